This design comes from an exercise in tuning for small area, a short achievable clock period and few clock cycles on the open sky130 flow, not from production work. Only simulation tests tie the RTL to the original design; equivalence was not proved. Runs are listed by start time; runs that overlapped did not see each other's results, and the first one shown may already differ from the original design. Some runs may be left out. An edit can pass the tests and still lose a function that they never use. Power is estimated from default activity; no workload was simulated. The flow treats the clock pin as an ideal source, which a real chip does not have.

==> design.v <==
module oob_dispatcher #(
    parameter NREG    = 8,      
    parameter PMAX    = 8,      
    parameter PKT_MAX = 2048    
) (
    input  wire        clk,
    input  wire        rst,
    input  wire        cfg_we,
    input  wire [7:0]  cfg_addr,
    input  wire [7:0]  cfg_data,
    input  wire        in_valid,
    output wire        in_ready,
    input  wire        in_tick,
    input  wire [7:0]  in_data,
    output reg         rsp_valid,
    input  wire        rsp_ready,
    output reg  [7:0]  rsp_data,
    output reg         oob_valid,
    input  wire        oob_ready,
    output reg  [2:0]  oob_kind,
    output reg  [2:0]  oob_reg,
    output reg  [3:0]  oob_cid,
    output reg  [11:0] oob_len,
    output reg  [7:0]  oob_data
);
    localparam K_DATA  = 3'd0;
    localparam K_END   = 3'd1;
    localparam K_BAD   = 3'd2;
    localparam K_SHORT = 3'd3;
    localparam K_EVENT = 3'd4;
    localparam P_SCAN    = 2'd0;
    localparam P_HDR     = 2'd1;
    localparam P_PAYLOAD = 2'd2;
    reg [NREG*PMAX*8-1:0] pat;        
    reg [NREG*4-1:0]      plen;       
    reg [NREG-1:0]        pbulk;      
    reg [15:0]            timeout;
    integer r, k;
    always @(posedge clk) begin
        if (cfg_we && !cfg_addr[7] && !cfg_addr[3])
            pat[{cfg_addr[6:4], cfg_addr[2:0]}*8 +: 8] <= cfg_data;
    end
    always @(posedge clk) begin
        if (rst) begin
            plen    <= {NREG*4{1'b0}};
            pbulk   <= {NREG{1'b0}};
            timeout <= 16'd100;
        end else if (cfg_we) begin
            if (!cfg_addr[7]) begin
                if (cfg_addr[3]) begin
                    plen[cfg_addr[6:4]*4 +: 4] <= cfg_data[3:0];
                    pbulk[cfg_addr[6:4]]       <= cfg_data[4];
                end
            end else if (cfg_addr == 8'h80) begin
                timeout[7:0] <= cfg_data;
            end else if (cfg_addr == 8'h81) begin
                timeout[15:8] <= cfg_data;
            end
        end
    end
    reg [1:0]           phase;
    reg [NREG*4-1:0]    cur;          
    reg [PMAX*8-1:0]    hold;         
    reg [3:0]           hold_n;
    reg [PMAX*8-1:0]    rel_buf;      
    reg [3:0]           rel_n;
    reg [3:0]           rel_i;
    reg                 end_pend;     
    reg [2:0]           f_reg;
    reg [2:0]           f_hcnt;
    reg [31:0]          f_hdr;        
    reg [3:0]           f_cid;
    reg [11:0]          f_len;
    reg [11:0]          f_cnt;
    reg [16:0]          f_t;
    wire busy = (rel_i != rel_n) || oob_valid || end_pend;
    assign in_ready = !busy;
    wire take      = in_valid && in_ready;
    wire take_byte = take && !in_tick;
    wire take_tick = take && in_tick;
    reg [3:0]           cr, lr;
    reg [7:0]           pc;
    reg [NREG*4-1:0]    ncur;
    reg [NREG-1:0]      hit;
    reg                 any_hit;
    reg [2:0]           win;
    reg [3:0]           cmax;
    reg [3:0]           relcnt;
    reg [2*PMAX*8-1:0]  w;            
    reg [PMAX*8-1:0]    new_hold;
    always @(*) begin
        for (r = 0; r < NREG; r = r + 1) begin
            lr = plen[r*4 +: 4];
            pc = pat[(r*PMAX + {29'd0, cur[r*4 +: 3]})*8 +: 8];
            if (in_data == pc)
                cr = cur[r*4 +: 4] + 4'd1;
            else if (cur[r*4 +: 4] != 4'd0 && in_data == pat[r*PMAX*8 +: 8])
                cr = 4'd1;
            else
                cr = 4'd0;
            hit[r] = (lr != 4'd0) && (cr == lr);
            ncur[r*4 +: 4] = (lr == 4'd0 || hit[r]) ? 4'd0 : cr;
        end
        any_hit = |hit;
        win     = 3'd0;
        for (r = NREG - 1; r >= 0; r = r - 1)
            if (hit[r]) win = r[2:0];
        cmax = 4'd0;
        for (r = 0; r < NREG; r = r + 1)
            if (ncur[r*4 +: 4] > cmax) cmax = ncur[r*4 +: 4];
        w = {2*PMAX*8{1'b0}};
        for (k = 0; k <= PMAX; k = k + 1)
            w[k*8 +: 8] = (k < hold_n) ? hold[k*8 +: 8] : in_data;
        if (any_hit) relcnt = hold_n + 4'd1 - plen[win*4 +: 4];
        else         relcnt = hold_n + 4'd1 - cmax;
        new_hold = w[relcnt*8 +: PMAX*8];
    end
    function is_dec(input [7:0] b);
        is_dec = (b >= 8'h30) && (b <= 8'h39);
    endfunction
    function is_hex(input [7:0] b);
        is_hex = is_dec(b) || (b >= 8'h41 && b <= 8'h46) || (b >= 8'h61 && b <= 8'h66);
    endfunction
    function [3:0] hexval(input [7:0] b);
        hexval = is_dec(b) ? b[3:0] : b[3:0] + 4'd9;
    endfunction
    wire [7:0]  h0 = f_hdr[7:0];
    wire [7:0]  h1 = f_hdr[15:8];
    wire [7:0]  h2 = f_hdr[23:16];
    wire [7:0]  h3 = f_hdr[31:24];
    wire [13:0] hdr_len = h1[3:0] * 14'd1000 + h2[3:0] * 14'd100
                        + h3[3:0] * 14'd10 + {10'd0, in_data[3:0]};
    wire        hdr_ok  = is_hex(h0) && is_dec(h1) && is_dec(h2) && is_dec(h3)
                       && is_dec(in_data) && (hdr_len <= PKT_MAX);
    always @(posedge clk) begin
        if (rst) begin
            phase     <= P_SCAN;
            cur       <= {NREG*4{1'b0}};
            hold_n    <= 4'd0;
            rel_n     <= 4'd0;
            rel_i     <= 4'd0;
            end_pend  <= 1'b0;
            rsp_valid <= 1'b0;
            oob_valid <= 1'b0;
            f_hcnt    <= 3'd0;
            f_cnt     <= 12'd0;
            f_t       <= 17'd0;
        end else begin
            if (rsp_valid && rsp_ready) begin
                rel_i <= rel_i + 4'd1;
                if (rel_i + 4'd1 != rel_n)
                    rsp_data <= rel_buf[(rel_i + 4'd1)*8 +: 8];
                else
                    rsp_valid <= 1'b0;
            end else if (!rsp_valid && rel_i != rel_n) begin
                rsp_valid <= 1'b1;
                rsp_data  <= rel_buf[rel_i*8 +: 8];
            end
            if (oob_valid && oob_ready) begin
                oob_valid <= 1'b0;
            end else if (!oob_valid && end_pend) begin
                oob_valid <= 1'b1;
                oob_kind  <= K_END;
                oob_reg   <= f_reg;
                oob_cid   <= f_cid;
                oob_len   <= f_len;
                end_pend  <= 1'b0;
            end
            if (take_tick) begin
                if (phase != P_SCAN) begin
                    if (f_t == 17'd1) begin
                        oob_valid <= 1'b1;
                        oob_kind  <= K_SHORT;
                        oob_reg   <= f_reg;
                        phase     <= P_SCAN;
                    end
                    f_t <= f_t - 17'd1;
                end
            end else if (take_byte) begin
                case (phase)
                P_SCAN: begin
                    rel_buf <= w[PMAX*8-1:0];
                    rel_n   <= relcnt;
                    rel_i   <= 4'd0;
                    if (any_hit) begin
                        cur    <= {NREG*4{1'b0}};
                        hold_n <= 4'd0;
                        f_reg  <= win;
                        if (pbulk[win]) begin
                            phase  <= P_HDR;
                            f_hcnt <= 3'd0;
                            f_t    <= {1'b0, timeout} + 17'd1;
                        end else begin
                            oob_valid <= 1'b1;
                            oob_kind  <= K_EVENT;
                            oob_reg   <= win;
                        end
                    end else begin
                        cur    <= ncur;
                        hold_n <= cmax;
                        hold   <= new_hold;
                    end
                end
                P_HDR: begin
                    f_t <= {1'b0, timeout} + 17'd1;
                    if (f_hcnt != 3'd4) begin
                        f_hdr[f_hcnt[1:0]*8 +: 8] <= in_data;
                        f_hcnt <= f_hcnt + 3'd1;
                    end else if (hdr_ok) begin
                        f_cid <= hexval(h0);
                        f_len <= hdr_len[11:0];
                        f_cnt <= 12'd0;
                        if (hdr_len == 14'd0) begin
                            oob_valid <= 1'b1;
                            oob_kind  <= K_END;
                            oob_reg   <= f_reg;
                            oob_cid   <= hexval(h0);
                            oob_len   <= 12'd0;
                            phase     <= P_SCAN;
                        end else begin
                            phase <= P_PAYLOAD;
                        end
                    end else begin
                        oob_valid <= 1'b1;
                        oob_kind  <= K_BAD;
                        oob_reg   <= f_reg;
                        phase     <= P_SCAN;
                    end
                end
                default: begin  
                    f_t       <= {1'b0, timeout} + 17'd1;
                    oob_valid <= 1'b1;
                    oob_kind  <= K_DATA;
                    oob_reg   <= f_reg;
                    oob_cid   <= f_cid;
                    oob_data  <= in_data;
                    f_cnt     <= f_cnt + 12'd1;
                    if (f_cnt + 12'd1 == f_len) begin
                        end_pend <= 1'b1;
                        phase    <= P_SCAN;
                    end
                end
                endcase
            end
        end
    end
endmodule
==> run.sh <==
#!/bin/bash
# synth_recipe.tcl (not shown) runs the flow's synth.tcl, then flattens the netlist and writes it again
# the make line also repeats each setting of config.mk as NAME=value (left out here)
make -C /OpenROAD-flow-scripts/flow DESIGN_CONFIG=/design/flow/config.mk WORK_HOME=/design/flow/orfs CLKGATE_MAP_FILE= SYNTH_SCRIPT=/design/flow/synth_recipe.tcl finish
==> config.mk <==
export PLATFORM = sky130hd
export DESIGN_NAME = oob_dispatcher
export DESIGN_NICKNAME = oob_dispatcher
export VERILOG_FILES = /design/flow/design.v
export SDC_FILE = /design/flow/constraint.sdc
export NUM_CORES = 4
export LEC_CHECK = 0
export CAP_MARGIN = 20
export CORE_MARGIN = 2
export CORE_UTILIZATION = 40
export PLACE_DENSITY = 0.6
export SLEW_MARGIN = 20
==> constraint.sdc <==
create_clock -name core_clock -period 16.0 [get_ports {clk}]
set_input_delay 3.2000 -clock core_clock [delete_from_list [all_inputs] [get_ports {clk}]]
set_output_delay 3.2000 -clock core_clock [all_outputs]
set_load 0.01 [all_outputs]
==> run notes, run 1 <==
- The run finished with no timing, DRC or antenna violations.
- The routed wirelength normalized by instance count is 22.8 um.
- Signal routing reaches up to met5.
- The top flip-flop cell by instance count after synthesis is sky130_fd_sc_hd__edfxtp_1.
- Among all cell types in the netlist, the one instantiated most often is sky130_fd_sc_hd__edfxtp_1.
- After detailed routing, the total wire length is 148 mm.
- The routed metal-1 wirelength is 66.5 mm.
- Yosys mapped a number of flops with a built-in enable equal to 729.
- Counting every net in the synthesized netlist gives 4684.
- The synthesized design devotes to its leading area cell type 42.2% of total area.
- The TritonCTS clock tree is built.
- The time the worst path needs with I/O delays and setup is 15240 ps.
- After clock tree synthesis, the clock-pin slew on the worst setup and hold paths is 60 ps.
- The post-route cell area is 59100 um^2.
- After detailed routing, the number of vias per cell comes to 5.78.
- The synthesized area per cell is 11.5 um^2.
- The number of warning messages in the yosys log is 2.
- The number of global-route vias before repair is 36000.
- The count of nets left with antenna violations once routing finished came out at 0.
- The H-tree was split into 3 levels.
- The peak per-stage delay on the critical path is 600 ps.
- Yosys mapped the design onto 102 distinct sky130hd cell types.
- In this run the cell area measured after placement is 55700 um^2.
- The count of final hold-check violations is 0.
- The clock network accounts for 42.6% of the total power.
- Compared with the post-synthesis result, the final layout area differs by 14.0%.
- The later-pin clock latency in the skew report is 720 ps.
- Summed over all nets, the switching power comes to 1370 uW.
- The die is 364 um wide.
- The synthesized cell area is 51900 um^2.
- The area of the die is 133000 um^2.
- The share of final-layout standard cells stronger than drive strength 1 is 25.0%.
- The maximum net fanout on the critical path is 17.
- Detailed placement ended at an HPWL of 99.8 mm.
- The total iterations of the first detailed-routing run is 7.
- The number of violations of the max-capacitance limit is 0.
- The root buffer selected by CTS is sky130_fd_sc_hd__clkbuf_16.
- The register with the most flip-flops in the layout has 512 of them.
- The wire length of the first global-routing pass is 222 mm.
- Synthesis inferred 866 register bits.
- The total power consumption of the routed design is 5440 uW.
- Setup total negative slack on the finished layout was measured at 0 ps.
- The headroom to the max-slew limit is 21.3%.
- The number of hold buffers added after CTS was 0.
- The critical path capture point type is a flip-flop.
- Once the floorplan was initialized, standard cells occupied 40.2% of the core.
- Synthesis produced 4505 cells.
- The critical path's slowest cell is sky130_fd_sc_hd__fa_2.
- The sequential-to-total area share from yosys stat is 47.5%.
- The maximum clock rate is 65.6 MHz.
- The share of total power dissipated in sequential elements is 47.1%.
- The internal portion of the total power is 4070 uW.
- The clock tree buffer depth is 3.
- The leakage power summed over all cells is 0.0208 uW.
- In this run the standard cell core region covers 129000 um^2.
- Summed over all nets, wire length on met2 after detailed routing comes to 66.2 mm.
- The share of synthesized flip-flops with an asynchronous set or reset is 0%.
- For the pin with the worst max-slew slack, the measured transition is 1180 ps.
- Sorting the synthesized cells by area gives the leading types as sky130_fd_sc_hd__edfxtp_1, sky130_fd_sc_hd__mux2_2, sky130_fd_sc_hd__dfxtp_1.
- Port buffering added 71 buffers.
- The switching share of power is 25.1%.
- In this run the worst hold path is classified as flip-flop to flip-flop.
- The cell accounting for the most synthesized area is sky130_fd_sc_hd__edfxtp_1.
- On the final layout, the worst hold slack is 477 ps.
- The final layout contains 4834 nets.
- For this run, design rule violations remaining after detail routing come to 0.
- For the final database, setup skew stands at 36.4 ps.
- In the synthesized netlist, the cells that appear most often are sky130_fd_sc_hd__edfxtp_1, sky130_fd_sc_hd__mux2_2, sky130_fd_sc_hd__nor2_1.
- For this design the ratio of total power to cell area is 92.0 nW/um^2.
- The data required time at the worst endpoint is 16460 ps.
- After the first detailed-routing iteration, the DRC count stood at 3502.
- For this run the aggregate overflow at the end of global routing stands at 0.
- IR analysis of the VDD net gives a maximum drop of 0.0816 mV.
- The largest net degree at the start of global routing is 178.
- The total track usage is 21.8%.
- The critical path is of the input pin to flip-flop type.
- Clock tree synthesis inserted a total of 99 buffers.
- Measured along the y axis, the die boundary spans 364 um.
- Summing over every cut layer, the via total after detailed routing is 37400.
- The combinational power share is 10.3%.
- The initial antenna violation count is 7.
- The max-slew violation count is 0.
- The category of the worst setup path launch point is an input pin.
- The data arrival time of the critical path is 15700 ps.
- In the finished design, the share of the clock period the worst path needs comes to 95.2%.
- The total clock sinks is 866.
- The routability congestion estimate is 0.929.
- The total length of routed met3 wires is 9.75 mm.
- The initialized floorplan defines 132 standard-cell rows.
- The final number of setup-violating endpoints is 0.
- The boundary pin count is 72.
## final cells by class
type / instances / area, um^2
repair buffers: 322 / 2710
well taps: 1742 / 2180
inverters: 165 / 621
flip-flops and latches: 866 / 24600
fillers: 11900 / 70000
multi-input cells: 3201 / 25700
diodes: 3 / 7.51
clock buffers: 122 / 2670
clock inverters: 61 / 592
## stage by stage
stage	utilization, %	cells	setup WS, ps
detailed placement	43.1	6287	-490
finish	45.8	6482	764
floorplan	-	4505	27.9
global placement	43.1	6287	-106
global route	45.8	6480	-45.2
CTS	45.6	6470	220
## power groups by stage
stage	clock network (uW)	registers, uW	logic, uW
6_report	2320	2560	562
5_1_grt	2440	2570	608
4_1_cts	2360	2560	556
3_5_place_dp	0	2610	554
3_3_place_gp	0	2600	547
2_1_floorplan	0	2610	354
## per-layer routing
| layer | vias to the layer above | global-route usage, % |
|---|---|---|
| li1 | 17300 | - |
| met1 | 18800 | 30.3 |
| met2 | 1113 | 33.9 |
| met3 | 255 | 4.11 |
| met4 | 8 | 8.01 |
| met5 | - | 0 |
## worst max-delay path: cells and delay by family
family / cells / cell delay (ps)
compound gates: 35 / 4600
simple gates: 21 / 3030
fa+ha+maj: 9 / 2780
buf+inv: 8 / 1330
mux: 3 / 580
xor+xnor: 1 / 170
## cells in the final DEF (no fill, tap or decap), drive strengths merged, types with 23 or more instances in the layout
| master | count |
|---|---|
| a211oi | 78 |
| a21oi | 199 |
| a22oi | 76 |
| a31oi | 37 |
| and2 | 38 |
| and3 | 67 |
| buf | 268 |
| clkbuf | 122 |
| clkdlybuf4s50 | 54 |
| clkinv | 39 |
| dfxtp | 137 |
| edfxtp | 729 |
| ha | 130 |
| inv | 166 |
| mux2 | 575 |
| mux2i | 249 |
| mux4 | 85 |
| nand2 | 283 |
| nand2b | 23 |
| nand3 | 93 |
| nand4 | 32 |
| nor2 | 346 |
| nor2b | 35 |
| nor3 | 112 |
| nor4 | 27 |
| o21ai | 172 |
| o22ai | 29 |
| or3 | 23 |
| xnor2 | 112 |
| xor2 | 103 |
## final timing paths
check / start / endpoint / slack (ps) / depth (start not counted)
worst max-delay path: in_data[4] / hold[7]$_DFFE_PP_ / 760 / 77
worst min-delay path: f_t[7]$_SDFFE_PP0P_ / f_t[7]$_SDFFE_PP0P_ / 480 / 2
worst min register to register: f_t[7]$_SDFFE_PP0P_ / f_t[7]$_SDFFE_PP0P_ / 480 / 2
worst max register to register: cur[4]$_SDFFE_PP0P_ / hold[7]$_DFFE_PP_ / 1790 / 77
## cell families after synthesis
logic type | Yosys count | synth area share, %
simple gates | 1141 | 10.5
mux | 909 | 21.0
flops | 866 | 47.5
compound gates | 788 | 10.1
buf+inv | 438 | 3.44
xor+xnor | 215 | 3.63
fa+ha+maj | 148 | 3.83
## repair_timing
| action | 4_1_cts | 5_1_grt |
|---|---|---|
| hold endpoints to repair | 0 | 0 |
| gates resized for setup | 0 | 31 |
| setup endpoints to repair | 0 | 67 |
| setup buffers | 0 | 9 |
Testbench counts, summed over its fixed seeds: cycles 184,908.
==> run 2: changes to the inputs <==
==> design.v (replaced) <==
module oob_dispatcher #(
    parameter NREG    = 8,      
    parameter PMAX    = 8,      
    parameter PKT_MAX = 2048    
) (
    input  wire        clk,
    input  wire        rst,
    input  wire        cfg_we,
    input  wire [7:0]  cfg_addr,
    input  wire [7:0]  cfg_data,
    input  wire        in_valid,
    output wire        in_ready,
    input  wire        in_tick,
    input  wire [7:0]  in_data,
    output reg         rsp_valid,
    input  wire        rsp_ready,
    output reg  [7:0]  rsp_data,
    output wire        oob_valid,
    input  wire        oob_ready,
    output wire [2:0]  oob_kind,
    output wire [2:0]  oob_reg,
    output wire [3:0]  oob_cid,
    output wire [11:0] oob_len,
    output wire [7:0]  oob_data
);
    localparam K_DATA  = 3'd0;
    localparam K_END   = 3'd1;
    localparam K_BAD   = 3'd2;
    localparam K_SHORT = 3'd3;
    localparam K_EVENT = 3'd4;
    localparam P_SCAN    = 2'd0;
    localparam P_HDR     = 2'd1;
    localparam P_PAYLOAD = 2'd2;
    integer r, k;
    reg [NREG*PMAX*8-1:0] pat;        
    reg [NREG*4-1:0]      plen;       
    reg [NREG-1:0]        pbulk;      
    reg [15:0]            timeout;
    always @(posedge clk) begin
        if (cfg_we && !cfg_addr[7] && !cfg_addr[3])
            pat[{cfg_addr[6:4], cfg_addr[2:0]}*8 +: 8] <= cfg_data;
    end
    always @(posedge clk) begin
        if (rst) begin
            plen    <= {NREG*4{1'b0}};
            pbulk   <= {NREG{1'b0}};
            timeout <= 16'd100;
        end else if (cfg_we) begin
            if (!cfg_addr[7]) begin
                if (cfg_addr[3]) begin
                    plen[cfg_addr[6:4]*4 +: 4] <= cfg_data[3:0];
                    pbulk[cfg_addr[6:4]]       <= cfg_data[4];
                end
            end else if (cfg_addr == 8'h80) begin
                timeout[7:0] <= cfg_data;
            end else if (cfg_addr == 8'h81) begin
                timeout[15:8] <= cfg_data;
            end
        end
    end
    reg        t_v, t_tick;
    reg [7:0]  t_b;
    reg        k_v, k_tick;
    reg [7:0]  k_b;
    assign in_ready = !k_v;
    wire take = in_valid && !k_v;
    wire go;                           
    always @(posedge clk) begin
        if (rst) begin
            t_v <= 1'b0;
            k_v <= 1'b0;
        end else if (!t_v || go) begin
            if (k_v) begin
                t_v <= 1'b1;
                k_v <= 1'b0;
            end else begin
                t_v <= take;
            end
        end else if (take) begin
            k_v <= 1'b1;
        end
    end
    always @(posedge clk) begin
        if (!t_v || go) begin
            t_tick <= k_v ? k_tick : in_tick;
            t_b    <= k_v ? k_b    : in_data;
        end
        if (!k_v) begin
            k_tick <= in_tick;
            k_b    <= in_data;
        end
    end
    reg [1:0]        phase;
    reg [NREG*4-1:0] cur;             
    reg [2:0]        hcnt;            
    reg              h_ok;            
    reg              h_lt, h_eq;      
    reg              h_zero;          
    reg [2:0]        f_reg;
    reg [3:0]        f_cid;
    reg [11:0]       f_len;           
    reg [11:0]       f_cnt;           
    reg [15:0]       f_tc;            
    reg              s2_v;
    reg [7:0]        s2_b;
    reg [3:0]        s2_drop;         
    reg [7:0]        q_mem [0:7];
    reg [3:0]        q_wp, q_rp, q_rd;
    reg              o_v, o_te;
    reg [2:0]        o_kind, o_reg;
    reg [7:0]        o_data;
    reg              x_v, x_te;
    reg [2:0]        x_kind, x_reg;
    reg [7:0]        x_data;
    reg [7:0]        pc, p0;
    reg              m, m0;
    reg [3:0]        cu, lr, cr;
    reg [NREG*4-1:0] ncur;
    reg [NREG-1:0]   hit;
    reg              any_hit;
    reg [2:0]        win;
    reg [3:0]        win_len;
    always @(*) begin
        for (r = 0; r < NREG; r = r + 1) begin
            cu = cur[r*4 +: 4];
            lr = plen[r*4 +: 4];
            pc = pat[(r*PMAX + {29'd0, cu[2:0]})*8 +: 8];
            p0 = pat[r*PMAX*8 +: 8];
            m  = (t_b == pc);
            m0 = (t_b == p0);
            if (m)       cr = cu + 4'd1;
            else if (m0) cr = 4'd1;
            else         cr = 4'd0;
            hit[r] = (lr != 4'd0) && (m ? (cu + 4'd1 == lr) : (m0 && lr == 4'd1));
            ncur[r*4 +: 4] = (lr == 4'd0 || hit[r]) ? 4'd0 : cr;
        end
        any_hit = |hit;
        win     = 3'd0;
        for (r = NREG - 1; r >= 0; r = r - 1)
            if (hit[r]) win = r[2:0];
        win_len = plen[win*4 +: 4];
    end
    function is_dec(input [7:0] b);
        is_dec = (b >= 8'h30) && (b <= 8'h39);
    endfunction
    function is_hex(input [7:0] b);
        is_hex = is_dec(b) || (b >= 8'h41 && b <= 8'h46) || (b >= 8'h61 && b <= 8'h66);
    endfunction
    function [3:0] hexval(input [7:0] b);
        hexval = is_dec(b) ? b[3:0] : b[3:0] + 4'd9;
    endfunction
    reg  [3:0]  ref_d;
    always @(*) begin
        case (hcnt[1:0])
            2'd1:    ref_d = 4'd2;
            2'd2:    ref_d = 4'd0;
            2'd3:    ref_d = 4'd4;
            default: ref_d = 4'd8;
        endcase
    end
    wire        b_dec  = is_dec(t_b);
    wire [3:0]  b_dig  = t_b[3:0];
    wire        d_lt   = b_dig < ref_d;
    wire        d_eq   = b_dig == ref_d;
    wire        n_ok   = h_ok && b_dec;
    wire        n_lt   = h_lt || (h_eq && d_lt);
    wire        n_eq   = h_eq && d_eq;
    wire        n_zero = h_zero && (b_dig == 4'd0);
    wire [11:0] len10  = {f_len[8:0], 3'd0} + {f_len[10:0], 1'b0} + {8'd0, b_dig};
    wire        hdr_good = n_ok && (n_lt || n_eq);
    wire        is_scan = (phase == P_SCAN);
    wire        is_hdr  = (phase == P_HDR);
    wire [3:0]  q_cnt   = q_wp - q_rd;
    wire        last    = (f_cnt + 12'd1 == f_len);
    wire        tmo     = (f_tc == timeout);
    wire block = x_v
              || (is_hdr && o_v)
              || ({1'b0, q_cnt} + {4'd0, s2_v} >= 5'd8);
    assign go = t_v && !block;
    wire go_byte = go && !t_tick;
    wire go_tick = go && t_tick;
    reg        rec_v, rec_te;
    reg [2:0]  rec_kind, rec_reg;
    always @(*) begin
        rec_v    = 1'b0;
        rec_te   = 1'b0;
        rec_kind = K_DATA;
        rec_reg  = f_reg;
        if (go_tick) begin
            if (!is_scan && tmo) begin
                rec_v    = 1'b1;
                rec_kind = K_SHORT;
            end
        end else if (go_byte) begin
            case (phase)
            P_SCAN: begin
                if (any_hit && !pbulk[win]) begin
                    rec_v    = 1'b1;
                    rec_kind = K_EVENT;
                    rec_reg  = win;
                end
            end
            P_HDR: begin
                if (hcnt == 3'd4) begin
                    if (!hdr_good) begin
                        rec_v    = 1'b1;
                        rec_kind = K_BAD;
                    end else if (n_zero) begin
                        rec_v    = 1'b1;
                        rec_kind = K_END;
                    end
                end
            end
            default: begin
                rec_v  = 1'b1;
                rec_te = last;
            end
            endcase
        end
    end
    always @(posedge clk) begin
        if (rst) begin
            phase <= P_SCAN;
            cur   <= {NREG*4{1'b0}};
            s2_v  <= 1'b0;
        end else begin
            s2_v <= go_byte && is_scan;
            if (go_tick) begin
                if (!is_scan) begin
                    f_tc <= f_tc + 16'd1;
                    if (tmo) phase <= P_SCAN;
                end
            end else if (go_byte) begin
                case (phase)
                P_SCAN: begin
                    cur <= any_hit ? {NREG*4{1'b0}} : ncur;
                    if (any_hit) begin
                        f_reg <= win;
                        if (pbulk[win]) begin
                            phase <= P_HDR;
                            hcnt  <= 3'd0;
                            f_tc  <= 16'd0;
                        end
                    end
                end
                P_HDR: begin
                    f_tc <= 16'd0;
                    hcnt <= hcnt + 3'd1;
                    if (hcnt == 3'd0) begin
                        h_ok   <= is_hex(t_b);
                        f_cid  <= hexval(t_b);
                        h_lt   <= 1'b0;
                        h_eq   <= 1'b1;
                        h_zero <= 1'b1;
                        f_len  <= 12'd0;
                    end else begin
                        h_ok   <= n_ok;
                        h_lt   <= n_lt;
                        h_eq   <= n_eq;
                        h_zero <= n_zero;
                        f_len  <= len10;
                        if (hcnt == 3'd4) begin
                            f_cnt <= 12'd0;
                            if (!hdr_good || n_zero) phase <= P_SCAN;
                            else                     phase <= P_PAYLOAD;
                        end
                    end
                end
                default: begin
                    f_tc  <= 16'd0;
                    f_cnt <= f_cnt + 12'd1;
                    if (last) phase <= P_SCAN;
                end
                endcase
            end
        end
    end
    always @(posedge clk) begin
        s2_b    <= t_b;
        s2_drop <= any_hit ? win_len : 4'd0;
    end
    reg [3:0] hmax;
    always @(*) begin
        hmax = 4'd0;
        for (r = 0; r < NREG; r = r + 1)
            if (cur[r*4 +: 4] > hmax) hmax = cur[r*4 +: 4];
    end
    wire [3:0] wp_n = q_wp + 4'd1 - s2_drop;
    wire       q_rel = (q_rd != q_rp);
    always @(posedge clk) begin
        if (s2_v)
            q_mem[q_wp[2:0]] <= s2_b;
    end
    always @(posedge clk) begin
        if (rst) begin
            q_wp      <= 4'd0;
            q_rp      <= 4'd0;
            q_rd      <= 4'd0;
            rsp_valid <= 1'b0;
        end else begin
            if (s2_v) begin
                q_wp <= wp_n;
                q_rp <= wp_n - hmax;
            end
            if (!rsp_valid || rsp_ready) begin
                rsp_valid <= q_rel;
                if (q_rel) q_rd <= q_rd + 4'd1;
            end
        end
    end
    always @(posedge clk) begin
        if ((!rsp_valid || rsp_ready) && q_rel)
            rsp_data <= q_mem[q_rd[2:0]];
    end
    wire o_pop  = o_v && oob_ready;
    wire o_free = !o_v || (o_pop && !o_te);
    always @(posedge clk) begin
        if (rst) begin
            o_v <= 1'b0;
            x_v <= 1'b0;
        end else begin
            if (o_pop && o_te) begin
                o_kind <= K_END;
                o_te   <= 1'b0;
            end else if (o_free) begin
                if (x_v) begin
                    o_v    <= 1'b1;
                    o_kind <= x_kind;
                    o_reg  <= x_reg;
                    o_data <= x_data;
                    o_te   <= x_te;
                end else begin
                    o_v    <= rec_v;
                    o_kind <= rec_kind;
                    o_reg  <= rec_reg;
                    o_data <= t_b;
                    o_te   <= rec_te;
                end
            end
            if (o_free && x_v) begin
                x_v <= 1'b0;
            end else if (rec_v && !(o_free && !x_v)) begin
                x_v    <= 1'b1;
                x_kind <= rec_kind;
                x_reg  <= rec_reg;
                x_data <= t_b;
                x_te   <= rec_te;
            end
        end
    end
    assign oob_valid = o_v;
    assign oob_kind  = o_kind;
    assign oob_reg   = o_reg;
    assign oob_data  = o_data;
    assign oob_cid   = f_cid;
    assign oob_len   = f_len;
endmodule
==> run 2 against run 1 <==
  * Combinational power is 16% lower
  * Critical path type is now flip-flop to flip-flop
  * Cell count is 27% lower
  * Clock power is 8% lower
  * Highest routed layer unchanged
  * Area after synthesis is 17% lower
==> run notes, run 2 <==
- The leakage power summed over all cells is 0.0161 uW.
- In the routed design, unresolved DRC markers number 0.
- After routing, the total negative slack on setup checks comes to 0 ps.
- The post-route cell area is 48200 um^2.
- The clock-pin slew reported for the worst setup and hold paths after clock tree synthesis is 70 ps.
- Measured along the y axis, the die boundary spans 332 um.
- The initial utilization of the core area, before any placement, comes to 40.2%.
- The data required time at the worst endpoint is 16550 ps.
- The share of synthesized flip-flops with an asynchronous set or reset is 0%.
- The worst setup path is captured at a flip-flop.
- In this run the worst path has a maximum fanout of 21.
- The total iterations of the first detailed-routing run is 7.
- 72 I/O pins were placed.
- The number of nets handed over by synthesis was 3303.
- In the layout the commonest cells are sky130_fd_sc_hd__edfxtp_1, sky130_fd_sc_hd__mux2_2, sky130_fd_sc_hd__nor2_1.
- The count of final hold-check violations is 0.
- The number of global-route vias before repair was 26400.
- Sequential elements use 53.4% of the synthesized area.
- The count of mapped cells out of synthesis is 3187.
- The worst slack after detailed placement is 2210 ps.
- By startpoint and endpoint, the worst setup path is classified as flip-flop to flip-flop.
- Buffers added to address setup during post-CTS repair amount to 0.
- The number of clock buffers added by TritonCTS is 92.
- The number of warning messages in the yosys log is 1.
- The area inside the core boundary is 107000 um^2.
- The total routed wirelength is 109 mm.
- The violation count after the first detailed-route iteration is 2204.
- The number of H-tree levels is 3.
- Gates resized during post-CTS repair numbered 0.
- The count of buffers added on input and output ports is 71.
- The flip-flop count of the largest register, all copies and words added is 512.
- The detailed router placed 26700 vias in this run.
- The worst-case setup margin in the final layout is 2080 ps.
- The die covers 110000 um^2.
- Headroom to the max-slew limit came out at 8.55%.
- The clock tree buffer depth is 3.
- The count of unique library cells instantiated by Yosys is 79.
- The worst setup path is launched from a flip-flop.
- Broken down by cell family, the worst path's largest delay share belongs to compound AO/OA/AOI/OAI gates.
- Clock latency on the worst-skew pair, taken at its later pin, is 660 ps.
- The post-route clock skew is 27.5 ps.
- The max-slew violation count is 0.
- The path category of the worst min-delay check is flip-flop to flip-flop.
- The most frequent standard cell in the layout excluding fill and tap cells is sky130_fd_sc_hd__edfxtp_1.
- The hold buffer count at CTS is 0.
- The run finished with no timing, DRC or antenna violations.
- The peak ir drop on the vdd network is 0.0716 mV.
- The synthesized area per cell is 13.5 um^2.
- The routed wirelength normalized by instance count is 23.1 um.
- The filler cell count is 9506.
- In this run, synthesis produced a sequential element count of 806.
- The cell area after placement is 45200 um^2.
- The count of nets after finishing is 3357.
- Ranked by instance count, the synthesized netlist is headed by sky130_fd_sc_hd__edfxtp_1, sky130_fd_sc_hd__mux2_2, sky130_fd_sc_hd__nor2_1.
- The time the worst path needs with I/O delays and setup is 13920 ps.
- The initial antenna violation count is 2.
- In this design, the stage delay of the slowest critical-path cell is 950 ps.
- Across every metal layer, demand over resource in global routing totals 19.4%.
- The most frequent cell on the critical path is sky130_fd_sc_hd__ha_1.
- Of the cells placed in the final design, the portion with a size suffix greater than 1 is 27.8%.
- After global routing the overflow that remains totals 0.
- The portion of synthesized cell area occupied by the leading cell type is 47.4%.
- The synthesized cell area is 42900 um^2.
- The post-synthesis to final-layout area growth is 12.4%.
- The data arrival time of the critical path is 14470 ps.
- By instance count, the leading cell after synthesis is sky130_fd_sc_hd__edfxtp_1.
- For this design, the slowest cell found on the critical path is sky130_fd_sc_hd__dfxtp_1.
- The number of buffers and inverters on the critical path is 2.
- The number of cell rows is 120.
- Timing would allow up to 71.8 MHz.
- The largest net degree at the start of global routing is 175.
- The total clock sinks is 806.
- Across the run, the number of max-cap violations was 0.
- The number of diodes is 0.
- In this run the register-to-register setup slack is 2080 ps.
- The top flip-flop cell by instance count after synthesis is sky130_fd_sc_hd__edfxtp_1.
- The tree is rooted in a sky130_fd_sc_hd__clkbuf_16.
- Routability-driven placement finished with a final weighted congestion of 0.892.
- Setup violations remaining at the end of the flow were counted as 0.
- In this run the horizontal extent of the chip is 332 um.
- The count of nets left with antenna violations once routing finished came out at 0.
- The tightest hold path in the finished design has a slack of 458 ps.
- The detailed placer's ending HPWL is 69.1 mm.
- TritonCTS built the clock tree.
- For the pin with the worst max-slew slack, the measured transition is 1370 ps.
- The wire length of the first global-routing pass is 165 mm.
- Yosys attributes the largest share of cell area to sky130_fd_sc_hd__edfxtp_1, sky130_fd_sc_hd__mux2_2, sky130_fd_sc_hd__mux4_2.
- Setup repair after global routing left no endpoint under its margin.
- The count of flip-flops with a built-in enable after synthesis is 677.
- In the routed layout, each cell is associated on average with a via count of 5.66.
- Dividing total power by cell area gives a power density of 103 nW/um^2.
- The biggest area contributor in the post-synthesis netlist is sky130_fd_sc_hd__edfxtp_1.
- In the finished design, the share of the clock period the worst path needs comes to 87.0%.
-- run 2: cell types whose count changed after synthesis, sizes merged, moves of 50 or more --
cell / delta
edfxtp: -52
and3: -53
ha: -50
a21oi: -139
a211oi: -64
nor3: -72
mux2i: -144
o21ai: -121
nor2: -56
mux4: +59
inv: -87
nand2: -133
clkbuf: -82
-- run 2: kinds of logic after synthesis --
kind of cell               Yosys count  share of synthesized area [%]
AOI/OAI and AO/OA                  285                           4.56
xor gates and xnor gates           265                           5.41
adders and majority gates           87                           2.61
buffers and inverters              244                           2.24
DFF                                806                           53.4
muxes                              780                           23.9
and+or+nand+nor                    720                           7.87
-- run 2: cell type report --
cell class                      instances  area [um^2]  area share (%)
Timing Repair Buffer                  130         1140            2.37
Multi-Input combinational cell       2137        19100            39.6
Inverter                               74          278           0.576
Sequential cell                       806        22900            47.5
Clock buffer                          125         2610            5.41
Clock inverter                         45          415           0.861
Tap cell                             1403         1760            3.64
-- run 2: final timing paths --
kind              cells after the start                    end             startpoint
setup reg to reg                     62   q_rp[3]$_SDFFE_PP0P_    cur[1]$_SDFFE_PP0P_
setup / recovery                     62   q_rp[3]$_SDFFE_PP0P_    cur[1]$_SDFFE_PP0P_
hold reg to reg                       2  pbulk[2]$_SDFFE_PP0P_  pbulk[2]$_SDFFE_PP0P_
hold / removal                        2  pbulk[2]$_SDFFE_PP0P_  pbulk[2]$_SDFFE_PP0P_
-- run 2: power by group --
part	internal [uW]	switching, uW	total (uW)	leakage, uW
registers	2350	34.6	2390	0.00728
clock network	1250	873	2130	0.00149
logic	184	288	472	0.00730
-- run 2: metal layers --
layer	global-route usage (%)	up-vias	part of all wire (%)
met4	6.37	4	2.8
met3	2.67	158	5.1
met5	0	-	0.025
met2	30.9	707	46
met1	27.5	13600	46
li1	-	12300	-
-- run 2: stage by stage --
stage | util (%) | instances | total power, uW
finish | 45.2 | 4720 | 4980
detailed placement | 42.3 | 4550 | 2900
floorplan | - | 3187 | 2730
global placement | 42.3 | 4550 | 2900
global route | 45.2 | 4720 | 5160
CTS | 45.2 | 4720 | 5030
-- run 2: worst register-to-register path, delay by kind of cell, from the launching register on --
kind                     cells  cell delay [ps]
AO/OA/AOI/OAI               26             5270
XOR/XNOR                     2              360
adder cells (fa/ha/maj)     10             3120
buffers and inverters        2              180
flip-flops                   1              950
multiplexers                 4             1300
AND/OR/NAND/NOR             18             2630
Testbench counts for the RTL of run 2, summed over its fixed seeds: cycles 86,940.
==> run 3: changes to the inputs <==
--- a/design.v
+++ b/design.v
@@ -37,8 +37,14 @@
     reg [NREG-1:0]        pbulk;      
     reg [15:0]            timeout;
-    always @(posedge clk) begin
-        if (cfg_we && !cfg_addr[7] && !cfg_addr[3])
-            pat[{cfg_addr[6:4], cfg_addr[2:0]}*8 +: 8] <= cfg_data;
-    end
+    genvar gr, gk;
+    generate
+        for (gr = 0; gr < NREG; gr = gr + 1) begin : g_pr
+            for (gk = 0; gk < PMAX; gk = gk + 1) begin : g_pk
+                always @(posedge clk)
+                    if (cfg_we && cfg_addr == {1'b0, gr[2:0], 1'b0, gk[2:0]})
+                        pat[(gr*PMAX + gk)*8 +: 8] <= cfg_data;
+            end
+        end
+    endgenerate
     always @(posedge clk) begin
         if (rst) begin
@@ -139,5 +145,8 @@
         for (r = NREG - 1; r >= 0; r = r - 1)
             if (hit[r]) win = r[2:0];
-        win_len = plen[win*4 +: 4];
+        win_len = 4'd0;
+        for (r = 0; r < NREG; r = r + 1)
+            if (hit[r] && !(|(hit & ((1 << r) - 1))))
+                win_len = win_len | plen[r*4 +: 4];
     end
     function is_dec(input [7:0] b);
@@ -171,10 +180,10 @@
     wire        is_scan = (phase == P_SCAN);
     wire        is_hdr  = (phase == P_HDR);
-    wire [3:0]  q_cnt   = q_wp - q_rd;
+    reg         q_full;           
     wire        last    = (f_cnt + 12'd1 == f_len);
     wire        tmo     = (f_tc == timeout);
     wire block = x_v
               || (is_hdr && o_v)
-              || ({1'b0, q_cnt} + {4'd0, s2_v} >= 5'd8);
+              || (q_full && is_scan && !t_tick);
     assign go = t_v && !block;
     wire go_byte = go && !t_tick;
@@ -278,13 +287,21 @@
     always @(posedge clk) begin
         s2_b    <= t_b;
-        s2_drop <= any_hit ? win_len : 4'd0;
+        s2_drop <= win_len;
     end
+    reg [7:1] th;
     reg [3:0] hmax;
     always @(*) begin
-        hmax = 4'd0;
+        th = 7'd0;
         for (r = 0; r < NREG; r = r + 1)
-            if (cur[r*4 +: 4] > hmax) hmax = cur[r*4 +: 4];
+            for (k = 1; k < 8; k = k + 1)
+                if (cur[r*4 +: 3] >= k) th[k] = 1'b1;
+        hmax[3] = 1'b0;
+        hmax[2] = th[4];
+        hmax[1] = (th[2] && !th[4]) || th[6];
+        hmax[0] = (th[1] && !th[2]) || (th[3] && !th[4]) || (th[5] && !th[6]) || th[7];
     end
     wire [3:0] wp_n = q_wp + 4'd1 - s2_drop;
+    wire [3:0] wp_x = s2_v ? wp_n : q_wp;     
+    wire [3:0] q_fill = wp_x - q_rd;          
     wire       q_rel = (q_rd != q_rp);
     always @(posedge clk) begin
@@ -297,6 +314,8 @@
             q_rp      <= 4'd0;
             q_rd      <= 4'd0;
+            q_full    <= 1'b0;
             rsp_valid <= 1'b0;
         end else begin
+            q_full <= ({1'b0, q_fill} + {4'd0, go_byte && is_scan} >= 5'd8);
             if (s2_v) begin
                 q_wp <= wp_n;
==> run 3 against run 2 <==
  * Still clean on timing, DRC and antenna
  * Final area decreased by 14%
  * Maximum frequency increased by 140%
  * Synthesized cell count decreased by 16%
  * Via count decreased by 16%
  * Utilization increased by 0.66 points
  * Non-clock buffer count decreased by 20
  * Area after synthesis decreased by 15%
  * Sequential power decreased by 3%
==> run notes, run 3 <==
- The slew at the pin closest to its max-slew limit is 1100 ps.
- Setup repair after global routing left no endpoint under its margin.
- The flip-flop count of the largest register, all copies and words added is 512.
- The count of flip-flops with a built-in enable after synthesis is 677.
- After synthesis, the netlist uses 86 different library cells.
- The post-route clock skew is 20.0 ps.
- The synthesized design contains 807 register bits.
- The first detailed-routing pass ran for 7 iterations.
- TritonCTS built the clock tree.
- The critical path's slowest cell is sky130_fd_sc_hd__clkdlybuf4s50_1.
- The root buffer selected by CTS is sky130_fd_sc_hd__clkbuf_16.
- The detailed placer's ending HPWL is 64.5 mm.
- The via count is 22500.
- On the final layout, the worst hold slack is 475 ps.
- The worst path needs 5840 ps of the cycle, external delays included.
- The initial antenna violation count is 1.
- Using the TritonRoute via totals, the vias-per-cell ratio works out to 5.63.
- The area inside the core boundary is 90100 um^2.
- The horizontal die dimension is 306 um.
- After clock tree synthesis, the clock-pin slew on the worst setup and hold paths is 60 ps.
- The run finished with no timing, DRC or antenna violations.
- The synthesized cell area is 36500 um^2.
- The commonest cells after synthesis are sky130_fd_sc_hd__edfxtp_1, sky130_fd_sc_hd__nor2_1, sky130_fd_sc_hd__mux2i_1.
- The total congestion overflow is 0.
- Max-cap violations in this run came to 0.
- Leaving out fill and tap cells, the most frequent cell in the layout is sky130_fd_sc_hd__edfxtp_1.
- Ranked by total cell area, the synthesized netlist is headed by sky130_fd_sc_hd__edfxtp_1, sky130_fd_sc_hd__dfxtp_1, sky130_fd_sc_hd__mux2i_1.
- The critical setup path kind is input pin to flip-flop.
- The routed design has 98.0 mm of wire.
- Entering global routing, the biggest net connects 89 pins.
- The area of all sequential standard cells is 22900 um^2.
- The wire length of the first global-routing pass is 146 mm.
- The fraction of the cycle the final worst path needs is 36.5%.
- Counting every instance in the synthesized netlist gives 2666.
- The total power consumption of the routed design is 4680 uW.
- The finished cells cover 41300 um^2.
- Summing all placed instances gives a cell area of 38400 um^2.
- The count of cells resized by post-cts repair is 0.
- The most frequent cell after synthesis is sky130_fd_sc_hd__edfxtp_1.
- Dividing total power by cell area gives a power density of 113 nW/um^2.
- The layout has 7924 filler cells.
- The analysis attributes to cell leakage a power of 0.0136 uW.
- The headroom to the max-slew limit is 26.4%.
- The area of the die is 93600 um^2.
- The data arrival time of the critical path is 6330 ps.
- The library cells used most frequently in the layout, excluding fill and tap cells, are sky130_fd_sc_hd__edfxtp_1, sky130_fd_sc_hd__nor2_1, sky130_fd_sc_hd__mux2i_1.
- The synthesized area per cell is 13.7 um^2.
- The maximum net fanout on the critical path is 14.
- The net count of the finished layout is 2875.
- STA classifies the critical path startpoint as an input pin.
- Of the cells placed in the final design, the portion with a size suffix greater than 1 is 11.5%.
- The data required time at the worst endpoint is 16480 ps.
- The clock tree buffer depth is 3.
- The share of synthesized flip-flops with an asynchronous set or reset is 0%.
- After synthesis, the largest area contributor takes up 55.8% of total cell area.
- The total track usage is 20.9%.
- The top flip-flop cell by instance count after synthesis is sky130_fd_sc_hd__edfxtp_1.
- The peak ir drop on the vdd network is 0.100 mV.
- The violation count after the first detailed-route iteration is 2290.
- The routability congestion estimate is 0.947.
- The count of input and output buffers is 71.
- The final sum of negative setup slack is 0 ps.
- The number of warning messages in the yosys log is 1.
- In this design, the stage delay of the slowest critical-path cell is 790 ps.
- Counting every sink on the clock net gives 807.
- The final number of setup-violating endpoints is 0.
- The number of cell rows is 110.
- The largest total area in the synthesized netlist belongs to sky130_fd_sc_hd__edfxtp_1.
- The maximum clock rate is 171 MHz.
- The clock reaches the later pin of the worst-skew pair after 640 ps.
- Counting stages on the worst path, the most repeated cell is sky130_fd_sc_hd__ha_1.
- Synthesis produced a netlist with a net count of 2790.
- The hold buffer count at CTS is 0.
- The multi-input combinational cell area is 12800 um^2.
- The y dimension of the die is 306 um.
- The number of global-route vias before repair was 22600.
- Traced cell by cell, the critical path runs through clkdlybuf4s50_1 -> inv_1 -> ha_1 -> ha_1 -> nor4bb_1 -> nor2b_1 -> and2_1 -> nand2_1 -> a22oi_1 -> nor2_1.
- Buffers added to address setup during post-CTS repair amount to 0.
- The max-slew violation count is 0.
- Clock tree synthesis inserted a total of 84 buffers.
- Pin placement for this block handled 72 I/O pins.
- After detailed routing, the average wire length per cell comes to 24.5 um.
- The post-synthesis to final-layout area growth is 13.3%.
- The detail route stage leaves a number of antenna-violating nets equal to 0.
- The initial core utilization is 40.4%.
- The count of final hold-check violations was 0.
- The count of unresolved DRC violations after routing is 0.
- In this run the worst hold path is classified as flip-flop to flip-flop.
- For this run, the register share of the synthesized area comes to 62.9%.
- The worst setup path is captured at a flip-flop.
- The H-tree was split into 3 levels.
- Cells fill 45.8% of the core in the end.
-- run 3: final timing paths --
kind	slack [ps]	to	depth (start not counted)	from
worst max register to register	10240	x_data[5]$_DFFE_PP_	14	cur[20]$_SDFFE_PP0P_
worst min register to register	470	k_b[2]$_DFF_P_	1	k_b[2]$_DFF_P_
worst max-delay path	10160	plen[30]$_SDFFE_PP0P_	10	cfg_addr[4]
worst min-delay path	470	k_b[2]$_DFF_P_	1	k_b[2]$_DFF_P_
-- run 3: through the flow --
stage | setup slack [ps] | instances
2_1_floorplan | 10520 | 2666
3_3_place_gp | 9710 | 3840
3_5_place_dp | 9590 | 3840
4_1_cts | 10160 | 3993
5_1_grt | 9870 | 3994
6_report | 10160 | 3997
-- run 3: layout make-up --
class / count / area share, %
Multi-Input combinational cell: 1668 / 30.9
Clock inverter: 44 / 1.40
Sequential cell: 807 / 55.5
Tap cell: 1176 / 3.56
Clock buffer: 109 / 5.57
Timing Repair Buffer: 110 / 2.33
Antenna cell: 3 / 0.0182
Inverter: 80 / 0.727
-- run 3: power by group --
part           total (uW)  switching [uW]  internal (uW)
Clock                2050             812           1240
Sequential           2330            21.5           2310
Combinational         295             181            114
Total                4680            1010           3670
-- run 3: cells by family after synthesis --
kind of cell,share of synthesized area [%]
multiplexers,10.9
XOR/XNOR,5.24
buffers and inverters,2.18
flip-flops,62.9
AND/OR/NAND/NOR,9.54
adder cells (fa/ha/maj),3.29
AO/OA/AOI/OAI,5.98
-- run 3: critical path, delay by kind of cell --
| kind | cells | cell delay (ps) |
|---|---|---|
| simple gates | 5 | 1410 |
| buf+inv | 2 | 930 |
| fa+ha+maj | 2 | 580 |
| compound gates | 1 | 210 |
-- run 3: per-layer routing --
metal | up-vias | routed length, um | track usage [%]
li1 | 10200 | - | -
met1 | 11300 | 42300 | 28.4
met2 | 838 | 45500 | 33.2
met3 | 176 | 6630 | 3.80
met4 | 0 | 3550 | 8.39
met5 | - | 0 | 0
Testbench counts for the RTL of run 3, summed over its fixed seeds: cycles 86,940.
==> run 4: changes to the inputs <==
--- a/config.mk
+++ b/config.mk
@@ -10,3 +10,4 @@
 export CORE_UTILIZATION = 40
 export PLACE_DENSITY = 0.6
+export SETUP_SLACK_MARGIN = 5
 export SLEW_MARGIN = 20
==> run 4 against run 3 <==
  * Power is the same
  * Cell count is the same
  * Combinational power is essentially flat
  * Largest cell class unchanged
==> run notes, run 4 <==
- In this run the core area contains 110 standard-cell rows.
- The count of final hold-check violations is 0.
- Clock latency on the worst-skew pair, taken at its later pin, is 640 ps.
- The clock tree synthesis step divided the H-tree into 3 levels.
- The total clock sinks is 807.
- The wire length of the first global-routing pass is 146 mm.
- The data arrival time of the critical path is 6330 ps.
- The root buffer selected by CTS is sky130_fd_sc_hd__clkbuf_16.
- After the first detailed-routing iteration, the DRC count stood at 2290.
- The library cells used most frequently in the layout, excluding fill and tap cells, are sky130_fd_sc_hd__edfxtp_1, sky130_fd_sc_hd__nor2_1, sky130_fd_sc_hd__mux2i_1.
- For this run, the leading register cell type out of synthesis is sky130_fd_sc_hd__edfxtp_1.
- Buffers placed on the I/O ports in this run total 71.
- Setup violations remaining at the end of the flow were counted as 0.
- For this run, the total global-route usage over all layers was measured as 20.9%.
- The launch point of the worst reg-to-reg path is cur[20]$_SDFFE_PP0P_.
- Using the TritonRoute via totals, the vias-per-cell ratio works out to 5.63.
- The post-route netlist has 11.5% of its cells at a drive strength greater than 1.
- After detailed placement, the total cell area comes to 38400 um^2.
- The core region is 90100 um^2.
- The routed wirelength normalized by instance count is 24.5 um.
- VDD sags by at most 0.100 mV.
- The worst-case setup margin in the final layout is 10160 ps.
- Tracing the worst setup path back leads to its startpoint at cfg_addr[4].
- The total congestion overflow is 0.
- The most frequent cell after synthesis is sky130_fd_sc_hd__edfxtp_1.
- For the pin with the worst max-slew slack, the measured transition is 1100 ps.
- The fraction of the cycle the final worst path needs is 36.5%.
- The final sum of negative setup slack is 0 ps.
- The category of the worst setup path launch point is an input pin.
- The portion of synthesized cell area occupied by the leading cell type is 55.8%.
- Setup repair after global routing left no endpoint under its margin.
- Relative to the synthesized area, the layout overhead comes to 13.3%.
- The horizontal die dimension is 306 um.
- The sequential-to-total area share from yosys stat is 62.9%.
- The power per cell area is 113 nW/um^2.
- The largest net degree at the start of global routing is 89.
- The routed layout has 22500 vias.
- The y dimension of the die is 306 um.
- The number of buffers created by CTS is 84.
- The count of unresolved DRC violations after routing is 0.
- The data required time at the worst endpoint is 16480 ps.
- The analysis attributes to cell leakage a power of 0.0136 uW.
- Cells fill 45.8% of the core in the end.
- Once the clock tree was built, the resizer swapped 0 gates to a different size.
- The number of global-route vias before repair is 22600.
- The clock passes through at most 3 buffers.
- The destination of the worst register-to-register timing path is x_data[5]$_DFFE_PP_.
- The clock-pin slew reported for the worst setup and hold paths after clock tree synthesis is 60 ps.
- Buffers added to address setup during post-CTS repair amount to 0.
- The length in cells of the worst reg-to-reg path is 14.
- The count of mapped cells out of synthesis is 2666.
- By area the synthesized netlist is led by sky130_fd_sc_hd__edfxtp_1, sky130_fd_sc_hd__dfxtp_1, sky130_fd_sc_hd__mux2i_1.
- The netlist uses 86 different library cells.
- The worst path needs 5840 ps of the cycle, external delays included.
- The flow ran to the end and the layout has no timing, DRC or antenna violations.
- The cell accounting for the most synthesized area is sky130_fd_sc_hd__edfxtp_1.
- The mapped netlist covers 36500 um^2.
- The critical path capture point type is a flip-flop.
- The count of flip-flops with a built-in enable after synthesis is 677.
- On the final layout, the worst clock skew is 20.0 ps.
- The total iterations of the first detailed-routing run is 7.
- The slack of the worst reg-to-reg path is 10240 ps.
- Routability-driven placement finished with a final weighted congestion of 0.947.
- The TritonCTS clock tree is built.
- Max-cap violations in this run came to 0.
- The commonest cells after synthesis are sky130_fd_sc_hd__edfxtp_1, sky130_fd_sc_hd__nor2_1, sky130_fd_sc_hd__mux2i_1.
- The number of nets still failing antenna checks after routing is 0.
- The initial core utilization is 40.4%.
- The max-slew violation count came to 0.
- Timing analysis after detailed placement gives a worst setup slack of 9590 ps.
- 72 I/O pins were placed.
- The flip-flop count of the largest register, all copies and words added is 512.
- The headroom to the max-slew limit is 26.4%.
- For this run, the top clock speed supported by timing is 171 MHz.
- The initial antenna violation count came to 1.
- The setup path with the least slack is of type input pin to flip-flop.
- Detailed placement finished with a half-perimeter wire length of 64.5 mm.
- The critical path ends at plen[30]$_SDFFE_PP0P_.
- The post-route cell area is 41300 um^2.
- For this run, the number of Yosys warnings is 1.
- The hold buffer count at CTS is 0.
- The post-synthesis net count is 2790.
- The synthesized flop and latch total is 807.
- For this run, asynchronously set or reset flops after synthesis account for 0%.
- The synthesized area per cell is 13.7 um^2.
- The most frequent standard cell in the layout excluding fill and tap cells is sky130_fd_sc_hd__edfxtp_1.
- The path category of the worst min-delay check is flip-flop to flip-flop.
- The area of the die is 93600 um^2.
- After detailed routing, the total wire length is 98.0 mm.
- In this run the worst path has a maximum fanout of 14.
- In the final design database the tool counted 2875 nets.
## run 4: final cells by class
type	count	area, um^2
fill	7924	48800
sequential	807	22900
multi-input combinational	1668	12800
clock buffer	109	2300
tap	1176	1470
timing repair buffer	110	961
clock inverter	44	581
inverter	80	300
antenna	3	7.51
## run 4: critical path: stages
cell	delay (ps)
sky130_fd_sc_hd__clkdlybuf4s50_1	790
sky130_fd_sc_hd__inv_1	140
sky130_fd_sc_hd__ha_1	280
sky130_fd_sc_hd__ha_1	300
sky130_fd_sc_hd__nor4bb_1	640
sky130_fd_sc_hd__nor2b_1	310
sky130_fd_sc_hd__and2_1	260
sky130_fd_sc_hd__nand2_1	140
sky130_fd_sc_hd__a22oi_1	210
sky130_fd_sc_hd__nor2_1	60
## run 4: metal layers
layer,vias to the layer above,share of wire [%],global-route usage [%],wire length (um)
met5,-,0,0,0
met4,0,3.6,8.39,3550
met3,176,6.8,3.80,6630
met2,838,46,33.2,45500
met1,11300,43,28.4,42300
li1,10200,-,-,-
## run 4: worst min-delay path by stage
stage,from,to,cells after the start
after floorplan,t_b[4]$_DFFE_PP_,s2_b[4]$_DFF_P_,0
after global placement,k_b[1]$_DFF_P_,k_b[1]$_DFF_P_,1
after detailed placement,k_b[1]$_DFF_P_,k_b[1]$_DFF_P_,1
after CTS,k_b[1]$_DFF_P_,k_b[1]$_DFF_P_,1
after global routing,k_b[7]$_DFF_P_,k_b[7]$_DFF_P_,1
final,k_b[2]$_DFF_P_,k_b[2]$_DFF_P_,1
## run 4: through the flow
stage	hold slack (ps)	cells	total power (uW)
2_1_floorplan	363	2666	2540
3_3_place_gp	457	3840	2670
3_5_place_dp	458	3840	2670
4_1_cts	480	3993	4720
5_1_grt	489	3994	4820
6_report	475	3997	4680
## run 4: cells by family (layout without fill, tap and decap cells)
family | after synthesis | count (layout) | synth area share, %
AO/OA/AOI/OAI | 323 | 323 | 5.98
adder cells (fa/ha/maj) | 93 | 93 | 3.29
other | 0 | 3 | 0
buffers and inverters | 191 | 343 | 2.18
flip-flops | 807 | 807 | 62.9
XOR/XNOR | 218 | 218 | 5.24
AND/OR/NAND/NOR | 726 | 726 | 9.54
multiplexers | 308 | 308 | 10.9
## run 4: power breakdown
| group | total [uW] | switching (uW) | internal, uW |
|---|---|---|---|
| combinational | 295 | 181 | 114 |
| clock | 2050 | 812 | 1240 |
| sequential | 2330 | 21.5 | 2310 |
==> run 5: changes to the inputs <==
--- a/design.v
+++ b/design.v
@@ -34,5 +34,6 @@
     integer r, k;
     reg [NREG*PMAX*8-1:0] pat;        
-    reg [NREG*4-1:0]      plen;       
+    reg [NREG-1:0]        pen;        
+    reg [NREG*3-1:0]      plm;        
     reg [NREG-1:0]        pbulk;      
     reg [15:0]            timeout;
@@ -47,21 +48,29 @@
         end
     endgenerate
-    always @(posedge clk) begin
-        if (rst) begin
-            plen    <= {NREG*4{1'b0}};
-            pbulk   <= {NREG{1'b0}};
-            timeout <= 16'd100;
-        end else if (cfg_we) begin
-            if (!cfg_addr[7]) begin
-                if (cfg_addr[3]) begin
-                    plen[cfg_addr[6:4]*4 +: 4] <= cfg_data[3:0];
-                    pbulk[cfg_addr[6:4]]       <= cfg_data[4];
+    generate
+        for (gr = 0; gr < NREG; gr = gr + 1) begin : g_len
+            always @(posedge clk) begin
+                if (rst) begin
+                    pen[gr]   <= 1'b0;
+                    pbulk[gr] <= 1'b0;
+                end else if (cfg_we && cfg_addr == {1'b0, gr[2:0], 4'b1000}) begin
+                    pen[gr]   <= (cfg_data[3:0] != 4'd0);
+                    pbulk[gr] <= cfg_data[4];
                 end
-            end else if (cfg_addr == 8'h80) begin
-                timeout[7:0] <= cfg_data;
-            end else if (cfg_addr == 8'h81) begin
-                timeout[15:8] <= cfg_data;
             end
+            always @(posedge clk)
+                if (cfg_we && cfg_addr == {1'b0, gr[2:0], 4'b1000})
+                    plm[gr*3 +: 3] <= cfg_data[2:0] - 3'd1;
         end
+    endgenerate
+    always @(posedge clk) begin
+        if (rst)
+            timeout[7:0] <= 8'd100;
+        else if (cfg_we && cfg_addr == 8'h80)
+            timeout[7:0] <= cfg_data;
+        if (rst)
+            timeout[15:8] <= 8'd0;
+        else if (cfg_we && cfg_addr == 8'h81)
+            timeout[15:8] <= cfg_data;
     end
     reg        t_v, t_tick;
@@ -98,5 +107,5 @@
     end
     reg [1:0]        phase;
-    reg [NREG*4-1:0] cur;             
+    reg [NREG*3-1:0] cur;             
     reg [2:0]        hcnt;            
     reg              h_ok;            
@@ -109,6 +118,6 @@
     reg [15:0]       f_tc;            
     reg              s2_v;
-    reg [7:0]        s2_b;
-    reg [3:0]        s2_drop;         
+    reg              s2_hit;          
+    reg [2:0]        s2_lm;           
     reg [7:0]        q_mem [0:7];
     reg [3:0]        q_wp, q_rp, q_rd;
@@ -121,32 +130,35 @@
     reg [7:0]        pc, p0;
     reg              m, m0;
-    reg [3:0]        cu, lr, cr;
-    reg [NREG*4-1:0] ncur;
-    reg [NREG-1:0]   hit;
-    reg              any_hit;
-    reg [2:0]        win;
-    reg [3:0]        win_len;
+    reg [2:0]        cu, lm, cr;
+    reg [NREG*3-1:0] ncur;
+    reg [NREG-1:0]   hit, first;
+    reg              any_hit, win_bulk;
+    reg [2:0]        win, win_lm;
     always @(*) begin
         for (r = 0; r < NREG; r = r + 1) begin
-            cu = cur[r*4 +: 4];
-            lr = plen[r*4 +: 4];
-            pc = pat[(r*PMAX + {29'd0, cu[2:0]})*8 +: 8];
+            cu = cur[r*3 +: 3];
+            lm = plm[r*3 +: 3];
+            pc = pat[(r*PMAX + {29'd0, cu})*8 +: 8];
             p0 = pat[r*PMAX*8 +: 8];
             m  = (t_b == pc);
             m0 = (t_b == p0);
-            if (m)       cr = cu + 4'd1;
-            else if (m0) cr = 4'd1;
-            else         cr = 4'd0;
-            hit[r] = (lr != 4'd0) && (m ? (cu + 4'd1 == lr) : (m0 && lr == 4'd1));
-            ncur[r*4 +: 4] = (lr == 4'd0 || hit[r]) ? 4'd0 : cr;
+            if (m)       cr = cu + 3'd1;
+            else if (m0) cr = 3'd1;
+            else         cr = 3'd0;
+            hit[r] = pen[r] && (m ? (cu == lm) : (m0 && lm == 3'd0));
+            ncur[r*3 +: 3] = (!pen[r] || hit[r]) ? 3'd0 : cr;
         end
         any_hit = |hit;
-        win     = 3'd0;
-        for (r = NREG - 1; r >= 0; r = r - 1)
-            if (hit[r]) win = r[2:0];
-        win_len = 4'd0;
         for (r = 0; r < NREG; r = r + 1)
-            if (hit[r] && !(|(hit & ((1 << r) - 1))))
-                win_len = win_len | plen[r*4 +: 4];
+            first[r] = hit[r] && !(|(hit & ((1 << r) - 1)));
+        win      = 3'd0;
+        win_lm   = 3'd0;
+        win_bulk = 1'b0;
+        for (r = 0; r < NREG; r = r + 1)
+            if (first[r]) begin
+                win      = win | r[2:0];
+                win_lm   = win_lm | plm[r*3 +: 3];
+                win_bulk = win_bulk | pbulk[r];
+            end
     end
     function is_dec(input [7:0] b);
@@ -204,5 +216,5 @@
             case (phase)
             P_SCAN: begin
-                if (any_hit && !pbulk[win]) begin
+                if (any_hit && !win_bulk) begin
                     rec_v    = 1'b1;
                     rec_kind = K_EVENT;
@@ -231,5 +243,5 @@
         if (rst) begin
             phase <= P_SCAN;
-            cur   <= {NREG*4{1'b0}};
+            cur   <= {NREG*3{1'b0}};
             s2_v  <= 1'b0;
         end else begin
@@ -241,18 +253,14 @@
                 end
             end else if (go_byte) begin
+                f_tc <= 16'd0;
                 case (phase)
                 P_SCAN: begin
-                    cur <= any_hit ? {NREG*4{1'b0}} : ncur;
-                    if (any_hit) begin
-                        f_reg <= win;
-                        if (pbulk[win]) begin
-                            phase <= P_HDR;
-                            hcnt  <= 3'd0;
-                            f_tc  <= 16'd0;
-                        end
-                    end
+                    cur   <= any_hit ? {NREG*3{1'b0}} : ncur;
+                    f_reg <= win;
+                    hcnt  <= 3'd0;
+                    if (any_hit && win_bulk)
+                        phase <= P_HDR;
                 end
                 P_HDR: begin
-                    f_tc <= 16'd0;
                     hcnt <= hcnt + 3'd1;
                     if (hcnt == 3'd0) begin
@@ -277,5 +285,4 @@
                 end
                 default: begin
-                    f_tc  <= 16'd0;
                     f_cnt <= f_cnt + 12'd1;
                     if (last) phase <= P_SCAN;
@@ -286,6 +293,6 @@
     end
     always @(posedge clk) begin
-        s2_b    <= t_b;
-        s2_drop <= win_len;
+        s2_hit <= any_hit;
+        s2_lm  <= win_lm;
     end
     reg [7:1] th;
@@ -295,5 +302,5 @@
         for (r = 0; r < NREG; r = r + 1)
             for (k = 1; k < 8; k = k + 1)
-                if (cur[r*4 +: 3] >= k) th[k] = 1'b1;
+                if (cur[r*3 +: 3] >= k) th[k] = 1'b1;
         hmax[3] = 1'b0;
         hmax[2] = th[4];
@@ -301,11 +308,11 @@
         hmax[0] = (th[1] && !th[2]) || (th[3] && !th[4]) || (th[5] && !th[6]) || th[7];
     end
-    wire [3:0] wp_n = q_wp + 4'd1 - s2_drop;
+    wire [3:0] wp_n = s2_hit ? q_wp - {1'b0, s2_lm} : q_wp + 4'd1;
     wire [3:0] wp_x = s2_v ? wp_n : q_wp;     
     wire [3:0] q_fill = wp_x - q_rd;          
     wire       q_rel = (q_rd != q_rp);
     always @(posedge clk) begin
-        if (s2_v)
-            q_mem[q_wp[2:0]] <= s2_b;
+        if (go_byte && is_scan)
+            q_mem[wp_x[2:0]] <= t_b;
     end
     always @(posedge clk) begin
--- a/config.mk
+++ b/config.mk
@@ -10,4 +10,3 @@
 export CORE_UTILIZATION = 40
 export PLACE_DENSITY = 0.6
-export SETUP_SLACK_MARGIN = 5
 export SLEW_MARGIN = 20
==> run 5 against run 4 <==
  * Clock power about the same
  * Register-to-register slack lost 50 ps
  * Sequential share of layout area grew 0.75 points
  * Worst setup slack better by 40 ps
  * Still clean on timing, DRC and antenna
  * Largest power group unchanged
  * Global-route usage decreased by 0.23 points
  * Via count down 4.2%
  * Critical path depth is 1 higher
  * Worst hold slack got worse by 1.6 ps
  * Clock skew barely moved
==> run notes, run 5 <==
- The detail-routed via count per cell is 5.65.
- Measured along the x axis, the die boundary spans 303 um.
- The total iterations of the first detailed-routing run is 6.
- The average instance in the mapped netlist occupies 14.4 um^2.
- In the final design database the tool counted 2699 nets.
- The largest single stage delay on the critical path is 1040 ps.
- The initial antenna violation count is 2.
- For this run, the number of Yosys warnings is 1.
- The total power consumption of the routed design is 4580 uW.
- Setup repair after global routing left no endpoint under its margin.
- In this run the worst path has a maximum fanout of 24.
- The detailed placer's ending HPWL is 60.9 mm.
- The number of gates resized after CTS was 0.
- The destination of the worst register-to-register timing path is x_data[0]$_DFFE_PP_.
- The max-slew violation count is 0.
- In this run the biggest area consumer among cell types represents 58.7% of the synthesized area.
- In this run, flip-flops and latches consume 49.9% of the power.
- Of all flip-flops after synthesis, the portion carrying an async set or reset was 0%.
- Across all register-to-register paths, the minimum setup slack is 10190 ps.
- Synthesis produced 2490 cells.
- After synthesis, flip-flops and latches occupy 63.7% of the total area.
- For hold timing, the worst endpoint is k_b[0]$_DFF_P_.
- For this run the aggregate overflow at the end of global routing stands at 0.
- The floorplan has 109 rows.
- The first routing iteration left 2052 violations.
- Clock skew on the completed layout was measured at 19.5 ps.
- For this run, the total global-route usage over all layers was measured as 20.6%.
- The area inside the core boundary is 88600 um^2.
- In this run the tool buffered the top-level ports with 71 buffer cells.
- The number of buffers created by CTS is 82.
- The total internal power is 3570 uW.
- The power per cell area is 113 nW/um^2.
- In this run the power spent charging and discharging nets is 1010 uW.
- The register with the most flip-flops in the layout has 512 of them.
- After detailed routing, the average wire length per cell comes to 24.9 um.
- The worst hold path begins at k_b[0]$_DFF_P_.
- After synthesis the netlist holds a flip-flop and latch count of 791.
- The congestion estimate from routability-driven global placement came to 0.924.
- Counting instances in the post-synthesis netlist gives the leading cell types as sky130_fd_sc_hd__edfxtp_1, sky130_fd_sc_hd__nor2_1, sky130_fd_sc_hd__mux2i_1.
- Per report_power, the clock group accounts for 44.2% of the total.
- The filler cell count is 7713.
- Walking the worst path, the cells encountered are mux2i_1 -> mux4_2 -> xor2_1 -> o211ai_1 -> nor4b_4 -> mux2_2 -> and2_0 -> o31ai_1 -> o211ai_2 -> nor2_1 -> o21a_1.
- Measured in cells, the most critical reg-to-reg path has a length of 11.
- The number of nets handed over by synthesis was 2609.
- The critical path capture point type is a flip-flop.
- The H-tree was split into 3 levels.
- For this design, the CTS-stage hold fixing added 0 buffers.
- Across the VDD grid, the largest voltage drop is 0.0916 mV.
- The first global-routing pass estimated 140 mm of wire.
- The count of unresolved DRC violations after routing is 0.
- The count of final hold-check violations is 0.
- Once the floorplan was initialized, standard cells occupied 40.5% of the core.
- The top flip-flop cell by instance count after synthesis is sky130_fd_sc_hd__edfxtp_1.
- In this run the critical register-to-register path is launched from cur[0]$_SDFFE_PP0P_.
- After layout, the minimum clock period comes to 5810 ps.
- The slew at the pin closest to its max-slew limit is 1120 ps.
- In this run the vertical extent of the chip is 303 um.
- The critical path's slowest cell is sky130_fd_sc_hd__dfxtp_1.
- The TritonCTS clock tree is built.
- The count of unique library cells instantiated by Yosys is 80.
- The worst setup path is launched from a flip-flop.
- The fraction of the cycle the final worst path needs is 36.3%.
- The clock tree buffer depth is 3.
- By area the synthesized netlist is led by sky130_fd_sc_hd__edfxtp_1, sky130_fd_sc_hd__dfxtp_1, sky130_fd_sc_hd__mux4_2.
- The switching share of power is 22.0%.
- After routing, the total negative slack on setup checks comes to 0 ps.
- The final number of setup-violating endpoints is 0.
- 0 antenna diodes ended up in the layout.
- The most frequent cell after synthesis is sky130_fd_sc_hd__edfxtp_1.
- Of the cells placed in the final design, the portion with a size suffix greater than 1 is 13.1%.
- Counting flops with a built-in enable in the synthesized netlist gives 701.
- The largest total area in the synthesized netlist belongs to sky130_fd_sc_hd__edfxtp_1.
- The most frequent standard cell in the layout excluding fill and tap cells is sky130_fd_sc_hd__edfxtp_1.
- The cell area that synthesis handed to floorplanning was 35900 um^2.
- Across the whole layout, storage elements account for 22900 um^2.
- In the layout the commonest cells are sky130_fd_sc_hd__edfxtp_1, sky130_fd_sc_hd__nor2_1, sky130_fd_sc_hd__mux2i_1.
- The maximum clock rate is 172 MHz.
- The worst pin sits at a relative slew slack of 25.2%.
- The number of violations of the max-capacitance limit is 0.
- Relative to the synthesized area, the layout overhead comes to 13.3%.
- The multi-input combinational cells in the finished layout cover a total of 12200 um^2.
- In this run the post-CTS setup repair buffer count came out at 0.
- The data arrival time of the critical path is 6060 ps.
- The root buffer selected by CTS is sky130_fd_sc_hd__clkbuf_16.
- The number of global-route vias before repair is 21500.
- The combinational power share is 5.9%.
- The boundary pin count is 72.
- The number of nets still failing antenna checks after routing is 0.
- After clock tree synthesis, the clock-pin slew on the worst setup and hold paths is 60 ps.
- Once layout is complete, the utilization of the core stands at 45.8%.
- The path category of the worst min-delay check is flip-flop to flip-flop.
- Along the worst hold path, the cell count comes to 1.
- The later-pin clock latency in the skew report is 640 ps.
- The total clock sinks is 791.
- The critical setup path kind is flip-flop to flip-flop.
- The run finished with no timing, DRC or antenna violations.
- The largest net degree at the start of global routing is 75.
- The die covers 92100 um^2.
- Data on the critical path is required at its endpoint by 16250 ps.
- The routed layout has 21500 vias.
- The total routed wirelength is 94.8 mm.
- Summed over all cells, the static leakage comes to 0.0134 uW.
- Hold is met by 473 ps.
[run 5: changes by cell type after synthesis, sizes merged, moves of 24 or more]
cell    change
o22ai      -29
edfxtp     +24
dfxtp      -40
a21oi      -24
xor2       +40
xnor2      -47
mux2i      -47
nor2       -52
[run 5: cell type report]
| type | count | share of cell area, % |
|---|---|---|
| sequential | 791 | 56.3 |
| multi-input combinational | 1524 | 30.0 |
| clock buffer | 96 | 5.38 |
| tap | 1165 | 3.59 |
| timing repair buffer | 114 | 2.43 |
| clock inverter | 56 | 1.69 |
| inverter | 67 | 0.625 |
[run 5: cells by family (layout without fill, tap and decap cells)]
kind of cell | count (synthesis) | after routing | share of synthesized area (%)
mux | 283 | 283 | 11.0
compound gates | 254 | 254 | 5.05
xor+xnor | 211 | 211 | 5.15
flops | 791 | 791 | 63.7
simple gates | 688 | 688 | 9.59
fa+ha+maj | 88 | 88 | 3.18
buf+inv | 175 | 333 | 2.33
[run 5: how the worst max path moves through the flow]
stage,from,end
CTS,cur[0]$_SDFFE_PP0P_,x_data[0]$_DFFE_PP_
global placement,cfg_addr[2],pat[189]$_DFFE_PP_
global route,cur[0]$_SDFFE_PP0P_,x_kind[1]$_DFFE_PP_
detailed placement,cfg_addr[2],pat[57]$_DFFE_PP_
finish,cur[0]$_SDFFE_PP0P_,x_data[0]$_DFFE_PP_
floorplan,rst,f_tc[0]$_SDFFCE_PN0P_
[run 5: worst max-delay path: cells and delay by family, from the launching register on]
family                    cells  cell delay (ps)
muxes                         3             1200
DFF                           1             1040
and+or+nand+nor               3             1090
xor gates and xnor gates      1              180
AOI/OAI and AO/OA             4             1900
[run 5: layer usage]
layer  global-route usage, %  wire [um]  vias to the layer above
met3                    4.30       6600                      182
li1                        -          -                     9681
met4                    7.46       3510                        4
met1                    27.6      40000                    10800
met2                    33.4      44600                      828
met5                       0         23                        -
[run 5: power groups by stage]
stage	sequential, uW	combinational (uW)	clock [uW]
after floorplan	2340	137	0
after global placement	2330	267	0
after detailed placement	2330	271	0
after CTS	2290	272	2060
after global routing	2290	292	2140
final	2290	270	2020
[run 5: per-stage QoR]
step           setup slack [ps]  cell area (um^2)  instances
6_report                  10190             40600       3813
5_1_grt                    9780             40600       3813
4_1_cts                   10210             40600       3813
3_5_place_dp               9850             37700       3661
3_3_place_gp               9900             37700       3661
2_1_floorplan             10780             35900       2490
Testbench counts for the RTL of run 5, summed over its fixed seeds: cycles 86,940.
==> run 6: changes to the inputs <==
--- a/config.mk
+++ b/config.mk
@@ -9,4 +9,5 @@
 export CORE_MARGIN = 2
 export CORE_UTILIZATION = 40
+export CTS_BUF_LIST = sky130_fd_sc_hd__clkbuf_4 sky130_fd_sc_hd__clkbuf_8
 export PLACE_DENSITY = 0.6
 export SLEW_MARGIN = 20
==> run 6 against run 5 <==
  * Highest routed layer unchanged
  * Area after synthesis did not move
  * Critical endpoint is now x_data[7]$_DFFE_PP_
  * Critical path depth unchanged
  * Global-route usage rose by 0.16 points
  * Still clean on timing, DRC and antenna
==> run notes, run 6 <==
- The run finished with no timing, DRC or antenna violations.
- The worst slack after detailed placement is 9850 ps.
- The detailed placer's ending HPWL is 60.9 mm.
- CTS placed an instance of sky130_fd_sc_hd__clkbuf_8 at the clock tree root.
- For this run, the post-layout net count is 2750.
- The netlist uses 80 different library cells.
- The number of cell rows is 109.
- The max-slew violation count is 0.
- The highest metal layer with signal wires is met5.
- The first global-routing pass estimated 140 mm of wire.
- The number of antenna diodes in the final layout is 0.
- Summing the areas of all and, or, nand and nor instances in the mapped netlist gives 9.59% of the synthesized area.
- The analysis attributes to cell leakage a power of 0.0134 uW.
- The share of final-layout standard cells stronger than drive strength 1 is 15.8%.
- The number of nets handed over by synthesis was 2609.
- The top cell type by area accounts for 58.7% of the synthesized area.
- The initial core utilization is 40.5%.
- The maximum net fanout on the critical path is 24.
- Entering global routing, the biggest net connects 75 pins.
- The parity-gate share of the synthesized area counting xor and xnor cells is 5.15%.
- The detail-routed via count per cell is 5.62.
- Before antenna repair, the detailed router went through 6 iterations.
- The worst-case setup margin in the final layout is 10200 ps.
- The final sum of negative setup slack is 0 ps.
- The routed design uses 6.56 mm of met3 wire.
- The total overflow left after global routing is 0.
- For this run, design rule violations remaining after detail routing come to 0.
- The boundary pin count is 72.
- The number of global-route vias before repair is 22000.
- In the synthesized netlist, mux cells make up 11.0% of the area.
- Setup violations remaining at the end of the flow were counted as 0.
- Buffers inserted during clock tree synthesis total 133.
- For this run, the share of the core covered by cells in the final layout is 45.7%.
- The category of the worst setup path launch point is a flip-flop.
- In this run the worst hold path is classified as flip-flop to flip-flop.
- STA classifies the critical path endpoint as a flip-flop.
- The routability congestion estimate is 0.924.
- Leaving out fill and tap cells, the most frequent cell in the layout is sky130_fd_sc_hd__edfxtp_1.
- The number of violations of the max-capacitance limit is 0.
- The register with the most flip-flops in the layout has 512 of them.
- Post-CTS repair changed the size of 0 cells.
- The data required time at the worst endpoint is 16400 ps.
- The via count is 21900.
- Global routing used 20.8% of the available tracks.
- For this run, the number of Yosys warnings is 1.
- The adder-cell area share of the yosys netlist is 3.18%.
- Between clock sinks in the finished design, the worst skew comes to 39.1 ps.
- The count of input and output buffers is 71.
- The detail route stage leaves a number of antenna-violating nets equal to 0.
- The count of final hold-check violations is 0.
- In this run the mean area of a mapped cell was 14.4 um^2.
- Setup repair after global routing left no endpoint under its margin.
- The worst path uses 36.2% of the clock period.
- The clock period could shrink to 5800 ps.
- The initial antenna violation count is 3.
- After clock tree synthesis, the clock-pin slew on the worst setup and hold paths is 60 ps.
- The power per cell area is 109 nW/um^2.
- The number of H-tree levels is 4.
- The share of synthesized flip-flops with an asynchronous set or reset is 0%.
- The routed wirelength normalized by instance count is 24.4 um.
- The routed metal-1 wirelength is 40.7 mm.
- The area of the die is 92100 um^2.
- IR analysis of the VDD net gives a maximum drop of 0.0779 mV.
- Excluding fillers, the count of instances in the completed layout stands at 3903.
- The compound-gate portion of the synthesized area is 5.05%.
- The first routing iteration left 2001 violations.
- The length in cells of the worst reg-to-reg path is 11.
- The number of placed instances, taps included, is 3661.
- Counting instances, the worst hold path has a depth of 1.
- The sequential-to-total area share from yosys stat is 63.7%.
- The maximum clock rate is 173 MHz.
- TritonCTS built the clock tree.
- The area inside the core boundary is 88600 um^2.
- After synthesis, the largest family of logic cells by area is multiplexers.
- The synthesized cell area is 35900 um^2.
- The top cell types in the final layout, fill and taps aside, are sky130_fd_sc_hd__edfxtp_1, sky130_fd_sc_hd__nor2_1, sky130_fd_sc_hd__clkbuf_8.
- The clock reaches the later pin of the worst-skew pair after 790 ps.
- Headroom to the max-slew limit came out at 24.1%.
- Yosys attributes the largest share of cell area to sky130_fd_sc_hd__edfxtp_1, sky130_fd_sc_hd__dfxtp_1, sky130_fd_sc_hd__mux4_2.
- In this run the horizontal extent of the chip is 303 um.
- In the detailed route, the total length drawn on met2 is 44.5 mm.
- For this block, the routed nets add up to 95.4 mm of wire.
- After synthesis, the most frequently instantiated cells are sky130_fd_sc_hd__edfxtp_1, sky130_fd_sc_hd__nor2_1, sky130_fd_sc_hd__mux2i_1.
- Hold repair after CTS inserted 0 buffers.
- Synthesis handed over a netlist of 2490 instances.
- Among all flip-flop cells after synthesis, the most frequent one is sky130_fd_sc_hd__edfxtp_1.
- The cell accounting for the most synthesized area is sky130_fd_sc_hd__edfxtp_1.
- The data arrival time of the critical path is 6190 ps.
- The post-synthesis to final-layout area growth is 12.9%.
- The y dimension of the die is 303 um.
- The critical setup path kind is flip-flop to flip-flop.
- The number of buffers inserted to repair setup after CTS is 0.
- The clock passes through at most 3 buffers.
- The synthesized flop and latch total is 791.
- Among all cell types in the netlist, the one instantiated most often is sky130_fd_sc_hd__edfxtp_1.
- The count of flip-flops with a built-in enable after synthesis is 701.
- For the pin with the worst max-slew slack, the measured transition is 1140 ps.
- The total clock sinks is 791.
==> run 6: cell counts after synthesis <==
No cell type changed its count.
==> run 6: logic make-up after synthesis <==
logic type / count (synthesis)
buffers and inverters: 175
and+or+nand+nor: 688
muxes: 283
adders and majority gates: 88
AOI/OAI and AO/OA: 254
DFF: 791
xor gates and xnor gates: 211
==> run 6: area by class of cell <==
type                    instances  area (um^2)
well taps                    1165         1460
multi-input cells            1524        12200
fillers                      7763        48200
clock inverters                54          428
clock buffers                 188         2320
repair buffers                114          988
inverters                      67          254
flip-flops and latches        791        22900
==> run 6: worst paths after layout <==
path                  startpoint                  end  slack (ps)
max reg2reg  cur[0]$_SDFFE_PP0P_  x_data[7]$_DFFE_PP_       10200
min reg2reg       k_b[0]$_DFF_P_       k_b[0]$_DFF_P_         470
min               k_b[0]$_DFF_P_       k_b[0]$_DFF_P_         470
max          cur[0]$_SDFFE_PP0P_  x_data[7]$_DFFE_PP_       10200
==> run 6: routing by layer <==
metal | up-vias | GRT usage, %
met5 | - | 0
met4 | 4 | 8.86
met3 | 212 | 4.03
met2 | 929 | 33.2
met1 | 11000 | 27.8
li1 | 9802 | -
==> run 6: critical path, stage by stage, from the launching register on <==
cell                       delay, ps
sky130_fd_sc_hd__dfxtp_1        1030
sky130_fd_sc_hd__mux2i_1         240
sky130_fd_sc_hd__mux4_2          530
sky130_fd_sc_hd__xor2_1          180
sky130_fd_sc_hd__o211ai_1        170
sky130_fd_sc_hd__nor4b_4         440
sky130_fd_sc_hd__mux2_2          430
sky130_fd_sc_hd__and2_0          250
sky130_fd_sc_hd__o31ai_1         720
sky130_fd_sc_hd__o211ai_2        300
sky130_fd_sc_hd__nor2_1          400
sky130_fd_sc_hd__o21a_1          720
==> run 6: through the flow <==
stage | hold WS (ps) | total power [uW] | instance area [um^2]
floorplan | 446 | 2480 | 35900
global placement | 461 | 2600 | 37700
detailed placement | 464 | 2600 | 37700
CTS | 475 | 4460 | 40500
global route | 491 | 4560 | 40500
finish | 473 | 4420 | 40500
==> run 6: report_power, final <==
group	internal (uW)	leakage (uW)	switching, uW
registers	2280	0.00708	10.7
logic	96.9	0.00491	173
clock network	1040	0.00144	819
==> run 7: changes to the inputs <==
--- a/design.v
+++ b/design.v
@@ -76,4 +76,6 @@
     reg        t_v, t_tick;
     reg [7:0]  t_b;
+    reg        p_v, p_tick;
+    reg [7:0]  p_b;
     reg        k_v, k_tick;
     reg [7:0]  k_b;
@@ -81,23 +83,33 @@
     wire take = in_valid && !k_v;
     wire go;                           
+    wire t_free = !t_v || go;          
     always @(posedge clk) begin
         if (rst) begin
             t_v <= 1'b0;
+            p_v <= 1'b0;
             k_v <= 1'b0;
-        end else if (!t_v || go) begin
-            if (k_v) begin
-                t_v <= 1'b1;
-                k_v <= 1'b0;
-            end else begin
-                t_v <= take;
+        end else begin
+            if (t_free)
+                t_v <= p_v;
+            if (!p_v || t_free) begin
+                if (k_v) begin
+                    p_v <= 1'b1;
+                    k_v <= 1'b0;
+                end else begin
+                    p_v <= take;
+                end
+            end else if (take) begin
+                k_v <= 1'b1;
             end
-        end else if (take) begin
-            k_v <= 1'b1;
         end
     end
     always @(posedge clk) begin
-        if (!t_v || go) begin
-            t_tick <= k_v ? k_tick : in_tick;
-            t_b    <= k_v ? k_b    : in_data;
+        if (t_free) begin
+            t_tick <= p_tick;
+            t_b    <= p_b;
+        end
+        if (!p_v || t_free) begin
+            p_tick <= k_v ? k_tick : in_tick;
+            p_b    <= k_v ? k_b    : in_data;
         end
         if (!k_v) begin
@@ -108,4 +120,6 @@
     reg [1:0]        phase;
     reg [NREG*3-1:0] cur;             
+    reg [NREG-1:0]   e_c, e_1, e_0;
+    reg [NREG-1:0]   md_c, md_1;
     reg [2:0]        hcnt;            
     reg              h_ok;            
@@ -128,24 +142,43 @@
     reg [2:0]        x_kind, x_reg;
     reg [7:0]        x_data;
-    reg [7:0]        pc, p0;
+    reg [7:0]        pc;
     reg              m, m0;
-    reg [2:0]        cu, lm, cr;
+    reg [2:0]        cu, lm, cr, ci;
     reg [NREG*3-1:0] ncur;
-    reg [NREG-1:0]   hit, first;
+    reg [NREG-1:0]   hit, first, adv_c, adv_1;
+    reg [NREG-1:0]   ne_c, ne_1, ne_0;
     reg              any_hit, win_bulk;
     reg [2:0]        win, win_lm;
+    wire             adv;              
+    function [7:0] sel8(input [63:0] v, input [2:0] i);
+        reg [7:0] a, b, c, d;
+        begin
+            a = i[0] ? v[15:8]  : v[7:0];
+            b = i[0] ? v[31:24] : v[23:16];
+            c = i[0] ? v[47:40] : v[39:32];
+            d = i[0] ? v[63:56] : v[55:48];
+            a = i[1] ? b : a;
+            c = i[1] ? d : c;
+            sel8 = i[2] ? c : a;
+        end
+    endfunction
     always @(*) begin
         for (r = 0; r < NREG; r = r + 1) begin
             cu = cur[r*3 +: 3];
             lm = plm[r*3 +: 3];
-            pc = pat[(r*PMAX + {29'd0, cu})*8 +: 8];
-            p0 = pat[r*PMAX*8 +: 8];
-            m  = (t_b == pc);
-            m0 = (t_b == p0);
+            m  = md_c[r] ? e_c[r] : md_1[r] ? e_1[r] : e_0[r];
+            m0 = e_0[r];
             if (m)       cr = cu + 3'd1;
             else if (m0) cr = 3'd1;
             else         cr = 3'd0;
-            hit[r] = pen[r] && (m ? (cu == lm) : (m0 && lm == 3'd0));
+            hit[r]   = pen[r] && (m ? (cu == lm) : (m0 && lm == 3'd0));
+            adv_c[r] = pen[r] && m && !(cu == lm);
+            adv_1[r] = pen[r] && !m && m0 && !(lm == 3'd0);
             ncur[r*3 +: 3] = (!pen[r] || hit[r]) ? 3'd0 : cr;
+            ci = adv ? cu + 3'd1 : cu;
+            pc = sel8(pat[r*PMAX*8 +: PMAX*8], ci);
+            ne_c[r] = (p_b == pc);
+            ne_1[r] = (p_b == pat[(r*PMAX + 1)*8 +: 8]);
+            ne_0[r] = (p_b == pat[r*PMAX*8 +: 8]);
         end
         any_hit = |hit;
@@ -201,4 +234,5 @@
     wire go_byte = go && !t_tick;
     wire go_tick = go && t_tick;
+    assign adv = go_byte && is_scan;
     reg        rec_v, rec_te;
     reg [2:0]  rec_kind, rec_reg;
@@ -244,46 +278,27 @@
             phase <= P_SCAN;
             cur   <= {NREG*3{1'b0}};
+            md_c  <= {NREG{1'b0}};
+            md_1  <= {NREG{1'b0}};
             s2_v  <= 1'b0;
         end else begin
             s2_v <= go_byte && is_scan;
             if (go_tick) begin
-                if (!is_scan) begin
-                    f_tc <= f_tc + 16'd1;
-                    if (tmo) phase <= P_SCAN;
-                end
+                if (!is_scan && tmo) phase <= P_SCAN;
             end else if (go_byte) begin
-                f_tc <= 16'd0;
                 case (phase)
                 P_SCAN: begin
                     cur   <= any_hit ? {NREG*3{1'b0}} : ncur;
-                    f_reg <= win;
-                    hcnt  <= 3'd0;
+                    md_c  <= any_hit ? {NREG{1'b0}} : adv_c;
+                    md_1  <= any_hit ? {NREG{1'b0}} : adv_1;
                     if (any_hit && win_bulk)
                         phase <= P_HDR;
                 end
                 P_HDR: begin
-                    hcnt <= hcnt + 3'd1;
-                    if (hcnt == 3'd0) begin
-                        h_ok   <= is_hex(t_b);
-                        f_cid  <= hexval(t_b);
-                        h_lt   <= 1'b0;
-                        h_eq   <= 1'b1;
-                        h_zero <= 1'b1;
-                        f_len  <= 12'd0;
-                    end else begin
-                        h_ok   <= n_ok;
-                        h_lt   <= n_lt;
-                        h_eq   <= n_eq;
-                        h_zero <= n_zero;
-                        f_len  <= len10;
-                        if (hcnt == 3'd4) begin
-                            f_cnt <= 12'd0;
-                            if (!hdr_good || n_zero) phase <= P_SCAN;
-                            else                     phase <= P_PAYLOAD;
-                        end
+                    if (hcnt == 3'd4) begin
+                        if (!hdr_good || n_zero) phase <= P_SCAN;
+                        else                     phase <= P_PAYLOAD;
                     end
                 end
                 default: begin
-                    f_cnt <= f_cnt + 12'd1;
                     if (last) phase <= P_SCAN;
                 end
@@ -292,4 +307,47 @@
         end
     end
+    always @(posedge clk) begin
+        if (go_tick) begin
+            if (!is_scan)
+                f_tc <= f_tc + 16'd1;
+        end else if (go_byte) begin
+            f_tc <= 16'd0;
+            case (phase)
+            P_SCAN: begin
+                f_reg <= win;
+                hcnt  <= 3'd0;
+            end
+            P_HDR: begin
+                hcnt <= hcnt + 3'd1;
+                if (hcnt == 3'd0) begin
+                    h_ok   <= is_hex(t_b);
+                    f_cid  <= hexval(t_b);
+                    h_lt   <= 1'b0;
+                    h_eq   <= 1'b1;
+                    h_zero <= 1'b1;
+                    f_len  <= 12'd0;
+                end else begin
+                    h_ok   <= n_ok;
+                    h_lt   <= n_lt;
+                    h_eq   <= n_eq;
+                    h_zero <= n_zero;
+                    f_len  <= len10;
+                    if (hcnt == 3'd4)
+                        f_cnt <= 12'd0;
+                end
+            end
+            default: begin
+                f_cnt <= f_cnt + 12'd1;
+            end
+            endcase
+        end
+    end
+    always @(posedge clk) begin
+        if (t_free) begin
+            e_c <= ne_c;
+            e_1 <= ne_1;
+            e_0 <= ne_0;
+        end
+    end
     always @(posedge clk) begin
         s2_hit <= any_hit;
--- a/config.mk
+++ b/config.mk
@@ -9,5 +9,4 @@
 export CORE_MARGIN = 2
 export CORE_UTILIZATION = 40
-export CTS_BUF_LIST = sky130_fd_sc_hd__clkbuf_4 sky130_fd_sc_hd__clkbuf_8
 export PLACE_DENSITY = 0.6
 export SLEW_MARGIN = 20
==> run 7 against run 6 <==
  * Still clean on timing, DRC and antenna
  * Register-to-register slack better by 1100 ps
  * Synthesized cell count is 39% higher
  * Die area is 20% higher
==> run notes, run 7 <==
- After clock tree synthesis, the clock-pin slew on the worst setup and hold paths is 60 ps.
- The post-route clock skew is 25.0 ps.
- The most common cell in the synthesized netlist is sky130_fd_sc_hd__edfxtp_1.
- The count of input and output buffers is 71.
- The floorplan step defined a core boundary enclosing 107000 um^2.
- The root buffer cell chosen for the clock tree is sky130_fd_sc_hd__clkbuf_16.
- The worst slack after detailed placement is 9850 ps.
- The area of all sequential standard cells is 24200 um^2.
- The number of warning messages in the yosys log is 1.
- The initialized floorplan defines 120 standard-cell rows.
- The top flip-flop cell by instance count after synthesis is sky130_fd_sc_hd__edfxtp_1.
- The peak per-stage delay on the critical path is 940 ps.
- The combinational power share is 6.7%.
- Global routing finished with a remaining overflow of 0.
- The area of the die is 111000 um^2.
- The number of buffers created by CTS is 88.
- Measured against its own limit, the worst slew margin works out to 23.2%.
- The cell accounting for the most synthesized area is sky130_fd_sc_hd__edfxtp_1.
- The initial antenna violation count is 1.
- After synthesis the netlist holds a flip-flop and latch count of 841.
- For this run, the total global-route usage over all layers was measured as 21.5%.
- At the pin with the least slew margin, the transition time is 1150 ps.
- Detailed routing inserted a total of 28700 vias.
- The switching share of power is 22.8%.
- The length in cells of the worst reg-to-reg path is 11.
- The clock network is responsible for 42.9% of the overall power.
- The internal portion of the total power is 3710 uW.
- The multi-input combinational cell area is 17900 um^2.
- The most frequent cell on the critical path is sky130_fd_sc_hd__nor2_1.
- The end of the critical path is pat[412]$_DFFE_PP_.
- After the last flow step, the layout net total stands at 3585.
- For this configuration, the core starts out at a cell density of 40.3%.
- The boundary pin count is 72.
- In the layout the commonest cells are sky130_fd_sc_hd__edfxtp_1, sky130_fd_sc_hd__mux2i_1, sky130_fd_sc_hd__nor2_1.
- The count of cells resized by post-cts repair is 0.
- Across the VDD grid, the largest voltage drop is 0.0841 mV.
- Buffers added to address setup during post-CTS repair amount to 0.
- The count of unresolved DRC violations after routing is 0.
- Setup violations remaining at the end of the flow were counted as 0.
- The post-synthesis net count is 3570.
- Derived from the worst setup path, the maximum achievable clock frequency is 179 MHz.
- The total power consumption of the routed design is 4810 uW.
- The number of violations of the max-capacitance limit is 0.
- The count of mapped cells out of synthesis is 3453.
- The number of hold buffers added after CTS was 0.
- For this design the ratio of total power to cell area is 99.8 nW/um^2.
- The data arrival time of the critical path is 5860 ps.
- The horizontal die dimension is 333 um.
- The tightest hold path in the finished design has a slack of 467 ps.
- The launch point of the worst reg-to-reg path is x_v$_SDFFE_PP0P_.
- The filler cell count is 9737.
- The switching power is 1100 uW.
- The count of flip-flops with a built-in enable after synthesis is 734.
- The critical path depth in cells is 4.
- The worst-case setup margin in the final layout is 10410 ps.
- The worst path uses 34.9% of the clock period.
- The worst setup path startpoint is cfg_addr[3].
- Dividing the detail-routed wire length by the instance count gives 24.6 um.
- The leakage power summed over all cells is 0.0166 uW.
- The detail-routed via count per cell is 5.81.
- A synthesized cell averages 12.5 um^2.
- The later-pin clock latency in the skew report is 670 ps.
- The cell area that synthesis handed to floorplanning was 43200 um^2.
- The number of buffers and inverters on the critical path is 1.
- Detailed placement ended at an HPWL of 79.4 mm.
- The clock tree buffer depth is 3.
- The critical path is of the input pin to flip-flop type.
- The most frequent standard cell in the layout excluding fill and tap cells is sky130_fd_sc_hd__edfxtp_1.
- The cell family with the largest share of critical-path delay is simple AND/OR/NAND/NOR gates.
- The critical path goes through clkdlybuf4s50_1 -> nor2_1 -> nand3_1 -> nor2_1.
- Yosys attributes the largest share of cell area to sky130_fd_sc_hd__edfxtp_1, sky130_fd_sc_hd__mux2i_1, sky130_fd_sc_hd__dfxtp_1.
- The count of final hold-check violations was 0.
- The share of final-layout standard cells stronger than drive strength 1 is 10.2%.
- The critical path capture point type is a flip-flop.
- The area growth from synthesis to layout is 11.5%.
- The worst setup path is launched from an input pin.
- In this run the register-to-register setup slack is 11310 ps.
- On the critical path, the stage with the largest delay is an instance of sky130_fd_sc_hd__nor2_1.
- By count the netlist is led by sky130_fd_sc_hd__edfxtp_1, sky130_fd_sc_hd__mux2i_1, sky130_fd_sc_hd__nor2_1.
- The worst hold path belongs to the class flip-flop to flip-flop.
- Setup repair after global routing left no endpoint under its margin.
- The first routing iteration left 2856 violations.
- The endpoint identified for the worst register-to-register timing path is e_c[5]$_DFFE_PP_.
- The count of unique library cells instantiated by Yosys is 89.
- The number of global-route vias before repair is 27600.
- The y dimension of the die is 333 um.
- The routed design could run at a clock period as short as 5590 ps.
- The utilization of the core after routing is 45.0%.
- The wire length of the first global-routing pass is 181 mm.
- The max-slew violation count is 0.
- Counting flops with an async set or reset pin after synthesis yields a share of 0%.
- The routability congestion estimate is 0.925.
- For this run, the detailed router's first-pass iteration total came to 8.
- Once detail routing completed, the nets flagged for antenna violations numbered 0.
- The clock drives 841 sinks.
- For this run, the register share of the synthesized area comes to 55.9%.
- In this run the worst path has a maximum fanout of 8.
- The data required time at the worst endpoint is 16270 ps.
- Setup total negative slack on the finished layout was measured at 0 ps.
- The top cell type by area accounts for 51.0% of the synthesized area.
- The largest net degree at the start of global routing is 79.
- TritonCTS built the clock tree.
- The flip-flop count of the largest register, all copies and words added is 512.
- 0 antenna diodes ended up in the layout.
- The run finished with no timing, DRC or antenna violations.
- After detailed routing, the total wire length is 121 mm.
- The number of H-tree levels is 3.
- The portion of total power attributed to sequential cells is 50.5%.
==> run 7: cell count changes in the layout (fill, tap and decap cells not counted), sizes merged, moves of 84 or more <==
cell	delta
a211oi	+158
clkbuf	-84
xnor2	+132
a21oi	+176
mux2i	+188
nor2b	+144
==> run 7: cells by family (layout without fill, tap and decap cells) <==
logic type	Yosys count	after routing	synth area share, %
AO/OA/AOI/OAI	624	624	9.24
XOR/XNOR	310	310	6.36
adder cells (fa/ha/maj)	86	86	2.58
buffers and inverters	284	372	2.69
flip-flops	841	841	55.9
multiplexers	450	450	12.9
AND/OR/NAND/NOR	858	858	10.3
==> run 7: layer usage <==
layer / vias up / global-route usage, % / part of all wire [%]
met5: - / 0 / 0
met4: 0 / 5.48 / 2.3
met3: 192 / 2.69 / 6.2
met2: 1032 / 33.8 / 46
met1: 14400 / 31.4 / 46
li1: 13100 / - / -
==> run 7: power groups by stage <==
stage	sequential [uW]	combinational (uW)	clock, uW
3_5_place_dp	2480	323	0
3_3_place_gp	2470	319	0
6_report	2430	321	2060
2_1_floorplan	2470	191	0
5_1_grt	2430	348	2190
4_1_cts	2430	324	2100
==> run 7: final cells by class <==
class                   count  share of cell area (%)
repair buffers            143                    2.51
inverters                  66                   0.529
well taps                1403                    3.64
clock buffers             104                    4.76
multi-input cells        2328                    37.2
flip-flops and latches    841                    50.2
clock inverters            59                    1.21
==> run 7: worst reg2reg max path, delay by kind of cell, from the launching register on <==
family / cells / cell delay (ps)
AOI/OAI and AO/OA: 2 / 610
xor gates and xnor gates: 1 / 160
buffers and inverters: 3 / 1460
DFF: 1 / 800
muxes: 1 / 410
and+or+nand+nor: 4 / 1140
==> run 7: worst min-delay path by stage <==
| stage | start | to | slack, ps | depth (start not counted) |
|---|---|---|---|---|
| after global routing | k_tick$_DFF_P_ | k_tick$_DFF_P_ | 490 | 1 |
| after CTS | md_c[3]$_SDFFE_PP0P_ | md_c[3]$_SDFFE_PP0P_ | 470 | 2 |
| after detailed placement | md_c[7]$_SDFFE_PP0P_ | md_c[7]$_SDFFE_PP0P_ | 460 | 2 |
| after floorplan | p_tick$_DFFE_PP_ | t_tick$_DFFE_PP_ | 400 | 0 |
| final | md_1[2]$_SDFFE_PP0P_ | md_1[2]$_SDFFE_PP0P_ | 470 | 2 |
| after global placement | md_c[7]$_SDFFE_PP0P_ | md_c[7]$_SDFFE_PP0P_ | 450 | 2 |
==> run 7: stage by stage <==
stage | area, um^2 | instances
after floorplan | 43200 | 3453
after global placement | 45300 | 4781
after detailed placement | 45300 | 4781
after CTS | 48200 | 4944
after global routing | 48200 | 4944
final | 48200 | 4944
Testbench counts for the RTL of run 7, summed over its fixed seeds: cycles 86,948.
==> run 8: changes to the inputs <==
--- a/design.v
+++ b/design.v
@@ -38,4 +38,11 @@
     reg [NREG-1:0]        pbulk;      
     reg [15:0]            timeout;
+    reg        c_we;
+    reg [7:0]  c_addr, c_data;
+    always @(posedge clk) begin
+        c_we   <= cfg_we && !rst;
+        c_addr <= cfg_addr;
+        c_data <= cfg_data;
+    end
     genvar gr, gk;
     generate
@@ -43,6 +50,6 @@
             for (gk = 0; gk < PMAX; gk = gk + 1) begin : g_pk
                 always @(posedge clk)
-                    if (cfg_we && cfg_addr == {1'b0, gr[2:0], 1'b0, gk[2:0]})
-                        pat[(gr*PMAX + gk)*8 +: 8] <= cfg_data;
+                    if (c_we && c_addr == {1'b0, gr[2:0], 1'b0, gk[2:0]})
+                        pat[(gr*PMAX + gk)*8 +: 8] <= c_data;
             end
         end
@@ -54,12 +61,12 @@
                     pen[gr]   <= 1'b0;
                     pbulk[gr] <= 1'b0;
-                end else if (cfg_we && cfg_addr == {1'b0, gr[2:0], 4'b1000}) begin
-                    pen[gr]   <= (cfg_data[3:0] != 4'd0);
-                    pbulk[gr] <= cfg_data[4];
+                end else if (c_we && c_addr == {1'b0, gr[2:0], 4'b1000}) begin
+                    pen[gr]   <= (c_data[3:0] != 4'd0);
+                    pbulk[gr] <= c_data[4];
                 end
             end
             always @(posedge clk)
-                if (cfg_we && cfg_addr == {1'b0, gr[2:0], 4'b1000})
-                    plm[gr*3 +: 3] <= cfg_data[2:0] - 3'd1;
+                if (c_we && c_addr == {1'b0, gr[2:0], 4'b1000})
+                    plm[gr*3 +: 3] <= c_data[2:0] - 3'd1;
         end
     endgenerate
@@ -67,10 +74,10 @@
         if (rst)
             timeout[7:0] <= 8'd100;
-        else if (cfg_we && cfg_addr == 8'h80)
-            timeout[7:0] <= cfg_data;
+        else if (c_we && c_addr == 8'h80)
+            timeout[7:0] <= c_data;
         if (rst)
             timeout[15:8] <= 8'd0;
-        else if (cfg_we && cfg_addr == 8'h81)
-            timeout[15:8] <= cfg_data;
+        else if (c_we && c_addr == 8'h81)
+            timeout[15:8] <= c_data;
     end
     reg        t_v, t_tick;
==> run 8 against run 7 <==
  * Maximum frequency is 11% higher
  * Power is 1.5% higher
  * Cell count is 13% lower
  * Clock skew increased by 9.5 ps
  * Via count down 16%
  * Utilization up 0.74 points
  * Largest power group unchanged
==> run notes, run 8 <==
- The critical path is of the flip-flop to output pin type.
- The count of final hold-check violations is 0.
- The signal on the critical path passes through inv_1 -> clkdlybuf4s50_1.
- The count of unique library cells instantiated by Yosys is 77.
- The core region is 96400 um^2.
- The slack of the worst reg-to-reg path is 11210 ps.
- The count of input and output buffers is 71.
- The adder-cell area share of the yosys netlist is 2.97%.
- Counting instances in the post-synthesis netlist gives the leading cell types as sky130_fd_sc_hd__edfxtp_1, sky130_fd_sc_hd__nand3_1, sky130_fd_sc_hd__nor2_1.
- The routability congestion estimate is 0.926.
- The filler cell count is 8574.
- The largest net degree at the start of global routing is 75.
- The detail-routed via count per cell is 5.63.
- Total power for the finished layout comes to 4880 uW.
- The post-synthesis net count is 2986.
- For this run, the number of Yosys warnings is 1.
- The boundary pin count is 72.
- The routed layout has 24200 vias.
- The peak ir drop on the vdd network is 0.0804 mV.
- The path with the worst hold slack has its endpoint at md_1[0]$_SDFFE_PP0P_.
- The post-route clock skew is 34.5 ps.
- Setup repair after global routing left no endpoint under its margin.
- The dominant combinational cell family by area after synthesis is simple AND/OR/NAND/NOR gates.
- The worst hold path belongs to the class flip-flop to flip-flop.
- The number of buffers inserted to repair setup after CTS is 0.
- In the layout the commonest cells are sky130_fd_sc_hd__edfxtp_1, sky130_fd_sc_hd__nand3_1, sky130_fd_sc_hd__nor2_1.
- The multi-input combinational cell area is 13500 um^2.
- The total clock sinks is 858.
- The post-synthesis to final-layout area growth is 13.7%.
- The power per cell area is 111 nW/um^2.
- The clock tree buffer depth is 3.
- The area of the die is 99500 um^2.
- Setup violations remaining at the end of the flow were counted as 0.
- The destination of the worst register-to-register timing path is e_c[5]$_DFFE_PP_.
- The critical path's slowest cell is sky130_fd_sc_hd__dfxtp_1.
- The initial utilization of the core area, before any placement, comes to 40.2%.
- After synthesis, flip-flops and latches occupy 63.2% of the total area.
- The flow ran to the end and the layout has no timing, DRC or antenna violations.
- Together, buffers and inverters on the worst path number 2.
- The startpoint of the lowest-slack hold path is md_1[0]$_SDFFE_PP0P_.
- The initialized floorplan defines 114 standard-cell rows.
- The slew at the pin closest to its max-slew limit is 1070 ps.
- The finished layout holds 4302 standard cells, fillers aside.
- In this run the tightest slew margin relative to its limit is 28.6%.
- The parity-gate share of the synthesized area counting xor and xnor cells is 7.03%.
- The launch point of the worst reg-to-reg path is x_v$_SDFFE_PP0P_.
- The clock-pin slew reported for the worst setup and hold paths after clock tree synthesis is 60 ps.
- The synthesized cell area is 38800 um^2.
- Once the clock tree was built, the resizer swapped 0 gates to a different size.
- For the worst flop-to-flop path, the logic depth is 12.
- Once layout is done, the placed cells without fillers occupy 44100 um^2.
- The most frequent cell after synthesis is sky130_fd_sc_hd__edfxtp_1.
- Measured along the x axis, the die boundary spans 315 um.
- STA classifies the critical path startpoint as a flip-flop.
- For this run, asynchronously set or reset flops after synthesis account for 0%.
- The synthesized netlist devotes 5.31% of its cell area to compound gates.
- Clock tree synthesis inserted a total of 90 buffers.
- The root buffer selected by CTS is sky130_fd_sc_hd__clkbuf_16.
- The violation count after the first detailed-route iteration is 2706.
- The number of global-route vias before repair is 24600.
- Timing would allow up to 198 MHz.
- The cell area after placement is 41100 um^2.
- Of all nets on the critical path, the largest fanout is 11.
- The count of flip-flops with a built-in enable after synthesis is 734.
- The basic-gate share of the synthesized area counting and, or, nand and nor cells is 10.9%.
- Summed over all instances, the cell type with the most area after synthesis is sky130_fd_sc_hd__edfxtp_1.
- The synthesized flop and latch total is 858.
- Of the cells placed in the final design, the portion with a size suffix greater than 1 is 11.7%.
- The analysis attributes to cell leakage a power of 0.0146 uW.
- Once detail routing completed, the nets flagged for antenna violations numbered 0.
- The later-pin clock latency in the skew report is 670 ps.
- The number of H-tree levels is 3.
- The worst hold path was traced through 2 stages.
- The number of instances in the placed design is 4131.
- The portion of synthesized cell area occupied by the leading cell type is 56.8%.
- The fraction of the cycle the final worst path needs is 31.5%.
- Across every metal layer, demand over resource in global routing totals 19.9%.
- The worst setup path is captured at an output pin.
- The total routed wirelength is 98.8 mm.
- In this design, the stage delay of the slowest critical-path cell is 620 ps.
- The count of unresolved DRC violations after routing is 0.
- Sorting the synthesized cells by area gives the leading types as sky130_fd_sc_hd__edfxtp_1, sky130_fd_sc_hd__dfxtp_1, sky130_fd_sc_hd__mux4_2.
- The flip-flop count of the largest register, all copies and words added is 512.
- The detailed placer's ending HPWL is 63.2 mm.
- The cell family with the largest share of critical-path delay is flip-flops.
- After detailed routing, the average wire length per cell comes to 23.0 um.
- Counting every instance in the synthesized netlist gives 2866.
- The final sum of negative setup slack is 0 ps.
- The smallest clock period supported by the final layout is computed as 5050 ps.
- The mux share of post-synthesis cell area is 8.37%.
- Max-cap violations in this run came to 0.
- The initial antenna violation count is 3.
- Hold repair after CTS inserted 0 buffers.
- The count of nets after finishing is 3067.
- Averaged over all synthesized cells, the footprint is 13.5 um^2.
- The area of all sequential standard cells is 24500 um^2.
- The first global-routing pass estimated 150 mm of wire.
- The most frequent standard cell in the layout excluding fill and tap cells is sky130_fd_sc_hd__edfxtp_1.
- Data on the critical path is required at its endpoint by 12800 ps.
- The max-slew violation count came to 0.
- For this run, the leading register cell type out of synthesis is sky130_fd_sc_hd__edfxtp_1.
- The first detailed-routing pass took 5 iterations.
- TritonCTS built the clock tree.
- The total congestion overflow is 0.
- The data arrival time of the critical path is 1850 ps.
- The y dimension of the die is 315 um.
run 8: worst max path at each step:
| stage | from | to | slack, ps | cells after the start |
|---|---|---|---|---|
| 5_1_grt | k_v$_SDFFE_PP0P_ | in_ready | 10770 | 2 |
| 3_5_place_dp | oob_ready | o_data[4]$_DFFE_PP_ | 10730 | 4 |
| 2_1_floorplan | rst | x_data[0]$_DFFE_PP_ | 10910 | 3 |
| 6_report | k_v$_SDFFE_PP0P_ | in_ready | 10950 | 2 |
| 4_1_cts | k_v$_SDFFE_PP0P_ | in_ready | 10850 | 2 |
| 3_3_place_gp | oob_ready | o_data[3]$_DFFE_PP_ | 10820 | 4 |
run 8: final cells by class:
| class | count | area share [%] |
|---|---|---|
| inverter | 73 | 0.624 |
| antenna | 2 | 0.0114 |
| sequential | 858 | 55.7 |
| clock buffer | 116 | 5.44 |
| multi-input combinational | 1793 | 30.7 |
| tap | 1276 | 3.62 |
| clock inverter | 53 | 1.34 |
| timing repair buffer | 131 | 2.64 |
run 8: kinds of logic (layout without fill, tap and decap cells):
kind of cell / count (synthesis) / after routing
fa+ha+maj: 89 / 89
compound gates: 340 / 340
other cells: 0 / 2
buf+inv: 215 / 373
mux: 215 / 215
simple gates: 851 / 851
flops: 858 / 858
xor+xnor: 298 / 298
run 8: power breakdown:
part	switching, uW	total (uW)	internal [uW]
sequential	14.2	2470	2450
clock	895	2110	1220
combinational	182	301	119
total	1090	4880	3790
run 8: per-layer routing:
metal | track usage (%) | routed length (um) | up-vias
met2 | 32.2 | 46500 | 917
met4 | 6.56 | 3190 | 2
met3 | 3.00 | 6720 | 194
met1 | 27.5 | 42300 | 12100
li1 | - | - | 11000
met5 | 0 | 12 | -
run 8: worst register-to-register path, delay by kind of cell (launching register included):
family	cells	cell delay, ps
flops	1	310
xor+xnor	2	570
buf+inv	4	1720
mux	2	770
simple gates	4	1180
run 8: metrics by stage:
| step | util [%] | setup slack (ps) | hold WS (ps) |
|---|---|---|---|
| 4_1_cts | 45.7 | 10850 | 470 |
| 3_5_place_dp | 42.6 | 10730 | 461 |
| 5_1_grt | 45.7 | 10770 | 490 |
| 2_1_floorplan | - | 10910 | 400 |
| 3_3_place_gp | 42.5 | 10820 | 455 |
| 6_report | 45.7 | 10950 | 468 |
Testbench counts for the RTL of run 8, summed over its fixed seeds: cycles 86,948.
==> run 9: changes to the inputs <==
==> flow/run.sh (new file) <==
#!/bin/bash
# The standard layout (standard.sh), with two changes to how it is built:
# the port buffers are buf_4 cells instead of the resizer's default pick,
# and clock tree synthesis inserts no dummy loads. The SDC, the clock
# period and every other step are the standard flow's own.
set -uo pipefail
export BUFFER_PORTS_ARGS="-buffer_cell sky130_fd_sc_hd__buf_4"
export CTS_ARGS="-sink_clustering_enable -repair_clock_nets -dont_use_dummy_load"
bash standard.sh > standard.log 2>&1
==> standard.sh (new file) <==
#!/bin/bash
# synth_recipe.tcl (not shown) runs the flow's synth.tcl, then flattens the netlist and writes it again
# the make line also repeats each setting of config.mk as NAME=value (left out here)
make -C /OpenROAD-flow-scripts/flow DESIGN_CONFIG=/design/flow/config.mk WORK_HOME=/design/flow/orfs CLKGATE_MAP_FILE= SYNTH_SCRIPT=/design/flow/synth_recipe.tcl "${@:-finish}"
removed: run.sh
==> run 9 against run 8 <==
  * Count of clock-buffer cells in the layout fell by 23
  * Die area did not move
  * Power fell by 6.5%
  * Sequential power barely moved
  * Worst hold slack improved by 3.2 ps
==> run notes, run 9 <==
- The area of all sequential standard cells is 24500 um^2.
- For this run, the detailed router's first-pass iteration total came to 6.
- Counting every sink on the clock net gives 858.
- The count of mapped cells out of synthesis is 2866.
- The worst setup path is of the flip-flop to output pin kind.
- Leaving out fill and tap cells, the most frequent cell in the layout is sky130_fd_sc_hd__edfxtp_1.
- STA classifies the critical path startpoint as a flip-flop.
- The wire length of the first global-routing pass is 150 mm.
- The count of buffering cells on the critical path with inverters included is 2.
- The detail-routed via count per cell is 5.75.
- TritonCTS built the clock tree.
- The routed wirelength normalized by instance count is 23.6 um.
- The die covers 99500 um^2.
- The data required time at the worst endpoint is 12800 ps.
- The commonest cells after synthesis are sky130_fd_sc_hd__edfxtp_1, sky130_fd_sc_hd__nand3_1, sky130_fd_sc_hd__nor2_1.
- The worst pin sits at a relative slew slack of 23.9%.
- The final route contains 24300 vias.
- Of the cells placed in the final design, the portion with a size suffix greater than 1 is 12.9%.
- Clock skew on the completed layout was measured at 77.3 ps.
- In the global route stage, overall resource usage came out at 19.9%.
- In this run the tool buffered the top-level ports with 71 buffer cells.
- The multi-input combinational cell area is 13500 um^2.
- For hold timing, the worst endpoint is md_1[0]$_SDFFE_PP0P_.
- The maximum net fanout on the critical path is 11.
- Once the clock tree was built, the setup fixing pass inserted 0 buffers.
- The count of final hold-check violations was 0.
- After clock tree synthesis, the clock-pin slew on the worst setup and hold paths is 50 ps.
- In this run the mean area of a mapped cell was 13.5 um^2.
- The y dimension of the die is 315 um.
- The total routed wirelength is 99.6 mm.
- At the pin with the least slew margin, the transition time is 1130 ps.
- Adding up every negative setup slack in the final design gives 0 ps.
- Timing would allow up to 212 MHz.
- The number of nets still failing antenna checks after routing is 0.
- The critical path's slowest cell is sky130_fd_sc_hd__dfxtp_1.
- The violation count after the first detailed-route iteration is 2352.
- The later-pin clock latency in the skew report is 660 ps.
- For this run, the number of Yosys warnings is 1.
- The final number of setup-violating endpoints is 0.
- The length in cells of the worst reg-to-reg path is 12.
- After detailed routing, the number of remaining DRC violations is 0.
- The worst register-to-register path begins at x_v$_SDFFE_PP0P_.
- The number of gates resized after CTS was 0.
- The number of H-tree levels is 3.
- Sequential cells account for 54.1% of the total power.
- The number of diodes is 0.
- By instance count, the leading cell after synthesis is sky130_fd_sc_hd__edfxtp_1.
- The switching power is 986 uW.
- The flow ran to the end and the layout has no timing, DRC or antenna violations.
- The number of violations of the max-capacitance limit is 0.
- The hold buffer count at CTS is 0.
- The filler cell count is 8623.
- The worst hold path belongs to the class flip-flop to flip-flop.
- The routability congestion estimate is 0.943.
- The clock network fraction of design power is 39.4%.
- The worst setup path startpoint is k_v$_SDFFE_PP0P_.
- The sequential-to-total area share from yosys stat is 63.2%.
- The startpoint of the lowest-slack hold path is md_1[0]$_SDFFE_PP0P_.
- The detailed placer's ending HPWL is 63.6 mm.
- The count of nets after finishing is 3071.
- In this run, synthesis produced a sequential element count of 858.
- The peak per-stage delay on the critical path is 620 ps.
- The internal power of the cells totals 3580 uW.
- The destination of the worst register-to-register timing path is e_c[6]$_DFFE_PP_.
- The worst hold path was traced through 2 stages.
- The cell accounting for the most synthesized area is sky130_fd_sc_hd__edfxtp_1.
- The data arrival time of the critical path is 1520 ps.
- The critical path runs through a total of 2 cells.
- The synthesized cell area is 38800 um^2.
- The leakage power summed over all cells is 0.0143 uW.
- The synthesized design contains 734 enable-type register cells.
- Across the VDD grid, the largest voltage drop is 0.0725 mV.
- The worst path uses 29.5% of the clock period.
- In the layout the commonest cells are sky130_fd_sc_hd__edfxtp_1, sky130_fd_sc_hd__nand3_1, sky130_fd_sc_hd__nor2_1.
- The total congestion overflow is 0.
- After synthesis, the cell types taking the most area are sky130_fd_sc_hd__edfxtp_1, sky130_fd_sc_hd__dfxtp_1, sky130_fd_sc_hd__mux4_2.
- The combinational power share is 6.5%.
- The share of synthesized flip-flops with an asynchronous set or reset is 0%.
- In this run the power density over the cells is 106 nW/um^2.
- The flip-flop count of the largest register, all copies and words added is 512.
- Net switching is 21.6% of the power.
- The root buffer selected by CTS is sky130_fd_sc_hd__clkbuf_16.
- Once the floorplan was initialized, standard cells occupied 40.2% of the core.
- For this design the top-level I/O count stands at 72.
- Of the post-synthesis cell area, the dominant cell type holds 56.8%.
- The slack of the worst reg-to-reg path is 11460 ps.
- The cell family contributing the most delay on the critical path is flip-flops.
- The count of unique library cells instantiated by Yosys is 77.
- The most used flip-flop cell after synthesis is sky130_fd_sc_hd__edfxtp_1.
- STA classifies the critical path endpoint as an output pin.
- Summing internal, switching and leakage power gives 4570 uW.
- The number of global-route vias before repair came to 24500.
- Synthesis produced a netlist with a net count of 2986.
- The max-slew violation count is 0.
- The initial antenna violation count was 0.
- The signal on the critical path passes through inv_1 -> buf_4.
- The time the worst path needs with I/O delays and setup is 4720 ps.
- The number of cell rows is 114.
- Setup repair after global routing left no endpoint under its margin.
- The post-synthesis to final-layout area growth is 11.5%.
- Measured along the x axis, the die boundary spans 315 um.
- The clock tree buffer depth is 3.
- Buffers inserted during clock tree synthesis total 93.
- After floorplanning, the core was sized to cover 96400 um^2.
- Entering global routing, the biggest net connects 91 pins.
run 9: cell types whose count changed in the layout (fill, tap and decap cells not counted), moves of 9 or more:
cell / previous run / this run
sky130_fd_sc_hd__clkinv_2: 15 / 1
sky130_fd_sc_hd__clkinv_1: 12 / 0
sky130_fd_sc_hd__clkdlybuf4s50_1: 70 / 0
sky130_fd_sc_hd__buf_4: 60 / 132
sky130_fd_sc_hd__clkbuf_1: 21 / 0
sky130_fd_sc_hd__bufinv_16: 9 / 0
run 9: cell type report:
| class | count | share of cell area [%] |
|---|---|---|
| Timing Repair Buffer | 132 | 2.29 |
| Sequential cell | 858 | 56.7 |
| Tap cell | 1276 | 3.69 |
| Clock buffer | 93 | 5.38 |
| Inverter | 73 | 0.637 |
| Multi-Input combinational cell | 1793 | 31.2 |
run 9: power groups by stage:
stage	Combinational [uW]	Sequential (uW)	Clock, uW
after floorplan	177	2530	0
after CTS	299	2470	1840
after global routing	323	2470	1910
after global placement	292	2510	0
after detailed placement	299	2520	0
final	297	2470	1800
run 9: per-stage QoR:
step	util (%)	setup slack [ps]	area, um^2	std cells	hold slack, ps
floorplan	-	10910	38800	2866	400
global placement	42.4	11220	40900	4132	453
detailed placement	42.4	11140	40900	4132	454
CTS	44.8	11180	43200	4225	471
global route	44.8	11130	43200	4225	486
finish	44.8	11280	43200	4225	471
run 9: cell families (layout without fill, tap and decap cells):
logic type               count (synthesis)  count (layout)  synth area share [%]
multiplexers                           215             215                  8.37
AO/OA/AOI/OAI                          340             340                  5.31
adder cells (fa/ha/maj)                 89              89                  2.97
flip-flops                             858             858                  63.2
XOR/XNOR                               298             298                  7.03
AND/OR/NAND/NOR                        851             851                  10.9
buffers and inverters                  215             298                  2.20
run 9: how the worst max path moves through the flow:
stage / to / slack (ps)
floorplan: x_data[0]$_DFFE_PP_ / 10910
global placement: x_reg[2]$_DFFE_PP_ / 11220
detailed placement: x_reg[1]$_DFFE_PP_ / 11140
CTS: in_ready / 11180
global route: in_ready / 11130
finish: in_ready / 11280
run 9: worst min-delay path, cell delays in order (launching register included):
cell	delay (ps)
sky130_fd_sc_hd__dfxtp_1	320
sky130_fd_sc_hd__nand2_1	60
sky130_fd_sc_hd__a21oi_1	50
run 9: per-layer routing:
layer  vias to the layer above  global-route usage (%)  wire length, um
met5                         -                       0                0
met2                       929                    32.4            47000
li1                      10900                       -                -
met3                       190                    3.39             6630
met1                     12300                    27.5            43200
met4                         0                    5.50             2680
==> run 10: changes to the inputs <==
--- a/design.v
+++ b/design.v
@@ -87,5 +87,6 @@
     reg        k_v, k_tick;
     reg [7:0]  k_b;
-    assign in_ready = !k_v;
+    reg        rdy;
+    assign in_ready = rdy;
     wire take = in_valid && !k_v;
     wire go;                           
@@ -96,4 +97,5 @@
             p_v <= 1'b0;
             k_v <= 1'b0;
+            rdy <= 1'b1;
         end else begin
             if (t_free)
@@ -103,4 +105,5 @@
                     p_v <= 1'b1;
                     k_v <= 1'b0;
+                    rdy <= 1'b1;
                 end else begin
                     p_v <= take;
@@ -108,4 +111,5 @@
             end else if (take) begin
                 k_v <= 1'b1;
+                rdy <= 1'b0;
             end
         end
@@ -157,5 +161,5 @@
     reg              any_hit, win_bulk;
     reg [2:0]        win, win_lm;
-    wire             adv;              
+    wire             t_scan = t_v && !t_tick && (phase == P_SCAN);
     function [7:0] sel8(input [63:0] v, input [2:0] i);
         reg [7:0] a, b, c, d;
@@ -183,5 +187,5 @@
             adv_1[r] = pen[r] && !m && m0 && !(lm == 3'd0);
             ncur[r*3 +: 3] = (!pen[r] || hit[r]) ? 3'd0 : cr;
-            ci = adv ? cu + 3'd1 : cu;
+            ci = t_scan ? cu + 3'd1 : cu;
             pc = sel8(pat[r*PMAX*8 +: PMAX*8], ci);
             ne_c[r] = (p_b == pc);
@@ -241,5 +245,4 @@
     wire go_byte = go && !t_tick;
     wire go_tick = go && t_tick;
-    assign adv = go_byte && is_scan;
     reg        rec_v, rec_te;
     reg [2:0]  rec_kind, rec_reg;
==> run 10 against run 9 <==
  * Critical path depth fell by 1
  * Largest cell class unchanged
  * Sequential cell count rose by 1
  * Register-to-register slack improved by 650 ps
  * Via count fell by 11%
  * Worst setup slack improved by 220 ps
  * Still clean on timing, DRC and antenna
  * Sequential power barely moved
  * Maximum frequency rose by 4.9%
  * Global-route usage fell by 1.6 points
  * Non-clock buffer count fell by 26
  * First-iteration DRC count fell by 28%
==> run notes, run 10 <==
- For the worst-skew pair, the clock arrives at the later sink with an insertion delay of 640 ps.
- Entering global routing, the biggest net connects 75 pins.
- The total congestion overflow is 0.
- The number of cell rows is 113.
- The number of violations of the max-capacitance limit is 0.
- In the synthesized netlist the async set-or-reset flop fraction comes to 0%.
- In this run the number of H-tree levels came out at 3.
- The hold buffer count at CTS is 0.
- The first global-routing pass estimated 138 mm of wire.
- The detailed placer's ending HPWL is 57.8 mm.
- The flip-flop count of the largest register, all copies and words added is 512.
- The count of input and output buffers is 71.
- The number of warning messages in the yosys log is 1.
- The data required time at the worst endpoint is 12800 ps.
- The y dimension of the die is 315 um.
- The worst setup path is launched from a flip-flop.
- Setup violations remaining at the end of the flow were counted as 0.
- The top flip-flop cell by instance count after synthesis is sky130_fd_sc_hd__edfxtp_1.
- The synthesized cell area is 38600 um^2.
- The cell accounting for the most synthesized area is sky130_fd_sc_hd__edfxtp_1.
- The synthesized flop and latch total is 859.
- The fraction of the cycle the final worst path needs is 28.1%.
- The filler cell count is 8368.
- The max-slew violation count is 0.
- Counting flops with a built-in enable in the synthesized netlist gives 734.
- The total iterations of the first detailed-routing run is 6.
- The final sum of negative setup slack is 0 ps.
- Sorting the synthesized cells by area gives the leading types as sky130_fd_sc_hd__edfxtp_1, sky130_fd_sc_hd__mux4_2, sky130_fd_sc_hd__dfxtp_1.
- The count of final hold-check violations was 0.
- At the worst endpoint, the arrival time is 1300 ps.
- The power per cell area is 106 nW/um^2.
- The most frequent standard cell in the layout excluding fill and tap cells is sky130_fd_sc_hd__edfxtp_1.
- The TritonCTS clock tree is built.
- Dividing the detail-routed wire length by the instance count gives 23.1 um.
- The horizontal die dimension is 315 um.
- The count of buffering cells on the critical path with inverters included is 1.
- Summed over all layers, the routed wires come to 90.1 mm.
- After detailed placement, the total cell area comes to 40400 um^2.
- For this configuration, the core starts out at a cell density of 40.5%.
- Post-CTS timing repair inserted 0 buffers for setup.
- In the routed design, unresolved DRC markers number 0.
- The maximum clock rate is 222 MHz.
- Synthesis produced a netlist whose cell count is 2547.
- Yosys mapped the design onto 80 distinct sky130hd cell types.
- The worst pin sits at a relative slew slack of 26.6%.
- The flow ran to the end and the layout has no timing, DRC or antenna violations.
- The time the worst path needs with I/O delays and setup is 4500 ps.
- The root buffer selected by CTS is sky130_fd_sc_hd__clkbuf_16.
- The cell family with the largest share of critical-path delay is flip-flops.
- The average instance in the mapped netlist occupies 15.2 um^2.
- The maximum net fanout on the critical path is 5.
- The initial antenna violation count is 0.
- The core region is 95300 um^2.
- The worst slack on hold paths is 467 ps.
- After routing the design area is 42600 um^2.
- Relative to the synthesized area, the layout overhead comes to 10.4%.
- The signal on the critical path passes through buf_4.
- After the first detailed-routing iteration, the DRC count stood at 1690.
- The boundary pin count is 72.
- The number of global-route vias before repair came to 22500.
- Once layout is complete, the utilization of the core stands at 44.7%.
- The detail-routed via count per cell is 5.55.
- The peak ir drop on the vdd network is 0.0841 mV.
- The top cell types in the final layout, fill and taps aside, are sky130_fd_sc_hd__edfxtp_1, sky130_fd_sc_hd__nor2_1, sky130_fd_sc_hd__xnor2_1.
- The tree built by TritonCTS fans out to 859 sinks.
- After synthesis, the most frequently instantiated cells are sky130_fd_sc_hd__edfxtp_1, sky130_fd_sc_hd__nor2_1, sky130_fd_sc_hd__xnor2_1.
- The most common cell in the synthesized netlist is sky130_fd_sc_hd__edfxtp_1.
- In this run the remaining antenna-violating nets after routing total 0.
- The repair_antennas step left the layout with diodes totalling 0.
- The number of buffers created by CTS is 89.
- Sequential cells were found to cover 63.6% of the synthesized design area.
- The area of the die is 99000 um^2.
- The clock-pin slew reported for the worst setup and hold paths after clock tree synthesis is 60 ps.
- When the netlist entered floorplanning its net count stood at 2666.
- At the end of routability-driven placement, the weighted congestion stood at 0.919.
- The post-route netlist has 15.0% of its cells at a drive strength greater than 1.
- The leakage power summed over all cells is 0.0145 uW.
- The total track usage is 18.3%.
- For the final database, setup skew stands at 56.1 ps.
- For the pin with the worst max-slew slack, the measured transition is 1090 ps.
- The count of cells resized by post-cts repair is 0.
- The worst setup path is captured at an output pin.
- The clock passes through at most 3 buffers.
- In this run the worst hold path is classified as flip-flop to flip-flop.
- Summed over its instances, the top area cell type makes up 57.1% of the synthesized netlist area.
- The via count is 21600.
- Setup repair after global routing left no endpoint under its margin.
- The critical setup path kind is flip-flop to output pin.
- The peak per-stage delay on the critical path is 510 ps.
- For this run, the post-layout net count is 2755.
- The slowest stage of the critical path belongs to the cell sky130_fd_sc_hd__edfxtp_1.
-- run 10: area by class of cell --
| type | instances | area, um^2 | share of cell area, % |
|---|---|---|---|
| clock buffer | 89 | 2230 | 5.23 |
| multi-input combinational | 1509 | 13200 | 30.9 |
| sequential | 859 | 24600 | 57.6 |
| tap | 1265 | 1580 | 3.72 |
| inverter | 71 | 267 | 0.626 |
| timing repair buffer | 106 | 796 | 1.87 |
-- run 10: kinds of logic after synthesis --
kind of cell / count (synthesis) / synth area share [%]
xor+xnor: 302 / 7.04
compound gates: 197 / 3.72
buf+inv: 179 / 2.35
fa+ha+maj: 88 / 2.95
simple gates: 642 / 8.05
flops: 859 / 63.6
mux: 280 / 12.3
-- run 10: worst paths after layout --
| path | startpoint | to | slack [ps] | depth (start not counted) |
|---|---|---|---|---|
| max | f_len[10]$_SDFFCE_PN0P_ | oob_len[10] | 11500 | 1 |
| min | md_1[1]$_SDFFE_PP0P_ | md_1[1]$_SDFFE_PP0P_ | 470 | 2 |
| max reg2reg | e_0[5]$_DFFE_PP_ | x_data[4]$_DFFE_PP_ | 12110 | 8 |
| min reg2reg | md_1[1]$_SDFFE_PP0P_ | md_1[1]$_SDFFE_PP0P_ | 470 | 2 |
-- run 10: worst min-delay path, stage by stage, from the launching register on --
cell,delay (ps)
sky130_fd_sc_hd__dfxtp_1,320
sky130_fd_sc_hd__nand2_1,60
sky130_fd_sc_hd__a21oi_1,50
-- run 10: where the power goes --
| part | internal [uW] | total [uW] | switching (uW) | leakage (uW) |
|---|---|---|---|---|
| Clock | 971 | 1740 | 773 | 0.00110 |
| Combinational | 116 | 283 | 168 | 0.00570 |
| Sequential | 2460 | 2480 | 20.0 | 0.00775 |
| Total | 3540 | 4510 | 961 | 0.0145 |
-- run 10: through the flow --
step / worst slack, ps / total power, uW / std cells
final: 11500 / 4510 / 3899
after global routing: 11430 / 4660 / 3899
after CTS: 11460 / 4560 / 3899
after detailed placement: 10970 / 2810 / 3810
after global placement: 11000 / 2810 / 3810
after floorplan: 11290 / 2710 / 2547
-- run 10: routing by layer --
metal,track usage [%],part of all wire [%],up-vias
met1,25.3,44,11000
met4,5.43,2.7,0
met5,0,0,-
li1,-,-,9750
met3,2.67,5.7,153
met2,30.0,48,703
Testbench counts for the RTL of run 10, summed over its fixed seeds: cycles 86,948.
==> run 11: changes to the inputs <==
==> flow/run.sh (replaced) <==
#!/bin/bash
# The standard layout (standard.sh), with three changes to how it is built:
# the port buffers are buf_4 cells instead of the resizer's default pick,
# clock tree synthesis inserts no dummy loads, and timing repair aims for
# a setup margin beyond the flow settings' range, so that it sizes the
# design's paths for a shorter period than the one it is signed off at.
# The SDC, the clock period and every other step are the standard flow's own.
set -uo pipefail
export BUFFER_PORTS_ARGS="-buffer_cell sky130_fd_sc_hd__buf_4"
export CTS_ARGS="-sink_clustering_enable -repair_clock_nets -dont_use_dummy_load"
export SETUP_SLACK_MARGIN=11.5
bash standard.sh > standard.log 2>&1
==> run 11 against run 10 <==
  * Power increased by 0.29%
  * Global-route usage about the same
  * Register-to-register slack got worse by 120 ps
  * Largest power group unchanged
  * Cell count increased by 0.23%
  * Routed wire length increased by 0.46%
  * Clock skew decreased by 9.5 ps
  * First-iteration DRC count decreased by 12%
  * Area after synthesis unchanged
  * Critical path depth unchanged
  * Combinational power about the same
  * Critical path type unchanged
  * Worst setup slack improved by 64 ps
==> run notes, run 11 <==
- Among all cell types in the netlist, the one instantiated most often is sky130_fd_sc_hd__edfxtp_1.
- Relative to the synthesized area, the layout overhead comes to 10.7%.
- Setup total negative slack on the finished layout was measured at 0 ps.
- The adder-cell area share of the yosys netlist is 2.95%.
- The detail route stage leaves a number of antenna-violating nets equal to 0.
- The post-route clock skew is 46.7 ps.
- Input and output buffers added on the ports amount to 71.
- The number of warning messages in the yosys log is 1.
- Among all stages on the critical path, the largest delay is contributed by sky130_fd_sc_hd__edfxtp_1.
- The post-synthesis net count is 2666.
- Clock-pin slew was measured on the worst setup and hold paths at 50 ps.
- STA classifies the critical path startpoint as a flip-flop.
- The total congestion overflow is 0.
- The initial antenna violation count is 0.
- The sequential-to-total area share from yosys stat is 63.6%.
- After synthesis, the largest family of logic cells by area is multiplexers.
- The region available for standard cell placement spans 95300 um^2.
- The number of diodes is 0.
- At the placement stage, the worst setup path has a slack of 11170 ps.
- The flow ran to the end and the layout has no timing, DRC or antenna violations.
- By area the synthesized netlist is led by sky130_fd_sc_hd__edfxtp_1, sky130_fd_sc_hd__mux4_2, sky130_fd_sc_hd__dfxtp_1.
- The clock passes through at most 3 buffers.
- At the later pin of the worst-skew pair, clock insertion delay measures 630 ps.
- In this run the tightest slew margin relative to its limit is 26.9%.
- The clock net in this run drives a total of 859 sinks.
- Dividing the synthesized area by the synthesized cell count gives 15.2 um^2.
- The biggest area contributor in the post-synthesis netlist is sky130_fd_sc_hd__edfxtp_1.
- The routed wirelength normalized by instance count is 23.2 um.
- The synthesized flop and latch total is 859.
- Of the post-synthesis cell area, the dominant cell type holds 57.1%.
- The number of global-route vias before repair is 22300.
- The total track usage is 18.3%.
- The number of H-tree levels is 3.
- Setup violations remaining at the end of the flow were counted as 0.
- The library cell used most frequently in the layout, excluding fill and tap cells, is sky130_fd_sc_hd__edfxtp_1.
- The critical path goes through buf_4.
- The maximum net fanout on the critical path is 3.
- The time the worst path needs with I/O delays and setup is 4430 ps.
- The fraction of the cycle the final worst path needs is 27.7%.
- The count of cells resized by post-cts repair is 0.
- The first detailed-routing pass took 6 iterations.
- The wire-length estimate of the detail-placed layout is 58.4 mm.
- In this run the clock root is driven by a sky130_fd_sc_hd__clkbuf_16.
- The parity-gate share of the synthesized area counting xor and xnor cells is 7.04%.
- The count of flip-flops with a built-in enable after synthesis is 734.
- The horizontal die dimension is 315 um.
- The tool flagged a number of max-cap violations equal to 0.
- The largest net degree at the start of global routing is 87.
- The hold buffer count at CTS is 0.
- The power per cell area is 106 nW/um^2.
- The mux share of post-synthesis cell area is 12.3%.
- At the worst endpoint, the arrival time is 1230 ps.
- The cell count after synthesis came out at 2547.
- The routed design has 90.5 mm of wire.
- By count the netlist is led by sky130_fd_sc_hd__edfxtp_1, sky130_fd_sc_hd__nor2_1, sky130_fd_sc_hd__xnor2_1.
- In the final design database the tool counted 2764 nets.
- For this block, the via count after detailed routing is 21700.
- The initial core utilization is 40.5%.
- The detail-routed via count per cell is 5.55.
- The count of unresolved DRC violations after routing is 0.
- The peak per-stage delay on the critical path is 450 ps.
- The floorplan step defined a die boundary enclosing 99000 um^2.
- Summing the areas of all and, or, nand and nor instances in the mapped netlist gives 8.05% of the synthesized area.
- TritonCTS built the clock tree.
- The maximum clock rate is 226 MHz.
- The number of cell rows is 113.
- The first global-routing pass estimated 137 mm of wire.
- The count of final hold-check violations is 0.
- The count of buffering cells on the critical path with inverters included is 1.
- At the pin with the least slew margin, the transition time is 1090 ps.
- The number of buffers inserted to repair setup after CTS is 10.
- Power comes to 4520 uW.
- The count of unique library cells instantiated by Yosys is 80.
- The peak ir drop on the vdd network is 0.0971 mV.
- The top flip-flop cell by instance count after synthesis is sky130_fd_sc_hd__edfxtp_1.
- The worst-case setup margin in the final layout is 11570 ps.
- Cells with a size suffix above 1 make up 15.4% of the layout.
- The y dimension of the die is 315 um.
- The critical setup path kind is flip-flop to output pin.
- The register with the most flip-flops in the layout has 512 of them.
- In the layout the commonest cells are sky130_fd_sc_hd__edfxtp_1, sky130_fd_sc_hd__nor2_1, sky130_fd_sc_hd__xnor2_1.
- The congestion estimate from routability-driven global placement came to 0.908.
- The leakage power summed over all cells is 0.0146 uW.
- The utilization of the core after routing is 44.8%.
- The path category of the worst min-delay check is flip-flop to flip-flop.
- The share of synthesized flip-flops with an asynchronous set or reset is 0%.
- The data required time at the worst endpoint is 12800 ps.
- The kind of cell with the highest combined delay along the critical path is flip-flops.
- After filler insertion, the fill cell instance count of the layout stands at 8419.
- The violation count after the first detailed-route iteration is 1491.
- The synthesized netlist occupies a cell area of 38600 um^2.
- Setup repair after global routing left no endpoint under its margin.
- The boundary pin count is 72.
- The max-slew violation count is 0.
- Clock tree synthesis inserted a total of 90 buffers.
- The critical path capture point type is an output pin.
- The compound-gate portion of the synthesized area is 3.72%.
-- run 11: where the power goes --
part           internal, uW  leakage (uW)  switching (uW)
combinational           116       0.00574             168
sequential             2460       0.00775            18.9
clock                   981       0.00111             777
-- run 11: final timing paths --
kind,from,cells past startpoint,to,slack [ps]
hold reg to reg,md_1[6]$_SDFFE_PP0P_,2,md_1[6]$_SDFFE_PP0P_,470
setup / recovery,f_len[9]$_SDFFCE_PN0P_,1,oob_len[9],11570
setup reg to reg,cur[21]$_SDFFE_PP0P_,8,x_reg[2]$_DFFE_PP_,11990
hold / removal,md_1[6]$_SDFFE_PP0P_,2,md_1[6]$_SDFFE_PP0P_,470
-- run 11: layout make-up --
type                       count  area (um^2)  area share, %
inverter                      71          267          0.624
clock buffer                  90         2250           5.27
multi-input combinational   1509        13200           30.9
sequential                   859        24600           57.5
timing repair buffer         114          856           2.00
tap                         1265         1580           3.71
-- run 11: worst reg2reg max path, stage by stage, from the launching register on --
cell and delay [ps]:
sky130_fd_sc_hd__dfxtp_1 730, sky130_fd_sc_hd__xor2_1 190, sky130_fd_sc_hd__nor4b_1 350, sky130_fd_sc_hd__mux2i_1 210, sky130_fd_sc_hd__nor3_1 260, sky130_fd_sc_hd__o31ai_1 160
sky130_fd_sc_hd__a2111oi_0 790, sky130_fd_sc_hd__o31ai_1 240, sky130_fd_sc_hd__a21oi_2 670
-- run 11: cells by family (layout without fill, tap and decap cells) --
kind of cell,Yosys count,in the layout
AOI/OAI and AO/OA,197,197
xor gates and xnor gates,302,302
adders and majority gates,88,88
buffers and inverters,179,275
DFF,859,859
muxes,280,280
and+or+nand+nor,642,642
-- run 11: stage by stage --
stage | hold slack, ps | instances | instance area (um^2)
final | 469 | 3908 | 42700
after detailed placement | 460 | 3808 | 40400
after CTS | 466 | 3908 | 42700
after global placement | 454 | 3808 | 40400
after floorplan | 400 | 2547 | 38600
after global routing | 488 | 3908 | 42700
-- run 11: per-layer routing --
| layer | GRT usage (%) | wire length [um] |
|---|---|---|
| met5 | 0 | 0 |
| met1 | 25.2 | 39700 |
| met3 | 2.81 | 5020 |
| met4 | 5.78 | 2670 |
| met2 | 30.0 | 43200 |
==> run 12: changes to the inputs <==
--- a/flow/run.sh
+++ b/flow/run.sh
@@ -8,5 +8,5 @@
 set -uo pipefail
 export BUFFER_PORTS_ARGS="-buffer_cell sky130_fd_sc_hd__buf_4"
-export CTS_ARGS="-sink_clustering_enable -repair_clock_nets -dont_use_dummy_load"
-export SETUP_SLACK_MARGIN=11.5
+export CTS_ARGS="-sink_clustering_enable -repair_clock_nets -dont_use_dummy_load -sink_clustering_size 30 -sink_clustering_max_diameter 150"
+export SETUP_SLACK_MARGIN=12
 bash standard.sh > standard.log 2>&1
==> run 12 against run 11 <==
  * Sequential power hardly changed
  * Final area decreased by 2.7%
  * Still clean on timing, DRC and antenna
  * Maximum frequency rose by 1.4%
  * Power decreased by 16%
  * Register-to-register slack better by 300 ps
  * Global-route usage fell by 0.56 points
  * Synthesized cell count is the same
  * Cell count shrank 1.2%
  * Critical endpoint is now oob_len[6]
  * First-iteration DRC count up 42%
  * Via count down 1.9%
  * Sequential share of layout area grew 1.6 points
==> run notes, run 12 <==
- The flow ran to the end and the layout has no timing, DRC or antenna violations.
- The portion of synthesized cell area occupied by the leading cell type is 57.1%.
- Global routing used 17.8% of the available tracks.
- The leakage power summed over all cells is 0.0140 uW.
- The number of cell rows is 113.
- The path class of the tightest hold or removal check is flip-flop to flip-flop.
- The number of standard cells in the layout, taps in and fillers out is 3863.
- The number of violations of the max-capacitance limit is 0.
- The post-synthesis to final-layout area growth is 7.76%.
- In this run, CTS created clock tree buffers numbering 34.
- Ranked by instance count, the synthesized netlist is headed by sky130_fd_sc_hd__edfxtp_1, sky130_fd_sc_hd__nor2_1, sky130_fd_sc_hd__xnor2_1.
- Counting flops and latches in the post-synthesis netlist gives 859.
- The number of instances in the placed design is 3810.
- The core region is 95300 um^2.
- The largest net degree at the start of global routing is 75.
- The boundary pin count is 72.
- For the worst setup path, the data required time is 12800 ps.
- The critical path's slowest cell is sky130_fd_sc_hd__edfxtp_1.
- The count of final hold-check violations came to 0.
- In the routed layout, each cell is associated on average with a via count of 5.51.
- The routability congestion estimate is 0.911.
- The first global-routing pass estimated 134 mm of wire.
- The synthesized netlist devotes 3.72% of its cell area to compound gates.
- The initial core utilization is 40.5%.
- The pre-antenna-repair detailed-routing pass consisted of 8 iterations.
- The repair_antennas step left the layout with diodes totalling 0.
- The synthesized area per cell is 15.2 um^2.
- The count of unresolved DRC violations after routing is 0.
- In this run, the number of DRC markers left after iteration 0 of detailed routing was 2115.
- The final sum of negative setup slack is 0 ps.
- The critical setup path kind is flip-flop to output pin.
- The die covers 99000 um^2.
- Setup repair after global routing could not meet its margin everywhere.
- The initial antenna violation count is 0.
- For this run, the number of Yosys warnings is 1.
- The critical path capture point type is an output pin.
- Setup violations remaining at the end of the flow were counted as 0.
- For this run, the register share of the synthesized area comes to 63.6%.
- The cell count of the worst hold path is 2.
- The launch point of the worst reg-to-reg path is t_tick$_DFFE_PP_.
- The maximum clock rate is 229 MHz.
- The worst pin sits at a relative slew slack of 21.4%.
- The top flip-flop cell by instance count after synthesis is sky130_fd_sc_hd__edfxtp_1.
- The clock drives 859 sinks.
- TritonCTS built the clock tree.
- The root buffer cell chosen for the clock tree is sky130_fd_sc_hd__clkbuf_16.
- The endpoint identified for the worst register-to-register timing path is e_c[3]$_DFFE_PP_.
- In the layout the commonest cells are sky130_fd_sc_hd__edfxtp_1, sky130_fd_sc_hd__nor2_1, sky130_fd_sc_hd__xnor2_1.
- The synthesized netlist devotes 2.95% of its cell area to adder and majority cells.
- The synthesized cell area is 38600 um^2.
- The share of synthesized flip-flops with an asynchronous set or reset is 0%.
- Across the VDD grid, the largest voltage drop is 0.0633 mV.
- The worst slack on hold paths is 480 ps.
- After detailed routing, the total wire length is 88.6 mm.
- The number of global-route vias before repair came to 21800.
- For this design the ratio of total power to cell area is 91.3 nW/um^2.
- Walking the worst path, the cells encountered are buf_6.
- The synthesized netlist devotes 8.05% of its cell area to simple gates.
- For this run, the slowest stage of the critical path takes 450 ps.
- The mux share of post-synthesis cell area is 12.3%.
- The y dimension of the die is 315 um.
- The fraction of the cycle the final worst path needs is 27.3%.
- Once detailed placement completed, the half-perimeter wirelength came to 57.5 mm.
- Dividing the detail-routed wire length by the instance count gives 22.9 um.
- The kind of cell with the highest combined delay along the critical path is flip-flops.
- Synthesis handed over a netlist of 2547 instances.
- For hold timing, the worst endpoint is md_1[4]$_SDFFE_PP0P_.
- At the pin with the least slew margin, the transition time is 1170 ps.
- The filler cell count is 8535.
- After clock tree synthesis, the clock-pin slew on the worst setup and hold paths is 120 ps.
- Summed over all layers, the global routing overflow is 0.
- Counting along the longest clock path gives a buffer depth of 3.
- The later-pin clock latency in the skew report is 610 ps.
- Data on the critical path arrives at its endpoint at 1170 ps.
- The biggest area contributor in the post-synthesis netlist is sky130_fd_sc_hd__edfxtp_1.
- The library cell used most frequently in the layout, excluding fill and tap cells, is sky130_fd_sc_hd__edfxtp_1.
- The category of the worst setup path launch point is a flip-flop.
- The count of flip-flops with a built-in enable after synthesis is 734.
- In the final layout, the share of cells above drive strength 1 is 14.2%.
- The most frequent cell after synthesis is sky130_fd_sc_hd__edfxtp_1.
- The count of nets after finishing is 2719.
- The slack of the worst reg-to-reg path is 12290 ps.
- The floorplan step set the die width to 315 um.
- In the post-synthesis netlist, the biggest area contributors are sky130_fd_sc_hd__edfxtp_1, sky130_fd_sc_hd__mux4_2, sky130_fd_sc_hd__dfxtp_1.
- The via count is 21300.
- The post-route clock skew is 78.0 ps.
- The maximum net fanout on the critical path is 2.
- In this run the remaining antenna-violating nets after routing total 0.
- The length in cells of the worst reg-to-reg path is 9.
- Counting distinct cell types in the post-synthesis netlist gives 80.
- The parity-gate share of the synthesized area counting xor and xnor cells is 7.04%.
- The utilization of the core after routing is 43.6%.
- The register with the most flip-flops in the layout has 512 of them.
- The H-tree was split into 2 levels.
- Input and output buffers added on the ports amount to 71.
- The startpoint of the lowest-slack hold path is md_1[4]$_SDFFE_PP0P_.
- The max-slew violation count is 0.
- Subtracting the final worst setup slack from the clock period gives 4370 ps.
- The number of buffers and inverters on the critical path is 1.
- After synthesis, the largest family of logic cells by area is multiplexers.
- The number of nets in the synthesized netlist is 2666.
run 12: cell types whose count changed in the layout (fill, tap and decap cells not counted), moves of 2 or more:
cell / delta
sky130_fd_sc_hd__nand2b_4: +2
sky130_fd_sc_hd__buf_4: -29
sky130_fd_sc_hd__buf_6: +38
sky130_fd_sc_hd__nand2b_1: -2
sky130_fd_sc_hd__clkbuf_16: -56
sky130_fd_sc_hd__dfxtp_1: -3
sky130_fd_sc_hd__inv_1: -2
sky130_fd_sc_hd__dfxtp_2: +2
run 12: layout make-up:
| class | instances | area [um^2] | area share, % |
|---|---|---|---|
| Clock buffer | 34 | 851 | 2.05 |
| Inverter | 71 | 270 | 0.650 |
| Multi-Input combinational cell | 1509 | 13200 | 31.8 |
| Sequential cell | 859 | 24600 | 59.1 |
| Tap cell | 1265 | 1580 | 3.81 |
| Timing Repair Buffer | 125 | 1090 | 2.62 |
run 12: worst max-delay path by stage:
| stage | from | endpoint | slack [ps] | cells after the start |
|---|---|---|---|---|
| floorplan | rst | o_data[0]$_DFFE_PP_ | 11830 | 4 |
| global placement | rst | cur[16]$_SDFFE_PP0P_ | 11410 | 3 |
| detailed placement | rst | pen[6]$_SDFFE_PP0P_ | 11370 | 3 |
| CTS | f_len[6]$_SDFFCE_PN0P_ | oob_len[6] | 11590 | 1 |
| global route | f_len[0]$_SDFFCE_PN0P_ | oob_len[0] | 11580 | 1 |
| finish | f_len[6]$_SDFFCE_PN0P_ | oob_len[6] | 11630 | 1 |
run 12: what timing repair did:
item                       in CTS  in global routing
setup buffers                  15                  3
hold buffers                    0                  0
setup endpoints to repair     113                115
resized for setup              28                 20
run 12: cells by family (layout without fill, tap and decap cells):
logic type | after synthesis | in the layout
buf+inv | 179 | 230
compound gates | 197 | 197
fa+ha+maj | 88 | 88
xor+xnor | 302 | 302
flops | 859 | 859
mux | 280 | 280
simple gates | 642 | 642
run 12: through the flow:
step | setup WS, ps | total power [uW] | instance area [um^2]
2_1_floorplan | 11830 | 2720 | 38700
4_1_cts | 11590 | 3830 | 41500
3_3_place_gp | 11410 | 2810 | 40400
3_5_place_dp | 11370 | 2810 | 40400
6_report | 11630 | 3800 | 41600
5_1_grt | 11580 | 3930 | 41600
run 12: power by group:
part	total [uW]	switching, uW	internal [uW]
logic	297	173	124
registers	2470	17.6	2450
clock network	1030	643	388
run 12: worst register-to-register path, cell delays in order, from the launching register on:
cell and delay (ps):
sky130_fd_sc_hd__edfxtp_1 510, sky130_fd_sc_hd__nor4b_4 240, sky130_fd_sc_hd__buf_4 620, sky130_fd_sc_hd__nor2_1 200, sky130_fd_sc_hd__a21oi_4 630, sky130_fd_sc_hd__mux4_1 690, sky130_fd_sc_hd__mux2i_1 180, sky130_fd_sc_hd__xor2_1 220
sky130_fd_sc_hd__nand4_1 130, sky130_fd_sc_hd__nor2_1 180
run 12: metal layers:
| layer | GRT usage, % | routed length [um] |
|---|---|---|
| met4 | 3.55 | 1540 |
| met2 | 29.9 | 43000 |
| met3 | 2.03 | 4850 |
| met5 | 0 | 0 |
| met1 | 25.0 | 39200 |
==> run 13: changes to the inputs <==
--- a/design.v
+++ b/design.v
@@ -237,6 +237,6 @@
     wire        is_hdr  = (phase == P_HDR);
     reg         q_full;           
-    wire        last    = (f_cnt + 12'd1 == f_len);
-    wire        tmo     = (f_tc == timeout);
+    wire        last    = (f_cnt == 12'd1);
+    wire        tmo     = (f_tc == 16'd0);
     wire block = x_v
               || (is_hdr && o_v)
@@ -320,7 +320,7 @@
         if (go_tick) begin
             if (!is_scan)
-                f_tc <= f_tc + 16'd1;
+                f_tc <= f_tc - 16'd1;
         end else if (go_byte) begin
-            f_tc <= 16'd0;
+            f_tc <= timeout;
             case (phase)
             P_SCAN: begin
@@ -344,9 +344,9 @@
                     f_len  <= len10;
                     if (hcnt == 3'd4)
-                        f_cnt <= 12'd0;
+                        f_cnt <= len10;
                 end
             end
             default: begin
-                f_cnt <= f_cnt + 12'd1;
+                f_cnt <= f_cnt - 12'd1;
             end
             endcase
--- a/flow/run.sh
+++ b/flow/run.sh
@@ -8,5 +8,5 @@
 set -uo pipefail
 export BUFFER_PORTS_ARGS="-buffer_cell sky130_fd_sc_hd__buf_4"
-export CTS_ARGS="-sink_clustering_enable -repair_clock_nets -dont_use_dummy_load -sink_clustering_size 30 -sink_clustering_max_diameter 150"
+export CTS_ARGS="-sink_clustering_enable -repair_clock_nets -dont_use_dummy_load -sink_clustering_size 24 -sink_clustering_max_diameter 120"
 export SETUP_SLACK_MARGIN=12
 bash standard.sh > standard.log 2>&1
==> run 13 against run 12 <==
  * Power grew 3.0%
  * Combinational power hardly changed
  * Final area is essentially flat
  * Register-to-register slack got worse by 40 ps
  * First-iteration DRC count decreased by 6.6%
  * Area after synthesis decreased by 1.1%
  * Largest power group unchanged
==> run notes, run 13 <==
- The run finished with no timing, DRC or antenna violations.
- After detailed routing, the total wire length is 90.8 mm.
- The portion of synthesized cell area occupied by the leading cell type is 57.7%.
- The worst slack on hold paths is 464 ps.
- The total clock sinks is 859.
- Counting every net in the synthesized netlist gives 2645.
- Power spread over the standard cell area amounts to 94.0 nW/um^2.
- Clock tree synthesis inserted a total of 42 buffers.
- The initial utilization of the core area, before any placement, comes to 40.3%.
- STA classifies the critical path startpoint as a flip-flop.
- After the first detailed-routing iteration, the DRC count stood at 1976.
- Signal routing reaches up to met4.
- The total congestion overflow is 0.
- The count of nets after finishing is 2717.
- Counting cells, the worst reg-to-reg path comes to 9.
- The worst path uses 27.5% of the clock period.
- The slew at the pin closest to its max-slew limit is 1140 ps.
- After synthesis, the most frequently instantiated cells are sky130_fd_sc_hd__edfxtp_1, sky130_fd_sc_hd__nor2_1, sky130_fd_sc_hd__xnor2_1.
- The area inside the core boundary is 94700 um^2.
- The critical path goes through buf_6.
- The number of diodes is 0.
- Summed over all nets, wire length on met2 after detailed routing comes to 44.9 mm.
- The cell family contributing the most delay on the critical path is flip-flops.
- Global routing used 18.4% of the available tracks across all layers.
- The count of unresolved DRC violations after routing is 0.
- The leakage power summed over all cells is 0.0140 uW.
- By area the synthesized netlist is led by sky130_fd_sc_hd__edfxtp_1, sky130_fd_sc_hd__mux4_2, sky130_fd_sc_hd__dfxtp_1.
- The data arrival time of the critical path is 1210 ps.
- The data required time at the worst endpoint is 12800 ps.
- In the synthesized netlist the dominant register cell turns out to be sky130_fd_sc_hd__edfxtp_1.
- In this run the worst path has a maximum fanout of 3.
- The filler cells instantiated in the layout total 8355.
- Setup violations remaining at the end of the flow were counted as 0.
- Dividing the synthesized area by the synthesized cell count gives 15.1 um^2.
- The startpoint of the lowest-slack hold path is md_1[6]$_SDFFE_PP0P_.
- The time the worst path needs with I/O delays and setup is 4410 ps.
- The initial antenna violation count was 0.
- Leaving out fill and tap cells, the most frequent cells in the layout are sky130_fd_sc_hd__edfxtp_1, sky130_fd_sc_hd__nor2_1, sky130_fd_sc_hd__xnor2_1.
- The flip-flop count of the largest register, all copies and words added is 512.
- The routed metal-1 wirelength is 39.5 mm.
- The share of the Yosys chip area taken by registers is 64.3%.
- The boundary pin count is 72.
- Clock-pin slew was measured on the worst setup and hold paths at 100 ps.
- The die is 313 um wide.
- The cell accounting for the most synthesized area is sky130_fd_sc_hd__edfxtp_1.
- After detailed routing, the average wire length per cell comes to 23.5 um.
- The design draws 3910 uW.
- The headroom to the max-slew limit is 23.8%.
- In the synthesized netlist, the number of instances is 2525.
- The path category of the worst min-delay check is flip-flop to flip-flop.
- The count of unique library cells instantiated by Yosys is 85.
- In the detailed route, the total length drawn on met3 is 4.51 mm.
- The slowest stage of the critical path is the sky130_fd_sc_hd__edfxtp_1 cell.
- The detailed placer's ending HPWL is 58.5 mm.
- The number of global-route vias before repair is 22000.
- The clock passes through at most 3 buffers.
- The number of violations of the max-capacitance limit is 0.
- Across the routed clock network, the largest skew measured is 56.2 ps.
- The root buffer selected by CTS is sky130_fd_sc_hd__clkbuf_16.
- The path with the worst hold slack has its endpoint at md_1[6]$_SDFFE_PP0P_.
- The share of final-layout standard cells stronger than drive strength 1 is 16.1%.
- Setup repair after global routing could not meet its margin everywhere.
- For this run, the number of Yosys warnings is 1.
- The max-slew violation count is 0.
- The final sum of negative setup slack is 0 ps.
- Routability-driven placement finished with a final weighted congestion of 0.919.
- The maximum clock rate is 227 MHz.
- The first detailed-routing pass took 6 iterations.
- The floorplan step set the die height to 313 um.
- The wire length of the first global-routing pass is 138 mm.
- The endpoint identified for the worst register-to-register timing path is e_c[0]$_DFFE_PP_.
- The clock reaches the later pin of the worst-skew pair after 610 ps.
- The count of input and output buffers is 71.
- The synthesized flop and latch total is 859.
- The H-tree was split into 2 levels.
- The most frequent standard cell in the layout excluding fill and tap cells is sky130_fd_sc_hd__edfxtp_1.
- The most common cell in the synthesized netlist is sky130_fd_sc_hd__edfxtp_1.
- The slack of the worst reg-to-reg path is 12250 ps.
- The critical path capture point type is an output pin.
- The detail-routed via count per cell is 5.55.
- The share of synthesized flip-flops with an asynchronous set or reset is 0%.
- TritonCTS built the clock tree.
- The cell count of the worst hold path is 2.
- After clock tree synthesis, the flow added hold-fix buffers numbering 0.
- The critical setup path kind is flip-flop to output pin.
- After synthesis the cells add up to 38200 um^2.
- The post-synthesis to final-layout area growth is 8.99%.
- The peak per-stage delay on the critical path is 460 ps.
- After floorplanning, the core was divided into 113 placement rows.
- Yosys mapped a number of flops with a built-in enable equal to 734.
- The count of buffering cells on the critical path with inverters included is 1.
- The via count is 21400.
- The worst-case IR drop observed on VDD is 0.0779 mV.
- The die covers 97900 um^2.
- The count of final hold-check violations was 0.
- Entering global routing, the biggest net connects 75 pins.
- The detail route stage leaves a number of antenna-violating nets equal to 0.
- The launch point of the worst reg-to-reg path is phase[1]$_SDFFE_PP0P_.
run 13: cell count changes after synthesis, sizes merged, moves of 8 or more:
cell	change
nand4	-8
a32o	+12
and2	-8
clkbuf	+25
nand3	-21
a21oi	+16
a31oi	+9
and3	-11
mux2i	-14
xor2	-15
buf	-22
run 13: kinds of logic after synthesis:
kind of cell	count (synthesis)	synth area share [%]
XOR/XNOR	275	6.31
AO/OA/AOI/OAI	242	4.58
AND/OR/NAND/NOR	608	7.80
buffers and inverters	189	2.15
adder cells (fa/ha/maj)	89	3.02
flip-flops	859	64.3
multiplexers	263	11.8
run 13: area by class of cell:
class                           count  area (um^2)  share of cell area (%)
Sequential cell                   859        24600                    59.0
Multi-Input combinational cell   1477        12900                    30.9
Tap cell                         1265         1580                    3.80
Timing Repair Buffer              139         1240                    2.97
Clock buffer                       42         1050                    2.53
Inverter                           78          303                   0.728
run 13: repair_timing:
item,CTS,global route
pin swaps,1,1
setup buffers,16,11
gates resized for setup,34,13
endpoints found under the setup margin,71,66
run 13: power by group:
group / internal [uW] / switching, uW / total, uW / leakage (uW)
Sequential: 2450 / 18.7 / 2470 / 0.00774
Combinational: 123 / 173 / 296 / 0.00569
Clock: 471 / 673 / 1140 / 0.000518
Total: 3050 / 865 / 3910 / 0.0140
run 13: through the flow:
| stage | util (%) | instances | setup WS [ps] | area [um^2] |
|---|---|---|---|---|
| after floorplan | - | 2525 | 11710 | 38200 |
| after global placement | 42.4 | 3791 | 11080 | 40100 |
| after detailed placement | 42.4 | 3791 | 10990 | 40100 |
| after CTS | 43.7 | 3849 | 11540 | 41400 |
| after global routing | 43.9 | 3860 | 11520 | 41600 |
| final | 43.9 | 3860 | 11590 | 41600 |
run 13: routing by layer:
| layer | up-vias | GRT usage (%) |
|---|---|---|
| met5 | - | 0 |
| met4 | 0 | 3.82 |
| met3 | 99 | 2.15 |
| met2 | 617 | 31.5 |
| met1 | 11100 | 25.3 |
| li1 | 9649 | - |
run 13: worst max-delay path by stage:
stage	start	end	depth (start not counted)
2_1_floorplan	oob_ready	x_data[0]$_DFFE_PP_	5
3_3_place_gp	rst	cur[6]$_SDFFE_PP0P_	4
3_5_place_dp	rst	cur[6]$_SDFFE_PP0P_	4
4_1_cts	f_len[5]$_SDFFCE_PN0P_	oob_len[5]	1
5_1_grt	f_len[5]$_SDFFCE_PN0P_	oob_len[5]	1
6_report	f_len[5]$_SDFFCE_PN0P_	oob_len[5]	1
Testbench counts for the RTL of run 13, summed over its fixed seeds: cycles 86,948.
==> run 14: changes to the inputs <==
--- a/design.v
+++ b/design.v
@@ -83,6 +83,4 @@
     reg        t_v, t_tick;
     reg [7:0]  t_b;
-    reg        p_v, p_tick;
-    reg [7:0]  p_b;
     reg        k_v, k_tick;
     reg [7:0]  k_b;
@@ -95,32 +93,23 @@
         if (rst) begin
             t_v <= 1'b0;
-            p_v <= 1'b0;
             k_v <= 1'b0;
             rdy <= 1'b1;
-        end else begin
-            if (t_free)
-                t_v <= p_v;
-            if (!p_v || t_free) begin
-                if (k_v) begin
-                    p_v <= 1'b1;
-                    k_v <= 1'b0;
-                    rdy <= 1'b1;
-                end else begin
-                    p_v <= take;
-                end
-            end else if (take) begin
-                k_v <= 1'b1;
-                rdy <= 1'b0;
-            end
+        end else if (t_free) begin
+            if (k_v) begin
+                t_v <= 1'b1;
+                k_v <= 1'b0;
+                rdy <= 1'b1;
+            end else begin
+                t_v <= take;
+            end
+        end else if (take) begin
+            k_v <= 1'b1;
+            rdy <= 1'b0;
         end
     end
     always @(posedge clk) begin
         if (t_free) begin
-            t_tick <= p_tick;
-            t_b    <= p_b;
-        end
-        if (!p_v || t_free) begin
-            p_tick <= k_v ? k_tick : in_tick;
-            p_b    <= k_v ? k_b    : in_data;
+            t_tick <= k_v ? k_tick : in_tick;
+            t_b    <= k_v ? k_b    : in_data;
         end
         if (!k_v) begin
@@ -131,6 +120,4 @@
     reg [1:0]        phase;
     reg [NREG*3-1:0] cur;             
-    reg [NREG-1:0]   e_c, e_1, e_0;
-    reg [NREG-1:0]   md_c, md_1;
     reg [2:0]        hcnt;            
     reg              h_ok;            
@@ -155,11 +142,9 @@
     reg [7:0]        pc;
     reg              m, m0;
-    reg [2:0]        cu, lm, cr, ci;
+    reg [2:0]        cu, lm, cr;
     reg [NREG*3-1:0] ncur;
-    reg [NREG-1:0]   hit, first, adv_c, adv_1;
-    reg [NREG-1:0]   ne_c, ne_1, ne_0;
+    reg [NREG-1:0]   hit, first;
     reg              any_hit, win_bulk;
     reg [2:0]        win, win_lm;
-    wire             t_scan = t_v && !t_tick && (phase == P_SCAN);
     function [7:0] sel8(input [63:0] v, input [2:0] i);
         reg [7:0] a, b, c, d;
@@ -178,18 +163,12 @@
             cu = cur[r*3 +: 3];
             lm = plm[r*3 +: 3];
-            m  = md_c[r] ? e_c[r] : md_1[r] ? e_1[r] : e_0[r];
-            m0 = e_0[r];
+            pc = sel8(pat[r*PMAX*8 +: PMAX*8], cu);
+            m  = (t_b == pc);
+            m0 = (t_b == pat[r*PMAX*8 +: 8]);
             if (m)       cr = cu + 3'd1;
             else if (m0) cr = 3'd1;
             else         cr = 3'd0;
             hit[r]   = pen[r] && (m ? (cu == lm) : (m0 && lm == 3'd0));
-            adv_c[r] = pen[r] && m && !(cu == lm);
-            adv_1[r] = pen[r] && !m && m0 && !(lm == 3'd0);
             ncur[r*3 +: 3] = (!pen[r] || hit[r]) ? 3'd0 : cr;
-            ci = t_scan ? cu + 3'd1 : cu;
-            pc = sel8(pat[r*PMAX*8 +: PMAX*8], ci);
-            ne_c[r] = (p_b == pc);
-            ne_1[r] = (p_b == pat[(r*PMAX + 1)*8 +: 8]);
-            ne_0[r] = (p_b == pat[r*PMAX*8 +: 8]);
         end
         any_hit = |hit;
@@ -288,6 +267,4 @@
             phase <= P_SCAN;
             cur   <= {NREG*3{1'b0}};
-            md_c  <= {NREG{1'b0}};
-            md_1  <= {NREG{1'b0}};
             s2_v  <= 1'b0;
         end else begin
@@ -299,6 +276,4 @@
                 P_SCAN: begin
                     cur   <= any_hit ? {NREG*3{1'b0}} : ncur;
-                    md_c  <= any_hit ? {NREG{1'b0}} : adv_c;
-                    md_1  <= any_hit ? {NREG{1'b0}} : adv_1;
                     if (any_hit && win_bulk)
                         phase <= P_HDR;
@@ -353,11 +328,4 @@
         end
     end
-    always @(posedge clk) begin
-        if (t_free) begin
-            e_c <= ne_c;
-            e_1 <= ne_1;
-            e_0 <= ne_0;
-        end
-    end
     always @(posedge clk) begin
         s2_hit <= any_hit;
==> run 14 against run 13 <==
  * Largest cell class unchanged
  * Non-clock buffer count grew 57
  * Clock skew shrank 3.5 ps
  * Sequential cell count shrank 50
  * Combinational power grew 15%
  * Final area shrank 3.0%
  * Worst hold slack gained 17 ps
  * Die area shrank 5.5%
  * Cell count is essentially flat
==> run notes, run 14 <==
- The area of all sequential standard cells is 23300 um^2.
- Summed over all failing endpoints, the final setup total negative slack is 0 ps.
- Synthesis produced 2556 cells.
- Sequential elements use 64.4% of the synthesized area.
- The number of clock buffers added by TritonCTS is 39.
- The clock network burns 28.5% of the power.
- In this run, synthesis produced a sequential element count of 809.
- The die is 304 um tall.
- The initialized floorplan defines 110 standard-cell rows.
- The initial antenna violation count is 0.
- After synthesis, the share of flip-flops with an asynchronous set or reset is 0%.
- The run finished with no timing, DRC or antenna violations.
- Clock latency on the worst-skew pair, taken at its later pin, is 620 ps.
- For this design the static power due to leakage is 0.0134 uW.
- The total iterations of the first detailed-routing run is 5.
- The critical setup path kind is flip-flop to output pin.
- Per report_power, the combinational group accounts for 9.0% of the total.
- The share of final-layout standard cells stronger than drive strength 1 is 17.7%.
- For hold timing, the worst endpoint is k_b[7]$_DFF_P_.
- Dividing the detail-routed wire length by the instance count gives 24.7 um.
- The most critical setup path has its startpoint at o_reg[2]$_DFFE_PP_.
- Global routing used 20.3% of the available tracks across all layers.
- The critical path capture point type is an output pin.
- The switching share of power is 22.7%.
- The total clock sinks is 809.
- From left edge to right edge, the die measures 304 um.
- After detailed placement, the total cell area comes to 37800 um^2.
- The die covers 92500 um^2.
- The top flip-flop cell by instance count after synthesis is sky130_fd_sc_hd__edfxtp_1.
- The total congestion overflow is 0.
- Setup repair after global routing could not meet its margin everywhere.
- The number of global-route vias before repair is 22200.
- The destination of the worst register-to-register timing path is o_reg[1]$_DFFE_PP_.
- The slack of the worst reg-to-reg path is 11860 ps.
- The peak ir drop on the vdd network is 0.0760 mV.
- The data arrival time of the critical path is 1280 ps.
- Counting flops with a built-in enable in the synthesized netlist gives 701.
- Between clock sinks in the finished design, the worst skew comes to 52.7 ps.
- The most frequent standard cell in the layout excluding fill and tap cells is sky130_fd_sc_hd__edfxtp_1.
- TritonCTS built the clock tree.
- Dividing the final minimum period by the clock period gives 28.0%.
- The root buffer selected by CTS is sky130_fd_sc_hd__clkbuf_16.
- Together, buffers and inverters on the worst path number 1.
- Traced cell by cell, the critical path runs through buf_6.
- The total internal power is 2900 uW.
- During I/O placement, the number of pins put on the boundary was 72.
- The number of H-tree levels is 2.
- The detailed router finished its first iteration with 2206 violations.
- Summing every instance area after synthesis gives 36000 um^2.
- The flip-flop count of the largest register, all copies and words added is 512.
- The total routed wirelength is 95.2 mm.
- In this design, the largest share of critical-path delay is due to flip-flops.
- The routability congestion estimate is 0.903.
- The maximum clock rate is 223 MHz.
- Summed over all nets, the switching power comes to 850 uW.
- In this run, flip-flops and latches consume 62.5% of the power.
- The multi-input combinational cell area is 12300 um^2.
- Along the worst path, the maximum fanout reaches 1.
- The area inside the core boundary is 89600 um^2.
- The headroom to the max-slew limit is 20.0%.
- The path category of the worst min-delay check is flip-flop to flip-flop.
- Sorting the synthesized cells by area gives the leading types as sky130_fd_sc_hd__edfxtp_1, sky130_fd_sc_hd__dfxtp_1, sky130_fd_sc_hd__mux2i_1.
- The synthesized design spends more area on one cell type than any other, namely sky130_fd_sc_hd__edfxtp_1.
- The via count is 22000.
- The count of final hold-check violations came to 0.
- In the routed design, unresolved DRC markers number 0.
- The max-slew violation count is 0.
- The peak per-stage delay on the critical path is 510 ps.
- The most frequent cell after synthesis is sky130_fd_sc_hd__edfxtp_1.
- The slew at the pin closest to its max-slew limit is 1180 ps.
- The wire length of the first global-routing pass is 143 mm.
- With fillers left out, the area of the finished cells amounts to 40300 um^2.
- The top cell type by area accounts for 58.4% of the synthesized area.
- The number of nets still failing antenna checks after routing is 0.
- Once the floorplan was initialized, standard cells occupied 40.2% of the core.
- The filler cell count is 7866.
- The startpoint of the lowest-slack hold path is k_b[7]$_DFF_P_.
- The largest net degree at the start of global routing is 75.
- The area growth from synthesis to layout is 11.9%.
- The power per cell area is 92.9 nW/um^2.
- In the synthesized netlist, the cells that appear most often are sky130_fd_sc_hd__edfxtp_1, sky130_fd_sc_hd__nor2_1, sky130_fd_sc_hd__mux2i_1.
- In the layout the commonest cells are sky130_fd_sc_hd__edfxtp_1, sky130_fd_sc_hd__nor2_1, sky130_fd_sc_hd__mux2i_1.
- The clock tree buffer depth is 3.
- For this run, the post-layout net count is 2804.
- Along the worst hold path, the cell count comes to 1.
- The worst path in the final design needs a cycle of 4480 ps, including I/O delays and setup.
- For this run, the number of Yosys warnings is 1.
- The synthesized area per cell is 14.1 um^2.
- Measured in cells, the most critical reg-to-reg path has a length of 14.
- During placement, the flow inserted port buffers numbering 71.
- The slowest stage of the critical path is the sky130_fd_sc_hd__edfxtp_1 cell.
- The number of diodes is 0.
- The launch point of the worst reg-to-reg path is cur[18]$_SDFFE_PP0P_.
- The final number of setup-violating endpoints is 0.
- The post-synthesis net count is 2675.
- At the worst endpoint, the required time is 12800 ps.
- The detailed placer's ending HPWL is 61.0 mm.
- In the routed layout, each cell is associated on average with a via count of 5.70.
- The count of unique library cells instantiated by Yosys is 78.
- The category of the worst setup path launch point is a flip-flop.
- Max-cap violations in this run came to 0.
- The hold buffer count at CTS is 0.
- After clock tree synthesis, the clock-pin slew on the worst setup and hold paths is 90 ps.
run 14: cell types whose count changed after synthesis, sizes merged, moves of 27 or more:
cell    previous run  this run
xnor2            181       102
mux4             144        52
nand4             72        44
nand2            120       153
mux2i             93       162
mux2              26        97
nor2             248       221
nor3              23        58
o22ai              2        30
xor2              94        57
edfxtp           734       701
run 14: logic make-up (layout without fill, tap and decap cells):
logic type | after synthesis | count (layout) | synth area share, %
adder cells (fa/ha/maj) | 88 | 88 | 3.16
AO/OA/AOI/OAI | 325 | 325 | 6.20
AND/OR/NAND/NOR | 676 | 676 | 9.12
buffers and inverters | 188 | 315 | 2.41
multiplexers | 311 | 311 | 10.9
XOR/XNOR | 159 | 159 | 3.86
flip-flops | 809 | 809 | 64.4
run 14: worst max path at each step:
stage	cells past startpoint	to	slack, ps
after floorplan	3	x_data[0]$_DFFE_PP_	11730
after global placement	11	x_kind[1]$_DFFE_PP_	10780
after detailed placement	11	x_kind[0]$_DFFE_PP_	10650
after CTS	1	oob_data[2]	11470
after global routing	1	oob_data[2]	11480
final	1	oob_reg[2]	11520
run 14: routing by layer:
| layer | vias to the layer above | GRT usage (%) | share of wire (%) |
|---|---|---|---|
| met3 | 129 | 2.21 | 5.4 |
| met1 | 11300 | 27.7 | 43 |
| met5 | - | 0 | 0 |
| met2 | 697 | 34.6 | 49 |
| met4 | 0 | 5.14 | 2.4 |
| li1 | 9879 | - | - |
run 14: repair_timing:
action | CTS | global route
gates cloned | 4 | 0
pin swaps | 17 | 7
setup endpoints to repair | 98 | 82
setup buffers | 71 | 11
gates resized for setup | 130 | 38
run 14: layout make-up:
class / count / share of cell area, %
flip-flops and latches: 809 / 57.7
multi-input cells: 1559 / 30.4
repair buffers: 196 / 5.01
well taps: 1176 / 3.65
clock buffers: 39 / 2.42
inverters: 80 / 0.772
run 14: per-stage QoR:
step / hold WS [ps] / total power, uW / std cells / setup WS, ps / util (%)
floorplan: 436 / 2590 / 2556 / 11730 / -
global placement: 453 / 2690 / 3734 / 10780 / 42.2
detailed placement: 460 / 2700 / 3734 / 10650 / 42.2
CTS: 483 / 3770 / 3848 / 11470 / 44.8
global route: 492 / 3870 / 3859 / 11480 / 45.0
finish: 482 / 3750 / 3859 / 11520 / 45.0
run 14: power groups by stage:
stage	sequential [uW]	combinational [uW]	clock [uW]
6_report	2340	339	1070
5_1_grt	2340	363	1160
4_1_cts	2340	334	1090
3_5_place_dp	2390	309	0
3_3_place_gp	2390	303	0
2_1_floorplan	2400	187	0
Testbench counts for the RTL of run 14, summed over its fixed seeds: cycles 86,940.
==> run 15: changes to the inputs <==
--- a/design.v
+++ b/design.v
@@ -293,4 +293,17 @@
     end
     always @(posedge clk) begin
+        if (rst) begin
+            f_cid <= 4'd0;
+            f_len <= 12'd0;
+        end else if (go_byte && is_hdr) begin
+            if (hcnt == 3'd0) begin
+                f_cid <= hexval(t_b);
+                f_len <= 12'd0;
+            end else begin
+                f_len <= len10;
+            end
+        end
+    end
+    always @(posedge clk) begin
         if (go_tick) begin
             if (!is_scan)
@@ -307,9 +320,7 @@
                 if (hcnt == 3'd0) begin
                     h_ok   <= is_hex(t_b);
-                    f_cid  <= hexval(t_b);
                     h_lt   <= 1'b0;
                     h_eq   <= 1'b1;
                     h_zero <= 1'b1;
-                    f_len  <= 12'd0;
                 end else begin
                     h_ok   <= n_ok;
@@ -317,5 +328,4 @@
                     h_eq   <= n_eq;
                     h_zero <= n_zero;
-                    f_len  <= len10;
                     if (hcnt == 3'd4)
                         f_cnt <= len10;
@@ -372,5 +382,7 @@
     end
     always @(posedge clk) begin
-        if ((!rsp_valid || rsp_ready) && q_rel)
+        if (rst)
+            rsp_data <= 8'd0;
+        else if ((!rsp_valid || rsp_ready) && q_rel)
             rsp_data <= q_mem[q_rd[2:0]];
     end
@@ -379,6 +391,9 @@
     always @(posedge clk) begin
         if (rst) begin
-            o_v <= 1'b0;
-            x_v <= 1'b0;
+            o_v    <= 1'b0;
+            o_kind <= K_DATA;
+            o_reg  <= 3'd0;
+            o_data <= 8'd0;
+            x_v    <= 1'b0;
         end else begin
             if (o_pop && o_te) begin
--- a/flow/run.sh
+++ b/flow/run.sh
@@ -8,5 +8,5 @@
 set -uo pipefail
 export BUFFER_PORTS_ARGS="-buffer_cell sky130_fd_sc_hd__buf_4"
-export CTS_ARGS="-sink_clustering_enable -repair_clock_nets -dont_use_dummy_load -sink_clustering_size 24 -sink_clustering_max_diameter 120"
+export CTS_ARGS="-sink_clustering_enable -repair_clock_nets -dont_use_dummy_load -sink_clustering_size 22 -sink_clustering_max_diameter 110"
 export SETUP_SLACK_MARGIN=12
 bash standard.sh > standard.log 2>&1
==> run 15 against run 14 <==
  * Still clean on timing, DRC and antenna
  * Power is 0.50% higher
  * Register-to-register slack got worse by 50 ps
  * Count of clock-buffer cells in the layout rose by 5
  * Non-clock buffer count is 36 higher
  * Combinational power is 11% lower
  * Worst hold slack worse by 25 ps
  * Largest cell class unchanged
==> run notes, run 15 <==
- In the global route stage, overall resource usage came out at 20.2%.
- The first detailed-routing pass ran for 5 iterations.
- The synthesized area per cell is 13.7 um^2.
- Excluding fillers, the count of instances in the completed layout stands at 3971.
- Of the post-synthesis cell area, the dominant cell type holds 55.3%.
- The number of hold buffers added after CTS was 0.
- The count of final hold-check violations is 0.
- The slew at the pin closest to its max-slew limit is 1130 ps.
- The number of warning messages in the yosys log is 1.
- Once the floorplan was initialized, standard cells occupied 40.2% of the core.
- TritonCTS built the clock tree.
- The number of H-tree levels is 2.
- The via count is 22400.
- Power spread over the standard cell area amounts to 91.8 nW/um^2.
- The final number of setup-violating endpoints is 0.
- The slowest stage of the critical path is the sky130_fd_sc_hd__dfxtp_4 cell.
- The top flip-flop cell by instance count after synthesis is sky130_fd_sc_hd__edfxtp_1.
- The total clock sinks is 809.
- The worst setup path startpoint is o_kind[2]$_SDFFE_PP0N_.
- The post-route netlist has 19.9% of its cells at a drive strength greater than 1.
- Using the TritonRoute via totals, the vias-per-cell ratio works out to 5.65.
- The routed wirelength normalized by instance count is 24.4 um.
- The leakage power summed over all cells is 0.0137 uW.
- The number of instances in the placed design is 3806.
- Walking the worst path, the cells encountered are buf_6.
- Synthesis produced a netlist with a net count of 2755.
- The worst pin sits at a relative slew slack of 24.4%.
- The time the worst path needs with I/O delays and setup is 4290 ps.
- The final critical path takes up 26.8% of the cycle.
- The core region is 89600 um^2.
- Ranked by total cell area, the synthesized netlist is headed by sky130_fd_sc_hd__edfxtp_1, sky130_fd_sc_hd__dfxtp_1, sky130_fd_sc_hd__mux2i_1.
- The share of synthesized flip-flops with an asynchronous set or reset is 0%.
- Once detail routing completed, the nets flagged for antenna violations numbered 0.
- The top cell types in the final layout, fill and taps aside, are sky130_fd_sc_hd__edfxtp_1, sky130_fd_sc_hd__nor2_1, sky130_fd_sc_hd__mux2i_1.
- Setup repair after global routing could not meet its margin everywhere.
- The largest total area in the synthesized netlist belongs to sky130_fd_sc_hd__edfxtp_1.
- The initial antenna violation count is 2.
- The synthesized cell area is 36000 um^2.
- The most frequent standard cell in the layout excluding fill and tap cells is sky130_fd_sc_hd__edfxtp_1.
- The tightest min-delay check is of the flip-flop to flip-flop type.
- Entering global routing, the biggest net connects 75 pins.
- In this run the number of cells on the critical path is 1.
- The worst register-to-register path has a setup slack of 11810 ps.
- For the worst flop-to-flop path, the logic depth is 17.
- The critical path capture point type is an output pin.
- The data arrival time of the critical path is 1090 ps.
- By instance count, the leading cell after synthesis is sky130_fd_sc_hd__edfxtp_1.
- The maximum clock rate is 233 MHz.
- The critical setup path kind is flip-flop to output pin.
- The post-synthesis to final-layout area growth is 14.0%.
- The data required time at the worst endpoint is 12800 ps.
- The sequential-to-total area share from yosys stat is 63.4%.
- The total routed wirelength is 97.1 mm.
- The max-slew violation count is 0.
- After the last flow step, the layout net total stands at 2915.
- In this run the critical register-to-register path is launched from cur[4]$_SDFFE_PP0P_.
- OpenSTA, run right after detailed placement, puts the worst setup slack at 10030 ps.
- The violation count after the first detailed-route iteration is 2101.
- Together, buffers and inverters on the worst path number 1.
- Clock latency on the worst-skew pair, taken at its later pin, is 620 ps.
- After technology mapping, the gate count stands at 2636.
- For the final routed database, the setup TNS stands at 0 ps.
- The worst-case setup margin in the final layout is 11710 ps.
- 72 I/O pins were placed.
- VDD sags by at most 0.0606 mV.
- The number of buffers created by CTS is 44.
- The category of the worst setup path launch point is a flip-flop.
- The first global-routing pass estimated 142 mm of wire.
- The flip-flop count of the largest register, all copies and words added is 512.
- The y dimension of the die is 304 um.
- The commonest cells after synthesis are sky130_fd_sc_hd__edfxtp_1, sky130_fd_sc_hd__nor2_1, sky130_fd_sc_hd__mux2i_1.
- The floorplan has 110 rows.
- Counting flops and latches in the post-synthesis netlist gives 809.
- In the routed design, unresolved DRC markers number 0.
- The detailed placer's ending HPWL is 62.5 mm.
- Clock-pin slew was measured on the worst setup and hold paths at 100 ps.
- The destination of the worst register-to-register timing path is x_data[4]$_DFFE_PP_.
- The count of unique library cells instantiated by Yosys is 83.
- The number of violations of the max-capacitance limit is 0.
- The horizontal die dimension is 304 um.
- The number of global-route vias before repair is 22500.
- Following the worst setup path forward leads to its endpoint at oob_kind[2].
- The total power consumption of the routed design is 3770 uW.
- Between clock sinks in the finished design, the worst skew comes to 62.1 ps.
- The count of input and output buffers is 71.
- The area of the die is 92400 um^2.
- The total congestion overflow is 0.
- The peak per-stage delay on the critical path is 370 ps.
- Counting flops with a built-in enable in the synthesized netlist gives 663.
- The cell family with the largest share of critical-path delay is flip-flops.
- The congestion estimate from routability-driven global placement came to 0.903.
- In this run the deepest clock path goes through 3 buffers.
- In this run the worst path has a maximum fanout of 2.
- The startpoint identified for the worst hold timing path is pbulk[0]$_SDFFE_PP0P_.
- In this run the clock root is driven by a sky130_fd_sc_hd__clkbuf_16.
- The flow ran to the end and the layout has no timing, DRC or antenna violations.
## run 15: cell count changes after synthesis, moves of 24 or more
cell	before	now
sky130_fd_sc_hd__mux2i_1	160	189
sky130_fd_sc_hd__dfxtp_1	108	146
sky130_fd_sc_hd__mux2_2	82	57
sky130_fd_sc_hd__a21oi_1	61	92
sky130_fd_sc_hd__nand3_1	53	28
sky130_fd_sc_hd__xor2_1	57	81
sky130_fd_sc_hd__edfxtp_1	701	663
## run 15: how the worst min path moves through the flow
stage                     depth (start not counted)                     end  slack, ps
after floorplan                                   2   pbulk[4]$_SDFFE_PP0P_        430
after global placement                            2  f_len[11]$_SDFFE_PP0P_        440
after detailed placement                          2   pbulk[0]$_SDFFE_PP0P_        450
after CTS                                         2   pbulk[0]$_SDFFE_PP0P_        460
after global routing                              2   pbulk[0]$_SDFFE_PP0P_        480
final                                             2   pbulk[0]$_SDFFE_PP0P_        460
## run 15: layer usage
| layer | vias up | global-route usage, % | wire, um |
|---|---|---|---|
| li1 | 10200 | - | - |
| met1 | 11300 | 28.1 | 42700 |
| met2 | 742 | 33.2 | 45900 |
| met3 | 143 | 2.31 | 5470 |
| met4 | 0 | 6.57 | 3040 |
| met5 | - | 0 | 0 |
## run 15: metrics by stage
stage          hold WS, ps  util (%)  area [um^2]
6_report               457      45.8        41000
3_3_place_gp           445      42.2        37800
3_5_place_dp           448      42.2        37800
2_1_floorplan          431         -        36100
4_1_cts                461      44.8        40100
5_1_grt                477      45.8        41000
## run 15: what timing repair did
item | 4_1_cts | 5_1_grt
resized for setup | 187 | 104
pin swaps | 20 | 35
cloned | 5 | 6
setup buffers | 62 | 47
endpoints found under the setup margin | 122 | 130
## run 15: worst min-delay path, stage by stage (launching register included)
cell and delay (ps):
sky130_fd_sc_hd__dfxtp_1 320, sky130_fd_sc_hd__nand2_1 50, sky130_fd_sc_hd__a21oi_1 50
## run 15: area by class of cell
type	count	area (um^2)
clock buffer	44	1100
fill	7891	48600
timing repair buffer	232	2330
tap	1176	1470
multi-input combinational	1619	12800
antenna	1	2.50
inverter	90	360
sequential	809	23000
## run 15: power breakdown
part / switching [uW] / internal, uW / total [uW]
clock: 648 / 490 / 1140
combinational: 179 / 122 / 301
sequential: 29.3 / 2300 / 2330
total: 856 / 2910 / 3770
## run 15: kinds of logic after synthesis
| logic type | after synthesis | synth area share [%] |
|---|---|---|
| AO/OA/AOI/OAI | 389 | 7.28 |
| XOR/XNOR | 162 | 3.94 |
| adder cells (fa/ha/maj) | 88 | 3.16 |
| buffers and inverters | 210 | 2.58 |
| flip-flops | 809 | 63.4 |
| multiplexers | 300 | 10.4 |
| AND/OR/NAND/NOR | 678 | 9.21 |
Testbench counts for the RTL of run 15, summed over its fixed seeds: cycles 86,940.
==> run 16: changes to the inputs <==
==> flow/run.sh (replaced) <==
#!/bin/bash
# The standard layout (standard.sh), with three changes to how it is built:
# the port buffers are buf_2 cells instead of the resizer's default pick,
# clock tree synthesis inserts no dummy loads, and timing repair aims for
# a setup margin beyond the flow settings' range, so that it sizes the
# design's paths for a shorter period than the one it is signed off at.
# The SDC, the clock period and every other step are the standard flow's own.
set -uo pipefail
export BUFFER_PORTS_ARGS="-buffer_cell sky130_fd_sc_hd__buf_2"
export CTS_ARGS="-sink_clustering_enable -repair_clock_nets -dont_use_dummy_load -sink_clustering_size 22 -sink_clustering_max_diameter 110"
export SETUP_SLACK_MARGIN=12
bash standard.sh > standard.log 2>&1
--- a/config.mk
+++ b/config.mk
@@ -8,5 +8,5 @@
 export CAP_MARGIN = 20
 export CORE_MARGIN = 2
-export CORE_UTILIZATION = 40
-export PLACE_DENSITY = 0.6
+export CORE_UTILIZATION = 55
+export PLACE_DENSITY = 0.7
 export SLEW_MARGIN = 20
==> run 16 against run 15 <==
  * Still clean on timing, DRC and antenna
  * Clock skew shrank 13 ps
  * First-iteration DRC count grew 21%
  * Sequential power is essentially flat
  * Utilization grew 17 points
  * Register-to-register slack gained 50 ps
  * Routed wire length shrank 4.6%
  * Clock power shrank 4%
==> run notes, run 16 <==
- After synthesis, the mean cell area works out to 13.7 um^2.
- The peak per-stage delay on the critical path is 370 ps.
- The wire length of the first global-routing pass is 137 mm.
- The max-slew violation count is 0.
- The initial antenna violation count came to 1.
- The number of nets in the synthesized netlist is 2755.
- The total iterations of the first detailed-routing run is 5.
- The worst-case IR drop observed on VDD is 0.0843 mV.
- In the post-synthesis netlist, the biggest area contributors are sky130_fd_sc_hd__edfxtp_1, sky130_fd_sc_hd__dfxtp_1, sky130_fd_sc_hd__mux2i_1.
- Buffers inserted to repair hold after CTS numbered 0.
- The via count is 22700.
- Dividing the final minimum period by the clock period gives 26.7%.
- For this run, the number of Yosys warnings is 1.
- The length in cells of the worst reg-to-reg path is 14.
- In this run the static leakage power is 0.0136 uW.
- The count of nets after finishing is 2908.
- In the synthesized netlist, the cells that appear most often are sky130_fd_sc_hd__edfxtp_1, sky130_fd_sc_hd__nor2_1, sky130_fd_sc_hd__mux2i_1.
- The number of buffers and inverters on the critical path is 1.
- From bottom edge to top edge, the die measures 260 um.
- Counting I/O delays and the setup requirement, the final critical path takes 4280 ps.
- After synthesis the cells add up to 36000 um^2.
- The count of flip-flops with a built-in enable after synthesis is 663.
- The number of standard cells in the layout, taps in and fillers out is 3643.
- The library cell used most frequently in the layout, excluding fill and tap cells, is sky130_fd_sc_hd__edfxtp_1.
- Wires add up to 92.6 mm.
- The destination of the worst register-to-register timing path is x_data[1]$_DFFE_PP_.
- The synthesized design spends more area on one cell type than any other, namely sky130_fd_sc_hd__edfxtp_1.
- The flip-flop count of the largest register, all copies and words added is 512.
- The slew at the pin closest to its max-slew limit is 1020 ps.
- The signal on the critical path passes through buf_6.
- The cell family with the largest share of critical-path delay is flip-flops.
- Global routing consumed, over all layers together, 27.1% of the routing resources.
- The core region is 64600 um^2.
- The initial utilization of the core area, before any placement, comes to 55.7%.
- The worst-case setup margin in the final layout is 11720 ps.
- In this run the worst path has a maximum fanout of 2.
- The synthesized flop and latch total is 809.
- Across the run, the number of max-cap violations was 0.
- The clock-pin slew reported for the worst setup and hold paths after clock tree synthesis is 100 ps.
- In this run, placement finished with an instance count of 3484.
- The flow ran to the end and the layout has no timing, DRC or antenna violations.
- Setup repair after global routing could not meet its margin everywhere.
- At the worst endpoint, the arrival time is 1080 ps.
- After detailed routing, the average wire length per cell comes to 25.4 um.
- The clock reaches the later pin of the worst-skew pair after 620 ps.
- The area of the die is 67500 um^2.
- After synthesis, the largest area contributor takes up 55.3% of total cell area.
- Headroom to the max-slew limit came out at 31.8%.
- For this run, design rule violations remaining after detail routing come to 0.
- Of the synthesized area, sequential elements account for 63.4%.
- The TritonCTS clock tree is built.
- The largest individual stage delay along the critical path comes from the cell sky130_fd_sc_hd__dfxtp_2.
- Detailed placement ended at an HPWL of 58.9 mm.
- In this run the worst hold path is classified as flip-flop to flip-flop.
- Clock tree synthesis selected as its root buffer the cell sky130_fd_sc_hd__clkbuf_16.
- The number of buffers created by CTS is 42.
- The startpoint identified for the worst hold timing path is pbulk[0]$_SDFFE_PP0P_.
- The top flip-flop cell by instance count after synthesis is sky130_fd_sc_hd__edfxtp_1.
- Entering global routing, the biggest net connects 75 pins.
- The post-route clock skew is 49.4 ps.
- The detail-routed via count per cell is 6.22.
- The library cells used most frequently in the layout, excluding fill and tap cells, are sky130_fd_sc_hd__edfxtp_1, sky130_fd_sc_hd__nor2_1, sky130_fd_sc_hd__mux2i_1.
- Across all hold checks on the routed design, the worst slack comes to 479 ps.
- For this design the top-level I/O count stands at 72.
- After the first detailed-routing iteration, the DRC count stood at 2542.
- The most frequent cell after synthesis is sky130_fd_sc_hd__edfxtp_1.
- The number of H-tree levels is 2.
- The critical setup path kind is flip-flop to output pin.
- The total congestion overflow is 0.
- From synthesis to final layout, the design area changed by 12.1%.
- STA classifies the critical path startpoint as a flip-flop.
- Power spread over the standard cell area amounts to 92.4 nW/um^2.
- The netlist uses 83 different library cells.
- The number of global-route vias before repair was 22400.
- The total clock sinks is 809.
- Prior to clock tree synthesis, the placed netlist has a worst setup slack of 10390 ps.
- Timing would allow up to 234 MHz.
- The cell count of the worst hold path is 2.
- For the final routed database, the setup TNS stands at 0 ps.
- The detail route stage leaves a number of antenna-violating nets equal to 0.
- The slack of the worst reg-to-reg path is 11860 ps.
- Port buffering added 71 buffers.
- The startpoint identified for the worst register-to-register timing path is cur[21]$_SDFFE_PP0P_.
- Routability-driven placement finished with a final weighted congestion of 0.967.
- The critical path capture point type is an output pin.
- The share of final-layout standard cells stronger than drive strength 1 is 19.3%.
- In this run the horizontal extent of the chip is 260 um.
- The final number of setup-violating endpoints is 0.
- The number of cell rows is 93.
- In the synthesized netlist, the number of instances is 2636.
- The share of synthesized flip-flops with an asynchronous set or reset is 0%.
- For the worst setup path, the data required time is 12800 ps.
- The clock tree buffer depth is 3.
- The count of final hold-check violations is 0.
- The capture endpoint of the worst hold path is pbulk[0]$_SDFFE_PP0P_.
[run 16: cell counts after synthesis]
No cell type changed its count.
[run 16: cell type report]
type / instances / area (um^2)
Clock buffer: 42 / 1050
Timing Repair Buffer: 228 / 2260
Multi-Input combinational cell: 1618 / 12700
Fill cell: 4808 / 24200
Sequential cell: 809 / 23000
Tap cell: 855 / 1070
Antenna cell: 1 / 2.50
Inverter: 90 / 353
[run 16: metrics by stage]
stage / util (%) / cell area [um^2] / power, uW
2_1_floorplan: - / 36100 / 2550
3_3_place_gp: 57.6 / 37200 / 2640
3_5_place_dp: 57.6 / 37200 / 2650
4_1_cts: 61.4 / 39700 / 3740
5_1_grt: 62.5 / 40400 / 3840
6_report: 62.5 / 40400 / 3730
[run 16: metal layers]
metal	vias up	track usage (%)	routed length (um)
met5	-	0	0
met1	11400	36.8	37900
met2	937	45.4	45300
li1	10200	-	-
met3	162	3.64	6510
met4	0	8.59	2840
[run 16: timing repair]
action,in CTS,in global routing
pin swaps,17,31
endpoints found under the hold margin,0,0
setup buffers,61,44
setup endpoints to repair,95,80
gates cloned,8,3
gates resized for setup,183,79
[run 16: kinds of logic after synthesis]
kind of cell               synth area share [%]
xor gates and xnor gates                   3.94
muxes                                      10.4
adders and majority gates                  3.16
AOI/OAI and AO/OA                          7.28
DFF                                        63.4
and+or+nand+nor                            9.21
buffers and inverters                      2.58
[run 16: worst min-delay path, delay by kind of cell, from the launching register on]
| kind | cells | cell delay, ps |
|---|---|---|
| AO/OA/AOI/OAI | 1 | 60 |
| flip-flops | 1 | 330 |
| AND/OR/NAND/NOR | 1 | 50 |
[run 16: worst max-delay path by stage]
stage,cells after the start,from,endpoint
CTS,1,o_reg[1]$_SDFFE_PP0P_,oob_reg[1]
finish,1,o_reg[1]$_SDFFE_PP0P_,oob_reg[1]
global route,1,f_len[5]$_SDFFE_PP0P_,oob_len[5]
global placement,11,cur[3]$_SDFFE_PP0P_,x_data[5]$_DFFE_PP_
detailed placement,11,cur[3]$_SDFFE_PP0P_,x_data[0]$_DFFE_PP_
floorplan,5,oob_ready,x_data[0]$_DFFE_PP_
[run 16: where the power goes]
group / switching, uW / internal (uW)
logic: 171 / 120
clock network: 633 / 470
registers: 33.2 / 2300
total: 838 / 2890
==> run 17: changes to the inputs <==
--- a/flow/run.sh
+++ b/flow/run.sh
@@ -9,4 +9,4 @@
 export BUFFER_PORTS_ARGS="-buffer_cell sky130_fd_sc_hd__buf_2"
 export CTS_ARGS="-sink_clustering_enable -repair_clock_nets -dont_use_dummy_load -sink_clustering_size 22 -sink_clustering_max_diameter 110"
-export SETUP_SLACK_MARGIN=12
+export SETUP_SLACK_MARGIN=12.4
 bash standard.sh > standard.log 2>&1
==> run 17 against run 16 <==
  * Synthesized cell count is the same
  * Final area grew 1.2%
  * Worst hold slack gained 0.65 ps
  * Via count grew 1.2%
  * Clock skew is essentially flat
  * Sequential share of layout area shrank 0.66 points
  * Cell count grew 0.49%
  * Critical endpoint is now rsp_valid
  * Largest cell class unchanged
==> run notes, run 17 <==
- The largest net degree at the start of global routing is 75.
- VDD sags by at most 0.119 mV.
- The register with the most flip-flops in the layout has 512 of them.
- The number of global-route vias before repair is 22400.
- The slew at the pin closest to its max-slew limit is 1190 ps.
- The sequential-to-total area share from yosys stat is 63.4%.
- STA classifies the critical path startpoint as a flip-flop.
- Hold repair after CTS inserted 0 buffers.
- The routed layout has 22900 vias.
- STA puts the critical path data arrival time at 1070 ps.
- Dividing the detail-routed via count by the number of cells gives 6.26.
- The maximum net fanout on the critical path is 2.
- In the layout the commonest cells are sky130_fd_sc_hd__edfxtp_1, sky130_fd_sc_hd__nor2_1, sky130_fd_sc_hd__mux2i_1.
- Counting cells, the worst reg-to-reg path comes to 16.
- Of all cell types, the one taking the most synthesized area is sky130_fd_sc_hd__edfxtp_1.
- Static timing analysis puts the maximum clock frequency at 234 MHz.
- The slack of the worst reg-to-reg path is 11850 ps.
- The flow ran to the end and the layout has no timing, DRC or antenna violations.
- The final sum of negative setup slack is 0 ps.
- The critical path capture point type is an output pin.
- The boundary pin count is 72.
- The startpoint identified for the worst register-to-register timing path is cur[4]$_SDFFE_PP0P_.
- In the post-route analysis, the smallest setup slack over all paths is 11730 ps.
- The analysis attributes to cell leakage a power of 0.0137 uW.
- The cell count after synthesis came out at 2636.
- The capture endpoint of the worst hold path is timeout[2]$_SDFFE_PP1P_.
- The routability congestion estimate is 0.963.
- The floorplan step set the die height to 260 um.
- Detailed placement ended at an HPWL of 58.6 mm.
- The number of violations of the max-capacitance limit is 0.
- Sorting the synthesized cells by area gives the leading types as sky130_fd_sc_hd__edfxtp_1, sky130_fd_sc_hd__dfxtp_1, sky130_fd_sc_hd__mux2i_1.
- The share of final-layout standard cells stronger than drive strength 1 is 21.8%.
- Yosys mapped a number of flops with a built-in enable equal to 663.
- The critical setup path kind is flip-flop to output pin.
- The synthesized area per cell is 13.7 um^2.
- The wire length of the first global-routing pass is 139 mm.
- The routed design could run at a clock period as short as 4270 ps.
- The later-pin clock latency in the skew report is 620 ps.
- In the synthesized netlist, the cells that appear most often are sky130_fd_sc_hd__edfxtp_1, sky130_fd_sc_hd__nor2_1, sky130_fd_sc_hd__mux2i_1.
- The clock tree buffer depth is 3.
- The total iterations of the first detailed-routing run is 6.
- The number of diodes is 0.
- Along the worst hold path, the cell count comes to 1.
- The horizontal die dimension is 260 um.
- The post-synthesis to final-layout area growth is 13.5%.
- The fraction of the cycle the final worst path needs is 26.7%.
- The max-slew violation count is 0.
- The count of buffers added on input and output ports is 71.
- The number of nets still failing antenna checks after routing is 0.
- The data required time at the worst endpoint is 12800 ps.
- Synthesis produced a netlist with a net count of 2755.
- The worst slack after detailed placement is 10700 ps.
- The count of buffering cells on the critical path with inverters included is 1.
- The tightest min-delay check is of the flip-flop to flip-flop type.
- The routed wirelength normalized by instance count is 25.7 um.
- The worst pin sits at a relative slew slack of 19.7%.
- After clock tree synthesis, the clock-pin slew on the worst setup and hold paths is 90 ps.
- The root buffer selected by CTS is sky130_fd_sc_hd__clkbuf_16.
- At the end of the flow, the number of nets in the layout was 2927.
- The count of unique library cells instantiated by Yosys is 83.
- The number of cell rows is 93.
- The final number of setup-violating endpoints is 0.
- Of all flip-flops after synthesis, the portion carrying an async set or reset was 0%.
- Walking the worst path, the cells encountered are buf_6.
- sky130_fd_sc_hd__edfxtp_1 is the most common cell in the netlist.
- The number of warning messages in the yosys log is 1.
- The initial antenna violation count is 1.
- The area of the die is 67500 um^2.
- The count of final hold-check violations is 0.
- The critical path's slowest cell is sky130_fd_sc_hd__dfxtp_2.
- The power per cell area is 91.8 nW/um^2.
- The most frequent standard cell in the layout excluding fill and tap cells is sky130_fd_sc_hd__edfxtp_1.
- The total track usage is 27.6%.
- The number of H-tree levels is 2.
- After floorplanning, the core was sized to cover 64600 um^2.
- The top flip-flop cell by instance count after synthesis is sky130_fd_sc_hd__edfxtp_1.
- For this block, the initial DRC count from the detailed router was 2541.
- In the routed design, unresolved DRC markers number 0.
- The startpoint of the lowest-slack hold path is timeout[2]$_SDFFE_PP1P_.
- The number of clock buffers added by TritonCTS is 42.
- Counting flops and latches in the post-synthesis netlist gives 809.
- The post-route clock skew is 49.4 ps.
- The critical path depth in cells is 1.
- The total clock sinks is 809.
- The destination of the worst register-to-register timing path is x_data[1]$_DFFE_PP_.
- The TritonCTS clock tree is built.
- On the worst path, the slowest cell contributes a delay of 370 ps.
- The total congestion overflow is 0.
- The synthesized cell area is 36000 um^2.
- Grouping stages by cell kind, the critical path spends the most delay in flip-flops.
- The total routed wirelength is 94.1 mm.
- The portion of synthesized cell area occupied by the leading cell type is 55.3%.
- Setup repair after global routing could not meet its margin everywhere.
- The initial utilization of the core area, before any placement, comes to 55.7%.
-- run 17: worst max-delay path by stage --
stage | start | end | slack, ps
global placement | cur[3]$_SDFFE_PP0P_ | x_data[4]$_DFFE_PP_ | 10740
finish | rsp_valid$_SDFFE_PP0N_ | rsp_valid | 11730
CTS | rsp_valid$_SDFFE_PP0N_ | rsp_valid | 11690
floorplan | oob_ready | x_data[0]$_DFFE_PP_ | 11550
detailed placement | cur[15]$_SDFFE_PP0P_ | x_data[0]$_DFFE_PP_ | 10700
global route | rsp_valid$_SDFFE_PP0N_ | rsp_valid | 11690
-- run 17: final cells by class --
type | instances | area [um^2]
repair buffers | 246 | 2430
flip-flops and latches | 809 | 23000
well taps | 855 | 1070
multi-input cells | 1619 | 13000
fillers | 4803 | 23700
inverters | 90 | 359
clock buffers | 42 | 1050
-- run 17: power breakdown --
part,internal [uW],switching [uW]
logic,134,184
clock network,470,632
registers,2300,30.6
total,2900,846
-- run 17: logic make-up (layout without fill, tap and decap cells) --
group / Yosys count / count (layout) / share of synthesized area (%)
flip-flops: 809 / 809 / 63.4
AND/OR/NAND/NOR: 678 / 679 / 9.21
AO/OA/AOI/OAI: 389 / 390 / 7.28
multiplexers: 300 / 300 / 10.4
buffers and inverters: 210 / 378 / 2.58
XOR/XNOR: 162 / 162 / 3.94
adder cells (fa/ha/maj): 88 / 88 / 3.16
-- run 17: timing repair --
item / in CTS / in global routing
setup endpoints to repair: 214 / 146
gates cloned: 11 / 2
gates resized for setup: 226 / 61
endpoints found under the hold margin: 0 / 0
pin swaps: 39 / 29
setup buffers: 101 / 26
-- run 17: layer usage --
layer | global-route usage (%) | share of wire, % | up-vias
met5 | 0 | 0.011 | -
met4 | 8.72 | 3.6 | 2
met3 | 3.58 | 7.5 | 209
met2 | 45.1 | 47 | 1000
met1 | 38.8 | 41 | 11500
li1 | - | - | 10200
-- run 17: metrics by stage --
step | area, um^2 | std cells | hold slack [ps] | utilization (%) | power (uW)
3_3_place_gp | 37300 | 3478 | 447 | 57.8 | 2640
5_1_grt | 40800 | 3661 | 504 | 63.2 | 3860
6_report | 40800 | 3661 | 480 | 63.2 | 3750
4_1_cts | 40300 | 3632 | 477 | 62.4 | 3760
3_5_place_dp | 37300 | 3478 | 455 | 57.8 | 2650
2_1_floorplan | 36500 | 2636 | 436 | - | 2560
==> run 18: changes to the inputs <==
--- a/flow/run.sh
+++ b/flow/run.sh
@@ -9,4 +9,4 @@
 export BUFFER_PORTS_ARGS="-buffer_cell sky130_fd_sc_hd__buf_2"
 export CTS_ARGS="-sink_clustering_enable -repair_clock_nets -dont_use_dummy_load -sink_clustering_size 22 -sink_clustering_max_diameter 110"
-export SETUP_SLACK_MARGIN=12.4
+export SETUP_SLACK_MARGIN=12
 bash standard.sh > standard.log 2>&1
--- a/config.mk
+++ b/config.mk
@@ -8,5 +8,5 @@
 export CAP_MARGIN = 20
 export CORE_MARGIN = 2
-export CORE_UTILIZATION = 55
-export PLACE_DENSITY = 0.7
+export CORE_UTILIZATION = 65
+export PLACE_DENSITY = 0.8
 export SLEW_MARGIN = 20
==> run 18 against run 17 <==
  * Clock skew is 5.2 ps lower
  * Area after synthesis unchanged
  * Via count increased by 0.82%
  * Non-clock buffer count shrank 42
  * Global-route usage rose by 4.0 points
  * Combinational power shrank 5%
  * Critical endpoint is now oob_reg[1]
  * Highest routed layer unchanged
==> run notes, run 18 <==
- The flow ran to the end and the layout has no timing, DRC or antenna violations.
- The filler cell count is 3468.
- By instance count, the leading cell after synthesis is sky130_fd_sc_hd__edfxtp_1.
- After synthesis, the share of flip-flops with an asynchronous set or reset is 0%.
- Setup repair after global routing could not meet its margin everywhere.
- The final sum of negative setup slack is 0 ps.
- The count of buffering cells on the critical path with inverters included is 1.
- The TritonCTS clock tree is built.
- The category of the worst setup path launch point is a flip-flop.
- Summed over all layers, the routed wires come to 91.2 mm.
- The final number of setup-violating endpoints is 0.
- The synthesized area per cell is 13.7 um^2.
- The initial antenna violation count was 2.
- The maximum clock rate is 233 MHz.
- The length in cells of the worst reg-to-reg path is 15.
- The cell count of the worst hold path is 1.
- The number of clock buffers added by TritonCTS is 42.
- After clock tree synthesis, the clock-pin slew on the worst setup and hold paths is 90 ps.
- The cell accounting for the most synthesized area is sky130_fd_sc_hd__edfxtp_1.
- In this run the standard cell core region covers 54900 um^2.
- IR analysis of the VDD net gives a maximum drop of 0.108 mV.
- CTS saw 809 sinks.
- The boundary pin count is 72.
- The count of mapped cells out of synthesis is 2636.
- The top cell types in the final layout, fill and taps aside, are sky130_fd_sc_hd__edfxtp_1, sky130_fd_sc_hd__nor2_1, sky130_fd_sc_hd__mux2i_1.
- The first global-routing pass estimated 135 mm of wire.
- The critical path's slowest cell is sky130_fd_sc_hd__dfxtp_2.
- The congestion estimate from routability-driven global placement came to 1.00.
- The max-slew violation count came to 0.
- The sequential-to-total area share from yosys stat is 63.4%.
- Counting flops and latches in the post-synthesis netlist gives 809.
- The count of final hold-check violations came to 0.
- The total congestion overflow is 0.
- The number of H-tree levels is 2.
- The later-pin clock latency in the skew report is 610 ps.
- The headroom to the max-slew limit is 31.0%.
- The root buffer selected by CTS is sky130_fd_sc_hd__clkbuf_16.
- The worst-case setup margin in the final layout is 11720 ps.
- After the first detailed-routing iteration, the DRC count stood at 2853.
- The area growth from synthesis to layout is 10.7%.
- The peak per-stage delay on the critical path is 370 ps.
- The number of violations of the max-capacitance limit is 0.
- The share of final-layout standard cells stronger than drive strength 1 is 18.0%.
- The time the worst path needs with I/O delays and setup is 4280 ps.
- The most frequent standard cell in the layout excluding fill and tap cells is sky130_fd_sc_hd__edfxtp_1.
- The data required time at the worst endpoint is 12800 ps.
- At the pin with the least slew margin, the transition time is 1030 ps.
- The clock passes through at most 3 buffers.
- The via count is 23100.
- The register with the most flip-flops in the layout has 512 of them.
- The y dimension of the die is 239 um.
- The detailed placer's ending HPWL is 56.1 mm.
- The number of global-route vias before repair is 22700.
- The repair_antennas step left the layout with diodes totalling 0.
- The commonest cells after synthesis are sky130_fd_sc_hd__edfxtp_1, sky130_fd_sc_hd__nor2_1, sky130_fd_sc_hd__mux2i_1.
- For the worst setup path, the data arrival time is 1080 ps.
- The most used flip-flop cell after synthesis is sky130_fd_sc_hd__edfxtp_1.
- The power per cell area is 93.3 nW/um^2.
- Dividing the detail-routed via count by the number of cells gives 6.67.
- The routed wirelength normalized by instance count is 26.3 um.
- For this configuration, the core starts out at a cell density of 65.6%.
- The total iterations of the first detailed-routing run is 7.
- The area of the die is 57300 um^2.
- The total power consumption of the routed design is 3720 uW.
- For this run, the number of Yosys warnings is 1.
- In the global route stage, overall resource usage came out at 31.6%.
- The count of input and output buffers is 71.
- The worst hold path belongs to the class flip-flop to flip-flop.
- The horizontal die dimension is 239 um.
- The number of cell rows is 86.
- The fraction of the cycle the final worst path needs is 26.8%.
- OpenSTA, run right after detailed placement, puts the worst setup slack at 10620 ps.
- After synthesis, the netlist uses 83 different library cells.
- The count of unresolved DRC violations after routing is 0.
- The hold buffer count at CTS is 0.
- Once detail routing completed, the nets flagged for antenna violations numbered 0.
- STA classifies the critical path endpoint as an output pin.
- The synthesized cell area is 36000 um^2.
- The cell family contributing the most delay on the critical path is flip-flops.
- In this run the number of cells on the critical path is 1.
- Between clock sinks in the finished design, the worst skew comes to 44.3 ps.
- In the final design database the tool counted 2884 nets.
- Along the worst path, the maximum fanout reaches 2.
- The critical setup path kind is flip-flop to output pin.
- The portion of synthesized cell area occupied by the leading cell type is 55.3%.
- The leakage power summed over all cells is 0.0135 uW.
- The count of flip-flops with a built-in enable after synthesis is 663.
- The critical path goes through buf_6.
- The largest net degree at the start of global routing is 75.
- Sorting the synthesized cells by area gives the leading types as sky130_fd_sc_hd__edfxtp_1, sky130_fd_sc_hd__dfxtp_1, sky130_fd_sc_hd__mux2i_1.
- The number of nets in the synthesized netlist is 2755.
## run 18: cell counts after synthesis
No cell type changed its count.
## run 18: power breakdown
group          total [uW]  switching [uW]  internal [uW]
clock                1090             620            469
sequential           2330            24.8           2300
combinational         302             181            122
total                3720             825           2890
## run 18: per-layer routing
layer | vias to the layer above | part of all wire (%) | track usage (%)
met5 | - | 0.018 | 0
met4 | 2 | 4.4 | 12.3
met3 | 242 | 9.2 | 5.41
met2 | 1265 | 47 | 51.4
met1 | 11500 | 39 | 42.9
li1 | 10100 | - | -
## run 18: kinds of logic after synthesis
family	synth area share [%]
flip-flops	63.4
multiplexers	10.4
AND/OR/NAND/NOR	9.21
XOR/XNOR	3.94
adder cells (fa/ha/maj)	3.16
buffers and inverters	2.58
AO/OA/AOI/OAI	7.28
## run 18: metrics by stage
step | instance area [um^2] | hold slack (ps) | util [%] | std cells
5_1_grt | 39900 | 501 | 72.6 | 3467
3_5_place_dp | 37000 | 457 | 67.4 | 3329
2_1_floorplan | 36100 | 431 | - | 2636
6_report | 39900 | 478 | 72.6 | 3467
4_1_cts | 39300 | 480 | 71.6 | 3427
3_3_place_gp | 37000 | 447 | 67.4 | 3329
## run 18: layout make-up
| cell class | count | area [um^2] | area share (%) |
|---|---|---|---|
| inverters | 90 | 358 | 0.898 |
| multi-input cells | 1618 | 12600 | 31.5 |
| clock buffers | 42 | 1050 | 2.64 |
| well taps | 704 | 881 | 2.21 |
| repair buffers | 204 | 2040 | 5.12 |
| flip-flops and latches | 809 | 23000 | 57.6 |
## run 18: what timing repair did
action | CTS | global route
endpoints found under the setup margin | 99 | 119
resized for setup | 166 | 62
setup buffers | 49 | 36
pin swaps | 16 | 19
cloned | 7 | 4
## run 18: final timing paths
check,startpoint,to,slack (ps)
worst min register to register,k_b[6]$_DFF_P_,k_b[6]$_DFF_P_,480
worst max register to register,cur[11]$_SDFFE_PP0P_,o_reg[1]$_SDFFE_PP0P_,11910
worst min-delay path,k_b[6]$_DFF_P_,k_b[6]$_DFF_P_,480
worst max-delay path,o_reg[1]$_SDFFE_PP0P_,oob_reg[1],11720
==> run 19: changes to the inputs <==
--- a/flow/run.sh
+++ b/flow/run.sh
@@ -9,4 +9,4 @@
 export BUFFER_PORTS_ARGS="-buffer_cell sky130_fd_sc_hd__buf_2"
 export CTS_ARGS="-sink_clustering_enable -repair_clock_nets -dont_use_dummy_load -sink_clustering_size 22 -sink_clustering_max_diameter 110"
-export SETUP_SLACK_MARGIN=12
+export SETUP_SLACK_MARGIN=11.8
 bash standard.sh > standard.log 2>&1
==> run 19 against run 18 <==
  * Register-to-register slack worse by 90 ps
  * Synthesized cell count unchanged
  * Still clean
  * Die area stayed put
==> run notes, run 19 <==
- Dividing the synthesized area by the synthesized cell count gives 13.7 um^2.
- The power per cell area is 94.6 nW/um^2.
- Together, buffers and inverters on the worst path number 1.
- The sequential-to-total area share from yosys stat is 63.4%.
- The post-synthesis to final-layout area growth is 9.30%.
- The share of synthesized area in the top cell type comes to 55.3%.
- Synthesis produced a netlist whose cell count is 2636.
- The routed wirelength normalized by instance count is 25.7 um.
- The headroom to the max-slew limit is 30.5%.
- Measured along the x axis, the die boundary spans 239 um.
- The critical path's slowest cell is sky130_fd_sc_hd__dfxtp_2.
- The initial core utilization is 65.6%.
- The routed length on met2 is 42.5 mm.
- The total congestion overflow is 0.
- The min-delay analysis places its worst path in the category flip-flop to flip-flop.
- At the pin with the least slew margin, the transition time is 1040 ps.
- The number of nets handed over by synthesis was 2755.
- The register with the most flip-flops in the layout has 512 of them.
- The worst hold path terminates at timeout[6]$_SDFFE_PP1P_.
- Net switching is 22.2% of the power.
- The time the worst path needs with I/O delays and setup is 4280 ps.
- After the last flow step, the layout net total stands at 2861.
- The synthesized cell area is 36000 um^2.
- The number of violations of the max-capacitance limit is 0.
- Of all flip-flops after synthesis, the portion carrying an async set or reset was 0%.
- The peak ir drop on the vdd network is 0.127 mV.
- Entering global routing, the biggest net connects 75 pins.
- The data arrival time of the critical path is 1080 ps.
- Detailed placement finished with a half-perimeter wire length of 57.2 mm.
- The worst setup path is captured at an output pin.
- In the post-synthesis netlist, the biggest area contributors are sky130_fd_sc_hd__edfxtp_1, sky130_fd_sc_hd__dfxtp_1, sky130_fd_sc_hd__mux2i_1.
- The synthesized flop and latch total is 809.
- The total track usage is 30.7%.
- In this run the vertical extent of the chip is 239 um.
- The total routed wirelength is 88.6 mm.
- The final sum of negative setup slack is 0 ps.
- The area of the die is 57300 um^2.
- Once layout is complete, the cells apart from fillers number 3444.
- Clock-pin slew was measured on the worst setup and hold paths at 100 ps.
- Counting tap cells, the placed design contains a total of 3329 instances.
- In this run the number of H-tree levels came out at 2.
- The post-route clock skew is 59.5 ps.
- The later-pin clock latency in the skew report is 610 ps.
- The fraction of the cycle the final worst path needs is 26.8%.
- The top flip-flop cell by instance count after synthesis is sky130_fd_sc_hd__edfxtp_1.
- Summed over all nets, wire length on met3 after detailed routing comes to 8.26 mm.
- The via count is 22800.
- The number of diodes is 0.
- The number of cell rows is 86.
- In the final routing, the length of wire on met1 measures 34.5 mm.
- Counting cells, the worst reg-to-reg path comes to 14.
- The first global-routing pass estimated 132 mm of wire.
- The count of flip-flops with a built-in enable after synthesis is 663.
- The max-slew violation count is 0.
- The flow ran to the end and the layout has no timing, DRC or antenna violations.
- 72 I/O pins were placed.
- In the layout the commonest cells are sky130_fd_sc_hd__edfxtp_1, sky130_fd_sc_hd__nor2_1, sky130_fd_sc_hd__mux2i_1.
- The region available for standard cell placement spans 54900 um^2.
- The count of final hold-check violations is 0.
- Setup slack on the worst reg-to-reg path comes out at 11820 ps.
- In this run, the clock network consumes 29.8% of the power.
- The leakage power summed over all cells is 0.0132 uW.
- The cell family with the largest share of critical-path delay is flip-flops.
- The most frequent cell after synthesis is sky130_fd_sc_hd__edfxtp_1.
- After detailed routing, the number of vias per cell comes to 6.62.
- Cells with a size suffix above 1 make up 16.6% of the layout.
- The data required time at the worst endpoint is 12800 ps.
- The initial antenna violation count is 0.
- The count of unresolved DRC violations after routing is 0.
- Before CTS, the worst setup slack after placement is 10480 ps.
- On the final layout, the worst hold slack is 471 ps.
- Counting instances, the worst hold path has a depth of 1.
- The final number of setup-violating endpoints is 0.
- Of the total power, registers draw 62.5%.
- The number of nets still failing antenna checks after routing is 0.
- The count of input and output buffers is 71.
- The launch point of the worst reg-to-reg path is cur[9]$_SDFFE_PP0P_.
- The root buffer selected by CTS is sky130_fd_sc_hd__clkbuf_16.
- Static timing analysis puts the maximum clock frequency at 234 MHz.
- The critical setup path kind is flip-flop to output pin.
- The highest layer touched by signal routing is met4.
- The largest single stage delay on the critical path is 370 ps.
- The startpoint of the lowest-slack hold path is timeout[6]$_SDFFE_PP1P_.
- TritonCTS built the clock tree.
- The total internal power is 2890 uW.
- The worst-case setup margin in the final layout is 11720 ps.
- The clock tree buffer depth is 3.
- Leaving out fill and tap cells, the most frequent cell in the layout is sky130_fd_sc_hd__edfxtp_1.
- The routability congestion estimate is 0.986.
- The category of the worst setup path launch point is a flip-flop.
- The maximum net fanout on the critical path is 3.
- For this design, the sink count on the clock tree is 809.
- The cell accounting for the most synthesized area is sky130_fd_sc_hd__edfxtp_1.
- Sorting the synthesized cells by how often they occur yields sky130_fd_sc_hd__edfxtp_1, sky130_fd_sc_hd__nor2_1, sky130_fd_sc_hd__mux2i_1.
- Setup repair after global routing could not meet its margin everywhere.
- The number of warning messages in the yosys log is 1.
- The number of global-route vias before repair was 22300.
- The destination of the worst register-to-register timing path is x_data[5]$_DFFE_PP_.
- The number of different library cells used by synthesis comes to 83.
- The share of total power dissipated in combinational logic is 7.7%.
- The signal on the critical path passes through buf_6.
- The violation count after the first detailed-route iteration is 2758.
- The first detailed-routing pass took 8 iterations.
- The switching power is 825 uW.
- Buffers inserted during clock tree synthesis total 43.
run 19: cell counts after synthesis:
Identical to the previous run, type by type.
run 19: kinds of logic after synthesis:
| kind of cell | Yosys count | share of synthesized area [%] |
|---|---|---|
| flops | 809 | 63.4 |
| simple gates | 678 | 9.21 |
| compound gates | 389 | 7.28 |
| mux | 300 | 10.4 |
| buf+inv | 210 | 2.58 |
| xor+xnor | 162 | 3.94 |
| fa+ha+maj | 88 | 3.16 |
run 19: per-layer routing:
metal | track usage [%] | vias to the layer above
met5 | 0 | -
li1 | - | 10100
met3 | 5.67 | 224
met1 | 41.5 | 11300
met2 | 50.3 | 1195
met4 | 10.7 | 0
run 19: cell type report:
class	count	area [um^2]
repair buffers	181	1660
flip-flops and latches	809	23000
fillers	3568	15500
clock buffers	43	1080
multi-input cells	1617	12400
well taps	704	881
inverters	90	354
run 19: worst max path at each step:
stage | slack [ps] | start | depth (start not counted) | end
global placement | 10520 | cur[3]$_SDFFE_PP0P_ | 11 | x_data[5]$_DFFE_PP_
detailed placement | 10480 | cur[3]$_SDFFE_PP0P_ | 11 | x_data[2]$_DFFE_PP_
floorplan | 11540 | oob_ready | 5 | x_data[0]$_DFFE_PP_
finish | 11720 | f_len[9]$_SDFFE_PP0P_ | 1 | oob_len[9]
CTS | 11710 | o_reg[1]$_SDFFE_PP0P_ | 1 | oob_reg[1]
global route | 11690 | f_len[9]$_SDFFE_PP0P_ | 1 | oob_len[9]
run 19: repair_timing:
| action | CTS | global route |
|---|---|---|
| pin swaps | 7 | 14 |
| hold buffers | 0 | 0 |
| setup endpoints to repair | 90 | 66 |
| gates resized for setup | 139 | 41 |
| gates cloned | 0 | 4 |
| setup buffers | 22 | 45 |
run 19: power groups by stage:
stage	Sequential, uW	Clock (uW)	Combinational, uW
final	2330	1110	286
after global placement	2370	0	258
after floorplan	2380	0	162
after detailed placement	2370	0	267
after CTS	2330	1120	283
after global routing	2330	1180	308
run 19: through the flow:
stage	instance area, um^2	utilization (%)	power [uW]
global placement	37000	67.4	2630
global route	39300	71.7	3820
CTS	38700	70.6	3730
floorplan	36000	-	2540
detailed placement	37000	67.4	2640
finish	39300	71.7	3720
==> run 20: changes to the inputs <==
--- a/flow/run.sh
+++ b/flow/run.sh
@@ -9,4 +9,4 @@
 export BUFFER_PORTS_ARGS="-buffer_cell sky130_fd_sc_hd__buf_2"
 export CTS_ARGS="-sink_clustering_enable -repair_clock_nets -dont_use_dummy_load -sink_clustering_size 22 -sink_clustering_max_diameter 110"
-export SETUP_SLACK_MARGIN=11.8
+export SETUP_SLACK_MARGIN=12
 bash standard.sh > standard.log 2>&1
--- a/config.mk
+++ b/config.mk
@@ -8,5 +8,5 @@
 export CAP_MARGIN = 20
 export CORE_MARGIN = 2
-export CORE_UTILIZATION = 65
-export PLACE_DENSITY = 0.8
+export CORE_UTILIZATION = 75
+export PLACE_DENSITY = 0.88
 export SLEW_MARGIN = 20
==> run 20 against run 19 <==
  * Area after synthesis unchanged
  * Largest power group unchanged
  * Cell count decreased by 2.1%
  * Sequential cell count unchanged
  * Maximum frequency about the same
  * Still clean
  * Worst hold slack got worse by 2.9 ps
  * Power increased by 0.15%
==> run notes, run 20 <==
- The post-synthesis to final-layout area growth is 10.1%.
- In the synthesized netlist, the cells that appear most often are sky130_fd_sc_hd__edfxtp_1, sky130_fd_sc_hd__nor2_1, sky130_fd_sc_hd__mux2i_1.
- The floorplan has 80 rows.
- Cells with a size suffix above 1 make up 18.2% of the layout.
- The number of warning messages in the yosys log is 1.
- In this run the worst path has a maximum fanout of 2.
- The worst path in the final design needs a cycle of 4280 ps, including I/O delays and setup.
- In this run, synthesis produced a sequential element count of 809.
- The maximum clock rate is 234 MHz.
- The worst pin sits at a relative slew slack of 28.0%.
- Data arrives at the worst endpoint at 1080 ps.
- The worst hold path begins at pbulk[0]$_SDFFE_PP0P_.
- The routed layout has 23700 vias.
- The tightest min-delay check is of the flip-flop to flip-flop type.
- Setup repair after global routing could not meet its margin everywhere.
- The critical path's slowest cell is sky130_fd_sc_hd__dfxtp_2.
- The first global-routing pass estimated 138 mm of wire.
- The most frequent cell after synthesis is sky130_fd_sc_hd__edfxtp_1.
- Summed over all layers, the global routing overflow is 0.
- IR analysis of the VDD net gives a maximum drop of 0.182 mV.
- The floorplan step defined a core boundary enclosing 47500 um^2.
- The data required time at the worst endpoint is 12800 ps.
- The initial antenna violation count came to 0.
- The total track usage is 36.7%.
- For this run, the slowest stage of the critical path takes 370 ps.
- The final sum of negative setup slack is 0 ps.
- The top flip-flop cell by instance count after synthesis is sky130_fd_sc_hd__edfxtp_1.
- Summed over all cells, the static leakage comes to 0.0134 uW.
- The total power consumption of the routed design is 3730 uW.
- The total internal power is 2890 uW.
- The multi-input combinational cells in the finished layout cover a total of 12600 um^2.
- The total routed wirelength is 92.8 mm.
- 0 antenna diodes ended up in the layout.
- The clock tree synthesis step divided the H-tree into 2 levels.
- The critical path is of the flip-flop to output pin type.
- The detailed placer's ending HPWL is 57.6 mm.
- In this run switching power makes up 22.5% of total power.
- Buffers inserted during clock tree synthesis total 42.
- The violation count after the first detailed-route iteration is 3211.
- The count of input and output buffers is 71.
- The root buffer selected by CTS is sky130_fd_sc_hd__clkbuf_16.
- The count of buffering cells on the critical path with inverters included is 1.
- The later pin in the worst-skew pair is clocked with a latency of 610 ps.
- The cell count after synthesis came out at 2636.
- The filler cells instantiated in the layout total 2342.
- The worst register-to-register path begins at cur[4]$_SDFFE_PP0P_.
- The portion of synthesized cell area occupied by the leading cell type is 55.3%.
- The max-slew violation count is 0.
- In this run, flip-flops and latches consume 62.5% of the power.
- The finished layout holds 3372 standard cells, fillers aside.
- At the pin with the least slew margin, the transition time is 1080 ps.
- The die covers 49800 um^2.
- The clock network fraction of design power is 29.5%.
- The cell accounting for the most synthesized area is sky130_fd_sc_hd__edfxtp_1.
- The critical path capture point type is an output pin.
- For this run, the post-layout net count is 2878.
- The routability congestion estimate is 0.962.
- The register with the most flip-flops in the layout has 512 of them.
- In this run the power density over the cells is 94.0 nW/um^2.
- The hold buffer count at CTS is 0.
- In the routed design, unresolved DRC markers number 0.
- The worst-case setup margin in the final layout is 11720 ps.
- Of the available clock period, the critical path in the final layout requires 26.7%.
- TritonCTS built the clock tree.
- The number of instances in the placed design is 3237.
- The tool flagged a number of max-cap violations equal to 0.
- The horizontal die dimension is 223 um.
- After detailed routing, the average wire length per cell comes to 27.5 um.
- The worst slack after detailed placement is 10680 ps.
- The synthesized cell area is 36000 um^2.
- Measured along the y axis, the die boundary spans 223 um.
- The count of nets left with antenna violations once routing finished came out at 0.
- The total iterations of the first detailed-routing run is 6.
- Summed over all nets, the switching power comes to 838 uW.
- No sink is reached through more buffers than the 3 on the longest clock path.
- The clock-pin slew reported for the worst setup and hold paths after clock tree synthesis is 90 ps.
- Combinational logic is responsible for 8.0% of the overall power.
- The count of final hold-check violations is 0.
- The count of flip-flops with a built-in enable after synthesis is 663.
- The critical path goes through buf_6.
- The flow ran to the end and the layout has no timing, DRC or antenna violations.
- The kind of cell with the highest combined delay along the critical path is flip-flops.
- Leaving out fill and tap cells, the most frequent cells in the layout are sky130_fd_sc_hd__edfxtp_1, sky130_fd_sc_hd__nor2_1, sky130_fd_sc_hd__mux2i_1.
- Pin placement for this block handled 72 I/O pins.
- For this configuration, the core starts out at a cell density of 75.7%.
- Setup slack on the worst reg-to-reg path comes out at 11820 ps.
- CTS saw 809 sinks.
- The category of the worst setup path launch point is a flip-flop.
- After synthesis, the share of flip-flops with an asynchronous set or reset is 0%.
- Across the routed clock network, the largest skew measured is 39.7 ps.
- The most frequent standard cell in the layout excluding fill and tap cells is sky130_fd_sc_hd__edfxtp_1.
- Using the TritonRoute via totals, the vias-per-cell ratio works out to 7.02.
- The final number of setup-violating endpoints is 0.
- The number of global-route vias before repair is 23500.
- The sequential-to-total area share from yosys stat is 63.4%.
- After synthesis, the cell types taking the most area are sky130_fd_sc_hd__edfxtp_1, sky130_fd_sc_hd__dfxtp_1, sky130_fd_sc_hd__mux2i_1.
- Tracing the worst setup path back leads to its startpoint at o_reg[1]$_SDFFE_PP0P_.
- The count of unique library cells instantiated by Yosys is 83.
- The synthesized area per cell is 13.7 um^2.
- The post-synthesis net count is 2755.
- The largest net degree at the start of global routing is 69.
- The area of all sequential standard cells is 23000 um^2.
[run 20: cell counts after synthesis]
No cell type changed its count.
[run 20: tightest hold or removal path, delay by kind of cell, from the launching register on]
| family | cells | cell delay (ps) |
|---|---|---|
| AOI/OAI and AO/OA | 1 | 60 |
| DFF | 1 | 320 |
| and+or+nand+nor | 1 | 50 |
[run 20: metrics by stage]
stage | area, um^2 | util, % | hold slack (ps)
after CTS | 39000 | 82.0 | 467
after floorplan | 36100 | - | 431
final | 39600 | 83.4 | 468
after detailed placement | 36900 | 77.6 | 449
after global routing | 39600 | 83.4 | 501
after global placement | 36900 | 77.5 | 439
[run 20: cell families after synthesis]
family,after synthesis,synth area share [%]
compound gates,389,7.28
xor+xnor,162,3.94
fa+ha+maj,88,3.16
buf+inv,210,2.58
flops,809,63.4
mux,300,10.4
simple gates,678,9.21
[run 20: final timing paths]
check	to	cells after the start
min reg2reg	pbulk[0]$_SDFFE_PP0P_	2
max	oob_reg[1]	1
max reg2reg	x_kind[0]$_DFFE_PP_	15
min	pbulk[0]$_SDFFE_PP0P_	2
[run 20: area by class of cell]
cell class | instances | area share (%)
repair buffers | 198 | 4.81
flip-flops and latches | 809 | 58.0
inverters | 90 | 0.903
multi-input cells | 1618 | 31.7
clock buffers | 42 | 2.65
well taps | 615 | 1.94
[run 20: repair_timing]
item / 4_1_cts / 5_1_grt
cloned: 3 / 3
setup endpoints to repair: 99 / 132
pin swaps: 17 / 19
setup buffers: 48 / 39
gates resized for setup: 169 / 71
[run 20: power by group through the flow]
stage | combinational (uW) | clock (uW) | sequential, uW
2_1_floorplan | 169 | 0 | 2380
3_3_place_gp | 254 | 0 | 2370
3_5_place_dp | 268 | 0 | 2370
4_1_cts | 289 | 1100 | 2330
5_1_grt | 315 | 1160 | 2330
6_report | 297 | 1100 | 2330
[run 20: layer usage]
layer  GRT usage, %  share of wire [%]  vias up
li1               -                  -    10100
met1           49.6                 37    11600
met2           59.2                 48     1630
met3           6.84                 11      328
met4           16.3                4.6        0
met5              0                  0        -
==> run 21: changes to the inputs <==
--- a/flow/run.sh
+++ b/flow/run.sh
@@ -9,4 +9,4 @@
 export BUFFER_PORTS_ARGS="-buffer_cell sky130_fd_sc_hd__buf_2"
 export CTS_ARGS="-sink_clustering_enable -repair_clock_nets -dont_use_dummy_load -sink_clustering_size 22 -sink_clustering_max_diameter 110"
-export SETUP_SLACK_MARGIN=12
+export SETUP_SLACK_MARGIN=11.6
 bash standard.sh > standard.log 2>&1
--- a/config.mk
+++ b/config.mk
@@ -8,5 +8,5 @@
 export CAP_MARGIN = 20
 export CORE_MARGIN = 2
-export CORE_UTILIZATION = 75
-export PLACE_DENSITY = 0.88
+export CORE_UTILIZATION = 65
+export PLACE_DENSITY = 0.8
 export SLEW_MARGIN = 20
==> run 21 against run 20 <==
  * Maximum frequency down 1.2%
  * First-iteration DRC count down 13%
  * Utilization fell by 13 points
  * Critical path type unchanged
==> run notes, run 21 <==
- The path category of the worst min-delay check is flip-flop to flip-flop.
- In the synthesized netlist the async set-or-reset flop fraction comes to 0%.
- The destination of the worst register-to-register timing path is x_data[5]$_DFFE_PP_.
- The initial core utilization is 65.6%.
- The worst setup path is launched from a flip-flop.
- TritonCTS built the clock tree.
- The library cells used most frequently in the layout, excluding fill and tap cells, are sky130_fd_sc_hd__edfxtp_1, sky130_fd_sc_hd__nor2_1, sky130_fd_sc_hd__mux2i_1.
- The clock net in this run drives a total of 809 sinks.
- The switching share of power is 22.2%.
- The floorplan step defined a core boundary enclosing 54900 um^2.
- The most frequent cell after synthesis is sky130_fd_sc_hd__edfxtp_1.
- The count of nets after finishing is 2802.
- The synthesized flop and latch total is 809.
- The max-slew violation count is 0.
- The count of flip-flops with a built-in enable after synthesis is 663.
- The length in cells of the worst reg-to-reg path is 12.
- The critical path's slowest cell is sky130_fd_sc_hd__dfxtp_1.
- The flow ran to the end and the layout has no timing, DRC or antenna violations.
- In this run the tightest slew margin relative to its limit is 30.7%.
- Setup repair after global routing left no endpoint under its margin.
- The maximum clock rate is 231 MHz.
- The most used flip-flop cell after synthesis is sky130_fd_sc_hd__edfxtp_1.
- The cell count after synthesis came out at 2636.
- Clock tree synthesis inserted a total of 43 buffers.
- The combinational power share is 7.3%.
- The clock-pin slew reported for the worst setup and hold paths after clock tree synthesis is 90 ps.
- The via count is 22400.
- The worst slack after detailed placement is 10480 ps.
- The power per cell area is 96.4 nW/um^2.
- The cell accounting for the most synthesized area is sky130_fd_sc_hd__edfxtp_1.
- The count of unique library cells instantiated by Yosys is 83.
- The number of instances in the placed design is 3329.
- The first global-routing pass estimated 131 mm of wire.
- When the netlist entered floorplanning its net count stood at 2755.
- The data required time at the worst endpoint is 12800 ps.
- The cell family with the largest share of critical-path delay is flip-flops.
- The root buffer selected by CTS is sky130_fd_sc_hd__clkbuf_16.
- The fraction of the cycle the final worst path needs is 27.1%.
- Summed over all layers, the routed wires come to 86.9 mm.
- The total overflow left after global routing is 0.
- Clock latency on the worst-skew pair, taken at its later pin, is 610 ps.
- In the post-synthesis netlist, the biggest area contributors are sky130_fd_sc_hd__edfxtp_1, sky130_fd_sc_hd__dfxtp_1, sky130_fd_sc_hd__mux2i_1.
- The portion of synthesized cell area occupied by the leading cell type is 55.3%.
- For this run, the total global-route usage over all layers was measured as 30.4%.
- Per report_power, the clock group accounts for 29.9% of the total.
- Counting along the longest clock path gives a buffer depth of 3.
- The critical path depth in cells is 1.
- The synthesized area per cell is 13.7 um^2.
- The worst-case setup margin in the final layout is 11670 ps.
- The number of H-tree levels is 2.
- The register with the most flip-flops in the layout has 512 of them.
- The count of buffering cells on the critical path with inverters included is 1.
- The number of global-route vias before repair is 22100.
- The internal portion of the total power is 2880 uW.
- The count of unresolved DRC violations after routing is 0.
- 72 I/O pins were placed.
- The switching power is 820 uW.
- The launch point of the worst reg-to-reg path is cur[7]$_SDFFE_PP0P_.
- For the final routed database, the setup TNS stands at 0 ps.
- Following the worst setup path forward leads to its endpoint at oob_len[1].
- The leakage power summed over all cells is 0.0128 uW.
- The detailed placer's ending HPWL is 57.2 mm.
- The die is 239 um tall.
- For this run, the number of Yosys warnings is 1.
- The synthesized cell area is 36000 um^2.
- Across the VDD grid, the largest voltage drop is 0.125 mV.
- Across the run, the number of max-cap violations was 0.
- For this run, the register share of the synthesized area comes to 63.4%.
- The worst slack on hold paths is 471 ps.
- The post-route clock skew is 58.5 ps.
- The portion of total power attributed to sequential cells is 62.8%.
- The floorplan step set the die width to 239 um.
- The violation count after the first detailed-route iteration is 2779.
- The count of final hold-check violations came to 0.
- The slew at the pin closest to its max-slew limit is 1040 ps.
- The total power consumption of the routed design is 3700 uW.
- Counting instances in the post-synthesis netlist gives the leading cell types as sky130_fd_sc_hd__edfxtp_1, sky130_fd_sc_hd__nor2_1, sky130_fd_sc_hd__mux2i_1.
- Buffers placed on the I/O ports in this run total 71.
- The number of hold buffers added after CTS was 0.
- The total iterations of the first detailed-routing run is 6.
- The slack of the worst reg-to-reg path is 11690 ps.
- The number of diodes is 0.
- The initial antenna violation count is 0.
- In this run the core area contains 86 standard-cell rows.
- The count of nets left with antenna violations once routing finished came out at 0.
- The maximum net fanout on the critical path is 4.
- The peak per-stage delay on the critical path is 390 ps.
- The most frequent standard cell in the layout excluding fill and tap cells is sky130_fd_sc_hd__edfxtp_1.
- After the flow finishes, the layout carries non-filler instances totaling 3385.
- The routability congestion estimate is 0.986.
- Of the cells placed in the final design, the portion with a size suffix greater than 1 is 13.0%.
- For the worst setup path, the data arrival time is 1130 ps.
- The critical setup path kind is flip-flop to output pin.
- The final number of setup-violating endpoints is 0.
- The critical path capture point type is an output pin.
- Relative to the synthesized area, the layout overhead comes to 6.65%.
- Entering global routing, the biggest net connects 75 pins.
- The detail-routed via count per cell is 6.62.
- Walking the worst path, the cells encountered are buf_2.
- The routed wirelength normalized by instance count is 25.7 um.
- The area of the die is 57300 um^2.
- The time the worst path needs with I/O delays and setup is 4330 ps.
- The worst setup path startpoint is f_len[1]$_SDFFE_PP0P_.
## run 21: cell types whose count changed in the layout (fill, tap and decap cells not counted), moves of 5 or more
cell / delta
sky130_fd_sc_hd__o21ai_0: +5
sky130_fd_sc_hd__dfxtp_2: -21
sky130_fd_sc_hd__mux2i_1: +7
sky130_fd_sc_hd__buf_2: +41
sky130_fd_sc_hd__nor2_1: +5
sky130_fd_sc_hd__dfxtp_4: -16
sky130_fd_sc_hd__nor2b_1: +7
sky130_fd_sc_hd__buf_12: -10
sky130_fd_sc_hd__mux2i_2: -7
sky130_fd_sc_hd__dfxtp_1: +37
sky130_fd_sc_hd__buf_6: -46
sky130_fd_sc_hd__buf_4: -57
## run 21: cell families after synthesis
kind of cell,count (synthesis),synth area share (%)
DFF,809,63.4
and+or+nand+nor,678,9.21
AOI/OAI and AO/OA,389,7.28
muxes,300,10.4
buffers and inverters,210,2.58
xor gates and xnor gates,162,3.94
adders and majority gates,88,3.16
## run 21: how the worst min path moves through the flow
stage	from	end	slack (ps)	cells after the start
floorplan	pbulk[4]$_SDFFE_PP0P_	pbulk[4]$_SDFFE_PP0P_	430	2
global placement	f_len[11]$_SDFFE_PP0P_	f_len[11]$_SDFFE_PP0P_	450	2
detailed placement	timeout[6]$_SDFFE_PP1P_	timeout[6]$_SDFFE_PP1P_	450	1
CTS	timeout[6]$_SDFFE_PP1P_	timeout[6]$_SDFFE_PP1P_	470	1
global route	k_b[7]$_DFF_P_	k_b[7]$_DFF_P_	500	1
finish	timeout[6]$_SDFFE_PP1P_	timeout[6]$_SDFFE_PP1P_	470	1
## run 21: cell type report
type,instances,area [um^2]
flip-flops and latches,809,22900
fillers,3691,16500
multi-input cells,1617,12300
clock buffers,43,1080
well taps,704,881
repair buffers,122,841
inverters,90,353
## run 21: power by group through the flow
stage / clock network, uW / logic [uW] / registers [uW]
after detailed placement: 0 / 267 / 2370
after floorplan: 0 / 162 / 2380
after CTS: 1120 / 269 / 2320
after global routing: 1180 / 292 / 2330
final: 1110 / 270 / 2320
after global placement: 0 / 258 / 2370
## run 21: repair_timing
item / 4_1_cts / 5_1_grt
pin swaps: 3 / 6
endpoints found under the setup margin: 47 / 34
setup buffers: 4 / 8
gates cloned: 0 / 0
endpoints found under the hold margin: 0 / 0
resized for setup: 35 / 34
## run 21: per-stage QoR
stage	area [um^2]	util (%)
final	38400	69.9
after global routing	38400	69.9
after CTS	38200	69.6
after detailed placement	37000	67.4
after global placement	37000	67.4
after floorplan	36000	-
## run 21: routing by layer
layer,vias to the layer above,GRT usage [%],share of wire [%]
met4,0,10.6,3.5
met3,198,5.68,8.9
met5,-,0,0
met2,1144,50.0,48
li1,9966,-,-
met1,11100,41.1,40
==> run 22: changes to the inputs <==
--- a/flow/run.sh
+++ b/flow/run.sh
@@ -9,4 +9,4 @@
 export BUFFER_PORTS_ARGS="-buffer_cell sky130_fd_sc_hd__buf_2"
 export CTS_ARGS="-sink_clustering_enable -repair_clock_nets -dont_use_dummy_load -sink_clustering_size 22 -sink_clustering_max_diameter 110"
-export SETUP_SLACK_MARGIN=11.6
+export SETUP_SLACK_MARGIN=11.8
 bash standard.sh > standard.log 2>&1
--- a/config.mk
+++ b/config.mk
@@ -8,5 +8,5 @@
 export CAP_MARGIN = 20
 export CORE_MARGIN = 2
-export CORE_UTILIZATION = 65
-export PLACE_DENSITY = 0.8
+export CORE_UTILIZATION = 75
+export PLACE_DENSITY = 0.88
 export SLEW_MARGIN = 20
==> run 22 against run 21 <==
  * Still clean
  * Count of clock-buffer cells in the layout down 1
  * Cell count down 0.68%
  * Critical path depth unchanged
  * Highest routed layer unchanged
==> run notes, run 22 <==
- The H-tree generated during clock tree synthesis spans 2 levels.
- The number of nets still failing antenna checks after routing is 0.
- Setup repair after global routing could not meet its margin everywhere.
- Of all flip-flops after synthesis, the portion carrying an async set or reset was 0%.
- After Yosys synthesis, and, or, nand and nor cells account for 9.21% of the synthesized area.
- Compared with the post-synthesis result, the final layout area differs by 9.16%.
- The maximum net fanout on the critical path is 2.
- Summed over its instances, the top area cell type makes up 55.3% of the synthesized netlist area.
- Sequential elements use 63.4% of the synthesized area.
- In the synthesized netlist, mux cells make up 10.4% of the area.
- The wire length of the first global-routing pass is 138 mm.
- The launch point of the worst reg-to-reg path is cur[9]$_SDFFE_PP0P_.
- Across the run, the number of max-cap violations was 0.
- The parity-gate share of the synthesized area counting xor and xnor cells is 3.94%.
- Global routing finished with a remaining overflow of 0.
- In this run the critical register-to-register path is captured at x_reg[2]$_DFFE_PP_.
- CTS placed an instance of sky130_fd_sc_hd__clkbuf_16 at the clock tree root.
- The final critical path takes up 26.8% of the cycle.
- The count of final hold-check violations is 0.
- The signal on the critical path passes through buf_6.
- After synthesis, the largest family of logic cells by area is multiplexers.
- The power per cell area is 94.9 nW/um^2.
- The leakage power summed over all cells is 0.0132 uW.
- In the post-synthesis netlist, the biggest area contributors are sky130_fd_sc_hd__edfxtp_1, sky130_fd_sc_hd__dfxtp_1, sky130_fd_sc_hd__mux2i_1.
- Counting flops with a built-in enable in the synthesized netlist gives 663.
- After clock tree synthesis, the clock-pin slew on the worst setup and hold paths is 90 ps.
- The number of warning messages in the yosys log is 1.
- The worst pin sits at a relative slew slack of 29.1%.
- The TritonCTS clock tree is built.
- The number of global-route vias before repair is 23500.
- The top cell types in the final layout, fill and taps aside, are sky130_fd_sc_hd__edfxtp_1, sky130_fd_sc_hd__nor2_1, sky130_fd_sc_hd__mux2i_1.
- After legalization and detailed placement, the total HPWL measured 58.9 mm.
- After detailed routing, the average wire length per cell comes to 28.0 um.
- Leaving out fill and tap cells, the most frequent cell in the layout is sky130_fd_sc_hd__edfxtp_1.
- The number of cells on the worst reg-to-reg path is 13.
- Summing the areas of all compound-gate instances in the mapped netlist gives 7.28% of the synthesized area.
- The total routed wirelength is 94.3 mm.
- Across all register-to-register paths, the minimum setup slack is 11820 ps.
- The detail-routed via count per cell is 7.03.
- The maximum clock rate is 233 MHz.
- Among all flip-flop cells after synthesis, the most frequent one is sky130_fd_sc_hd__edfxtp_1.
- Global routing consumed, over all layers together, 37.2% of the routing resources.
- The count of nets after finishing is 2867.
- The peak per-stage delay on the critical path is 370 ps.
- The routability congestion estimate is 0.998.
- The average instance in the mapped netlist occupies 13.7 um^2.
- The later-pin clock latency in the skew report is 620 ps.
- The adder-cell area share of the yosys netlist is 3.16%.
- The total iterations of the first detailed-routing run is 8.
- The register with the most flip-flops in the layout has 512 of them.
- The clock tree buffer depth is 3.
- STA classifies the critical path startpoint as a flip-flop.
- The cell count of the worst hold path is 1.
- The via count is 23600.
- The slowest stage of the critical path belongs to the cell sky130_fd_sc_hd__dfxtp_2.
- The floorplan step defined a die boundary enclosing 49800 um^2.
- STA classifies the critical path endpoint as an output pin.
- Counting instances in the post-synthesis netlist gives the leading cell types as sky130_fd_sc_hd__edfxtp_1, sky130_fd_sc_hd__nor2_1, sky130_fd_sc_hd__mux2i_1.
- Summed over all failing endpoints, the final setup total negative slack is 0 ps.
- The most frequent cell after synthesis is sky130_fd_sc_hd__edfxtp_1.
- The post-route clock skew is 47.1 ps.
- The count of unique library cells instantiated by Yosys is 83.
- The number of cell rows is 80.
- IR analysis of the VDD net gives a maximum drop of 0.114 mV.
- Data arrives at the worst endpoint at 1080 ps.
- The violation count after the first detailed-route iteration is 3290.
- The synthesized flop and latch total is 809.
- In this run the vertical extent of the chip is 223 um.
- The path category of the worst min-delay check is flip-flop to flip-flop.
- The run finished with no timing, DRC or antenna violations.
- The number of nets handed over by synthesis was 2755.
- The capture endpoint of the worst hold path is k_b[5]$_DFF_P_.
- The max-slew violation count was 0.
- On the critical path the largest part of the delay comes from flip-flops.
- The number of buffers and inverters on the critical path is 1.
- The number of buffers created by CTS is 42.
- The data required time at the worst endpoint is 12800 ps.
- The horizontal die dimension is 223 um.
- Setup violations remaining at the end of the flow were counted as 0.
- The initial antenna violation count is 1.
- The worst hold path begins at k_b[5]$_DFF_P_.
- The worst-case setup margin in the final layout is 11720 ps.
- Once the floorplan was initialized, standard cells occupied 75.7% of the core.
- Before CTS, the worst setup slack after placement is 10680 ps.
- The total clock sinks is 809.
- The largest net degree at the start of global routing is 75.
- The count of mapped cells out of synthesis is 2636.
- The critical setup path kind is flip-flop to output pin.
- The slew at the pin closest to its max-slew limit is 1060 ps.
- The floorplan step defined a core boundary enclosing 47500 um^2.
- The time the worst path needs with I/O delays and setup is 4280 ps.
- The count of input and output buffers is 71.
- During I/O placement, the number of pins put on the boundary was 72.
- The share of final-layout standard cells stronger than drive strength 1 is 17.1%.
- The count of unresolved DRC violations after routing is 0.
- After synthesis the cells add up to 36000 um^2.
- The cell accounting for the most synthesized area is sky130_fd_sc_hd__edfxtp_1.
run 22: what timing repair did:
item                       4_1_cts  5_1_grt
hold buffers                     0        0
setup buffers                   34       40
gates resized for setup        135       48
gates cloned                     0        5
setup endpoints to repair       87       74
pin swaps                        8       14
run 22: cell families (layout without fill, tap and decap cells):
kind of cell / count (synthesis) / after routing
multiplexers: 300 / 300
buffers and inverters: 210 / 320
XOR/XNOR: 162 / 162
flip-flops: 809 / 809
AND/OR/NAND/NOR: 678 / 678
adder cells (fa/ha/maj): 88 / 88
AO/OA/AOI/OAI: 389 / 389
other: 0 / 1
run 22: metrics by stage:
stage	total power (uW)	std cells	util [%]	hold slack (ps)	area, um^2
floorplan	2540	2636	-	431	36000
detailed placement	2640	3240	77.6	452	36900
finish	3730	3362	82.6	484	39300
global placement	2630	3240	77.5	444	36900
CTS	3710	3316	81.4	472	38700
global route	3810	3362	82.6	505	39300
run 22: how the worst max path moves through the flow:
stage | depth (start not counted) | startpoint | slack [ps] | endpoint
after CTS | 1 | f_len[7]$_SDFFE_PP0P_ | 11710 | oob_len[7]
after global placement | 11 | cur[3]$_SDFFE_PP0P_ | 10850 | x_data[3]$_DFFE_PP_
after global routing | 1 | f_len[7]$_SDFFE_PP0P_ | 11690 | oob_len[7]
final | 1 | f_len[7]$_SDFFE_PP0P_ | 11720 | oob_len[7]
after floorplan | 5 | oob_ready | 11540 | x_data[0]$_DFFE_PP_
after detailed placement | 11 | cur[3]$_SDFFE_PP0P_ | 10680 | x_data[0]$_DFFE_PP_
run 22: area by class of cell:
type	instances	area, um^2
sequential	809	23000
multi-input combinational	1617	12400
fill	2375	8260
timing repair buffer	188	1730
clock buffer	42	1050
tap	615	769
inverter	90	354
antenna	1	2.50
run 22: per-layer routing:
layer  part of all wire, %  global-route usage (%)  up-vias
met1                    36                    47.5    11600
li1                      -                       -    10100
met3                    11                    8.22      344
met2                    48                    61.3     1619
met5                     0                       0        -
met4                   5.2                    17.9        0
run 22: report_power, final:
part / switching [uW] / internal [uW]
Combinational: 189 / 122
Clock: 624 / 470
Sequential: 21.1 / 2300
==> run 23: changes to the inputs <==
--- a/flow/run.sh
+++ b/flow/run.sh
@@ -8,5 +8,5 @@
 set -uo pipefail
 export BUFFER_PORTS_ARGS="-buffer_cell sky130_fd_sc_hd__buf_2"
-export CTS_ARGS="-sink_clustering_enable -repair_clock_nets -dont_use_dummy_load -sink_clustering_size 22 -sink_clustering_max_diameter 110"
+export CTS_ARGS="-sink_clustering_enable -repair_clock_nets -dont_use_dummy_load -sink_clustering_size 32 -sink_clustering_max_diameter 90"
 export SETUP_SLACK_MARGIN=11.8
 bash standard.sh > standard.log 2>&1
--- a/config.mk
+++ b/config.mk
@@ -8,5 +8,5 @@
 export CAP_MARGIN = 20
 export CORE_MARGIN = 2
-export CORE_UTILIZATION = 75
-export PLACE_DENSITY = 0.88
+export CORE_UTILIZATION = 65
+export PLACE_DENSITY = 0.8
 export SLEW_MARGIN = 20
==> run 23 against run 22 <==
  * Still clean
  * Maximum frequency is 0.40% higher
  * Worst setup slack improved by 17 ps
  * Clock skew grew 35 ps
  * Global-route usage shrank 6.6 points
  * Combinational power down 7.1%
  * Count of clock-buffer cells in the layout shrank 7
  * Die area up 15%
  * Clock power shrank 8%
  * Non-clock buffer count down 18
  * Utilization is 11 points lower
  * Critical endpoint is now oob_valid
==> run notes, run 23 <==
- The run finished with no timing, DRC or antenna violations.
- The time the worst path needs with I/O delays and setup is 4270 ps.
- With fillers left out, the area of the finished cells amounts to 39100 um^2.
- The via count is 22700.
- At the later pin of the worst-skew pair, clock insertion delay measures 610 ps.
- After clock tree synthesis, the clock-pin slew on the worst setup and hold paths is 90 ps.
- The congestion estimate from routability-driven global placement came to 0.986.
- The count of unresolved DRC violations after routing is 0.
- The number of global-route vias before repair is 22200.
- The final number of setup-violating endpoints is 0.
- Pin placement for this block handled 72 I/O pins.
- The worst setup path is launched from a flip-flop.
- Entering global routing, the biggest net connects 75 pins.
- The peak per-stage delay on the critical path is 360 ps.
- Once layout is complete, the cells apart from fillers number 3425.
- In this run the worst path has a maximum fanout of 2.
- The clock tree buffer depth is 3.
- The cell family with the largest share of critical-path delay is flip-flops.
- The portion of synthesized cell area occupied by the leading cell type is 55.3%.
- After detailed routing, the average wire length per cell comes to 25.9 um.
- TritonCTS built the clock tree.
- The post-route netlist has 16.1% of its cells at a drive strength greater than 1.
- The critical path capture point type is an output pin.
- The initial antenna violation count is 0.
- Max-cap violations in this run came to 0.
- The count of unique library cells instantiated by Yosys is 83.
- The area of all sequential standard cells is 23000 um^2.
- Measured along the y axis, the die boundary spans 239 um.
- The count of final hold-check violations came to 0.
- The tightest min-delay check is of the flip-flop to flip-flop type.
- For met3 alone, demand over resource in global routing was 4.74%.
- Summing all multi-input logic gate instances after layout gives 12400 um^2.
- The number of nets in the synthesized netlist is 2755.
- The met2 track demand over resource is 50.6%.
- The total routed wirelength is 88.7 mm.
- The headroom to the max-slew limit is 26.6%.
- The detail-routed via count per cell is 6.64.
- The synthesized flop and latch total is 809.
- The count of buffering cells on the critical path with inverters included is 1.
- The number of warning messages in the yosys log is 1.
- The number of diodes is 0.
- The number of cell rows is 86.
- The critical path's slowest cell is sky130_fd_sc_hd__dfxtp_4.
- The flip-flop count of the largest register, all copies and words added is 512.
- The maximum clock rate is 234 MHz.
- The top flip-flop cell by instance count after synthesis is sky130_fd_sc_hd__edfxtp_1.
- The worst setup path startpoint is o_v$_SDFFE_PP0P_.
- The filler cell count is 3607.
- The startpoint of the lowest-slack hold path is timeout[6]$_SDFFE_PP1P_.
- Data arrives at the worst endpoint at 1070 ps.
- The cell accounting for the most synthesized area is sky130_fd_sc_hd__edfxtp_1.
- The library cells used most frequently in the layout, excluding fill and tap cells, are sky130_fd_sc_hd__edfxtp_1, sky130_fd_sc_hd__nor2_1, sky130_fd_sc_hd__mux2i_1.
- The slew at the pin closest to its max-slew limit is 1100 ps.
- The wire length of the first global-routing pass is 131 mm.
- The power per cell area is 92.6 nW/um^2.
- The sequential-to-total area share from yosys stat is 63.4%.
- Ranked by instance count, the synthesized netlist is headed by sky130_fd_sc_hd__edfxtp_1, sky130_fd_sc_hd__nor2_1, sky130_fd_sc_hd__mux2i_1.
- Counting flops with an async set or reset pin after synthesis yields a share of 0%.
- Leaving out fill and tap cells, the most frequent cell in the layout is sky130_fd_sc_hd__edfxtp_1.
- Of the available clock period, the critical path in the final layout requires 26.7%.
- The most used routing layer is met2.
- The signal on the critical path passes through buf_6.
- By area the synthesized netlist is led by sky130_fd_sc_hd__edfxtp_1, sky130_fd_sc_hd__dfxtp_1, sky130_fd_sc_hd__mux2i_1.
- The hold buffer count at CTS is 0.
- The met1 track utilization from global routing is 41.6%.
- The count of flip-flops with a built-in enable after synthesis is 663.
- The cell area after placement is 37000 um^2.
- The data required time at the worst endpoint is 12800 ps.
- The max-slew violation count came to 0.
- Once the floorplan was initialized, standard cells occupied 65.6% of the core.
- A synthesized cell averages 13.7 um^2.
- The number of instances in the placed design is 3329.
- The detailed placer's ending HPWL is 57.2 mm.
- The total clock sinks is 809.
- Relative to the synthesized area, the layout overhead comes to 8.56%.
- Synthesis handed over a netlist of 2636 instances.
- The peak ir drop on the vdd network is 0.106 mV.
- The root buffer selected by CTS is sky130_fd_sc_hd__clkbuf_16.
- The area inside the core boundary is 54900 um^2.
- The number of nets still failing antenna checks after routing is 0.
- The startpoint identified for the worst register-to-register timing path is cur[2]$_SDFFE_PP0P_.
- Setup repair after global routing could not meet its margin everywhere.
- During placement, the flow inserted port buffers numbering 71.
- The number of buffers created by CTS is 35.
- The violation count after the first detailed-route iteration is 2764.
- The die covers 57300 um^2.
- At the end of the flow, the number of nets in the layout was 2842.
- The total track usage is 30.6%.
- The first TritonRoute pass finished after 5 iterations.
- The number of H-tree levels is 2.
- The final sum of negative setup slack is 0 ps.
- The most frequent cell after synthesis is sky130_fd_sc_hd__edfxtp_1.
- The worst setup path is of the flip-flop to output pin kind.
- The floorplan step set the die width to 239 um.
- The leakage power summed over all cells is 0.0131 uW.
- The synthesized cell area is 36000 um^2.
- The post-route clock skew is 82.4 ps.
- The total overflow left after global routing is 0.
[run 23: changes by cell type in the layout (fill, tap and decap cells not counted), sizes merged]
cell / change
diode: -1
clkbuf: -7
buf: -18
[run 23: layout make-up]
| cell class | instances | share of cell area [%] |
|---|---|---|
| clock buffer | 35 | 2.24 |
| timing repair buffer | 170 | 4.06 |
| sequential | 809 | 58.8 |
| inverter | 90 | 0.906 |
| multi-input combinational | 1617 | 31.8 |
| tap | 704 | 2.25 |
[run 23: what timing repair did]
action                     in CTS  in global routing
setup buffers                  24                 32
setup endpoints to repair      90                 67
cloned                          0                  5
gates resized for setup       140                 45
pin swaps                       7                 16
[run 23: logic make-up after synthesis]
family	synth area share [%]
buffers and inverters	2.58
adder cells (fa/ha/maj)	3.16
AND/OR/NAND/NOR	9.21
XOR/XNOR	3.94
multiplexers	10.4
flip-flops	63.4
AO/OA/AOI/OAI	7.28
[run 23: worst paths after layout]
path	endpoint	slack (ps)	cells after the start
worst max-delay path	oob_valid	11730	1
worst min-delay path	timeout[6]$_SDFFE_PP1P_	470	1
worst max register to register	o_reg[2]$_SDFFE_PP0P_	11820	13
worst min register to register	timeout[6]$_SDFFE_PP1P_	470	1
[run 23: where the power goes]
part           switching (uW)  internal, uW
logic                     172           117
clock network             605           396
registers                25.0          2300
total                     802          2810
[run 23: metal layers]
metal,up-vias,routed length (um)
met2,1148,42700
met1,11300,35300
met5,-,0
met4,0,2980
li1,10000,-
met3,203,7680
[run 23: metrics by stage]
step | setup slack (ps) | hold slack [ps] | power, uW | util [%]
global placement | 10520 | 446 | 2630 | 67.4
CTS | 11710 | 471 | 3620 | 70.2
detailed placement | 10480 | 450 | 2640 | 67.4
floorplan | 11540 | 431 | 2540 | -
finish | 11730 | 469 | 3620 | 71.2
global route | 11700 | 486 | 3710 | 71.2
==> run 24: changes to the inputs <==
--- a/flow/run.sh
+++ b/flow/run.sh
@@ -8,5 +8,5 @@
 set -uo pipefail
 export BUFFER_PORTS_ARGS="-buffer_cell sky130_fd_sc_hd__buf_2"
-export CTS_ARGS="-sink_clustering_enable -repair_clock_nets -dont_use_dummy_load -sink_clustering_size 32 -sink_clustering_max_diameter 90"
-export SETUP_SLACK_MARGIN=11.8
+export CTS_ARGS="-sink_clustering_enable -repair_clock_nets -dont_use_dummy_load -sink_clustering_size 22 -sink_clustering_max_diameter 110"
+export SETUP_SLACK_MARGIN=12.1
 bash standard.sh > standard.log 2>&1
--- a/config.mk
+++ b/config.mk
@@ -11,2 +11,3 @@
 export PLACE_DENSITY = 0.8
 export SLEW_MARGIN = 20
+export TNS_END_PERCENT = 0
==> run 24 against run 23 <==
  * Still clean on timing, DRC and antenna
  * Maximum frequency decreased by 0.33%
  * Routed wire length down 0.81%
  * Die area did not move
  * Power up 2.3%
  * Clock power grew 11%
  * Count of clock-buffer cells in the layout rose by 8
  * Via count shrank 0.63%
  * Register-to-register slack about the same
  * Area after synthesis unchanged
  * Clock skew shrank 23 ps
  * Utilization shrank 0.54 points
  * Critical path type unchanged
  * Critical endpoint is now oob_len[9]
  * Largest cell class unchanged
==> run notes, run 24 <==
- Dividing the synthesized area by the synthesized cell count gives 13.7 um^2.
- The worst setup path startpoint is f_len[9]$_SDFFE_PP0P_.
- The sequential-to-total area share from yosys stat is 63.4%.
- After routing, the total negative slack on setup checks comes to 0 ps.
- The area of the die is 57300 um^2.
- For this block, the routed nets add up to 87.9 mm of wire.
- The critical path's slowest cell is sky130_fd_sc_hd__dfxtp_2.
- The portion of synthesized cell area occupied by the leading cell type is 55.3%.
- After detailed routing, the number of remaining DRC violations is 0.
- The routed wirelength normalized by instance count is 25.8 um.
- The count of flip-flops with a built-in enable after synthesis is 663.
- The flip-flop count of the largest register, all copies and words added is 512.
- The max-slew violation count came to 0.
- For the worst-skew pair, the clock arrives at the later sink with an insertion delay of 610 ps.
- Across the routed clock network, the largest skew measured is 59.4 ps.
- The slew at the pin closest to its max-slew limit is 1040 ps.
- The boundary pin count is 72.
- Once placement finished, the instance area stood at 37000 um^2.
- In this run the number of cells on the critical path is 1.
- The kind of cell with the highest combined delay along the critical path is flip-flops.
- The root buffer selected by CTS is sky130_fd_sc_hd__clkbuf_16.
- The count of unique library cells instantiated by Yosys is 83.
- The cell accounting for the most synthesized area is sky130_fd_sc_hd__edfxtp_1.
- The launch point of the worst reg-to-reg path is cur[11]$_SDFFE_PP0P_.
- Buffers inserted during clock tree synthesis total 43.
- The detail-routed via count per cell is 6.64.
- Counting every net in the synthesized netlist gives 2755.
- In the final layout, the multi-input gates occupy 12400 um^2.
- The time the worst path needs with I/O delays and setup is 4280 ps.
- The switching power is 818 uW.
- The library cells used most frequently in the layout, excluding fill and tap cells, are sky130_fd_sc_hd__edfxtp_1, sky130_fd_sc_hd__nor2_1, sky130_fd_sc_hd__mux2i_1.
- Row generation in the floorplan step produced 86 rows.
- Traced cell by cell, the critical path runs through buf_6.
- The total power consumption of the routed design is 3700 uW.
- The synthesized flop and latch total is 809.
- The number of warning messages in the yosys log is 1.
- In the final layout, the share of cells above drive strength 1 is 14.9%.
- The met1 track utilization from global routing is 41.6%.
- The share of total power dissipated in combinational logic is 7.3%.
- The switching share of power is 22.1%.
- For this run, the top clock speed supported by timing is 234 MHz.
- The fraction of met3 tracks used by global routing is 5.57%.
- The wire-length estimate of the detail-placed layout is 57.2 mm.
- The initial antenna violation count is 0.
- The slack of the worst reg-to-reg path is 11810 ps.
- The number of standard cells in the layout, taps in and fillers out is 3405.
- The y dimension of the die is 239 um.
- The first global-routing pass estimated 132 mm of wire.
- Data arrives at the worst endpoint at 1080 ps.
- The total internal power is 2880 uW.
- The area of all sequential standard cells is 22900 um^2.
- The H-tree was split into 2 levels.
- The TritonCTS clock tree is built.
- The count of final hold-check violations was 0.
- The clock tree buffer depth is 3.
- The run finished with no timing, DRC or antenna violations.
- The final number of setup-violating endpoints is 0.
- The number of global-route vias before repair was 22200.
- The fraction of the cycle the final worst path needs is 26.8%.
- The peak ir drop on the vdd network is 0.125 mV.
- In the global route stage, met2 resource usage came out at 50.2%.
- The total clock sinks is 809.
- The number of violations of the max-capacitance limit is 0.
- Buffers placed on the I/O ports in this run total 71.
- Following the worst setup path forward leads to its endpoint at oob_len[9].
- The critical path is of the flip-flop to output pin type.
- The post-synthesis to final-layout area growth is 7.73%.
- The worst hold path belongs to the class flip-flop to flip-flop.
- For the worst setup path, the data required time is 12800 ps.
- The number of diodes is 0.
- The count of nets after finishing is 2822.
- The horizontal die dimension is 239 um.
- Counting instances in the post-synthesis netlist gives the leading cell types as sky130_fd_sc_hd__edfxtp_1, sky130_fd_sc_hd__nor2_1, sky130_fd_sc_hd__mux2i_1.
- Leaving out fill and tap cells, the most frequent cell in the layout is sky130_fd_sc_hd__edfxtp_1.
- The post-route cell area is 38800 um^2.
- The critical path capture point type is an output pin.
- The portion of total power attributed to sequential cells is 62.8%.
- After global routing, the most crowded layer is met2.
- The violation count after the first detailed-route iteration is 2822.
- The leakage power summed over all cells is 0.0130 uW.
- The hold buffer count at CTS is 0.
- The synthesized cell area is 36000 um^2.
- In this run, placement finished with an instance count of 3329.
- Global routing consumed, over all layers together, 30.6% of the routing resources.
- Along the worst path, the maximum fanout reaches 3.
- By area the synthesized netlist is led by sky130_fd_sc_hd__edfxtp_1, sky130_fd_sc_hd__dfxtp_1, sky130_fd_sc_hd__mux2i_1.
- The top flip-flop cell by instance count after synthesis is sky130_fd_sc_hd__edfxtp_1.
- The worst register-to-register path ends at x_data[5]$_DFFE_PP_.
- Once detail routing completed, the nets flagged for antenna violations numbered 0.
- The headroom to the max-slew limit is 30.5%.
- The length in cells of the worst reg-to-reg path is 13.
- The clock network fraction of design power is 29.9%.
- The share of synthesized flip-flops with an asynchronous set or reset is 0%.
- The most frequent cell after synthesis is sky130_fd_sc_hd__edfxtp_1.
- Setup repair after global routing could not meet its margin everywhere.
- The category of the worst setup path launch point is a flip-flop.
- The filler cell count is 3632.
- The via count is 22600.
- Entering global routing, the biggest net connects 75 pins.
- The initial core utilization is 65.6%.
- Together, buffers and inverters on the worst path number 1.
- The clock-pin slew reported for the worst setup and hold paths after clock tree synthesis is 100 ps.
- The count of mapped cells out of synthesis is 2636.
- On the worst path, the slowest cell contributes a delay of 380 ps.
- For this design the ratio of total power to cell area is 95.4 nW/um^2.
- After floorplanning, the core was sized to cover 54900 um^2.
- Hold timing on the final database bottoms out at a slack of 470 ps.
- The total overflow left after global routing is 0.
- For this run, the detailed router's first-pass iteration total came to 6.
- The routability congestion estimate is 0.986.
-- run 24: routing by layer --
layer,wire [um],up-vias
li1,-,10000
met1,34800,11200
met2,41800,1211
met3,8160,214
met4,3110,0
met5,0,-
-- run 24: metrics by stage --
step	utilization, %	setup WS, ps
5_1_grt	70.7	11680
3_5_place_dp	67.4	10480
3_3_place_gp	67.4	10520
4_1_cts	70.1	11710
2_1_floorplan	-	11540
6_report	70.7	11720
-- run 24: power by group through the flow --
stage | Sequential (uW) | Clock, uW | Combinational, uW
final | 2320 | 1110 | 271
after global routing | 2330 | 1180 | 294
after global placement | 2370 | 0 | 258
after floorplan | 2380 | 0 | 162
after CTS | 2320 | 1120 | 270
after detailed placement | 2370 | 0 | 267
-- run 24: worst min-delay path by stage --
| stage | start | to | slack [ps] | depth (start not counted) |
|---|---|---|---|---|
| after floorplan | pbulk[4]$_SDFFE_PP0P_ | pbulk[4]$_SDFFE_PP0P_ | 430 | 2 |
| after global placement | f_len[11]$_SDFFE_PP0P_ | f_len[11]$_SDFFE_PP0P_ | 450 | 2 |
| after detailed placement | timeout[6]$_SDFFE_PP1P_ | timeout[6]$_SDFFE_PP1P_ | 450 | 1 |
| after CTS | timeout[6]$_SDFFE_PP1P_ | timeout[6]$_SDFFE_PP1P_ | 470 | 1 |
| after global routing | f_cid[0]$_SDFFE_PP0P_ | f_cid[0]$_SDFFE_PP0P_ | 500 | 2 |
| final | timeout[6]$_SDFFE_PP1P_ | timeout[6]$_SDFFE_PP1P_ | 470 | 1 |
-- run 24: cell families after synthesis --
family	after synthesis	synth area share (%)
fa+ha+maj	88	3.16
xor+xnor	162	3.94
simple gates	678	9.21
compound gates	389	7.28
flops	809	63.4
buf+inv	210	2.58
mux	300	10.4
-- run 24: timing repair --
action	CTS	global route
pin swaps	5	8
cloned	0	4
setup buffers	21	8
endpoints found under the setup margin	147	194
resized for setup	77	52
-- run 24: cell type report --
type	instances	share of cell area, %
inverters	90	0.910
well taps	704	2.27
clock buffers	43	2.78
repair buffers	142	2.95
flip-flops and latches	809	59.2
multi-input cells	1617	31.9
==> run 25: changes to the inputs <==
--- a/flow/run.sh
+++ b/flow/run.sh
@@ -9,4 +9,4 @@
 export BUFFER_PORTS_ARGS="-buffer_cell sky130_fd_sc_hd__buf_2"
 export CTS_ARGS="-sink_clustering_enable -repair_clock_nets -dont_use_dummy_load -sink_clustering_size 22 -sink_clustering_max_diameter 110"
-export SETUP_SLACK_MARGIN=12.1
+export SETUP_SLACK_MARGIN=11.8
 bash standard.sh > standard.log 2>&1
==> run 25 against run 24 <==
  * Area after synthesis is the same
  * Sequential cell count did not move
  * Clock power hardly changed
  * Count of clock-buffer cells in the layout is the same
  * Still clean on timing, DRC and antenna
  * Register-to-register slack hardly changed
  * Cell count unchanged
  * Via count did not move
  * First-iteration DRC count did not move
==> run notes, run 25 <==
- In this run the tool buffered the top-level ports with 71 buffer cells.
- The most frequent cell after synthesis is sky130_fd_sc_hd__edfxtp_1.
- The post-synthesis to final-layout area growth is 7.73%.
- The clock network accounts for 29.9% of the total power.
- The initial antenna violation count was 0.
- Power spread over the standard cell area amounts to 95.4 nW/um^2.
- The maximum net fanout on the critical path is 3.
- The synthesized cell area is 36000 um^2.
- The portion of total power attributed to sequential cells is 62.8%.
- The data required time at the worst endpoint is 12800 ps.
- The path category of the worst min-delay check is flip-flop to flip-flop.
- Setup repair after global routing could not meet its margin everywhere.
- The register with the most flip-flops in the layout has 512 of them.
- The leakage power summed over all cells is 0.0130 uW.
- Counting flops and latches in the post-synthesis netlist gives 809.
- The final number of setup-violating endpoints is 0.
- The library cells used most frequently in the layout, excluding fill and tap cells, are sky130_fd_sc_hd__edfxtp_1, sky130_fd_sc_hd__nor2_1, sky130_fd_sc_hd__mux2i_1.
- Ranked by instance count, the synthesized netlist is headed by sky130_fd_sc_hd__edfxtp_1, sky130_fd_sc_hd__nor2_1, sky130_fd_sc_hd__mux2i_1.
- After layout, the worst path uses 26.8% of the clock period.
- The clock passes through at most 3 buffers.
- The max-slew violation count is 0.
- After Yosys synthesis, XOR and XNOR cells account for 3.94% of the synthesized area.
- The number of buffers created by CTS is 43.
- The sequential cells in the finished layout cover a total of 22900 um^2.
- The post-synthesis net count is 2755.
- The critical path goes through buf_6.
- The detailed placer's ending HPWL is 57.2 mm.
- By startpoint and endpoint, the worst setup path is classified as flip-flop to output pin.
- The count of unique library cells instantiated by Yosys is 83.
- The TritonCTS clock tree is built.
- The synthesized netlist devotes 7.28% of its cell area to compound gates.
- The clock period could shrink to 4280 ps.
- The dominant combinational cell family by area after synthesis is multiplexers.
- The total clock sinks is 809.
- The count of final hold-check violations is 0.
- The routability congestion estimate is 0.986.
- The total routed wirelength is 87.9 mm.
- Across all register-to-register paths, the minimum setup slack is 11810 ps.
- The routed wirelength normalized by instance count is 25.8 um.
- Counting flops with an async set or reset pin after synthesis yields a share of 0%.
- The maximum clock rate is 234 MHz.
- The hold buffer count at CTS is 0.
- In the routed layout, each cell is associated on average with a via count of 6.64.
- The count of unresolved DRC violations after routing is 0.
- Including well taps, the total number of placed cells is 3329.
- After synthesis, the largest area contributor takes up 55.3% of total cell area.
- The via count is 22600.
- Entering global routing, the biggest net connects 75 pins.
- The tree is rooted in a sky130_fd_sc_hd__clkbuf_16.
- The finished layout holds 3405 standard cells, fillers aside.
- For this run, the detailed router's first-pass iteration total came to 6.
- The count of mapped cells out of synthesis is 2636.
- In the final layout, the share of cells above drive strength 1 is 14.9%.
- The later-pin clock latency in the skew report is 610 ps.
- The count of flip-flops with a built-in enable after synthesis is 663.
- The area inside the core boundary is 54900 um^2.
- The number of buffers and inverters on the critical path is 1.
- The total track usage is 30.6%.
- For the worst setup path, the data arrival time is 1080 ps.
- The synthesized area per cell is 13.7 um^2.
- The area of the die is 57300 um^2.
- The final sum of negative setup slack is 0 ps.
- The top flip-flop cell by instance count after synthesis is sky130_fd_sc_hd__edfxtp_1.
- Combinational cells account for 7.3% of the total power.
- Summing the areas of all and, or, nand and nor instances in the mapped netlist gives 9.21% of the synthesized area.
- The peak ir drop on the vdd network is 0.125 mV.
- In this run the horizontal extent of the chip is 239 um.
- The run finished with no timing, DRC or antenna violations.
- The total internal power is 2880 uW.
- Measured against the total synthesized area, the mux share comes to 10.4%.
- For this run, the slowest stage of the critical path takes 380 ps.
- For this run, the post-layout net count is 2822.
- The library cell used most frequently in the layout, excluding fill and tap cells, is sky130_fd_sc_hd__edfxtp_1.
- The boundary pin count is 72.
- The multi-input combinational cell area is 12400 um^2.
- The total congestion overflow is 0.
- For this design, the slowest cell found on the critical path is sky130_fd_sc_hd__dfxtp_2.
- The violation count after the first detailed-route iteration is 2822.
- The H-tree was split into 2 levels.
- The category of the worst setup path launch point is a flip-flop.
- Summed over all nets, the switching power comes to 818 uW.
- The count of nets left with antenna violations once routing finished came out at 0.
- For this run, the number of Yosys warnings is 1.
- In this run switching power makes up 22.1% of total power.
- The clock-pin slew reported for the worst setup and hold paths after clock tree synthesis is 100 ps.
- The number of cell rows is 86.
- The cell family with the largest share of critical-path delay is flip-flops.
- The y dimension of the die is 239 um.
- The adder-cell area share of the yosys netlist is 3.16%.
- The critical path capture point type is an output pin.
- For the final database, setup skew stands at 59.4 ps.
- The number of diodes is 0.
- The first global-routing pass estimated 132 mm of wire.
- Measured against its own limit, the worst slew margin works out to 30.5%.
- In the post-synthesis netlist, the biggest area contributors are sky130_fd_sc_hd__edfxtp_1, sky130_fd_sc_hd__dfxtp_1, sky130_fd_sc_hd__mux2i_1.
- Summed over all instances, the cell type with the most area after synthesis is sky130_fd_sc_hd__edfxtp_1.
- The number of violations of the max-capacitance limit is 0.
- The number of global-route vias before repair is 22200.
- The initial core utilization is 65.6%.
- The slew at the pin closest to its max-slew limit is 1040 ps.
- Counting the fill cells in the layout gives 3632.
- Summing the sequential cell areas from Yosys gives 63.4% of the chip area.
run 25: cell counts in the layout (fill, tap and decap cells not counted):
No cell type changed its count.
run 25: worst paths after layout:
check	startpoint	end	depth (start not counted)
worst max register to register	cur[11]$_SDFFE_PP0P_	x_data[5]$_DFFE_PP_	13
worst min register to register	timeout[6]$_SDFFE_PP1P_	timeout[6]$_SDFFE_PP1P_	1
worst max-delay path	f_len[9]$_SDFFE_PP0P_	oob_len[9]	1
worst min-delay path	timeout[6]$_SDFFE_PP1P_	timeout[6]$_SDFFE_PP1P_	1
run 25: through the flow:
step                utilization [%]  power, uW  worst slack (ps)  instance area [um^2]  hold WS, ps
floorplan                         -       2540             11540                 36000          431
global placement               67.4       2630             10520                 37000          446
detailed placement             67.4       2640             10480                 37000          450
CTS                            70.1       3710             11710                 38400          470
global route                   70.7       3800             11680                 38800          499
finish                         70.7       3700             11720                 38800          470
run 25: cell type report:
type,instances,share of cell area [%]
repair buffers,142,2.95
flip-flops and latches,809,59.2
well taps,704,2.27
multi-input cells,1617,31.9
clock buffers,43,2.78
inverters,90,0.910
run 25: power groups by stage:
stage	registers, uW	logic [uW]	clock network [uW]
after floorplan	2380	162	0
after global placement	2370	258	0
after detailed placement	2370	267	0
after CTS	2320	270	1120
after global routing	2330	294	1180
final	2320	271	1110
run 25: cells by family after synthesis:
kind of cell | count (synthesis)
XOR/XNOR | 162
AO/OA/AOI/OAI | 389
flip-flops | 809
AND/OR/NAND/NOR | 678
multiplexers | 300
buffers and inverters | 210
adder cells (fa/ha/maj) | 88
run 25: what timing repair did:
item | 4_1_cts | 5_1_grt
gates cloned | 0 | 4
resized for setup | 77 | 52
setup endpoints to repair | 90 | 75
pin swaps | 5 | 8
setup buffers | 21 | 8
run 25: layer usage:
layer	track usage, %	vias up	share of wire (%)
li1	-	10000	-
met2	50.2	1211	48
met4	10.5	0	3.5
met3	5.57	214	9.3
met1	41.6	11200	40
met5	0	-	0
==> run 26: changes to the inputs <==
--- a/config.mk
+++ b/config.mk
@@ -9,4 +9,5 @@
 export CORE_MARGIN = 2
 export CORE_UTILIZATION = 65
+export GPL_TIMING_DRIVEN = 0
 export PLACE_DENSITY = 0.8
 export SLEW_MARGIN = 20
==> run 26 against run 25 <==
  * Power increased by 0.54%
  * Via count up 3.1%
  * Maximum frequency fell by 1.8%
  * Highest routed layer is now met5
  * Count of clock-buffer cells in the layout decreased by 1
  * Cell count grew 2.8%
  * Die area is the same
  * Still clean
  * Largest power group unchanged
  * Sequential share of layout area down 0.82 points
  * Routed wire length is 8.1% higher
  * Largest cell class unchanged
  * Worst hold slack lost 7.6 ps
==> run notes, run 26 <==
- The run finished with no timing, DRC or antenna violations.
- Setup repair after global routing could not meet its margin everywhere.
- The analysis attributes to net switching a power of 838 uW.
- The TritonCTS clock tree is built.
- The number of buffers created by CTS is 42.
- The total congestion overflow is 0.
- The maximum net fanout on the critical path is 15.
- The wire length of the first global-routing pass is 140 mm.
- The total routed wirelength is 95.1 mm.
- The worst setup path is launched from a flip-flop.
- By area, the combinational part of the netlist is dominated by multiplexers.
- Hold timing on the final database bottoms out at a slack of 462 ps.
- The clock network accounts for 29.3% of the total power.
- Measured against its own limit, the worst slew margin works out to 35.0%.
- The setup check on the worst reg-to-reg path leaves a slack of 11640 ps.
- Buffers inserted to repair hold after CTS numbered 0.
- The final sum of negative setup slack is 0 ps.
- The root buffer selected by CTS is sky130_fd_sc_hd__clkbuf_16.
- The data arrival time of the critical path is 4660 ps.
- The largest total area in the synthesized netlist belongs to sky130_fd_sc_hd__edfxtp_1.
- For this run, the number of Yosys warnings is 1.
- Setup slack closes at 11640 ps.
- The worst register-to-register path ends at x_data[3]$_DFFE_PP_.
- The largest net degree at the start of global routing is 67.
- The share of final-layout standard cells stronger than drive strength 1 is 15.9%.
- By area the synthesized netlist is led by sky130_fd_sc_hd__edfxtp_1, sky130_fd_sc_hd__dfxtp_1, sky130_fd_sc_hd__mux2i_1.
- Global routing consumed, over all layers together, 33.3% of the routing resources.
- The most frequent standard cell in the layout excluding fill and tap cells is sky130_fd_sc_hd__edfxtp_1.
- Between clock sinks in the finished design, the worst skew comes to 47.9 ps.
- In this run the core area contains 86 standard-cell rows.
- In this run switching power makes up 22.5% of total power.
- The clock tree buffer depth is 3.
- The portion of synthesized cell area occupied by the leading cell type is 55.3%.
- The filler cell count is 3585.
- The initial core utilization is 65.6%.
- Global routing used 55.2% of the available met2 tracks.
- Counting every net in the synthesized netlist gives 2755.
- The sequential-to-total area share from yosys stat is 63.4%.
- The violation count after the first detailed-route iteration is 2805.
- At the end of routability-driven placement, the weighted congestion stood at 1.01.
- The number of nets still failing antenna checks after routing is 0.
- The length in cells of the worst reg-to-reg path is 15.
- The synthesized netlist devotes 9.21% of its cell area to simple gates.
- Summed over all cells, the static leakage comes to 0.0133 uW.
- The count of mapped cells out of synthesis is 2636.
- The total power consumption of the routed design is 3720 uW.
- After synthesis, the share of flip-flops with an asynchronous set or reset is 0%.
- The fraction of the cycle the final worst path needs is 27.2%.
- In this run the horizontal extent of the chip is 239 um.
- The cell count of the worst hold path is 2.
- The path category of the worst min-delay check is flip-flop to flip-flop.
- Of the total synthesized cell area, the portion taken by XOR and XNOR cells is 3.94%.
- The combinational power share is 7.9%.
- After detailed routing, the average wire length per cell comes to 27.2 um.
- The max-slew violation count is 0.
- The detail-routed via count per cell is 6.66.
- The startpoint of the lowest-slack hold path is f_len[11]$_SDFFE_PP0P_.
- Cell internal power was estimated by the tool at 2880 uW.
- The tool flagged a number of max-cap violations equal to 0.
- Among all flip-flop cells after synthesis, the most frequent one is sky130_fd_sc_hd__edfxtp_1.
- Relative to the synthesized area, the layout overhead comes to 9.13%.
- The routed layout has 23300 vias.
- The number of different library cells used by synthesis comes to 83.
- Timing analysis after detailed placement gives a worst setup slack of 9700 ps.
- In the synthesized netlist, mux cells make up 10.4% of the area.
- Measured on the finished design, the core utilization comes to 71.6%.
- The later-pin clock latency in the skew report is 620 ps.
- For the pin with the worst max-slew slack, the measured transition is 971 ps.
- The area inside the core boundary is 54900 um^2.
- The critical path capture point type is a flip-flop.
- Yosys mapped a number of flops with a built-in enable equal to 663.
- The count of nets after finishing is 2918.
- Sorting the synthesized cells by how often they occur yields sky130_fd_sc_hd__edfxtp_1, sky130_fd_sc_hd__nor2_1, sky130_fd_sc_hd__mux2i_1.
- For this run, the detailed router's first-pass iteration total came to 6.
- The register with the most flip-flops in the layout has 512 of them.
- The count of final hold-check violations is 0.
- The data required time at the worst endpoint is 16300 ps.
- The most used routing layer is met2.
- For this run, design rule violations remaining after detail routing come to 0.
- The synthesized area per cell is 13.7 um^2.
- Summing the areas of all compound-gate instances in the mapped netlist gives 7.28% of the synthesized area.
- The number of global-route vias before repair is 22800.
- The most frequent cell after synthesis is sky130_fd_sc_hd__edfxtp_1.
- The power per cell area is 94.7 nW/um^2.
- The library cells used most frequently in the layout, excluding fill and tap cells, are sky130_fd_sc_hd__edfxtp_1, sky130_fd_sc_hd__nor2_1, sky130_fd_sc_hd__mux2i_1.
- The area of the die is 57300 um^2.
- Based on the critical path, the design can be clocked at up to 229 MHz.
- The capture endpoint of the worst hold path is f_len[11]$_SDFFE_PP0P_.
- The die is 239 um tall.
- VDD sags by at most 0.0855 mV.
- After clock tree synthesis, the clock-pin slew on the worst setup and hold paths is 90 ps.
- Setup violations remaining at the end of the flow were counted as 0.
- The portion of total power attributed to sequential cells is 62.8%.
- The time the worst path needs with I/O delays and setup is 4360 ps.
- The initial antenna violation count is 3.
- The adder-cell area share of the yosys netlist is 3.16%.
- The total clock sinks is 809.
- 72 I/O pins were placed.
- The worst setup path is of the flip-flop to flip-flop kind.
- The number of H-tree levels is 2.
- The synthesized cell area is 36000 um^2.
- The detailed placer's ending HPWL is 64.7 mm.
- The met1 track utilization from global routing is 44.0%.
- The launch point of the worst reg-to-reg path is t_b[0]$_DFFE_PP_.
- The count of input and output buffers is 71.
- The synthesized flop and latch total is 809.
- The number of diodes is 0.
- For met3 alone, demand over resource in global routing was 6.40%.
==> run 26: worst max path at each step <==
stage	end	from	cells after the start	slack, ps
finish	x_data[3]$_DFFE_PP_	t_b[0]$_DFFE_PP_	15	11640
global route	x_data[3]$_DFFE_PP_	t_b[0]$_DFFE_PP_	15	11490
CTS	oob_data[6]	o_data[6]$_SDFFE_PP0P_	1	11710
detailed placement	x_data[2]$_DFFE_PP_	t_b[0]$_DFFE_PP_	12	9700
global placement	x_data[0]$_DFFE_PP_	t_b[0]$_DFFE_PP_	12	9730
floorplan	x_data[0]$_DFFE_PP_	oob_ready	5	11540
==> run 26: routing by layer <==
metal	part of all wire (%)	routed length (um)
met2	48	45700
met1	38	36500
met5	0.0084	8
met3	9.4	8960
met4	4.0	3850
==> run 26: logic make-up after synthesis <==
family | Yosys count
AO/OA/AOI/OAI | 389
multiplexers | 300
adder cells (fa/ha/maj) | 88
flip-flops | 809
AND/OR/NAND/NOR | 678
XOR/XNOR | 162
buffers and inverters | 210
==> run 26: final cells by class <==
class | instances | area [um^2] | share of cell area, %
Buffer | 120 | 777 | 1.98
Clock buffer | 42 | 1050 | 2.68
Inverter | 90 | 358 | 0.911
Multi-Input combinational cell | 1617 | 12400 | 31.7
Sequential cell | 809 | 22900 | 58.3
Tap cell | 704 | 881 | 2.24
Timing Repair Buffer | 119 | 853 | 2.17
==> run 26: what timing repair did <==
action                                  in CTS  in global routing
setup buffers                               35                  8
endpoints found under the setup margin     100                 81
resized for setup                          112                 38
pin swaps                                    9                 11
==> run 26: through the flow <==
step / std cells / instance area [um^2]
after floorplan: 2636 / 36000
after global placement: 3411 / 37300
after detailed placement: 3416 / 37400
after CTS: 3493 / 39100
after global routing: 3501 / 39300
final: 3501 / 39300
==> run 26: power groups by stage <==
stage / registers [uW] / logic [uW] / clock network [uW]
after floorplan: 2380 / 162 / 0
after global placement: 2400 / 245 / 0
after detailed placement: 2390 / 265 / 0
after CTS: 2330 / 291 / 1090
after global routing: 2340 / 315 / 1160
final: 2330 / 295 / 1090
==> run 26: worst max-delay path, stage by stage (launching register included) <==
cell and delay (ps):
sky130_fd_sc_hd__edfxtp_1 420, sky130_fd_sc_hd__buf_12 170, sky130_fd_sc_hd__clkdlybuf4s15_2 420, sky130_fd_sc_hd__clkbuf_8 330, sky130_fd_sc_hd__xor2_1 190, sky130_fd_sc_hd__nor4_1 290
sky130_fd_sc_hd__nand2_1 200, sky130_fd_sc_hd__nor4_1 290, sky130_fd_sc_hd__mux2_4 290, sky130_fd_sc_hd__a21boi_4 100, sky130_fd_sc_hd__and4_4 210, sky130_fd_sc_hd__buf_8 160
sky130_fd_sc_hd__a2111oi_4 390, sky130_fd_sc_hd__o21ai_2 140, sky130_fd_sc_hd__nor3_4 230, sky130_fd_sc_hd__buf_12 180

-- what the ideal ports hide --
No port has a modelled driver above. Below, the same layouts with a new extraction and two added sets of constraints.
Step 1 sets driving cells, clkbuf_16 on the clock port and buf_2 on the other inputs (assumed; they add their load-dependent delay and slew).
Step 2, shift: input delay + t, output delay - t, t = (earliest + latest rising clock arrival at the registers) / 2. This alone moves slack from input paths to output paths.
Three values: ideal, step 1, step 2; two values: the first two.
run	t (ns)	setup WS [ns]	worst hold slack (ns)	clock arrival spread, ns	pins driven straight from the clock port
run 1	0.774	0.764 / 0.708 / -0.066	0.477 / 0.477 / 0.477	0.039 / 0.039	1
run 2	0.717	2.081 / 2.081 / 2.081	0.458 / 0.458 / 0.458	0.031 / 0.032	1
run 3	0.696	10.155 / 10.176 / 9.480	0.475 / 0.475 / 0.475	0.022 / 0.022	1
run 4	0.696	10.155 / 10.176 / 9.480	0.475 / 0.475 / 0.475	0.022 / 0.022	1
run 5	0.694	10.195 / 10.195 / 9.773	0.473 / 0.473 / 0.473	0.026 / 0.026	1
run 6	0.831	10.204 / 10.204 / 9.812	0.473 / 0.473 / 0.473	0.039 / 0.039	1
run 7	0.723	10.411 / 10.455 / 9.732	0.467 / 0.467 / 0.467	0.028 / 0.028	1
run 8	0.715	10.954 / 10.891 / 10.612	0.468 / 0.468 / 0.468	0.036 / 0.036	1
run 9	0.696	11.285 / 11.217 / 10.959	0.471 / 0.471 / 0.471	0.084 / 0.084	1
run 10	0.681	11.503 / 11.434 / 10.905	0.467 / 0.467 / 0.467	0.058 / 0.058	1
run 11	0.682	11.567 / 11.502 / 11.152	0.469 / 0.469 / 0.469	0.071 / 0.071	1
run 12	0.648	11.628 / 11.553 / 11.460	0.480 / 0.480 / 0.480	0.082 / 0.082	1
run 13	0.652	11.594 / 11.526 / 11.466	0.464 / 0.464 / 0.464	0.057 / 0.058	1
run 14	0.662	11.517 / 11.451 / 11.308	0.482 / 0.482 / 0.482	0.053 / 0.053	1
run 15	0.660	11.707 / 11.639 / 11.305	0.457 / 0.457 / 0.457	0.062 / 0.062	1
run 16	0.664	11.725 / 11.658 / 11.320	0.479 / 0.479 / 0.479	0.052 / 0.052	1
run 17	0.656	11.726 / 11.662 / 11.480	0.480 / 0.480 / 0.480	0.050 / 0.050	1
run 18	0.654	11.717 / 11.656 / 11.359	0.478 / 0.478 / 0.478	0.044 / 0.044	1
run 19	0.643	11.718 / 11.658 / 11.286	0.471 / 0.471 / 0.471	0.061 / 0.060	1
run 20	0.649	11.722 / 11.662 / 11.333	0.468 / 0.468 / 0.468	0.041 / 0.041	1
run 21	0.643	11.670 / 11.609 / 11.102	0.471 / 0.471 / 0.471	0.060 / 0.059	1
run 22	0.655	11.716 / 11.656 / 11.278	0.484 / 0.484 / 0.484	0.047 / 0.047	1
run 23	0.628	11.733 / 11.673 / 11.290	0.469 / 0.469 / 0.469	0.083 / 0.082	1
run 24	0.641	11.719 / 11.656 / 11.268	0.470 / 0.470 / 0.470	0.060 / 0.061	1
run 25	0.641	11.719 / 11.656 / 11.268	0.470 / 0.470 / 0.470	0.060 / 0.061	1
run 26	0.655	11.640 / 11.640 / 11.175	0.462 / 0.462 / 0.462	0.051 / 0.051	1
Met with ideal ports but missed after step 2: setup timing in run 1. The setup slack of run 1, which loses most, moves by -0.056 ns with the drivers and by -0.830 ns with both steps.
